Source: an optimization exercise on an open RTL-to-GDS flow (aim: small area, a short achievable clock period and few clock cycles). Production flows keep margins and buffers that such runs may drop. Function was checked by simulation only, so behaviour that the tests miss may differ from the original. Order is by start time. A run may have started before the one above it ended, and the first run may already hold edits. The series may have gaps, and a smaller design here may also do less where the tests do not look. Power is estimated from default activity; no workload was simulated.

==> design/flow/config.mk <==
export PLATFORM = sky130hd
export DESIGN_NAME = framer
export DESIGN_NICKNAME = framer
export VERILOG_FILES = /design/flow/design.v
export SDC_FILE = /design/flow/constraint.sdc
export NUM_CORES = 4
export LEC_CHECK = 0
export CAP_MARGIN = 20
export CORE_MARGIN = 2
export CORE_UTILIZATION = 40
export SLEW_MARGIN = 20
==> design/flow/constraint.sdc <==
create_clock -name core_clock -period 10.0 [get_ports {clk}]
set_input_delay 2.0000 -clock core_clock [delete_from_list [all_inputs] [get_ports {clk}]]
set_output_delay 2.0000 -clock core_clock [all_outputs]
set_load 0.01 [all_outputs]
==> design/flow/design.v <==
module i2f_norm (
    input  wire [31:0] m,
    output wire [31:0] mn,      
    output wire [4:0]  msb,     
    output wire        nz       
);
    wire        z16 = (m[31:16] == 16'd0);
    wire [31:0] m1  = z16 ? {m[15:0], 16'd0} : m;
    wire        z8  = (m1[31:24] == 8'd0);
    wire [31:0] m2  = z8 ? {m1[23:0], 8'd0} : m1;
    wire        z4  = (m2[31:28] == 4'd0);
    wire [31:0] m3  = z4 ? {m2[27:0], 4'd0} : m2;
    wire        z2  = (m3[31:30] == 2'd0);
    wire [31:0] m4  = z2 ? {m3[29:0], 2'd0} : m3;
    wire        z1  = ~m4[31];
    assign mn  = z1 ? {m4[30:0], 1'b0} : m4;
    assign msb = ~{z16, z8, z4, z2, z1};
    assign nz  = m4[31] | m4[30];
endmodule
module rot_eng (
    input  wire        clk,
    input  wire        rst,
    input  wire        start,     
    input  wire        lay14,     
    input  wire [31:0] mn,        
    input  wire [4:0]  msb,
    input  wire        nz,
    output wire        loading,   
    output wire        idle,
    output wire        fin,       
    output wire [51:0] frac,
    output wire [10:0] expo
);
    localparam [1:0] S_IDLE = 2'd0, S_LOAD = 2'd1, S_D1 = 2'd2, S_D2 = 2'd3;
    localparam [17:0] DV1 = 18'd13070;    
    localparam [11:0] DV2 = 12'd200;      
    reg  [1:0]  st;
    reg  [3:0]  cnt;
    reg  [55:0] w;
    reg  [13:0] r;
    reg  [5:0]  dl;       
    reg         nzr;
    reg         al2;      
    reg         alr;      
    wire last = (cnt == 4'd13);
    assign loading = (st == S_LOAD);
    assign idle    = (st == S_IDLE);
    assign fin     = last && ((st == S_D2) || (st == S_D1 && !lay14));
    assign frac    = w[51:0];
    assign expo    = nzr ? {~dl[5], {5{dl[5]}}, dl[4:0]} : 11'd0;
    wire [17:0] t1 = {r, w[55:52]};
    reg  [3:0]  q1;
    reg  [17:0] m1;
    integer j;
    always @(*) begin
        q1 = 4'd0;
        for (j = 1; j < 16; j = j + 1)
            if (t1 >= j * DV1) q1 = j[3:0];
        m1 = q1 * DV1;
    end
    wire [17:0] r1 = t1 - m1;
    wire [3:0]  din2 = (cnt == 4'd13) ? 4'b0100 :
                       (cnt == 4'd12) ? (al2 ? {w[48], 3'b110} : 4'b0110) :
                       (al2 ? w[48:45] : w[47:44]);
    wire [11:0] t2 = {r[7:0], din2};
    reg  [3:0]  q2;
    reg  [11:0] m2;
    always @(*) begin
        q2 = 4'd0;
        for (j = 1; j < 16; j = j + 1)
            if (t2 >= j * DV2) q2 = j[3:0];
        m2 = q2 * DV2;
    end
    wire [11:0] r2 = t2 - m2;
    wire al   = (mn[31:19] >= 13'd6535);
    wire al2n = (w[48:42] >= 7'd100);    
    always @(posedge clk) begin
        if (rst) begin
            st <= S_IDLE;
        end else if (start) begin
            st <= S_LOAD;
        end else begin
            case (st)
                S_LOAD: begin
                    w   <= al ? {mn[21:0], 21'd0, 13'd6535} : {mn[20:0], 22'd0, 13'd6535};
                    r   <= al ? {4'd0, mn[31:22]} : {3'd0, mn[31:21]};
                    dl  <= {1'b0, msb} - 6'd13;
                    alr <= al;
                    nzr <= nz;
                    cnt <= 4'd0;
                    st  <= S_D1;
                end
                S_D1: begin
                    w   <= {w[51:0], q1};
                    r   <= r1[13:0];
                    cnt <= cnt + 4'd1;
                    if (cnt == 4'd0)
                        dl <= dl - {5'd0, ~alr};
                    if (last) begin
                        if (lay14) begin
                            al2 <= al2n;
                            r   <= al2n ? {10'd0, w[48:45]} : {9'd0, w[48:44]};
                            dl  <= dl - (al2n ? 6'd6 : 6'd7);
                            cnt <= 4'd0;
                            st  <= S_D2;
                        end else begin
                            st  <= S_IDLE;
                        end
                    end
                end
                S_D2: begin
                    w   <= {w[51:0], q2};
                    r   <= {6'd0, r2[7:0]};
                    cnt <= cnt + 4'd1;
                    if (last)
                        st <= S_IDLE;
                end
                default: st <= S_IDLE;
            endcase
        end
    end
endmodule
module framer (
    input  wire        clk,
    input  wire        rst,         
    input  wire        bus_we,
    input  wire [7:0]  bus_addr,
    input  wire [31:0] bus_wdata,
    output reg  [31:0] bus_rdata,
    output reg  [7:0]  tx_data,
    output wire        tx_last,
    output wire        tx_valid,
    input  wire        tx_ready
);
    localparam [5:0] R_CMD = 6'h00, R_STATUS = 6'h01, R_ERRARG = 6'h02,
                     R_CFG = 6'h03, R_RPM_L = 6'h04, R_RPM_R = 6'h05,
                     R_RXD = 6'h06, R_CKRES = 6'h07, R_M1_RPM = 6'h08,
                     R_M1_STAT = 6'h09, R_M1_POS = 6'h0A, R_M2_RPM = 6'h0B,
                     R_M2_STAT = 6'h0C, R_M2_POS = 6'h0D, R_IO1 = 6'h0E,
                     R_IO2 = 6'h0F, R_IO1_FLAGS = 6'h10, R_M1_ROT_LO = 6'h11,
                     R_M1_ROT_HI = 6'h12, R_M2_ROT_LO = 6'h13,
                     R_M2_ROT_HI = 6'h14;
    localparam [3:0] OP_ENC_INIT = 4'h1, OP_STATUS_POLL = 4'h2,
                     OP_RPM_SET = 4'h3, OP_PARSE = 4'h4, OP_CKSUM = 4'h5;
    localparam [3:0] E_RPM_RANGE = 4'd1, E_UNKNOWN_LAYOUT = 4'd2,
                     E_TRUNCATED = 4'd3, E_CHECKSUM = 4'd4, E_ILLEGAL = 4'd5;
    localparam [1:0] PH_IDLE = 2'd0,   
                     PH_TX   = 2'd1,   
                     PH_RX   = 2'd2,   
                     PH_CHK  = 2'd3;   
    reg  [1:0]  phase;
    reg         cfg_vck, vck;
    reg  [31:0] rpm_l, rpm_r;
    reg         done, err, ign, ckv;
    reg  [3:0]  errcode, lastop;
    reg  [1:0]  layout;
    reg  [15:0] errarg;        
    reg  [7:0]  acc;           
    reg  [4:0]  rxcnt;         
    reg  [3:0]  txidx;
    reg  [15:0] m1_rpm, m2_rpm, io1, io2;
    reg  [7:0]  m1_stat, m2_stat;
    reg  [31:0] m1_pos, m2_pos;
    wire [5:0] widx   = bus_addr[7:2];
    wire       wr_cmd = bus_we && (widx == R_CMD);
    wire       wr_sts = bus_we && (widx == R_STATUS);
    wire       wr_cfg = bus_we && (widx == R_CFG);
    wire       wr_rl  = bus_we && (widx == R_RPM_L);
    wire       wr_rr  = bus_we && (widx == R_RPM_R);
    wire       wr_rxd = bus_we && (widx == R_RXD);
    wire [3:0] op       = bus_wdata[3:0];
    wire [7:0] rx_data  = bus_wdata[7:0];
    wire       rx_end   = bus_wdata[8];
    wire       rx_nodat = bus_wdata[9];
    wire       busy  = (phase != PH_IDLE);
    wire       in_rx = (phase == PH_RX);
    wire       bw    = wr_rxd && in_rx && !rx_nodat;    
    wire l_oor = (rpm_l[31:15] != {17{rpm_l[15]}});
    wire r_oor = (rpm_r[31:15] != {17{rpm_r[15]}});
    wire [7:0] d4    = errarg[15:8];
    wire       lay14 = (d4 == 8'd14);
    wire       lay16 = (d4 == 8'd16);
    wire       short = lay14 ? (rxcnt < 5'd20) : (rxcnt < 5'd24);
    wire        e1_load, e1_idle, e1_fin, e2_load, e2_idle, e2_fin;
    wire [51:0] e1_frac, e2_frac;
    wire [10:0] e1_exp, e2_exp;
    wire [31:0] nm;
    wire [4:0]  nmsb;
    wire        nnz;
    wire [23:0] pos_lo  = rxcnt[4] ? m2_pos[23:0] : m1_pos[23:0];
    wire [23:0] neg_lo  = 24'd0 - pos_lo;
    wire        lo_zero = (pos_lo == 24'd0);
    wire [31:0] pos_abs = rx_data[7] ? {~rx_data + {7'd0, lo_zero}, neg_lo}
                                     : {rx_data, pos_lo};
    reg  [31:0] mag;
    always @(posedge clk)
        mag <= pos_abs;
    i2f_norm u_norm (.m(mag), .mn(nm), .msb(nmsb), .nz(nnz));
    rot_eng u_e1 (
        .clk(clk), .rst(rst), .start(bw && rxcnt == 5'd11), .lay14(lay14),
        .mn(nm), .msb(nmsb), .nz(nnz), .loading(e1_load), .idle(e1_idle),
        .fin(e1_fin), .frac(e1_frac), .expo(e1_exp)
    );
    rot_eng u_e2 (
        .clk(clk), .rst(rst), .start(bw && rxcnt == 5'd18), .lay14(lay14),
        .mn(nm), .msb(nmsb), .nz(nnz), .loading(e2_load), .idle(e2_idle),
        .fin(e2_fin), .frac(e2_frac), .expo(e2_exp)
    );
    wire rot_ready = (e1_idle || e1_fin) && (e2_idle || e2_fin);
    wire fr_rpm = (lastop[1:0] == 2'b11);
    wire fr_enc = (lastop[1:0] == 2'b01);
    always @(*) begin
        case (txidx)
            4'd0:    tx_data = 8'hB7;
            4'd1:    tx_data = 8'hB8;
            4'd2:    tx_data = 8'h01;
            4'd3:    tx_data = fr_rpm ? 8'hCF : fr_enc ? 8'h0A : 8'h04;
            4'd4:    tx_data = fr_rpm ? 8'h07 : 8'h01;
            4'd5:    tx_data = fr_rpm ? 8'h01 : fr_enc ? 8'h0A : 8'hD8;
            4'd6:    tx_data = fr_rpm ? m1_pos[7:0] : fr_enc ? 8'h7B : 8'hB3;
            4'd7:    tx_data = m1_pos[15:8];
            4'd8:    tx_data = 8'h01;
            4'd9:    tx_data = m1_pos[23:16];
            4'd10:   tx_data = m1_pos[31:24];
            4'd11:   tx_data = 8'h00;
            default: tx_data = acc;
        endcase
    end
    assign tx_valid = (phase == PH_TX);
    assign tx_last  = fr_rpm ? (txidx == 4'd12) : (txidx == 4'd6);
    wire [7:0] acc_in  = (phase == PH_TX) ? tx_data : rx_data;
    wire [7:0] acc_sub = acc - acc_in;
    always @(posedge clk) begin
        if (rst) begin
            phase   <= PH_IDLE;
            cfg_vck <= 1'b0;
            rpm_l   <= 32'd0;
            rpm_r   <= 32'd0;
            done    <= 1'b0;
            err     <= 1'b0;
            ign     <= 1'b0;
            ckv     <= 1'b0;
            errcode <= 4'd0;
            lastop  <= 4'd0;
            layout  <= 2'd0;
        end else begin
            if (wr_sts && bus_wdata[3])
                ign <= 1'b0;
            if (wr_cfg)
                cfg_vck <= bus_wdata[0];
            if (wr_rl)
                rpm_l <= bus_wdata;
            if (wr_rr)
                rpm_r <= bus_wdata;
            if (wr_cmd) begin
                if (busy) begin
                    ign <= 1'b1;
                end else begin
                    done    <= 1'b0;
                    err     <= 1'b0;
                    errcode <= 4'd0;
                    ckv     <= 1'b0;
                    layout  <= 2'd0;
                    lastop  <= op;
                    txidx   <= 4'd0;
                    acc     <= 8'd0;
                    rxcnt   <= 5'd0;
                    vck     <= cfg_vck;
                    case (op)
                        OP_ENC_INIT, OP_STATUS_POLL:
                            phase <= PH_TX;
                        OP_RPM_SET: begin
                            if (l_oor || r_oor) begin
                                done    <= 1'b1;
                                err     <= 1'b1;
                                errcode <= E_RPM_RANGE;
                                errarg  <= {14'd0, r_oor, l_oor};
                            end else begin
                                m1_pos <= {rpm_r[15:0], rpm_l[15:0]};
                                phase  <= PH_TX;
                            end
                        end
                        OP_PARSE, OP_CKSUM:
                            phase <= PH_RX;
                        default: begin
                            done    <= 1'b1;
                            err     <= 1'b1;
                            errcode <= E_ILLEGAL;
                            errarg  <= {12'd0, op};
                        end
                    endcase
                end
            end
            if (wr_rxd) begin
                if (!in_rx) begin
                    ign <= 1'b1;
                end else begin
                    if (!rx_nodat) begin
                        if (rxcnt != 5'd31)
                            rxcnt <= rxcnt + 5'd1;
                        acc         <= acc_sub;
                        errarg[7:0] <= rx_data;
                        case (rxcnt)
                            5'd4:  errarg[15:8]   <= rx_data;
                            5'd5:  m1_rpm[7:0]    <= rx_data;
                            5'd6:  m1_rpm[15:8]   <= rx_data;
                            5'd7:  m1_stat        <= rx_data;
                            5'd8:  m1_pos[7:0]    <= rx_data;
                            5'd9:  m1_pos[15:8]   <= rx_data;
                            5'd10: m1_pos[23:16]  <= rx_data;
                            5'd11: m1_pos[31:24]  <= rx_data;
                            5'd12: m2_rpm[7:0]    <= rx_data;
                            5'd13: m2_rpm[15:8]   <= rx_data;
                            5'd14: m2_stat        <= rx_data;
                            5'd15: m2_pos[7:0]    <= rx_data;
                            5'd16: m2_pos[15:8]   <= rx_data;
                            5'd17: m2_pos[23:16]  <= rx_data;
                            5'd18: m2_pos[31:24]  <= rx_data;
                            5'd19: io1[7:0]       <= rx_data;
                            5'd20: io1[15:8]      <= rx_data;
                            5'd21: io2[7:0]       <= rx_data;
                            5'd22: io2[15:8]      <= rx_data;
                            default: ;
                        endcase
                    end
                    if (rx_end)
                        phase <= PH_CHK;
                end
            end
            case (phase)
                PH_TX: begin
                    if (tx_ready) begin
                        txidx <= txidx + 4'd1;
                        acc   <= acc_sub;
                        if (tx_last) begin
                            done  <= 1'b1;
                            phase <= PH_IDLE;
                        end
                    end
                end
                PH_CHK: begin
                    if (lastop == OP_CKSUM) begin
                        done  <= 1'b1;
                        ckv   <= 1'b1;
                        phase <= PH_IDLE;
                    end else if (rxcnt < 5'd5) begin
                        done    <= 1'b1;
                        err     <= 1'b1;
                        errcode <= E_TRUNCATED;
                        errarg  <= {11'd0, rxcnt};
                        phase   <= PH_IDLE;
                    end else if (!lay14 && !lay16) begin
                        done    <= 1'b1;
                        err     <= 1'b1;
                        errcode <= E_UNKNOWN_LAYOUT;
                        errarg  <= {8'd0, d4};
                        phase   <= PH_IDLE;
                    end else if (short) begin
                        done    <= 1'b1;
                        err     <= 1'b1;
                        errcode <= E_TRUNCATED;
                        errarg  <= {11'd0, rxcnt};
                        phase   <= PH_IDLE;
                    end else if (vck && (acc != 8'd0)) begin
                        done    <= 1'b1;
                        err     <= 1'b1;
                        errcode <= E_CHECKSUM;
                        errarg  <= {errarg[7:0] + acc, errarg[7:0]};
                        phase   <= PH_IDLE;
                    end else if (rot_ready) begin
                        done    <= 1'b1;
                        layout  <= lay14 ? 2'd1 : 2'd2;
                        phase   <= PH_IDLE;
                    end
                end
                default: ;
            endcase
        end
    end
    wire tel_ok = (layout != 2'd0);
    wire l16_ok = layout[1];
    always @(*) begin
        case (bus_addr[7:2])
            R_STATUS:    bus_rdata = {16'd0, lastop, 2'b00, layout, errcode,
                                      ign, err, done, busy};
            R_ERRARG:    bus_rdata = err ? {16'd0, errarg} : 32'd0;
            R_CFG:       bus_rdata = {31'd0, cfg_vck};
            R_RPM_L:     bus_rdata = rpm_l;
            R_RPM_R:     bus_rdata = rpm_r;
            R_CKRES:     bus_rdata = ckv ? {24'd0, acc} : 32'd0;
            R_M1_RPM:    bus_rdata = tel_ok ? {{16{m1_rpm[15]}}, m1_rpm} : 32'd0;
            R_M1_STAT:   bus_rdata = tel_ok ? {24'd0, m1_stat} : 32'd0;
            R_M1_POS:    bus_rdata = tel_ok ? m1_pos : 32'd0;
            R_M2_RPM:    bus_rdata = tel_ok ? {{16{m2_rpm[15]}}, m2_rpm} : 32'd0;
            R_M2_STAT:   bus_rdata = tel_ok ? {24'd0, m2_stat} : 32'd0;
            R_M2_POS:    bus_rdata = tel_ok ? m2_pos : 32'd0;
            R_IO1:       bus_rdata = l16_ok ? {{16{io1[15]}}, io1} : 32'd0;
            R_IO2:       bus_rdata = l16_ok ? {{16{io2[15]}}, io2} : 32'd0;
            R_IO1_FLAGS: bus_rdata = l16_ok ? {25'd0, io1[6:0]} : 32'd0;
            R_M1_ROT_LO: bus_rdata = tel_ok ? e1_frac[31:0] : 32'd0;
            R_M1_ROT_HI: bus_rdata = tel_ok ? {m1_pos[31], e1_exp, e1_frac[51:32]} : 32'd0;
            R_M2_ROT_LO: bus_rdata = tel_ok ? e2_frac[31:0] : 32'd0;
            R_M2_ROT_HI: bus_rdata = tel_ok ? {m2_pos[31], e2_exp, e2_frac[51:32]} : 32'd0;
            default:     bus_rdata = 32'd0;
        endcase
    end
endmodule
==> design/flow/run.sh <==
#!/bin/bash
# synth_recipe.tcl (not shown) runs the flow's synth.tcl, then flattens the netlist and writes it again
# the make line also repeats each setting of config.mk as NAME=value (left out here)
make -C /OpenROAD-flow-scripts/flow DESIGN_CONFIG=/design/flow/config.mk WORK_HOME=/design/flow/orfs CLKGATE_MAP_FILE= SYNTH_SCRIPT=/design/flow/synth_recipe.tcl finish
==> summary.txt, run 1 <==
Clock tree
  – H-tree depth: 2
  – Post-CTS setup buffer count: 0
  – Cells resized by post-CTS repair: 0
  – Hold-fix buffers at CTS: 0
  – CTS max path bufs: 3
  – Root buffer cell: clkbuf_16
  – TritonCTS buffer count: 52
  – TritonCTS sink count: 461
  – Clk slew on worst S/H paths: 0.06 ns
  – Clock Latency Late Sink: 0.64 ns
  – CTS tree: done

Drt
  – Drt drc: 0
  – 1st-pass router iterations: 6
  – Post-route ant nets: 0
  – Initial drt markers: 3,540
  – DR vias/cell: 6.307
  – Wire per inst: 25.58 um
  – Via count: 27,140
  – Final wirelength: 110.1 mm

Worst setup path
  – CP top delay family: buffers and inverters
  – Path depth of the worst reg2reg path: 15
  – Max FO, Critical Path: 20
  – Critical path's most frequent cell: clkdlybuf4s50_1
  – Slowest cell on crit path: nor2_2
  – Worst-path cell chain: clkdlybuf4s50_1 > nor2_1 > nand3b_1 > nor2_2 > buf_4 > a22oi_1 > and4_1 > inv_1 > a21oi_1 > o21ai_0 > clkdlybuf4s50_1
  – Critical path type: primary input to output port
  – CP arrival: 5.69 ns
  – Critical path depth: 11
  – Crit end category: output port
  – Worst EP required: 8.00 ns
  – CP Launch Type: primary input
  – Crit-path max cell delay: 0.69 ns
  – Crit path buffers/inverters: 4

GRT
  – Largest net degree at the start of global routing: 69
  – Number of global-route vias before repair: 25,290
  – M2 GR Usage: 44.52%
  – First-pass GRT wire length: 163.1 mm
  – Overall routing resource usage: 27.43%
  – Antenna violations before repair: 3
  – Grt met1 use: 35.85%
  – Most Crowded Layer GR: met2
  – Met3 GRT Util: 3.447%
  – Grt ovf: 0

Cells and area
  – Layout area overhead: 11.36%
  – Filler cells: 7,269
  – Net count, final: 3,463
  – Share of layout cells above drive strength 1: 7.169%
  – Diodes inserted: 0
  – Design area: 33,660 um^2

Pwr
  – LEAKAGE: 0.01165 uW
  – Worst vdd ir: 150.7 uV
  – Power, Total: 4899 uW
  – Power Density: 145.6 nW/um^2

Synth
  – Count of state elements after synthesis: 461
  – Synthesized area: 30,220 um^2
  – EDFF count, synth: 344
  – YS warnings: 2
  – Share of the synthesized area in the top cell type: 34.18%
  – Main synth FF type: edfxtp_1
  – Post-Syn Instances: 3,321
  – Asr flop ratio synth: 0%
  – Mean post-synth cell area: 9.101 um^2
  – Post-synth top cells: nand2_1, edfxtp_1, a21oi_1
  – Cell taking the most area after synthesis: edfxtp_1
  – Yosys cell types: 106
  – Post-synthesis sequential area ratio: 41.93%
  – Top-count cell post-synth: nand2_1
  – Top post-synthesis cells by area: edfxtp_1, dfxtp_1, nand2_1, ha_1, a21oi_1

Job
  – Max_cap viols: 0

STA
  – Fin. Hold Viols: 0
  – Period utilization: 76.87%
  – Fin crit period: 7.687 ns
  – Fmax: 130.1 MHz
  – Rel. slew slack: 30.36%
  – Setup TNS Final: 0 ns
  – Pins Over Slew Limit: 0
  – Worst slew pin tran: 1.045 ns
  – Fin Hold WS: 0.4833 ns
  – Setup ws final: 2.313 ns
  – Worst Skew: 0.04451 ns
  – RSZ-0062 raised after global routing: false
  – Final number of setup-violating endpoints: 0

Placement
  – GPL Wtd Cong: 0.9478
  – PortBufs: 83
  – Area post-placement: 31,870 um^2
  – Post-detail-place hpwl: 78.89 mm
  – Place WS: 2.428 ns

Status
  – Outcome: no timing/DRC/antenna violations

Floorplanning
  – Core ar.: 74,570 um^2
  – Row cnt: 100
  – IO Pins: 86
  – Initial core utilization: 40.53%
  – Die area: 77,770 um^2
  – Die Ht: 278.9 um
  – Die X: 278.9 um

Worst hold path
  – HP Class: register to register
  – Worst hold path depth: 1
==> worst reg2reg max path, cell delays in order, from the launching register on <==
cell,delay [ns]
dfxtp_1,0.36
or4_1,0.75
nor2_1,0.76
nand2_2,0.49
o21a_2,0.51
a21oi_1,0.41
o21ai_4,0.09
buf_4,0.29
inv_1,0.81
o21ai_0,0.25
and4b_4,0.28
a311oi_4,0.50
nor2_4,0.26
inv_6,0.31
mux2_1,0.38
mux2_2,0.28
==> logic make-up after synthesis <==
logic type	after synthesis	share of synthesized area, %
DFF	461	41.93
buffers and inverters	334	4.351
adders and majority gates	129	5.638
AOI/OAI and AO/OA	1012	22.23
xor gates and xnor gates	96	2.782
muxes	144	5.088
and+or+nand+nor	1145	17.98
==> through the flow <==
| step | util (%) | cells |
|---|---|---|
| global route | 45.13 | 4303 |
| CTS | 45.13 | 4303 |
| global placement | 42.73 | 4205 |
| floorplan | - | 3321 |
| finish | 45.13 | 4303 |
| detailed placement | 42.73 | 4205 |
==> power breakdown <==
part	internal (uW)	switching [uW]	total, uW
clock	1150	854	2000
sequential	2120	65.9	2180
combinational	265	447	712
total	3530	1370	4900
==> cells in the final DEF, fill, tap and decap left out, types with 101 or more instances in the layout <==
cell type / n
nand2_1: 414
edfxtp_1: 344
a21oi_1: 274
nor2_1: 237
o21ai_0: 200
a22oi_1: 119
ha_1: 117
dfxtp_1: 117
mux2i_1: 114
inv_1: 111
nand3_1: 101
==> routing by layer <==
layer | wire length, um | vias to the layer above
li1 | - | 12370
met1 | 44010 | 13040
met2 | 50730 | 1471
met3 | 9140 | 254
met4 | 6181 | 0
met5 | 0 | -
==> cell type report <==
type                       count  area, um^2  share of cell area, %
multi-input combinational   2526       16340                  48.54
tap                          969        1212                  3.602
clock inverter                29       322.8                 0.9591
timing repair buffer         134        1206                  3.584
inverter                     115       436.7                  1.297
sequential                   461       12670                  37.65
clock buffer                  69        1469                  4.364
==> sequential cells by signal (all words and copies together), names as in the netlist, 5 cells and up <==
name	cells
acc	8
errarg	16
io1	16
io2	16
m1_pos	32
m1_rpm	16
m1_stat	8
m2_pos	32
m2_rpm	16
m2_stat	8
mag	32
rpm_l	32
rpm_r	32
rxcnt	5
u_e1.dl	6
u_e1.r	14
u_e1.w	56
u_e2.dl	6
u_e2.r	14
u_e2.w	56
==> path summary, 6_finish.rpt <==
| check | start | endpoint | slack (ns) |
|---|---|---|---|
| setup / recovery | bus_addr[6] | bus_rdata[9] | 2.31 |
| hold / removal | errcode[3]$_SDFF_PP0_ | errcode[3]$_SDFF_PP0_ | 0.48 |
| setup reg to reg | mag[28]$_DFF_P_ | u_e2.w[40]$_DFFE_PP_ | 2.99 |
| hold reg to reg | errcode[3]$_SDFF_PP0_ | errcode[3]$_SDFF_PP0_ | 0.48 |
Testbench counts, summed over its fixed seeds: cycles 20,834.
==> run 2, diff against run 1 <==
==> design/flow/design.v (replaced) <==
module i2f_norm (
    input  wire [31:0] m,
    output wire [31:0] mn,      
    output wire [4:0]  msb,     
    output wire        nz       
);
    wire        z16 = (m[31:16] == 16'd0);
    wire [31:0] m1  = z16 ? {m[15:0], 16'd0} : m;
    wire        z8  = (m1[31:24] == 8'd0);
    wire [31:0] m2  = z8 ? {m1[23:0], 8'd0} : m1;
    wire        z4  = (m2[31:28] == 4'd0);
    wire [31:0] m3  = z4 ? {m2[27:0], 4'd0} : m2;
    wire        z2  = (m3[31:30] == 2'd0);
    wire [31:0] m4  = z2 ? {m3[29:0], 2'd0} : m3;
    wire        z1  = ~m4[31];
    assign mn  = z1 ? {m4[30:0], 1'b0} : m4;
    assign msb = ~{z16, z8, z4, z2, z1};
    assign nz  = m4[31] | m4[30];
endmodule
module rot_eng (
    input  wire        clk,
    input  wire        rst,
    input  wire        start,     
    input  wire        lay14,     
    input  wire [31:0] mn,        
    input  wire [4:0]  msb,
    input  wire        nz,
    output wire        idle,
    output wire        fin,       
    output wire [51:0] frac,
    output wire [10:0] expo
);
    localparam [1:0] S_IDLE = 2'd0, S_LOAD = 2'd1, S_RUN = 2'd2;
    localparam [17:0] DV1 = 18'd13070;    
    localparam [11:0] DV2 = 12'd200;      
    reg  [1:0]  st;
    reg  [4:0]  cnt;
    reg  [55:0] w;
    reg  [13:0] r;        
    reg  [7:0]  rb;       
    reg  [5:0]  dl;       
    reg         nzr;
    reg         alr;      
    reg         al2;      
    wire run  = (st == S_RUN);
    wire c3   = (cnt == 5'd3);
    wire d1on = (cnt <= 5'd13);
    wire d2on = lay14 && (cnt >= 5'd3);
    assign idle = (st == S_IDLE);
    assign fin  = run && (lay14 ? (cnt == 5'd16) : (cnt == 5'd13));
    assign frac = w[51:0];
    assign expo = nzr ? {~dl[5], {5{dl[5]}}, dl[4:0]} : 11'd0;
    wire [17:0] t1 = {r, w[55:52]};
    reg  [3:0]  q1;
    reg  [17:0] m1;
    integer j;
    always @(*) begin
        q1 = 4'd0;
        for (j = 1; j < 16; j = j + 1)
            if (t1 >= j * DV1) q1 = j[3:0];
        m1 = q1 * DV1;
    end
    wire [17:0] r1 = t1 - m1;
    wire        al2n = (w[8:2] >= 7'd100);
    wire        a2   = c3 ? al2n : al2;
    wire [7:0]  rb0  = c3 ? (al2n ? {4'd0, w[8:5]} : {3'd0, w[8:4]}) : rb;
    wire [3:0]  din2 = (cnt == 5'd16) ? 4'b0100 :
                       (cnt == 5'd15) ? (a2 ? {w[4], 3'b110} : 4'b0110) :
                       (a2 ? w[4:1] : w[3:0]);
    wire [11:0] t2 = {rb0, din2};
    reg  [3:0]  q2;
    reg  [11:0] m2;
    always @(*) begin
        q2 = 4'd0;
        for (j = 1; j < 16; j = j + 1)
            if (t2 >= j * DV2) q2 = j[3:0];
        m2 = q2 * DV2;
    end
    wire [11:0] r2 = t2 - m2;
    wire al = (mn[31:19] >= 13'd6535);
    always @(posedge clk) begin
        if (rst)
            st <= S_IDLE;
        else if (start)
            st <= S_LOAD;
        else if (st == S_LOAD)
            st <= S_RUN;
        else if (fin)
            st <= S_IDLE;
    end
    always @(posedge clk) begin
        if (st == S_LOAD) begin
            w   <= al ? {mn[21:0], 21'd0, 13'd6535} : {mn[20:0], 22'd0, 13'd6535};
            r   <= al ? {4'd0, mn[31:22]} : {3'd0, mn[31:21]};
            dl  <= {1'b0, msb} - 6'd13;
            alr <= al;
            nzr <= nz;
            cnt <= 5'd0;
        end else if (run) begin
            cnt <= cnt + 5'd1;
            if (d1on)
                r <= r1[13:0];
            if (d2on)
                rb <= r2[7:0];
            if (cnt == 5'd0)
                dl <= dl - {5'd0, ~alr};
            if (c3 && lay14) begin
                al2 <= al2n;
                dl  <= dl - (al2n ? 6'd6 : 6'd7);
            end
            if (!d2on)
                w <= {w[51:0], q1};
            else if (cnt <= 5'd13)
                w <= {w[51:8], q2, w[3:0], q1};
            else if (cnt == 5'd14)
                w <= {w[51:8], q2, w[3:0], 4'd0};
            else if (cnt == 5'd15)
                w <= {w[55:8], q2, w[3:0]};
            else
                w <= {w[55:4], q2};
        end
    end
endmodule
module framer (
    input  wire        clk,
    input  wire        rst,         
    input  wire        bus_we,
    input  wire [7:0]  bus_addr,
    input  wire [31:0] bus_wdata,
    output reg  [31:0] bus_rdata,
    output reg  [7:0]  tx_data,
    output wire        tx_last,
    output wire        tx_valid,
    input  wire        tx_ready
);
    localparam [5:0] R_CMD = 6'h00, R_STATUS = 6'h01, R_ERRARG = 6'h02,
                     R_CFG = 6'h03, R_RPM_L = 6'h04, R_RPM_R = 6'h05,
                     R_RXD = 6'h06, R_CKRES = 6'h07, R_M1_RPM = 6'h08,
                     R_M1_STAT = 6'h09, R_M1_POS = 6'h0A, R_M2_RPM = 6'h0B,
                     R_M2_STAT = 6'h0C, R_M2_POS = 6'h0D, R_IO1 = 6'h0E,
                     R_IO2 = 6'h0F, R_IO1_FLAGS = 6'h10, R_M1_ROT_LO = 6'h11,
                     R_M1_ROT_HI = 6'h12, R_M2_ROT_LO = 6'h13,
                     R_M2_ROT_HI = 6'h14;
    localparam [3:0] OP_ENC_INIT = 4'h1, OP_STATUS_POLL = 4'h2,
                     OP_RPM_SET = 4'h3, OP_PARSE = 4'h4, OP_CKSUM = 4'h5;
    localparam [3:0] E_RPM_RANGE = 4'd1, E_UNKNOWN_LAYOUT = 4'd2,
                     E_TRUNCATED = 4'd3, E_CHECKSUM = 4'd4, E_ILLEGAL = 4'd5;
    localparam [1:0] PH_IDLE = 2'd0,   
                     PH_TX   = 2'd1,   
                     PH_RX   = 2'd2,   
                     PH_CHK  = 2'd3;   
    reg  [1:0]  phase;
    reg         cfg_vck, vck;
    reg  [31:0] rpm_l, rpm_r;
    reg         done, err, ign, ckv;
    reg  [3:0]  errcode, lastop;
    reg  [1:0]  layout;
    reg  [15:0] errarg;        
    reg  [7:0]  acc;           
    reg  [4:0]  rxcnt;         
    reg  [3:0]  txidx;
    reg  [15:0] m1_rpm, m2_rpm, io1, io2;
    reg  [7:0]  m1_stat, m2_stat;
    reg  [31:0] m1_pos, m2_pos;
    wire [5:0] widx   = bus_addr[7:2];
    wire       wr_cmd = bus_we && (widx == R_CMD);
    wire       wr_sts = bus_we && (widx == R_STATUS);
    wire       wr_cfg = bus_we && (widx == R_CFG);
    wire       wr_rl  = bus_we && (widx == R_RPM_L);
    wire       wr_rr  = bus_we && (widx == R_RPM_R);
    wire       wr_rxd = bus_we && (widx == R_RXD);
    wire [3:0] op       = bus_wdata[3:0];
    wire [7:0] rx_data  = bus_wdata[7:0];
    wire       rx_end   = bus_wdata[8];
    wire       rx_nodat = bus_wdata[9];
    wire       busy  = (phase != PH_IDLE);
    wire       in_rx = (phase == PH_RX);
    wire       bw    = wr_rxd && in_rx && !rx_nodat;    
    wire l_oor = (rpm_l[31:15] != {17{rpm_l[15]}});
    wire r_oor = (rpm_r[31:15] != {17{rpm_r[15]}});
    wire [7:0] d4    = errarg[15:8];
    wire       lay14 = (d4 == 8'd14);
    wire       lay16 = (d4 == 8'd16);
    wire       short = lay14 ? (rxcnt < 5'd20) : (rxcnt < 5'd24);
    wire        e1_idle, e1_fin, e2_idle, e2_fin;
    wire [51:0] e1_frac, e2_frac;
    wire [10:0] e1_exp, e2_exp;
    wire [31:0] nm;
    wire [4:0]  nmsb;
    wire        nnz;
    wire [23:0] pos_lo  = rxcnt[4] ? m2_pos[23:0] : m1_pos[23:0];
    wire [23:0] neg_lo  = 24'd0 - pos_lo;
    wire        lo_zero = (pos_lo == 24'd0);
    wire [31:0] pos_abs = rx_data[7] ? {~rx_data + {7'd0, lo_zero}, neg_lo}
                                     : {rx_data, pos_lo};
    reg  [31:0] mag;
    always @(posedge clk)
        mag <= pos_abs;
    i2f_norm u_norm (.m(mag), .mn(nm), .msb(nmsb), .nz(nnz));
    rot_eng u_e1 (
        .clk(clk), .rst(rst), .start(bw && rxcnt == 5'd11), .lay14(lay14),
        .mn(nm), .msb(nmsb), .nz(nnz), .idle(e1_idle),
        .fin(e1_fin), .frac(e1_frac), .expo(e1_exp)
    );
    rot_eng u_e2 (
        .clk(clk), .rst(rst), .start(bw && rxcnt == 5'd18), .lay14(lay14),
        .mn(nm), .msb(nmsb), .nz(nnz), .idle(e2_idle),
        .fin(e2_fin), .frac(e2_frac), .expo(e2_exp)
    );
    wire rot_ready = (e1_idle || e1_fin) && (e2_idle || e2_fin);
    wire fr_rpm = (lastop[1:0] == 2'b11);
    wire fr_enc = (lastop[1:0] == 2'b01);
    always @(*) begin
        case (txidx)
            4'd0:    tx_data = 8'hB7;
            4'd1:    tx_data = 8'hB8;
            4'd2:    tx_data = 8'h01;
            4'd3:    tx_data = fr_rpm ? 8'hCF : fr_enc ? 8'h0A : 8'h04;
            4'd4:    tx_data = fr_rpm ? 8'h07 : 8'h01;
            4'd5:    tx_data = fr_rpm ? 8'h01 : fr_enc ? 8'h0A : 8'hD8;
            4'd6:    tx_data = fr_rpm ? m1_pos[7:0] : fr_enc ? 8'h7B : 8'hB3;
            4'd7:    tx_data = m1_pos[15:8];
            4'd8:    tx_data = 8'h01;
            4'd9:    tx_data = m1_pos[23:16];
            4'd10:   tx_data = m1_pos[31:24];
            4'd11:   tx_data = 8'h00;
            default: tx_data = acc;
        endcase
    end
    assign tx_valid = (phase == PH_TX);
    assign tx_last  = fr_rpm ? (txidx == 4'd12) : (txidx == 4'd6);
    wire [7:0] acc_in  = (phase == PH_TX) ? tx_data : rx_data;
    wire [7:0] acc_sub = acc - acc_in;
    wire accept  = wr_cmd && !busy;
    wire tx_xfer  = (phase == PH_TX) && tx_ready;
    wire chk_ck   = (phase == PH_CHK) && (lastop == OP_CKSUM);
    reg        chk_err, chk_ret;
    reg [3:0]  chk_code;
    reg [15:0] chk_arg;
    always @(*) begin
        chk_err  = 1'b1;
        chk_ret  = 1'b1;
        chk_code = E_TRUNCATED;
        chk_arg  = {11'd0, rxcnt};
        if (rxcnt < 5'd5) begin
        end else if (!lay14 && !lay16) begin
            chk_code = E_UNKNOWN_LAYOUT;
            chk_arg  = {8'd0, d4};
        end else if (short) begin
        end else if (vck && (acc != 8'd0)) begin
            chk_code = E_CHECKSUM;
            chk_arg  = {errarg[7:0] + acc, errarg[7:0]};
        end else begin
            chk_err  = 1'b0;
            chk_ret  = rot_ready;
        end
    end
    always @(posedge clk) begin
        if (rst) begin
            phase   <= PH_IDLE;
            cfg_vck <= 1'b0;
            rpm_l   <= 32'd0;
            rpm_r   <= 32'd0;
            done    <= 1'b0;
            err     <= 1'b0;
            ign     <= 1'b0;
            ckv     <= 1'b0;
            errcode <= 4'd0;
            lastop  <= 4'd0;
            layout  <= 2'd0;
        end else begin
            if (wr_sts && bus_wdata[3])
                ign <= 1'b0;
            if (wr_cfg)
                cfg_vck <= bus_wdata[0];
            if (wr_rl)
                rpm_l <= bus_wdata;
            if (wr_rr)
                rpm_r <= bus_wdata;
            if ((wr_cmd && busy) || (wr_rxd && !in_rx))
                ign <= 1'b1;
            if (accept) begin
                done    <= 1'b0;
                err     <= 1'b0;
                errcode <= 4'd0;
                ckv     <= 1'b0;
                layout  <= 2'd0;
                lastop  <= op;
                case (op)
                    OP_ENC_INIT, OP_STATUS_POLL:
                        phase <= PH_TX;
                    OP_RPM_SET: begin
                        if (l_oor || r_oor) begin
                            done    <= 1'b1;
                            err     <= 1'b1;
                            errcode <= E_RPM_RANGE;
                        end else begin
                            phase   <= PH_TX;
                        end
                    end
                    OP_PARSE, OP_CKSUM:
                        phase <= PH_RX;
                    default: begin
                        done    <= 1'b1;
                        err     <= 1'b1;
                        errcode <= E_ILLEGAL;
                    end
                endcase
            end
            if (wr_rxd && in_rx && rx_end)
                phase <= PH_CHK;
            if (tx_xfer && tx_last) begin
                done  <= 1'b1;
                phase <= PH_IDLE;
            end
            if (chk_ck) begin
                done  <= 1'b1;
                ckv   <= 1'b1;
                phase <= PH_IDLE;
            end else if (phase == PH_CHK && chk_ret) begin
                done  <= 1'b1;
                phase <= PH_IDLE;
                if (chk_err) begin
                    err     <= 1'b1;
                    errcode <= chk_code;
                end else begin
                    layout  <= lay14 ? 2'd1 : 2'd2;
                end
            end
        end
    end
    always @(posedge clk) begin
        if (accept) begin
            txidx <= 4'd0;
            acc   <= 8'd0;
            rxcnt <= 5'd0;
            vck   <= cfg_vck;
            if (op == OP_RPM_SET)
                m1_pos <= {rpm_r[15:0], rpm_l[15:0]};
            if (op == OP_RPM_SET)
                errarg <= {14'd0, r_oor, l_oor};
            else
                errarg <= {12'd0, op};
        end
        if (bw) begin
            if (rxcnt != 5'd31)
                rxcnt <= rxcnt + 5'd1;
            acc         <= acc_sub;
            errarg[7:0] <= rx_data;
            case (rxcnt)
                5'd4:  errarg[15:8]   <= rx_data;
                5'd5:  m1_rpm[7:0]    <= rx_data;
                5'd6:  m1_rpm[15:8]   <= rx_data;
                5'd7:  m1_stat        <= rx_data;
                5'd8:  m1_pos[7:0]    <= rx_data;
                5'd9:  m1_pos[15:8]   <= rx_data;
                5'd10: m1_pos[23:16]  <= rx_data;
                5'd11: m1_pos[31:24]  <= rx_data;
                5'd12: m2_rpm[7:0]    <= rx_data;
                5'd13: m2_rpm[15:8]   <= rx_data;
                5'd14: m2_stat        <= rx_data;
                5'd15: m2_pos[7:0]    <= rx_data;
                5'd16: m2_pos[15:8]   <= rx_data;
                5'd17: m2_pos[23:16]  <= rx_data;
                5'd18: m2_pos[31:24]  <= rx_data;
                5'd19: io1[7:0]       <= rx_data;
                5'd20: io1[15:8]      <= rx_data;
                5'd21: io2[7:0]       <= rx_data;
                5'd22: io2[15:8]      <= rx_data;
                default: ;
            endcase
        end
        if (tx_xfer) begin
            txidx <= txidx + 4'd1;
            acc   <= acc_sub;
        end
        if (phase == PH_CHK && chk_err)
            errarg <= chk_arg;
    end
    wire tel_ok = (layout != 2'd0);
    wire l16_ok = layout[1];
    always @(*) begin
        case (bus_addr[7:2])
            R_STATUS:    bus_rdata = {16'd0, lastop, 2'b00, layout, errcode,
                                      ign, err, done, busy};
            R_ERRARG:    bus_rdata = err ? {16'd0, errarg} : 32'd0;
            R_CFG:       bus_rdata = {31'd0, cfg_vck};
            R_RPM_L:     bus_rdata = rpm_l;
            R_RPM_R:     bus_rdata = rpm_r;
            R_CKRES:     bus_rdata = ckv ? {24'd0, acc} : 32'd0;
            R_M1_RPM:    bus_rdata = tel_ok ? {{16{m1_rpm[15]}}, m1_rpm} : 32'd0;
            R_M1_STAT:   bus_rdata = tel_ok ? {24'd0, m1_stat} : 32'd0;
            R_M1_POS:    bus_rdata = tel_ok ? m1_pos : 32'd0;
            R_M2_RPM:    bus_rdata = tel_ok ? {{16{m2_rpm[15]}}, m2_rpm} : 32'd0;
            R_M2_STAT:   bus_rdata = tel_ok ? {24'd0, m2_stat} : 32'd0;
            R_M2_POS:    bus_rdata = tel_ok ? m2_pos : 32'd0;
            R_IO1:       bus_rdata = l16_ok ? {{16{io1[15]}}, io1} : 32'd0;
            R_IO2:       bus_rdata = l16_ok ? {{16{io2[15]}}, io2} : 32'd0;
            R_IO1_FLAGS: bus_rdata = l16_ok ? {25'd0, io1[6:0]} : 32'd0;
            R_M1_ROT_LO: bus_rdata = tel_ok ? e1_frac[31:0] : 32'd0;
            R_M1_ROT_HI: bus_rdata = tel_ok ? {m1_pos[31], e1_exp, e1_frac[51:32]} : 32'd0;
            R_M2_ROT_LO: bus_rdata = tel_ok ? e2_frac[31:0] : 32'd0;
            R_M2_ROT_HI: bus_rdata = tel_ok ? {m2_pos[31], e2_exp, e2_frac[51:32]} : 32'd0;
            default:     bus_rdata = 32'd0;
        endcase
    end
endmodule
==> run 2 against run 1 <==
  * Synthesized cell count grew 0.57%
  * Die area rose by 0.14%
  * Core utilization barely moved
  * Highest routed layer is now met5
  * Area after synthesis increased by 0.14%
  * Global-route usage shrank 0.69 points
  * Register-to-register slack improved by 0.47 ns
  * Via count fell by 0.45%
  * Combinational power down 32%
  * Critical path type unchanged
  * Total power is 5.2% lower
  * Clock power about the same
  * Critical path depth shrank 3
  * Maximum frequency down 2.9%
==> summary.txt, run 2 <==
Status
  – Outcome: no timing/DRC/antenna violations

STA
  – Final number of setup-violating endpoints: 0
  – Fmax: 126.4 MHz
  – Worst Skew: 0.03815 ns
  – Worst slew pin tran: 1.080 ns
  – Fin. Hold Viols: 0
  – RSZ-0062 raised after global routing: false
  – Period utilization: 79.14%
  – Fin crit period: 7.914 ns
  – Setup TNS Final: 0 ns
  – Rel. slew slack: 27.76%
  – Pins Over Slew Limit: 0

Cells and area
  – Layout area overhead: 11.43%
  – Most frequent cells in the layout: nand2_1, edfxtp_1, a21oi_1
  – Final Core Density: 45.15%
  – Top Registers: u_e1.w x56, u_e2.w x56
  – Share of layout cells above drive strength 1: 6.473%
  – Design area: 33,730 um^2
  – Net count, final: 3,496
  – Commonest non-fill, non-tap cell in the layout: nand2_1

GRT
  – Largest net degree at the start of global routing: 86
  – Grt ovf: 0
  – Antenna violations before repair: 5
  – Overall routing resource usage: 26.75%
  – First-pass GRT wire length: 160.1 mm
  – Number of global-route vias before repair: 24,790

Synth
  – Post-synthesis sequential area ratio: 41.84%
  – Share of the synthesized area in the top cell type: 30.46%
  – EDFF count, synth: 307
  – Post-Syn Instances: 3,340
  – Top post-synthesis cells by area: edfxtp_1, dfxtp_1, nand2_1, ha_1, a21oi_1
  – Top-count cell post-synth: nand2_1
  – YS warnings: 2
  – Cell taking the most area after synthesis: edfxtp_1
  – Synthesized area: 30,270 um^2
  – Asr flop ratio synth: 0%
  – Post-synth top cells: nand2_1, edfxtp_1, a21oi_1
  – Mean post-synth cell area: 9.062 um^2
  – Yosys cell types: 100
  – Count of state elements after synthesis: 479
  – Main synth FF type: edfxtp_1

Clock tree
  – Post-CTS setup buffer count: 0
  – Hold-fix buffers at CTS: 0
  – Clk slew on worst S/H paths: 0.06 ns
  – Root buffer cell: clkbuf_16
  – CTS tree: done
  – Cells resized by post-CTS repair: 0
  – Clock Latency Late Sink: 0.64 ns
  – CTS max path bufs: 3
  – H-tree depth: 2
  – TritonCTS sink count: 479
  – TritonCTS buffer count: 54

Worst setup path
  – CP Launch Type: primary input
  – Max FO, Critical Path: 11
  – Worst-path cell chain: clkdlybuf4s50_1 > nand3b_1 > nor2_1 > a22oi_1 > nor2b_1 > nor2_1 > o211ai_1 > clkdlybuf4s50_1
  – Crit-path max cell delay: 0.77 ns
  – Critical path type: primary input to output port
  – Crit end category: output port
  – Worst EP required: 8.00 ns
  – CP arrival: 5.91 ns
  – Crit path buffers/inverters: 2
  – Slowest cell on crit path: nor2b_1
  – CP top delay family: simple AND/OR/NAND/NOR gates

Floorplanning
  – Core ar.: 74,700 um^2
  – Initial core utilization: 40.52%
  – IO Pins: 86
  – Die X: 279.1 um
  – Row cnt: 100
  – Die area: 77,880 um^2
  – Die Ht: 279.1 um

Pwr
  – Power Density: 137.7 nW/um^2
  – Clock power share: 43.3%
  – Worst vdd ir: 137.7 uV
  – Logic pwr share: 10.5%
  – Switching part of the total: 26.59%
  – Flop pwr share: 46.2%
  – P_int: 3410 uW
  – Sw Pwr: 1235 uW
  – LEAKAGE: 0.01219 uW

Drt
  – Initial drt markers: 3,346
  – Drt drc: 0
  – Post-route ant nets: 0
  – Final wirelength: 106.7 mm
  – 1st-pass router iterations: 9
  – Via count: 27,010
  – Wire per inst: 24.58 um
  – DR vias/cell: 6.226

Placement
  – PortBufs: 83
  – Post-detail-place hpwl: 76.47 mm
  – GPL Wtd Cong: 0.9334
  – Area post-placement: 31,920 um^2

Worst hold path
  – HP Class: register to register

Job
  – Max_cap viols: 0
-- run 2: cell types whose count changed after synthesis, sizes merged, moves of 16 or more --
cell / change
nor2b: -21
nor2: +19
a21o: +25
a22oi: -36
mux2i: +16
edfxtp: -37
o21ai: -38
dfxtp: +55
a222oi: +22
a221o: +23
-- run 2: worst paths after layout --
kind	startpoint	end	slack, ns	cells after the start
max	bus_addr[2]	bus_rdata[31]	2.09	8
min	ign$_SDFFE_PP0P_	ign$_SDFFE_PP0P_	0.46	2
max reg2reg	u_e1.r[5]$_DFFE_PP_	u_e1.r[13]$_SDFFCE_PP0P_	3.46	24
min reg2reg	ign$_SDFFE_PP0P_	ign$_SDFFE_PP0P_	0.46	2
-- run 2: per-stage QoR --
stage / setup slack (ns) / total power (uW) / hold slack, ns / cells
after detailed placement: 2.155 / 2665 / 0.4487 / 4235
after floorplan: 4.107 / 2534 / 0.4311 / 3340
after CTS: 2.130 / 4657 / 0.4574 / 4336
after global routing: 1.978 / 4794 / 0.4874 / 4339
final: 2.086 / 4645 / 0.4591 / 4339
after global placement: 2.112 / 2663 / 0.4468 / 4235
-- run 2: logic make-up (layout without fill, tap and decap cells) --
group           count (synthesis)  after routing  synth area share, %
simple gates                 1146           1146                17.70
compound gates               1007           1007                22.54
flops                         479            479                41.84
buf+inv                       330            358                4.357
mux                           145            145                4.874
fa+ha+maj                     129            129                5.680
xor+xnor                      104            104                3.010
other cells                     0              2                    0
-- run 2: layout make-up --
type,instances,area [um^2]
diodes,2,5.005
clock buffers,68,1498
clock inverters,33,289.0
fillers,7168,40970
inverters,120,450.4
multi-input cells,2531,16370
flip-flops and latches,479,12660
well taps,969,1212
repair buffers,137,1234
-- run 2: power groups by stage --
| stage | Combinational [uW] | Clock (uW) | Sequential, uW |
|---|---|---|---|
| after global placement | 475 | 0 | 2190 |
| after detailed placement | 477 | 0 | 2190 |
| final | 486 | 2010 | 2150 |
| after global routing | 532 | 2110 | 2150 |
| after CTS | 479 | 2030 | 2150 |
| after floorplan | 359 | 0 | 2170 |
-- run 2: metal layers --
layer | vias up | GRT usage, % | wire length [um]
li1 | 12470 | - | -
met1 | 13020 | 35.86 | 44180
met2 | 1286 | 42.82 | 49110
met3 | 241 | 3.548 | 8004
met4 | 6 | 12.50 | 5336
met5 | - | 0 | 41
-- run 2: worst register-to-register path, delay by kind of cell, from the launching register on --
family / cells / cell delay (ns)
simple gates: 7 / 1.20
flops: 1 / 0.59
buf+inv: 1 / 0.05
compound gates: 9 / 2.59
fa+ha+maj: 5 / 1.49
xor+xnor: 2 / 0.33
Testbench counts for the RTL of run 2, summed over its fixed seeds: cycles 18,689.
==> run 3, diff against run 2 <==
--- a/design/flow/config.mk
+++ b/design/flow/config.mk
@@ -8,4 +8,5 @@
 export CAP_MARGIN = 20
 export CORE_MARGIN = 2
 export CORE_UTILIZATION = 40
+export SETUP_SLACK_MARGIN = 4.5
 export SLEW_MARGIN = 20
==> run 3 against run 2 <==
  * Die area unchanged
  * Wire length up 6.8%
  * Critical endpoint is now bus_rdata[27]
  * Largest cell class unchanged
  * Global-route usage up 1.2 points
  * Maximum frequency up 31%
  * Non-clock buffer count up 234
  * First-iteration DRC count up 8.3%
  * Largest power group unchanged
  * Design area up 9.8%
  * Clock power about the same
  * Synthesized cell count unchanged
  * Core utilization up 4.4 points
==> summary.txt, run 3 <==
Placement
  – Area post-placement: 31,960 um^2
  – PortBufs: 83
  – Post-detail-place hpwl: 77.49 mm
  – GPL Wtd Cong: 0.9710

Drt
  – Final wirelength: 113.9 mm
  – DR vias/cell: 6.264
  – Via count: 28,620
  – Initial drt markers: 3,624
  – Post-route ant nets: 0
  – 1st-pass router iterations: 14
  – Wire per inst: 24.93 um
  – Drt drc: 0

STA
  – Rel. slew slack: 26.22%
  – Pins Over Slew Limit: 0
  – Worst Skew: 0.04680 ns
  – RSZ-0062 raised after global routing: true
  – Final number of setup-violating endpoints: 0
  – Period utilization: 60.34%
  – Fmax: 165.7 MHz
  – Worst slew pin tran: 1.104 ns
  – Fin. Hold Viols: 0
  – Fin Hold WS: 0.4757 ns
  – Setup TNS Final: 0 ns
  – Fin crit period: 6.034 ns

Worst setup path
  – Worst reg2reg startpoint: u_e2.r[13]$_SDFFCE_PP0P_
  – CP Launch Type: primary input
  – Worst EP required: 8.00 ns
  – CP arrival: 4.03 ns
  – Reg2Reg Capture Point: u_e2.r[13]$_SDFFCE_PP0P_
  – Path depth of the worst reg2reg path: 29
  – Max FO, Critical Path: 16
  – Crit end category: output port
  – Critical path type: primary input to output port
  – R2R setup slack: 4.38 ns

Job
  – Max_cap viols: 0

Synth
  – Asr flop ratio synth: 0%
  – Count of state elements after synthesis: 479
  – Yosys cell types: 100
  – Share of the synthesized area in the top cell type: 30.46%
  – YS warnings: 2
  – EDFF count, synth: 307
  – Post-synth top cells: nand2_1, edfxtp_1, a21oi_1
  – Synthesized area: 30,270 um^2
  – Post-synthesis sequential area ratio: 41.84%
  – Post-Syn Instances: 3,340
  – Cell taking the most area after synthesis: edfxtp_1
  – Main synth FF type: edfxtp_1
  – Mean post-synth cell area: 9.062 um^2
  – Top-count cell post-synth: nand2_1
  – Top post-synthesis cells by area: edfxtp_1, dfxtp_1, nand2_1, ha_1, a21oi_1

Pwr
  – LEAKAGE: 0.01386 uW
  – Switching part of the total: 26.39%
  – Clock power share: 42.7%
  – Flop pwr share: 46.0%
  – Worst vdd ir: 114.1 uV
  – Power Density: 126.1 nW/um^2
  – P_int: 3438 uW
  – Logic pwr share: 11.3%
  – Sw Pwr: 1233 uW

Worst hold path
  – Hold EP: ign$_SDFFE_PP0P_
  – HP Class: register to register
  – Worst hold path depth: 2
  – Hold Startpoint: ign$_SDFFE_PP0P_

GRT
  – Grt ovf: 0
  – M2 GR Usage: 45.41%
  – Number of global-route vias before repair: 26,580
  – Most Crowded Layer GR: met2
  – First-pass GRT wire length: 167.0 mm
  – Overall routing resource usage: 27.93%
  – Antenna violations before repair: 4
  – Grt met1 use: 36.48%
  – Met3 GRT Util: 3.456%
  – Largest net degree at the start of global routing: 67

Clock tree
  – CTS tree: done
  – Clk slew on worst S/H paths: 0.06 ns
  – Clock Latency Late Sink: 0.64 ns
  – CTS max path bufs: 3
  – Root buffer cell: clkbuf_16
  – TritonCTS sink count: 479
  – TritonCTS buffer count: 52
  – Hold-fix buffers at CTS: 0
  – H-tree depth: 2

Cells and area
  – Commonest non-fill, non-tap cell in the layout: nand2_1
  – Layout area overhead: 22.40%
  – Net count, final: 3,729
  – Share of layout cells above drive strength 1: 19.26%
  – Most frequent cells in the layout: nand2_1, edfxtp_1, nor2_1, a21oi_1, buf_4
  – Design area: 37,050 um^2
  – Filler cells: 6,844
  – Top Registers: u_e1.w x56, u_e2.w x56

Status
  – Outcome: no timing/DRC/antenna violations

Floorplanning
  – Core ar.: 74,700 um^2
  – Die Ht: 279.1 um
  – Initial core utilization: 40.52%
  – Die X: 279.1 um
  – IO Pins: 86
  – Die area: 77,880 um^2
  – Row cnt: 100
## run 3: worst max path at each step
| stage | from | to | slack [ns] | cells past startpoint |
|---|---|---|---|---|
| 2_1_floorplan | bus_addr[7] | bus_rdata[31] | 4.42 | 9 |
| 3_3_place_gp | bus_addr[2] | bus_rdata[16] | 2.28 | 8 |
| 3_5_place_dp | bus_addr[2] | bus_rdata[31] | 2.27 | 8 |
| 4_1_cts | bus_addr[7] | bus_rdata[2] | 3.95 | 11 |
| 5_1_grt | bus_addr[7] | bus_rdata[2] | 3.90 | 10 |
| 6_report | bus_addr[7] | bus_rdata[27] | 3.97 | 10 |
## run 3: metrics by stage
step                utilization [%]  power (uW)  worst slack (ns)  std cells
detailed placement            42.79        2666             2.272       4232
finish                        49.59        4671             3.966       4569
global placement              42.79        2663             2.275       4232
CTS                           47.65        4663             3.948       4479
global route                  49.59        4814             3.901       4569
floorplan                         -        2535             4.418       3340
## run 3: final cells by class
type                       instances  area (um^2)  share of cell area, %
multi-input combinational       2532        17670                  47.70
inverter                         120        457.9                  1.236
timing repair buffer             371         3279                  8.852
antenna                            1        2.502               0.006755
clock buffer                      64         1429                  3.857
tap                              969         1212                  3.273
sequential                       479        12660                  34.18
clock inverter                    33        331.6                 0.8950
## run 3: kinds of logic after synthesis
kind of cell	Yosys count	share of synthesized area (%)
AND/OR/NAND/NOR	1146	17.70
AO/OA/AOI/OAI	1007	22.54
flip-flops	479	41.84
buffers and inverters	330	4.357
multiplexers	145	4.874
adder cells (fa/ha/maj)	129	5.680
XOR/XNOR	104	3.010
## run 3: power by group through the flow
stage	combinational, uW	sequential (uW)	clock, uW
global route	571	2150	2090
detailed placement	478	2190	0
finish	527	2150	2000
CTS	499	2150	2020
floorplan	361	2170	0
global placement	475	2190	0
## run 3: what timing repair did
item,in CTS,in global routing
resized for setup,355,175
pin swaps,114,120
setup endpoints to repair,108,96
setup buffers,147,84
hold endpoints to repair,0,0
cloned,3,4
## run 3: critical path, cell delays in order
cell,delay (ns)
buf_8,0.08
nand2b_4,0.11
or3_4,0.15
buf_4,0.12
nor2_4,0.05
buf_12,0.16
a222oi_1,0.66
a21oi_4,0.13
or3b_4,0.41
buf_6,0.14
## run 3: layer usage
layer / vias to the layer above / part of all wire, % / wire (um)
met5: - / 0.014 / 16
met2: 1490 / 46 / 52630
met3: 324 / 7.6 / 8618
met1: 13840 / 40 / 45760
li1: 12960 / - / -
met4: 4 / 6.0 / 6860
==> run 4, diff against run 3 <==
--- a/design/flow/design.v
+++ b/design/flow/design.v
@@ -34,8 +34,8 @@
     localparam [17:0] DV1 = 18'd13070;    
     localparam [11:0] DV2 = 12'd200;      
     reg  [1:0]  st;
-    reg  [4:0]  cnt;
-    reg  [55:0] w;
+    reg  [3:0]  cnt;
+    reg  [51:0] w;
     reg  [13:0] r;        
     reg  [7:0]  rb;       
     reg  [5:0]  dl;       
@@ -43,14 +43,14 @@
     reg         alr;      
     reg         al2;      
     wire run  = (st == S_RUN);
-    wire c3   = (cnt == 5'd3);
-    wire d1on = (cnt <= 5'd13);
-    wire d2on = lay14 && (cnt >= 5'd3);
+    wire c3   = (cnt == 4'd3);
+    wire d1on = (cnt <= 4'd12);
+    wire d2on = lay14 && (cnt >= 4'd3);
     assign idle = (st == S_IDLE);
-    assign fin  = run && (lay14 ? (cnt == 5'd16) : (cnt == 5'd13));
-    assign frac = w[51:0];
+    assign fin  = run && (lay14 ? (cnt == 4'd15) : (cnt == 4'd12));
+    assign frac = w;
     assign expo = nzr ? {~dl[5], {5{dl[5]}}, dl[4:0]} : 11'd0;
-    wire [17:0] t1 = {r, w[55:52]};
+    wire [17:0] t1 = {r, w[51:48]};
     reg  [3:0]  q1;
     reg  [17:0] m1;
     integer j;
@@ -61,11 +61,13 @@
         m1 = q1 * DV1;
     end
     wire [17:0] r1 = t1 - m1;
-    wire        al2n = (w[8:2] >= 7'd100);
+    wire        al2n = (w[11:6] >= 6'd36);
+    wire [8:0]  rb0a = {1'b1, w[11:4]} - 9'd200;
+    wire [8:0]  rb0b = {2'b01, w[11:5]} - 9'd200;
     wire        a2   = c3 ? al2n : al2;
-    wire [7:0]  rb0  = c3 ? (al2n ? {4'd0, w[8:5]} : {3'd0, w[8:4]}) : rb;
-    wire [3:0]  din2 = (cnt == 5'd16) ? 4'b0100 :
-                       (cnt == 5'd15) ? (a2 ? {w[4], 3'b110} : 4'b0110) :
+    wire [7:0]  rb0  = c3 ? (nzr ? (al2n ? rb0b[7:0] : rb0a[7:0]) : 8'd0) : rb;
+    wire [3:0]  din2 = (cnt == 4'd15) ? 4'b0100 :
+                       (cnt == 4'd14) ? (a2 ? {w[4], 3'b110} : 4'b0110) :
                        (a2 ? w[4:1] : w[3:0]);
     wire [11:0] t2 = {rb0, din2};
     reg  [3:0]  q2;
@@ -77,7 +79,9 @@
         m2 = q2 * DV2;
     end
     wire [11:0] r2 = t2 - m2;
-    wire al = (mn[31:19] >= 13'd6535);
+    wire        al  = (mn[31:18] >= 14'd13070);
+    wire [14:0] ra  = {1'b0, mn[31:18]} - 15'd13070;
+    wire [14:0] rna = mn[31:17] - 15'd13070;
     always @(posedge clk) begin
         if (rst)
             st <= S_IDLE;
@@ -90,34 +94,32 @@
     end
     always @(posedge clk) begin
         if (st == S_LOAD) begin
-            w   <= al ? {mn[21:0], 21'd0, 13'd6535} : {mn[20:0], 22'd0, 13'd6535};
-            r   <= al ? {4'd0, mn[31:22]} : {3'd0, mn[31:21]};
+            w   <= al ? {mn[17:0], 21'd0, 13'd6535} : {mn[16:0], 22'd0, 13'd6535};
+            r   <= nz ? (al ? ra[13:0] : rna[13:0]) : 14'd0;
             dl  <= {1'b0, msb} - 6'd13;
             alr <= al;
             nzr <= nz;
-            cnt <= 5'd0;
+            cnt <= 4'd0;
         end else if (run) begin
-            cnt <= cnt + 5'd1;
+            cnt <= cnt + 4'd1;
             if (d1on)
                 r <= r1[13:0];
             if (d2on)
                 rb <= r2[7:0];
-            if (cnt == 5'd0)
+            if (cnt == 4'd0)
                 dl <= dl - {5'd0, ~alr};
             if (c3 && lay14) begin
                 al2 <= al2n;
                 dl  <= dl - (al2n ? 6'd6 : 6'd7);
             end
             if (!d2on)
-                w <= {w[51:0], q1};
-            else if (cnt <= 5'd13)
-                w <= {w[51:8], q2, w[3:0], q1};
-            else if (cnt == 5'd14)
-                w <= {w[51:8], q2, w[3:0], 4'd0};
-            else if (cnt == 5'd15)
-                w <= {w[55:8], q2, w[3:0]};
+                w <= {w[47:0], q1};
+            else if (cnt <= 4'd13)
+                w <= {w[47:8], q2, w[3:0], q1};
+            else if (cnt == 4'd14)
+                w <= {w[51:8], q2, w[3:0]};
             else
-                w <= {w[55:4], q2};
+                w <= {w[51:4], q2};
         end
     end
 endmodule
--- a/design/flow/config.mk
+++ b/design/flow/config.mk
@@ -8,5 +8,5 @@
 export CAP_MARGIN = 20
 export CORE_MARGIN = 2
 export CORE_UTILIZATION = 40
-export SETUP_SLACK_MARGIN = 4.5
+export SETUP_SLACK_MARGIN = 4.0
 export SLEW_MARGIN = 20
==> run 4 against run 3 <==
  * Critical path type unchanged
  * Cell count is 1.9% higher
  * Area after synthesis up 2.5%
  * Still clean
  * Largest cell class unchanged
  * Sequential share of layout area about the same
  * Via count up 0.76%
  * First-iteration DRC count decreased by 1.2%
==> summary.txt, run 4 <==
Floorplanning
  – IO Pins: 86
  – Die Ht: 282.5 um
  – Initial core utilization: 40.25%
  – Die area: 79,820 um^2
  – Row cnt: 102
  – Die X: 282.5 um
  – Core ar.: 77,080 um^2

Placement
  – Area post-placement: 32,690 um^2
  – Post-detail-place hpwl: 79.67 mm
  – GPL Wtd Cong: 0.9616
  – PortBufs: 83

STA
  – Fmax: 166.2 MHz
  – Worst slew pin tran: 1.115 ns
  – Fin. Hold Viols: 0
  – Worst Skew: 0.03228 ns
  – Pins Over Slew Limit: 0
  – Period utilization: 60.16%
  – Rel. slew slack: 24.97%
  – Setup TNS Final: 0 ns
  – RSZ-0062 raised after global routing: true
  – Fin crit period: 6.016 ns
  – Final number of setup-violating endpoints: 0

Clock tree
  – H-tree depth: 2
  – TritonCTS sink count: 469
  – CTS tree: done
  – TritonCTS buffer count: 51
  – Clk slew on worst S/H paths: 0.06 ns
  – Root buffer cell: clkbuf_16
  – Clock Latency Late Sink: 0.63 ns
  – Hold-fix buffers at CTS: 0
  – CTS max path bufs: 3

Cells and area
  – FF/Latch Area: 12,380 um^2
  – Top Registers: u_e1.w x52, u_e2.w x52
  – Design area: 36,180 um^2
  – Layout area overhead: 16.60%
  – Net count, final: 3,748
  – Most frequent cells in the layout: nand2_1, edfxtp_1, a21oi_1
  – Filler cells: 7,423
  – Share of layout cells above drive strength 1: 14.08%
  – Diodes inserted: 0
  – Final Core Density: 46.94%
  – Multi-input logic area: 18,040 um^2
  – Commonest non-fill, non-tap cell in the layout: nand2_1

GRT
  – Antenna violations before repair: 0
  – Number of global-route vias before repair: 26,370
  – Grt ovf: 0
  – Largest net degree at the start of global routing: 85
  – Overall routing resource usage: 27.93%
  – First-pass GRT wire length: 168.9 mm

Synth
  – EDFF count, synth: 299
  – Post-Syn Instances: 3,462
  – Asr flop ratio synth: 0%
  – Top-count cell post-synth: nand2_1
  – Share of the synthesized area in the top cell type: 28.94%
  – Post-synthesis sequential area ratio: 39.90%
  – Mean post-synth cell area: 8.963 um^2
  – Top post-synthesis cells by area: edfxtp_1, dfxtp_1, nand2_1, ha_1, mux2i_1
  – Yosys cell types: 107
  – Cell taking the most area after synthesis: edfxtp_1
  – Post-synth top cells: nand2_1, edfxtp_1, nor2_1
  – Synthesized area: 31,030 um^2
  – YS warnings: 2
  – Count of state elements after synthesis: 469
  – Main synth FF type: edfxtp_1

Pwr
  – Worst vdd ir: 126.5 uV
  – Power Density: 128.9 nW/um^2
  – LEAKAGE: 0.01340 uW

Worst setup path
  – R2R setup slack: 4.10 ns
  – CP top delay family: buffers and inverters
  – CP Launch Type: primary input
  – Critical path type: primary input to output port
  – Crit path buffers/inverters: 4
  – Worst-path cell chain: buf_4 > nand2_1 > nor2_4 > buf_12 > buf_4 > a22oi_1 > nand2_1 > a221oi_1 > o211ai_1 > dlygate4sd2_1
  – Crit end category: output port
  – Worst EP required: 8.00 ns
  – CP arrival: 4.02 ns
  – Slowest cell on crit path: a221oi_1
  – Crit-path max cell delay: 0.37 ns
  – Max FO, Critical Path: 7

Drt
  – WL met3: 9.488 mm
  – Drt drc: 0
  – Initial drt markers: 3,581
  – Highest routed metal layer: met4
  – Post-route ant nets: 0
  – DR vias/cell: 6.194
  – 1st-pass router iterations: 6
  – Via count: 28,840
  – Met2 wire len: 52.03 mm
  – Wire per inst: 24.55 um
  – Final wirelength: 114.3 mm
  – DRT met1 WL: 46.37 mm

Worst hold path
  – HP Class: register to register

Status
  – Outcome: no timing/DRC/antenna violations

Job
  – Max_cap viols: 0
run 4: cell count changes after synthesis, moves of 16 or more:
cell	delta
and3_1	+38
a22oi_1	+24
nand2_1	+22
and2_1	-20
xnor2_1	+17
a222oi_1	-16
run 4: logic make-up (layout without fill, tap and decap cells):
family / Yosys count / after routing / share of synthesized area, %
flops: 469 / 469 / 39.90
xor+xnor: 121 / 121 / 3.415
buf+inv: 344 / 495 / 4.419
compound gates: 1026 / 1028 / 22.74
simple gates: 1213 / 1214 / 18.59
mux: 158 / 158 / 5.310
fa+ha+maj: 131 / 131 / 5.621
run 4: repair_timing:
action | CTS | global route
pin swaps | 66 | 74
hold endpoints to repair | 0 | 0
gates resized for setup | 200 | 89
setup endpoints to repair | 98 | 51
gates cloned | 5 | 1
setup buffers | 78 | 63
run 4: power by group:
part           switching, uW  total [uW]  internal, uW
clock                    842        1920          1080
sequential              28.9        2100          2070
combinational            411         643           232
run 4: tightest hold or removal path, stage by stage, from the launching register on:
cell and delay [ns]:
dfxtp_1 0.31, nand2_1 0.05, a21oi_1 0.05
run 4: path summary, 6_finish.rpt:
check / from / end / depth (start not counted)
worst min-delay path: ign$_SDFFE_PP0P_ / ign$_SDFFE_PP0P_ / 2
worst max-delay path: bus_addr[3] / bus_rdata[24] / 10
worst min register to register: ign$_SDFFE_PP0P_ / ign$_SDFFE_PP0P_ / 2
worst max register to register: u_e2.w[50]$_DFFE_PP_ / u_e2.r[13]$_DFFE_PP_ / 28
run 4: cell type report:
cell class / instances / area share (%)
clock inverter: 24 / 0.7608
timing repair buffer: 280 / 6.470
sequential: 469 / 34.23
inverter: 119 / 1.248
tap: 1040 / 3.597
clock buffer: 72 / 3.832
multi-input combinational: 2652 / 49.87
run 4: routing by layer:
metal | track usage, % | vias up
met1 | 37.34 | 13870
li1 | - | 13150
met4 | 14.06 | 0
met3 | 3.378 | 266
met2 | 44.59 | 1552
met5 | 0 | -
run 4: per-stage QoR:
| stage | std cells | power, uW | setup slack (ns) | hold slack, ns |
|---|---|---|---|---|
| finish | 4656 | 4662 | 3.984 | 0.4635 |
| detailed placement | 4413 | 2744 | 2.360 | 0.4552 |
| floorplan | 3462 | 2560 | 4.126 | 0.4293 |
| global placement | 4413 | 2738 | 2.354 | 0.4450 |
| CTS | 4592 | 4658 | 3.938 | 0.4666 |
| global route | 4656 | 4800 | 3.849 | 0.4969 |
Testbench counts for the RTL of run 4, summed over its fixed seeds: cycles 18,305.
==> run 5, diff against run 4 <==
--- a/design/flow/config.mk
+++ b/design/flow/config.mk
@@ -8,5 +8,5 @@
 export CAP_MARGIN = 20
 export CORE_MARGIN = 2
 export CORE_UTILIZATION = 40
-export SETUP_SLACK_MARGIN = 4.0
+export SETUP_SLACK_MARGIN = 5.0
 export SLEW_MARGIN = 20
==> run 5 against run 4 <==
  * Sequential share of layout area decreased by 2.1 points
  * First-iteration DRC count is 3.2% lower
  * Non-clock buffer count rose by 128
  * Critical path type unchanged
  * Critical endpoint is now bus_rdata[2]
  * Highest routed layer is now met5
==> summary.txt, run 5 <==
Status
  – Outcome: no timing/DRC/antenna violations

Synth
  – Top-count cell post-synth: nand2_1
  – Mean post-synth cell area: 8.963 um^2
  – Post-Syn Instances: 3,462
  – Yosys cell types: 107
  – Synthesized area: 31,030 um^2
  – Share of the synthesized area in the top cell type: 28.94%
  – Count of state elements after synthesis: 469
  – Top post-synthesis cells by area: edfxtp_1, dfxtp_1, nand2_1, ha_1, mux2i_1
  – Post-synth top cells: nand2_1, edfxtp_1, nor2_1
  – YS warnings: 2
  – EDFF count, synth: 299
  – Cell taking the most area after synthesis: edfxtp_1
  – Post-synthesis sequential area ratio: 39.90%
  – Main synth FF type: edfxtp_1
  – Asr flop ratio synth: 0%

Placement
  – GPL Wtd Cong: 0.9653
  – PortBufs: 83
  – Area post-placement: 33,020 um^2
  – Post-detail-place hpwl: 81.07 mm

STA
  – Fmax: 166.9 MHz
  – Pins Over Slew Limit: 0
  – RSZ-0062 raised after global routing: true
  – Fin crit period: 5.991 ns
  – Worst slew pin tran: 1.137 ns
  – Rel. slew slack: 23.91%
  – Worst Skew: 0.04647 ns
  – Setup TNS Final: 0 ns
  – Final number of setup-violating endpoints: 0
  – Fin. Hold Viols: 0
  – Period utilization: 59.91%

Pwr
  – Worst vdd ir: 130.0 uV
  – Power Density: 123.5 nW/um^2
  – LEAKAGE: 0.01442 uW
  – Power, Total: 4771 uW

GRT
  – Number of global-route vias before repair: 26,980
  – Grt ovf: 0
  – First-pass GRT wire length: 172.6 mm
  – Overall routing resource usage: 28.56%
  – Largest net degree at the start of global routing: 85
  – Antenna violations before repair: 4

Worst hold path
  – Hold EP: rpm_r[13]$_SDFFE_PP0P_
  – HP Class: register to register
  – Hold Startpoint: rpm_r[13]$_SDFFE_PP0P_
  – Worst hold path depth: 2

Worst setup path
  – R2R setup slack: 4.13 ns
  – Worst reg2reg startpoint: u_e1.w[51]$_DFFE_PP_
  – Critical path's most frequent cell: buf_12
  – Crit end category: output port
  – Critical path type: primary input to output port
  – Max FO, Critical Path: 7
  – Slowest cell on crit path: o211ai_1
  – Worst-path cell chain: buf_12 > nor2_4 > nand3b_1 > buf_4 > nor3b_4 > buf_12 > buf_6 > a222oi_1 > nand3_1 > a211oi_2 > o211ai_1 > buf_2
  – Crit-path max cell delay: 0.32 ns
  – CP top delay family: buffers and inverters
  – CP Launch Type: primary input
  – Worst EP required: 8.00 ns
  – Crit path buffers/inverters: 5
  – Path depth of the worst reg2reg path: 27
  – CP arrival: 3.99 ns
  – Reg2Reg Capture Point: u_e1.r[13]$_DFFE_PP_

Clock tree
  – Clock Latency Late Sink: 0.63 ns
  – Hold-fix buffers at CTS: 0
  – Root buffer cell: clkbuf_16
  – Clk slew on worst S/H paths: 0.06 ns
  – CTS max path bufs: 3
  – H-tree depth: 2
  – CTS tree: done
  – TritonCTS sink count: 469
  – TritonCTS buffer count: 52

Cells and area
  – Layout area overhead: 24.53%
  – Most frequent cells in the layout: nand2_1, edfxtp_1, buf_4
  – Design area: 38,640 um^2
  – Filler cells: 7,268
  – Top Registers: u_e1.w x52, u_e2.w x52
  – Net count, final: 3,876
  – Multi-input logic area: 19,050 um^2
  – Share of layout cells above drive strength 1: 21.60%
  – FF/Latch Area: 12,410 um^2
  – Commonest non-fill, non-tap cell in the layout: nand2_1

Drt
  – 1st-pass router iterations: 10
  – DR vias/cell: 6.179
  – Post-route ant nets: 0
  – Initial drt markers: 3,466
  – Via count: 29,580
  – Final wirelength: 119.3 mm
  – Wire per inst: 24.92 um
  – Drt drc: 0

Floorplanning
  – Die Ht: 282.5 um
  – Die X: 282.5 um
  – Die area: 79,820 um^2
  – Core ar.: 77,080 um^2
  – Initial core utilization: 40.25%
  – Row cnt: 102
  – IO Pins: 86

Job
  – Max_cap viols: 0
-- run 5: cell count changes in the layout (fill, tap and decap cells not counted), moves of 15 or more --
cell,delta
a21oi_2,+18
buf_4,+79
a21oi_1,-18
a22oi_1,-24
dlygate4sd2_1,-15
a22oi_2,+24
buf_2,+16
buf_6,+32
-- run 5: worst max path at each step --
stage / start / endpoint / slack (ns) / cells past startpoint
5_1_grt: u_e1.r[6]$_DFFE_PP_ / u_e1.r[13]$_DFFE_PP_ / 3.86 / 29
2_1_floorplan: u_e1.r[0]$_DFFE_PP_ / u_e1.r[13]$_DFFE_PP_ / 4.61 / 25
4_1_cts: bus_addr[5] / bus_rdata[1] / 4.12 / 11
3_5_place_dp: bus_addr[5] / bus_rdata[8] / 2.57 / 9
6_report: bus_addr[4] / bus_rdata[2] / 4.01 / 12
3_3_place_gp: bus_addr[5] / bus_rdata[8] / 2.55 / 9
-- run 5: cell type report --
cell class | count | area share, %
Sequential cell | 469 | 32.10
Clock buffer | 70 | 3.704
Antenna cell | 2 | 0.01295
Multi-Input combinational cell | 2651 | 49.29
Inverter | 119 | 1.243
Timing Repair Buffer | 408 | 9.636
Clock inverter | 28 | 0.6379
Tap cell | 1040 | 3.368
-- run 5: logic make-up after synthesis --
kind of cell | count (synthesis) | synth area share, %
XOR/XNOR | 121 | 3.415
flip-flops | 469 | 39.90
AND/OR/NAND/NOR | 1213 | 18.59
AO/OA/AOI/OAI | 1026 | 22.74
adder cells (fa/ha/maj) | 131 | 5.621
buffers and inverters | 344 | 4.419
multiplexers | 158 | 5.310
-- run 5: timing repair --
item | CTS | global route
gates cloned | 7 | 6
endpoints found under the setup margin | 175 | 99
gates resized for setup | 355 | 207
pin swaps | 116 | 121
setup buffers | 167 | 102
-- run 5: report_power, final --
group,switching [uW],internal (uW)
Sequential,32.6,2070
Combinational,452,304
Clock,850,1070
-- run 5: worst reg2reg max path: stages, from the launching register on --
cell and delay, ns:
edfxtp_1 0.40, buf_6 0.16, a311oi_2 0.29, nand2_1 0.14, a311o_1 0.35, a311oi_2 0.24, buf_4 0.15, o21ai_0 0.07
a41o_1 0.27, a31oi_2 0.22, o21ai_2 0.11, nand3_4 0.16, ha_1 0.25, ha_1 0.20, inv_1 0.07, fa_2 0.45
ha_4 0.24, a21oi_2 0.16, o21ai_1 0.09, a21oi_2 0.18, o21ai_2 0.08, a21oi_2 0.18, nor2b_1 0.06, o21a_1 0.19
o41a_1 0.33, xnor2_1 0.19, xnor2_1 0.09, mux2_2 0.27
-- run 5: per-stage QoR --
step / cells / hold WS (ns) / util (%) / setup WS [ns]
2_1_floorplan: 3462 / 0.4293 / - / 4.608
3_3_place_gp: 4405 / 0.4649 / 42.83 / 2.553
3_5_place_dp: 4405 / 0.4702 / 42.84 / 2.572
4_1_cts: 4677 / 0.4789 / 47.79 / 4.124
5_1_grt: 4785 / 0.4981 / 50.12 / 3.862
6_report: 4787 / 0.4778 / 50.13 / 4.009
-- run 5: metal layers --
metal,share of wire (%),GRT usage (%)
met1,40,37.42
met2,46,45.38
met3,7.8,3.783
met4,6.6,16.35
met5,0.020,0
==> run 6, diff against run 5 <==
--- a/design/flow/config.mk
+++ b/design/flow/config.mk
@@ -7,6 +7,7 @@
 export LEC_CHECK = 0
 export CAP_MARGIN = 20
 export CORE_MARGIN = 2
-export CORE_UTILIZATION = 40
-export SETUP_SLACK_MARGIN = 5.0
+export CORE_UTILIZATION = 60
+export PLACE_DENSITY = 0.72
+export SETUP_SLACK_MARGIN = 4.0
 export SLEW_MARGIN = 20
==> run 6 against run 5 <==
  * Global-route usage up 13 points
  * Die area down 33%
  * Combinational power down 13%
  * Largest cell class unchanged
==> summary.txt, run 6 <==
Drt
  – Via count: 30,130
  – Final wirelength: 114.5 mm
  – DRT met1 WL: 39.50 mm
  – Initial drt markers: 4,476
  – WL met3: 14.35 mm
  – Post-route ant nets: 0
  – DR vias/cell: 7.034
  – Wire per inst: 26.73 um
  – Highest routed metal layer: met4
  – Drt drc: 0
  – 1st-pass router iterations: 10
  – Met2 wire len: 52.17 mm

Placement
  – Area post-placement: 32,270 um^2
  – GPL Wtd Cong: 1.003
  – Post-detail-place hpwl: 79.57 mm
  – PortBufs: 83
  – Place WS: 2.392 ns

Synth
  – Post-synthesis sequential area ratio: 39.90%
  – Post-Syn Instances: 3,462
  – Top-count cell post-synth: nand2_1
  – Main synth FF type: edfxtp_1
  – YS warnings: 2
  – Asr flop ratio synth: 0%
  – Top post-synthesis cells by area: edfxtp_1, dfxtp_1, nand2_1, ha_1, mux2i_1
  – Post-synth top cells: nand2_1, edfxtp_1, nor2_1
  – Yosys cell types: 107
  – Cell taking the most area after synthesis: edfxtp_1
  – Synthesized area: 31,030 um^2
  – EDFF count, synth: 299
  – Share of the synthesized area in the top cell type: 28.94%
  – Mean post-synth cell area: 8.963 um^2
  – Count of state elements after synthesis: 469

Worst hold path
  – HP Class: register to register
  – Worst hold path depth: 2

Clock tree
  – Clock Latency Late Sink: 0.63 ns
  – TritonCTS sink count: 469
  – H-tree depth: 2
  – Clk slew on worst S/H paths: 0.07 ns
  – CTS max path bufs: 3
  – Hold-fix buffers at CTS: 0
  – CTS tree: done
  – Root buffer cell: clkbuf_16
  – TritonCTS buffer count: 49

STA
  – Pins Over Slew Limit: 0
  – Setup ws final: 3.912 ns
  – Fin. Hold Viols: 0
  – RSZ-0062 raised after global routing: true
  – Fin crit period: 6.088 ns
  – Rel. slew slack: 29.65%
  – Period utilization: 60.88%
  – Final number of setup-violating endpoints: 0
  – Setup TNS Final: 0 ns
  – Worst slew pin tran: 1.055 ns
  – Fmax: 164.3 MHz
  – Worst Skew: 0.04253 ns

Worst setup path
  – Critical path type: register to register
  – Crit end category: register
  – Critical path's most frequent cell: a21oi_2
  – CP arrival: 6.46 ns
  – Slowest cell on crit path: fa_2
  – Worst EP required: 10.38 ns
  – CP Launch Type: register
  – Crit-path max cell delay: 0.58 ns
  – Path depth of the worst reg2reg path: 26
  – Max FO, Critical Path: 4

Pwr
  – Worst vdd ir: 164.9 uV
  – Power, Total: 4676 uW
  – LEAKAGE: 0.01339 uW
  – Power Density: 131.0 nW/um^2

Floorplanning
  – Row cnt: 83
  – Die area: 53,550 um^2
  – IO Pins: 86
  – Die Ht: 231.4 um
  – Die X: 231.4 um
  – Core ar.: 51,200 um^2
  – Initial core utilization: 60.61%

Cells and area
  – Share of layout cells above drive strength 1: 13.97%
  – Net count, final: 3,735
  – Top Registers: u_e1.w x52, u_e2.w x52
  – Layout area overhead: 15.04%
  – Most frequent cells in the layout: nand2_1, edfxtp_1, a21oi_1
  – Commonest non-fill, non-tap cell in the layout: nand2_1
  – Design area: 35,700 um^2
  – Final Core Density: 69.73%

GRT
  – Largest net degree at the start of global routing: 85
  – First-pass GRT wire length: 170.9 mm
  – Grt ovf: 0
  – Number of global-route vias before repair: 28,130
  – Overall routing resource usage: 41.75%
  – Antenna violations before repair: 3

Status
  – Outcome: no timing/DRC/antenna violations

Job
  – Max_cap viols: 0
run 6: path summary, 6_finish.rpt:
path | start | end | slack, ns
worst max-delay path | u_e2.r[3]$_DFFE_PP_ | u_e2.r[13]$_DFFE_PP_ | 3.91
worst min-delay path | rpm_r[5]$_SDFFE_PP0P_ | rpm_r[5]$_SDFFE_PP0P_ | 0.47
worst max register to register | u_e2.r[3]$_DFFE_PP_ | u_e2.r[13]$_DFFE_PP_ | 3.91
worst min register to register | rpm_r[5]$_SDFFE_PP0P_ | rpm_r[5]$_SDFFE_PP0P_ | 0.47
run 6: final cells by class:
class	count	area [um^2]
Multi-Input combinational cell	2652	18040
Fill cell	3841	15500
Sequential cell	469	12380
Timing Repair Buffer	269	2270
Clock buffer	66	1396
Tap cell	680	850.8
Inverter	119	456.7
Clock inverter	26	289.0
Antenna cell	3	7.507
run 6: what timing repair did:
action | in CTS | in global routing
pin swaps | 58 | 48
resized for setup | 200 | 89
endpoints found under the setup margin | 95 | 50
setup buffers | 80 | 46
cloned | 5 | 0
run 6: logic make-up (layout without fill, tap and decap cells):
logic type | after synthesis | in the layout | share of synthesized area, %
flops | 469 | 469 | 39.90
fa+ha+maj | 131 | 131 | 5.621
mux | 158 | 158 | 5.310
simple gates | 1213 | 1215 | 18.59
other cells | 0 | 3 | 0
compound gates | 1026 | 1027 | 22.74
xor+xnor | 121 | 121 | 3.415
buf+inv | 344 | 480 | 4.419
run 6: layer usage:
| metal | vias up | global-route usage [%] |
|---|---|---|
| met5 | - | 0 |
| met4 | 0 | 25.85 |
| met3 | 454 | 8.317 |
| met2 | 2286 | 66.72 |
| met1 | 14260 | 52.09 |
| li1 | 13130 | - |
run 6: power by group:
| group | internal, uW | switching (uW) |
|---|---|---|
| combinational | 233 | 421 |
| clock | 1100 | 826 |
| sequential | 2070 | 33.5 |
run 6: metrics by stage:
stage               hold WS [ns]  cells
CTS                       0.4712   4234
finish                    0.4739   4284
global placement          0.4576   4056
detailed placement        0.4628   4057
global route              0.4940   4282
floorplan                 0.4293   3462
run 6: critical path, delay by kind of cell (launching register included):
kind	cells	cell delay, ns
xor gates and xnor gates	2	0.30
DFF	1	0.50
buffers and inverters	3	0.28
AOI/OAI and AO/OA	10	1.80
adders and majority gates	5	1.47
muxes	1	0.26
and+or+nand+nor	5	1.22
==> run 7, diff against run 6 <==
--- a/design/flow/design.v
+++ b/design/flow/design.v
@@ -123,6 +123,110 @@
         end
     end
 endmodule
+module rot_eng8 (
+    input  wire        clk,
+    input  wire        rst,
+    input  wire        start,     
+    input  wire        lay14,     
+    input  wire [31:0] mn,        
+    input  wire [4:0]  msb,
+    input  wire        nz,
+    output wire        idle,
+    output wire        fin,       
+    output wire [51:0] frac,
+    output wire [10:0] expo
+);
+    localparam [1:0] S_IDLE = 2'd0, S_LOAD = 2'd1, S_RUN = 2'd2;
+    localparam [16:0] DV1 = 17'd13070;    
+    localparam [10:0] DV2 = 11'd200;      
+    reg  [1:0]  st;
+    reg  [4:0]  cnt;
+    reg  [53:0] w;
+    reg  [13:0] r;        
+    reg  [7:0]  rb;       
+    reg  [5:0]  dl;       
+    reg         nzr;
+    reg         alr;      
+    reg         al2;      
+    wire run  = (st == S_RUN);
+    wire c4   = (cnt == 5'd4);
+    wire d1on = (cnt <= 5'd17);
+    wire d2on = lay14 && (cnt >= 5'd4);
+    assign idle = (st == S_IDLE);
+    assign fin  = run && (lay14 ? (cnt == 5'd21) : (cnt == 5'd17));
+    assign frac = w[51:0];
+    assign expo = nzr ? {~dl[5], {5{dl[5]}}, dl[4:0]} : 11'd0;
+    wire [16:0] t1 = {r, w[53:51]};
+    reg  [2:0]  q1;
+    reg  [16:0] m1;
+    integer j;
+    always @(*) begin
+        q1 = 3'd0;
+        for (j = 1; j < 8; j = j + 1)
+            if (t1 >= j * DV1) q1 = j[2:0];
+        m1 = q1 * DV1;
+    end
+    wire [16:0] r1 = t1 - m1;
+    wire        al2n = (w[10:4] >= 7'd100);
+    wire        a2   = c4 ? al2n : al2;
+    wire [7:0]  rb0  = c4 ? (nzr ? (al2n ? {2'd0, w[10:5]} : {1'd0, w[10:4]}) : 8'd0) : rb;
+    wire [2:0]  din2 = (cnt >= 5'd20) ? 3'b100 :
+                       (cnt == 5'd19) ? (a2 ? {w[4:3], 1'b1} : {w[3], 2'b01}) :
+                       (a2 ? w[4:2] : w[3:1]);
+    wire [10:0] t2 = {rb0, din2};
+    reg  [2:0]  q2;
+    reg  [10:0] m2;
+    always @(*) begin
+        q2 = 3'd0;
+        for (j = 1; j < 8; j = j + 1)
+            if (t2 >= j * DV2) q2 = j[2:0];
+        m2 = q2 * DV2;
+    end
+    wire [10:0] r2 = t2 - m2;
+    wire al = (mn[31:19] >= 13'd6535);
+    always @(posedge clk) begin
+        if (rst)
+            st <= S_IDLE;
+        else if (start)
+            st <= S_LOAD;
+        else if (st == S_LOAD)
+            st <= S_RUN;
+        else if (fin)
+            st <= S_IDLE;
+    end
+    always @(posedge clk) begin
+        if (st == S_LOAD) begin
+            w   <= al ? {mn[19:0], 21'd0, 13'd6535} : {mn[18:0], 22'd0, 13'd6535};
+            r   <= al ? {2'd0, mn[31:20]} : {1'd0, mn[31:19]};
+            dl  <= {1'b0, msb} - 6'd13;
+            alr <= al;
+            nzr <= nz;
+            cnt <= 5'd0;
+        end else if (run) begin
+            cnt <= cnt + 5'd1;
+            if (d1on)
+                r <= r1[13:0];
+            if (d2on)
+                rb <= r2[7:0];
+            if (cnt == 5'd0)
+                dl <= dl - {5'd0, ~alr};
+            if (c4 && lay14) begin
+                al2 <= al2n;
+                dl  <= dl - (al2n ? 6'd6 : 6'd7);
+            end
+            if (!d2on)
+                w <= {w[50:0], q1};
+            else if (cnt <= 5'd18)
+                w <= {w[50:6], q2, w[2:0], q1};
+            else if (cnt == 5'd19)
+                w <= {w[50:6], q2, 6'd0};
+            else if (cnt == 5'd20)
+                w <= {w[53:6], q2, w[2:0]};
+            else
+                w <= {w[53:3], q2};
+        end
+    end
+endmodule
 module framer (
     input  wire        clk,
     input  wire        rst,         
@@ -199,7 +303,7 @@
     always @(posedge clk)
         mag <= pos_abs;
     i2f_norm u_norm (.m(mag), .mn(nm), .msb(nmsb), .nz(nnz));
-    rot_eng u_e1 (
+    rot_eng8 u_e1 (
         .clk(clk), .rst(rst), .start(bw && rxcnt == 5'd11), .lay14(lay14),
         .mn(nm), .msb(nmsb), .nz(nnz), .idle(e1_idle),
         .fin(e1_fin), .frac(e1_frac), .expo(e1_exp)
--- a/design/flow/config.mk
+++ b/design/flow/config.mk
@@ -7,7 +7,6 @@
 export LEC_CHECK = 0
 export CAP_MARGIN = 20
 export CORE_MARGIN = 2
-export CORE_UTILIZATION = 60
-export PLACE_DENSITY = 0.72
+export CORE_UTILIZATION = 40
 export SETUP_SLACK_MARGIN = 4.0
 export SLEW_MARGIN = 20
==> run 7 against run 6 <==
  * Design area is 2.4% lower
  * Sequential power barely moved
  * Non-clock buffer count shrank 25
  * Via count down 8.9%
  * Critical path depth decreased by 13
  * Largest cell class unchanged
  * Total power rose by 0.86%
  * Core utilization fell by 23 points
  * Register-to-register slack better by 0.36 ns
  * Flip-flop and latch count grew 3
  * Cell count rose by 2.5%
  * Synthesized cell count decreased by 5.1%
==> summary.txt, run 7 <==
Worst setup path
  – Reg2Reg Capture Point: u_e2.r[13]$_DFFE_PP_
  – CP arrival: 4.29 ns
  – Worst EP required: 8.00 ns
  – Critical path type: primary input to output port
  – Worst reg2reg startpoint: u_e2.r[1]$_DFFE_PP_
  – Path depth of the worst reg2reg path: 26
  – Crit end category: output port
  – Max FO, Critical Path: 6
  – R2R setup slack: 4.27 ns
  – CP Launch Type: primary input

Placement
  – PortBufs: 83
  – GPL Wtd Cong: 0.9430
  – Post-detail-place hpwl: 76.06 mm
  – Area post-placement: 31,490 um^2

Floorplanning
  – Row cnt: 100
  – Initial core utilization: 40.26%
  – Die X: 277.1 um
  – Die area: 76,760 um^2
  – IO Pins: 86
  – Core ar.: 74,070 um^2
  – Die Ht: 277.1 um

GRT
  – Met3 GRT Util: 3.451%
  – Antenna violations before repair: 0
  – Most Crowded Layer GR: met2
  – Number of global-route vias before repair: 25,090
  – M2 GR Usage: 42.69%
  – Overall routing resource usage: 27.23%
  – Grt met1 use: 37.00%
  – Largest net degree at the start of global routing: 86
  – Grt ovf: 0
  – First-pass GRT wire length: 160.8 mm

Cells and area
  – Net count, final: 3,540
  – Top Registers: u_e1.w x54, u_e2.w x52
  – Diodes inserted: 0
  – Filler cells: 7,070
  – Layout area overhead: 16.86%
  – Share of layout cells above drive strength 1: 14.15%
  – Design area: 34,850 um^2
  – Largest register by flop count: u_e1.w
  – Flip-flop count of the largest register after layout: 54
  – Most frequent cells in the layout: nand2_1, edfxtp_1, a21oi_1
  – Commonest non-fill, non-tap cell in the layout: nand2_1

Drt
  – Drt drc: 0
  – DR vias/cell: 6.253
  – Final wirelength: 109.3 mm
  – Wire per inst: 24.91 um
  – Post-route ant nets: 0
  – Via count: 27,450
  – 1st-pass router iterations: 8
  – Initial drt markers: 3,753

STA
  – Worst Skew: 0.04932 ns
  – Period utilization: 62.87%
  – Fin crit period: 6.287 ns
  – Fmax: 159.1 MHz
  – Rel. slew slack: 23.91%
  – Final number of setup-violating endpoints: 0
  – Setup TNS Final: 0 ns
  – Fin. Hold Viols: 0
  – RSZ-0062 raised after global routing: true
  – Worst slew pin tran: 1.141 ns
  – Pins Over Slew Limit: 0

Pwr
  – Worst vdd ir: 131.0 uV
  – Clock power share: 42.8%
  – Logic pwr share: 12.4%
  – Power Density: 135.3 nW/um^2
  – P_int: 3435 uW
  – Switching part of the total: 27.16%
  – Flop pwr share: 44.8%
  – Sw Pwr: 1281 uW
  – LEAKAGE: 0.01285 uW

Clock tree
  – TritonCTS sink count: 472
  – TritonCTS buffer count: 52
  – CTS tree: done
  – CTS max path bufs: 3
  – Clk slew on worst S/H paths: 0.06 ns
  – Hold-fix buffers at CTS: 0
  – Clock Latency Late Sink: 0.65 ns
  – Root buffer cell: clkbuf_16
  – H-tree depth: 2

Synth
  – Share of the synthesized area in the top cell type: 30.31%
  – Cell taking the most area after synthesis: edfxtp_1
  – Post-Syn Instances: 3,285
  – EDFF count, synth: 301
  – Top-count cell post-synth: nand2_1
  – Yosys cell types: 97
  – Synthesized area: 29,820 um^2
  – Top post-synthesis cells by area: edfxtp_1, dfxtp_1, nand2_1, mux2i_1, ha_1
  – YS warnings: 3
  – Post-synthesis sequential area ratio: 41.79%
  – Asr flop ratio synth: 0%
  – Mean post-synth cell area: 9.079 um^2
  – Count of state elements after synthesis: 472
  – Post-synth top cells: nand2_1, edfxtp_1, a21oi_1
  – Main synth FF type: edfxtp_1

Worst hold path
  – Worst hold path depth: 2
  – HP Class: register to register
  – Hold Startpoint: ign$_SDFFE_PP0P_
  – Hold EP: ign$_SDFFE_PP0P_

Status
  – Outcome: no timing/DRC/antenna violations

Job
  – Max_cap viols: 0
-- run 7: cell count changes after synthesis, sizes merged, moves of 19 or more --
| cell | previous run | this run |
|---|---|---|
| nand2 | 453 | 406 |
| and3 | 84 | 42 |
| a22oi | 108 | 81 |
| nand3 | 100 | 125 |
| clkbuf | 195 | 172 |
| and2 | 26 | 45 |
-- run 7: worst max path at each step --
| stage | to | startpoint | slack, ns | cells past startpoint |
|---|---|---|---|---|
| finish | bus_rdata[4] | bus_addr[7] | 3.71 | 13 |
| CTS | bus_rdata[7] | bus_addr[7] | 3.76 | 13 |
| detailed placement | bus_rdata[1] | bus_addr[3] | 2.46 | 12 |
| global placement | bus_rdata[1] | bus_addr[3] | 2.43 | 12 |
| floorplan | bus_rdata[9] | bus_addr[7] | 4.09 | 8 |
| global route | bus_rdata[4] | bus_addr[7] | 3.74 | 13 |
-- run 7: kinds of logic (layout without fill, tap and decap cells) --
family	after synthesis	after routing	share of synthesized area, %
compound gates	983	984	22.19
buf+inv	319	453	4.267
simple gates	1122	1122	17.72
flops	472	472	41.79
fa+ha+maj	120	120	5.387
xor+xnor	112	112	3.289
mux	157	157	5.366
-- run 7: critical path, stage by stage --
cell and delay (ns):
buf_8 0.07, nand2b_4 0.11, or3_4 0.15, nor3_4 0.05, buf_12 0.14, buf_12 0.13, a222oi_1 0.55, nand3_1 0.16
a221oi_2 0.32, nor2b_1 0.10, o21ai_2 0.20, nand3_2 0.14, buf_6 0.17
-- run 7: power by group through the flow --
| stage | clock (uW) | combinational (uW) | sequential (uW) |
|---|---|---|---|
| 4_1_cts | 2030 | 569 | 2110 |
| 3_5_place_dp | 0 | 549 | 2150 |
| 3_3_place_gp | 0 | 546 | 2150 |
| 6_report | 2020 | 583 | 2110 |
| 5_1_grt | 2110 | 627 | 2110 |
| 2_1_floorplan | 0 | 394 | 2130 |
-- run 7: per-layer routing --
layer | routed length [um] | part of all wire [%] | vias to the layer above
li1 | - | - | 12490
met1 | 44550 | 41 | 13220
met2 | 48670 | 45 | 1480
met3 | 9993 | 9.1 | 261
met4 | 6123 | 5.6 | 0
met5 | 0 | 0 | -
-- run 7: repair_timing --
item,4_1_cts,5_1_grt
endpoints found under the hold margin,0,0
setup endpoints to repair,99,91
pin swaps,44,55
setup buffers,62,41
gates resized for setup,251,100
gates cloned,4,2
-- run 7: area by class of cell --
cell class	instances	area (um^2)	share of cell area [%]
multi-input combinational	2495	16860	48.37
tap	969	1212	3.479
sequential	472	12460	35.76
timing repair buffer	244	2096	6.013
inverter	111	429.2	1.231
clock inverter	30	317.8	0.9119
clock buffer	68	1475	4.233
-- run 7: per-stage QoR --
step                      power, uW  worst slack [ns]  hold slack [ns]  utilization (%)  std cells
after CTS                      4710             3.756           0.4713            46.14       4346
final                          4716             3.713           0.4766            47.05       4389
after global placement         2697             2.428           0.4549            42.51       4182
after global routing           4851             3.743           0.4873            47.05       4389
after floorplan                2528             4.093           0.4298                -       3285
after detailed placement       2700             2.463           0.4624            42.52       4182
Testbench counts for the RTL of run 7, summed over its fixed seeds: cycles 18,305.
==> run 8, diff against run 7 <==
--- a/design/flow/design.v
+++ b/design/flow/design.v
@@ -17,214 +17,38 @@
     assign msb = ~{z16, z8, z4, z2, z1};
     assign nz  = m4[31] | m4[30];
 endmodule
-module rot_eng (
-    input  wire        clk,
-    input  wire        rst,
-    input  wire        start,     
-    input  wire        lay14,     
-    input  wire [31:0] mn,        
-    input  wire [4:0]  msb,
-    input  wire        nz,
-    output wire        idle,
-    output wire        fin,       
-    output wire [51:0] frac,
-    output wire [10:0] expo
-);
-    localparam [1:0] S_IDLE = 2'd0, S_LOAD = 2'd1, S_RUN = 2'd2;
-    localparam [17:0] DV1 = 18'd13070;    
-    localparam [11:0] DV2 = 12'd200;      
-    reg  [1:0]  st;
-    reg  [3:0]  cnt;
-    reg  [51:0] w;
-    reg  [13:0] r;        
-    reg  [7:0]  rb;       
-    reg  [5:0]  dl;       
-    reg         nzr;
-    reg         alr;      
-    reg         al2;      
-    wire run  = (st == S_RUN);
-    wire c3   = (cnt == 4'd3);
-    wire d1on = (cnt <= 4'd12);
-    wire d2on = lay14 && (cnt >= 4'd3);
-    assign idle = (st == S_IDLE);
-    assign fin  = run && (lay14 ? (cnt == 4'd15) : (cnt == 4'd12));
-    assign frac = w;
-    assign expo = nzr ? {~dl[5], {5{dl[5]}}, dl[4:0]} : 11'd0;
-    wire [17:0] t1 = {r, w[51:48]};
-    reg  [3:0]  q1;
-    reg  [17:0] m1;
-    integer j;
-    always @(*) begin
-        q1 = 4'd0;
-        for (j = 1; j < 16; j = j + 1)
-            if (t1 >= j * DV1) q1 = j[3:0];
-        m1 = q1 * DV1;
-    end
-    wire [17:0] r1 = t1 - m1;
-    wire        al2n = (w[11:6] >= 6'd36);
-    wire [8:0]  rb0a = {1'b1, w[11:4]} - 9'd200;
-    wire [8:0]  rb0b = {2'b01, w[11:5]} - 9'd200;
-    wire        a2   = c3 ? al2n : al2;
-    wire [7:0]  rb0  = c3 ? (nzr ? (al2n ? rb0b[7:0] : rb0a[7:0]) : 8'd0) : rb;
-    wire [3:0]  din2 = (cnt == 4'd15) ? 4'b0100 :
-                       (cnt == 4'd14) ? (a2 ? {w[4], 3'b110} : 4'b0110) :
-                       (a2 ? w[4:1] : w[3:0]);
-    wire [11:0] t2 = {rb0, din2};
-    reg  [3:0]  q2;
-    reg  [11:0] m2;
-    always @(*) begin
-        q2 = 4'd0;
-        for (j = 1; j < 16; j = j + 1)
-            if (t2 >= j * DV2) q2 = j[3:0];
-        m2 = q2 * DV2;
-    end
-    wire [11:0] r2 = t2 - m2;
-    wire        al  = (mn[31:18] >= 14'd13070);
-    wire [14:0] ra  = {1'b0, mn[31:18]} - 15'd13070;
-    wire [14:0] rna = mn[31:17] - 15'd13070;
-    always @(posedge clk) begin
-        if (rst)
-            st <= S_IDLE;
-        else if (start)
-            st <= S_LOAD;
-        else if (st == S_LOAD)
-            st <= S_RUN;
-        else if (fin)
-            st <= S_IDLE;
-    end
-    always @(posedge clk) begin
-        if (st == S_LOAD) begin
-            w   <= al ? {mn[17:0], 21'd0, 13'd6535} : {mn[16:0], 22'd0, 13'd6535};
-            r   <= nz ? (al ? ra[13:0] : rna[13:0]) : 14'd0;
-            dl  <= {1'b0, msb} - 6'd13;
-            alr <= al;
-            nzr <= nz;
-            cnt <= 4'd0;
-        end else if (run) begin
-            cnt <= cnt + 4'd1;
-            if (d1on)
-                r <= r1[13:0];
-            if (d2on)
-                rb <= r2[7:0];
-            if (cnt == 4'd0)
-                dl <= dl - {5'd0, ~alr};
-            if (c3 && lay14) begin
-                al2 <= al2n;
-                dl  <= dl - (al2n ? 6'd6 : 6'd7);
-            end
-            if (!d2on)
-                w <= {w[47:0], q1};
-            else if (cnt <= 4'd13)
-                w <= {w[47:8], q2, w[3:0], q1};
-            else if (cnt == 4'd14)
-                w <= {w[51:8], q2, w[3:0]};
-            else
-                w <= {w[51:4], q2};
-        end
-    end
-endmodule
-module rot_eng8 (
-    input  wire        clk,
-    input  wire        rst,
-    input  wire        start,     
-    input  wire        lay14,     
-    input  wire [31:0] mn,        
-    input  wire [4:0]  msb,
-    input  wire        nz,
-    output wire        idle,
-    output wire        fin,       
-    output wire [51:0] frac,
-    output wire [10:0] expo
+module rd_mux (
+    input  wire [5:0]  widx,
+    input  wire        tel_ok, l16_ok, err, ckv,
+    input  wire [15:0] sts, errarg, m1_rpm, m2_rpm, io1, io2,
+    input  wire [7:0]  acc, m1_stat, m2_stat,
+    input  wire        cfg,
+    input  wire [31:0] rpm_l, rpm_r, m1_pos, m2_pos, r1l, r1h, r2l, r2h,
+    output reg  [31:0] q
 );
-    localparam [1:0] S_IDLE = 2'd0, S_LOAD = 2'd1, S_RUN = 2'd2;
-    localparam [16:0] DV1 = 17'd13070;    
-    localparam [10:0] DV2 = 11'd200;      
-    reg  [1:0]  st;
-    reg  [4:0]  cnt;
-    reg  [53:0] w;
-    reg  [13:0] r;        
-    reg  [7:0]  rb;       
-    reg  [5:0]  dl;       
-    reg         nzr;
-    reg         alr;      
-    reg         al2;      
-    wire run  = (st == S_RUN);
-    wire c4   = (cnt == 5'd4);
-    wire d1on = (cnt <= 5'd17);
-    wire d2on = lay14 && (cnt >= 5'd4);
-    assign idle = (st == S_IDLE);
-    assign fin  = run && (lay14 ? (cnt == 5'd21) : (cnt == 5'd17));
-    assign frac = w[51:0];
-    assign expo = nzr ? {~dl[5], {5{dl[5]}}, dl[4:0]} : 11'd0;
-    wire [16:0] t1 = {r, w[53:51]};
-    reg  [2:0]  q1;
-    reg  [16:0] m1;
-    integer j;
-    always @(*) begin
-        q1 = 3'd0;
-        for (j = 1; j < 8; j = j + 1)
-            if (t1 >= j * DV1) q1 = j[2:0];
-        m1 = q1 * DV1;
-    end
-    wire [16:0] r1 = t1 - m1;
-    wire        al2n = (w[10:4] >= 7'd100);
-    wire        a2   = c4 ? al2n : al2;
-    wire [7:0]  rb0  = c4 ? (nzr ? (al2n ? {2'd0, w[10:5]} : {1'd0, w[10:4]}) : 8'd0) : rb;
-    wire [2:0]  din2 = (cnt >= 5'd20) ? 3'b100 :
-                       (cnt == 5'd19) ? (a2 ? {w[4:3], 1'b1} : {w[3], 2'b01}) :
-                       (a2 ? w[4:2] : w[3:1]);
-    wire [10:0] t2 = {rb0, din2};
-    reg  [2:0]  q2;
-    reg  [10:0] m2;
     always @(*) begin
-        q2 = 3'd0;
-        for (j = 1; j < 8; j = j + 1)
-            if (t2 >= j * DV2) q2 = j[2:0];
-        m2 = q2 * DV2;
-    end
-    wire [10:0] r2 = t2 - m2;
-    wire al = (mn[31:19] >= 13'd6535);
-    always @(posedge clk) begin
-        if (rst)
-            st <= S_IDLE;
-        else if (start)
-            st <= S_LOAD;
-        else if (st == S_LOAD)
-            st <= S_RUN;
-        else if (fin)
-            st <= S_IDLE;
-    end
-    always @(posedge clk) begin
-        if (st == S_LOAD) begin
-            w   <= al ? {mn[19:0], 21'd0, 13'd6535} : {mn[18:0], 22'd0, 13'd6535};
-            r   <= al ? {2'd0, mn[31:20]} : {1'd0, mn[31:19]};
-            dl  <= {1'b0, msb} - 6'd13;
-            alr <= al;
-            nzr <= nz;
-            cnt <= 5'd0;
-        end else if (run) begin
-            cnt <= cnt + 5'd1;
-            if (d1on)
-                r <= r1[13:0];
-            if (d2on)
-                rb <= r2[7:0];
-            if (cnt == 5'd0)
-                dl <= dl - {5'd0, ~alr};
-            if (c4 && lay14) begin
-                al2 <= al2n;
-                dl  <= dl - (al2n ? 6'd6 : 6'd7);
-            end
-            if (!d2on)
-                w <= {w[50:0], q1};
-            else if (cnt <= 5'd18)
-                w <= {w[50:6], q2, w[2:0], q1};
-            else if (cnt == 5'd19)
-                w <= {w[50:6], q2, 6'd0};
-            else if (cnt == 5'd20)
-                w <= {w[53:6], q2, w[2:0]};
-            else
-                w <= {w[53:3], q2};
-        end
+        case (widx)
+            6'h01:   q = {16'd0, sts};
+            6'h02:   q = err ? {16'd0, errarg} : 32'd0;
+            6'h03:   q = {31'd0, cfg};
+            6'h04:   q = rpm_l;
+            6'h05:   q = rpm_r;
+            6'h07:   q = ckv ? {24'd0, acc} : 32'd0;
+            6'h08:   q = tel_ok ? {{16{m1_rpm[15]}}, m1_rpm} : 32'd0;
+            6'h09:   q = tel_ok ? {24'd0, m1_stat} : 32'd0;
+            6'h0A:   q = tel_ok ? m1_pos : 32'd0;
+            6'h0B:   q = tel_ok ? {{16{m2_rpm[15]}}, m2_rpm} : 32'd0;
+            6'h0C:   q = tel_ok ? {24'd0, m2_stat} : 32'd0;
+            6'h0D:   q = tel_ok ? m2_pos : 32'd0;
+            6'h0E:   q = l16_ok ? {{16{io1[15]}}, io1} : 32'd0;
+            6'h0F:   q = l16_ok ? {{16{io2[15]}}, io2} : 32'd0;
+            6'h10:   q = l16_ok ? {25'd0, io1[6:0]} : 32'd0;
+            6'h11:   q = tel_ok ? r1l : 32'd0;
+            6'h12:   q = tel_ok ? r1h : 32'd0;
+            6'h13:   q = tel_ok ? r2l : 32'd0;
+            6'h14:   q = tel_ok ? r2h : 32'd0;
+            default: q = 32'd0;    
+        endcase
     end
 endmodule
 module framer (
@@ -233,7 +57,7 @@
     input  wire        bus_we,
     input  wire [7:0]  bus_addr,
     input  wire [31:0] bus_wdata,
-    output reg  [31:0] bus_rdata,
+    output wire [31:0] bus_rdata,
     output reg  [7:0]  tx_data,
     output wire        tx_last,
     output wire        tx_valid,
@@ -303,16 +127,190 @@
     always @(posedge clk)
         mag <= pos_abs;
     i2f_norm u_norm (.m(mag), .mn(nm), .msb(nmsb), .nz(nnz));
-    rot_eng8 u_e1 (
-        .clk(clk), .rst(rst), .start(bw && rxcnt == 5'd11), .lay14(lay14),
-        .mn(nm), .msb(nmsb), .nz(nnz), .idle(e1_idle),
-        .fin(e1_fin), .frac(e1_frac), .expo(e1_exp)
-    );
-    rot_eng u_e2 (
-        .clk(clk), .rst(rst), .start(bw && rxcnt == 5'd18), .lay14(lay14),
-        .mn(nm), .msb(nmsb), .nz(nnz), .idle(e2_idle),
-        .fin(e2_fin), .frac(e2_frac), .expo(e2_exp)
-    );
+    wire e1_start = bw && rxcnt == 5'd11;
+    wire e2_start = bw && rxcnt == 5'd18;
+    localparam [1:0] e1_S_IDLE = 2'd0, e1_S_LOAD = 2'd1, e1_S_RUN = 2'd2;
+    localparam [16:0] e1_DV1 = 17'd13070;    
+    localparam [10:0] e1_DV2 = 11'd200;      
+    reg  [1:0]  e1_st;
+    reg  [4:0]  e1_cnt;
+    reg  [53:0] e1_w;
+    reg  [13:0] e1_r;        
+    reg  [7:0]  e1_rb;       
+    reg  [5:0]  e1_dl;       
+    reg         e1_nzr;
+    reg         e1_alr;      
+    reg         e1_al2;      
+    wire e1_run  = (e1_st == e1_S_RUN);
+    wire e1_c4   = (e1_cnt == 5'd4);
+    wire e1_d1on = (e1_cnt <= 5'd17);
+    wire e1_d2on = lay14 && (e1_cnt >= 5'd4);
+    assign e1_idle = (e1_st == e1_S_IDLE);
+    assign e1_fin  = e1_run && (lay14 ? (e1_cnt == 5'd21) : (e1_cnt == 5'd17));
+    assign e1_frac = e1_w[51:0];
+    assign e1_exp = e1_nzr ? {~e1_dl[5], {5{e1_dl[5]}}, e1_dl[4:0]} : 11'd0;
+    wire [16:0] e1_t1 = {e1_r, e1_w[53:51]};
+    reg  [2:0]  e1_q1;
+    reg  [16:0] e1_m1;
+    integer e1_j;
+    always @(*) begin
+        e1_q1 = 3'd0;
+        for (e1_j = 1; e1_j < 8; e1_j = e1_j + 1)
+            if (e1_t1 >= e1_j * e1_DV1) e1_q1 = e1_j[2:0];
+        e1_m1 = e1_q1 * e1_DV1;
+    end
+    wire [16:0] e1_r1 = e1_t1 - e1_m1;
+    wire        e1_al2n = (e1_w[10:4] >= 7'd100);
+    wire        e1_a2   = e1_c4 ? e1_al2n : e1_al2;
+    wire [7:0]  e1_rb0  = e1_c4 ? (e1_nzr ? (e1_al2n ? {2'd0, e1_w[10:5]} : {1'd0, e1_w[10:4]}) : 8'd0) : e1_rb;
+    wire [2:0]  e1_din2 = (e1_cnt >= 5'd20) ? 3'b100 :
+                       (e1_cnt == 5'd19) ? (e1_a2 ? {e1_w[4:3], 1'b1} : {e1_w[3], 2'b01}) :
+                       (e1_a2 ? e1_w[4:2] : e1_w[3:1]);
+    wire [10:0] e1_t2 = {e1_rb0, e1_din2};
+    reg  [2:0]  e1_q2;
+    reg  [10:0] e1_m2;
+    always @(*) begin
+        e1_q2 = 3'd0;
+        for (e1_j = 1; e1_j < 8; e1_j = e1_j + 1)
+            if (e1_t2 >= e1_j * e1_DV2) e1_q2 = e1_j[2:0];
+        e1_m2 = e1_q2 * e1_DV2;
+    end
+    wire [10:0] e1_r2 = e1_t2 - e1_m2;
+    wire e1_al = (nm[31:19] >= 13'd6535);
+    always @(posedge clk) begin
+        if (rst)
+            e1_st <= e1_S_IDLE;
+        else if (e1_start)
+            e1_st <= e1_S_LOAD;
+        else if (e1_st == e1_S_LOAD)
+            e1_st <= e1_S_RUN;
+        else if (e1_fin)
+            e1_st <= e1_S_IDLE;
+    end
+    always @(posedge clk) begin
+        if (e1_st == e1_S_LOAD) begin
+            e1_w   <= e1_al ? {nm[19:0], 21'd0, 13'd6535} : {nm[18:0], 22'd0, 13'd6535};
+            e1_r   <= e1_al ? {2'd0, nm[31:20]} : {1'd0, nm[31:19]};
+            e1_dl  <= {1'b0, nmsb} - 6'd13;
+            e1_alr <= e1_al;
+            e1_nzr <= nnz;
+            e1_cnt <= 5'd0;
+        end else if (e1_run) begin
+            e1_cnt <= e1_cnt + 5'd1;
+            if (e1_d1on)
+                e1_r <= e1_r1[13:0];
+            if (e1_d2on)
+                e1_rb <= e1_r2[7:0];
+            if (e1_cnt == 5'd0)
+                e1_dl <= e1_dl - {5'd0, ~e1_alr};
+            if (e1_c4 && lay14) begin
+                e1_al2 <= e1_al2n;
+                e1_dl  <= e1_dl - (e1_al2n ? 6'd6 : 6'd7);
+            end
+            if (!e1_d2on)
+                e1_w <= {e1_w[50:0], e1_q1};
+            else if (e1_cnt <= 5'd18)
+                e1_w <= {e1_w[50:6], e1_q2, e1_w[2:0], e1_q1};
+            else if (e1_cnt == 5'd19)
+                e1_w <= {e1_w[50:6], e1_q2, 6'd0};
+            else if (e1_cnt == 5'd20)
+                e1_w <= {e1_w[53:6], e1_q2, e1_w[2:0]};
+            else
+                e1_w <= {e1_w[53:3], e1_q2};
+        end
+    end
+    localparam [1:0] e2_S_IDLE = 2'd0, e2_S_LOAD = 2'd1, e2_S_RUN = 2'd2;
+    localparam [17:0] e2_DV1 = 18'd13070;    
+    localparam [11:0] e2_DV2 = 12'd200;      
+    reg  [1:0]  e2_st;
+    reg  [3:0]  e2_cnt;
+    reg  [51:0] e2_w;
+    reg  [13:0] e2_r;        
+    reg  [7:0]  e2_rb;       
+    reg  [5:0]  e2_dl;       
+    reg         e2_nzr;
+    reg         e2_alr;      
+    reg         e2_al2;      
+    wire e2_run  = (e2_st == e2_S_RUN);
+    wire e2_c3   = (e2_cnt == 4'd3);
+    wire e2_d1on = (e2_cnt <= 4'd12);
+    wire e2_d2on = lay14 && (e2_cnt >= 4'd3);
+    assign e2_idle = (e2_st == e2_S_IDLE);
+    assign e2_fin  = e2_run && (lay14 ? (e2_cnt == 4'd15) : (e2_cnt == 4'd12));
+    assign e2_frac = e2_w;
+    assign e2_exp = e2_nzr ? {~e2_dl[5], {5{e2_dl[5]}}, e2_dl[4:0]} : 11'd0;
+    wire [17:0] e2_t1 = {e2_r, e2_w[51:48]};
+    reg  [3:0]  e2_q1;
+    reg  [17:0] e2_m1;
+    integer e2_j;
+    always @(*) begin
+        e2_q1 = 4'd0;
+        for (e2_j = 1; e2_j < 16; e2_j = e2_j + 1)
+            if (e2_t1 >= e2_j * e2_DV1) e2_q1 = e2_j[3:0];
+        e2_m1 = e2_q1 * e2_DV1;
+    end
+    wire [17:0] e2_r1 = e2_t1 - e2_m1;
+    wire        e2_al2n = (e2_w[11:6] >= 6'd36);
+    wire [8:0]  e2_rb0a = {1'b1, e2_w[11:4]} - 9'd200;
+    wire [8:0]  e2_rb0b = {2'b01, e2_w[11:5]} - 9'd200;
+    wire        e2_a2   = e2_c3 ? e2_al2n : e2_al2;
+    wire [7:0]  e2_rb0  = e2_c3 ? (e2_nzr ? (e2_al2n ? e2_rb0b[7:0] : e2_rb0a[7:0]) : 8'd0) : e2_rb;
+    wire [3:0]  e2_din2 = (e2_cnt == 4'd15) ? 4'b0100 :
+                       (e2_cnt == 4'd14) ? (e2_a2 ? {e2_w[4], 3'b110} : 4'b0110) :
+                       (e2_a2 ? e2_w[4:1] : e2_w[3:0]);
+    wire [11:0] e2_t2 = {e2_rb0, e2_din2};
+    reg  [3:0]  e2_q2;
+    reg  [11:0] e2_m2;
+    always @(*) begin
+        e2_q2 = 4'd0;
+        for (e2_j = 1; e2_j < 16; e2_j = e2_j + 1)
+            if (e2_t2 >= e2_j * e2_DV2) e2_q2 = e2_j[3:0];
+        e2_m2 = e2_q2 * e2_DV2;
+    end
+    wire [11:0] e2_r2 = e2_t2 - e2_m2;
+    wire        e2_al  = (nm[31:18] >= 14'd13070);
+    wire [14:0] e2_ra  = {1'b0, nm[31:18]} - 15'd13070;
+    wire [14:0] e2_rna = nm[31:17] - 15'd13070;
+    always @(posedge clk) begin
+        if (rst)
+            e2_st <= e2_S_IDLE;
+        else if (e2_start)
+            e2_st <= e2_S_LOAD;
+        else if (e2_st == e2_S_LOAD)
+            e2_st <= e2_S_RUN;
+        else if (e2_fin)
+            e2_st <= e2_S_IDLE;
+    end
+    always @(posedge clk) begin
+        if (e2_st == e2_S_LOAD) begin
+            e2_w   <= e2_al ? {nm[17:0], 21'd0, 13'd6535} : {nm[16:0], 22'd0, 13'd6535};
+            e2_r   <= nnz ? (e2_al ? e2_ra[13:0] : e2_rna[13:0]) : 14'd0;
+            e2_dl  <= {1'b0, nmsb} - 6'd13;
+            e2_alr <= e2_al;
+            e2_nzr <= nnz;
+            e2_cnt <= 4'd0;
+        end else if (e2_run) begin
+            e2_cnt <= e2_cnt + 4'd1;
+            if (e2_d1on)
+                e2_r <= e2_r1[13:0];
+            if (e2_d2on)
+                e2_rb <= e2_r2[7:0];
+            if (e2_cnt == 4'd0)
+                e2_dl <= e2_dl - {5'd0, ~e2_alr};
+            if (e2_c3 && lay14) begin
+                e2_al2 <= e2_al2n;
+                e2_dl  <= e2_dl - (e2_al2n ? 6'd6 : 6'd7);
+            end
+            if (!e2_d2on)
+                e2_w <= {e2_w[47:0], e2_q1};
+            else if (e2_cnt <= 4'd13)
+                e2_w <= {e2_w[47:8], e2_q2, e2_w[3:0], e2_q1};
+            else if (e2_cnt == 4'd14)
+                e2_w <= {e2_w[51:8], e2_q2, e2_w[3:0]};
+            else
+                e2_w <= {e2_w[51:4], e2_q2};
+        end
+    end
     wire rot_ready = (e1_idle || e1_fin) && (e2_idle || e2_fin);
     wire fr_rpm = (lastop[1:0] == 2'b11);
     wire fr_enc = (lastop[1:0] == 2'b01);
@@ -485,29 +483,14 @@
     end
     wire tel_ok = (layout != 2'd0);
     wire l16_ok = layout[1];
-    always @(*) begin
-        case (bus_addr[7:2])
-            R_STATUS:    bus_rdata = {16'd0, lastop, 2'b00, layout, errcode,
-                                      ign, err, done, busy};
-            R_ERRARG:    bus_rdata = err ? {16'd0, errarg} : 32'd0;
-            R_CFG:       bus_rdata = {31'd0, cfg_vck};
-            R_RPM_L:     bus_rdata = rpm_l;
-            R_RPM_R:     bus_rdata = rpm_r;
-            R_CKRES:     bus_rdata = ckv ? {24'd0, acc} : 32'd0;
-            R_M1_RPM:    bus_rdata = tel_ok ? {{16{m1_rpm[15]}}, m1_rpm} : 32'd0;
-            R_M1_STAT:   bus_rdata = tel_ok ? {24'd0, m1_stat} : 32'd0;
-            R_M1_POS:    bus_rdata = tel_ok ? m1_pos : 32'd0;
-            R_M2_RPM:    bus_rdata = tel_ok ? {{16{m2_rpm[15]}}, m2_rpm} : 32'd0;
-            R_M2_STAT:   bus_rdata = tel_ok ? {24'd0, m2_stat} : 32'd0;
-            R_M2_POS:    bus_rdata = tel_ok ? m2_pos : 32'd0;
-            R_IO1:       bus_rdata = l16_ok ? {{16{io1[15]}}, io1} : 32'd0;
-            R_IO2:       bus_rdata = l16_ok ? {{16{io2[15]}}, io2} : 32'd0;
-            R_IO1_FLAGS: bus_rdata = l16_ok ? {25'd0, io1[6:0]} : 32'd0;
-            R_M1_ROT_LO: bus_rdata = tel_ok ? e1_frac[31:0] : 32'd0;
-            R_M1_ROT_HI: bus_rdata = tel_ok ? {m1_pos[31], e1_exp, e1_frac[51:32]} : 32'd0;
-            R_M2_ROT_LO: bus_rdata = tel_ok ? e2_frac[31:0] : 32'd0;
-            R_M2_ROT_HI: bus_rdata = tel_ok ? {m2_pos[31], e2_exp, e2_frac[51:32]} : 32'd0;
-            default:     bus_rdata = 32'd0;
-        endcase
-    end
+    rd_mux u_rd (
+        .widx(bus_addr[7:2]), .tel_ok(tel_ok), .l16_ok(l16_ok), .err(err),
+        .ckv(ckv), .sts({lastop, 2'b00, layout, errcode, ign, err, done, busy}),
+        .errarg(errarg), .cfg(cfg_vck), .rpm_l(rpm_l), .rpm_r(rpm_r),
+        .acc(acc), .m1_rpm(m1_rpm), .m1_stat(m1_stat), .m1_pos(m1_pos),
+        .m2_rpm(m2_rpm), .m2_stat(m2_stat), .m2_pos(m2_pos), .io1(io1),
+        .io2(io2), .r1l(e1_frac[31:0]), .r1h({m1_pos[31], e1_exp, e1_frac[51:32]}),
+        .r2l(e2_frac[31:0]), .r2h({m2_pos[31], e2_exp, e2_frac[51:32]}),
+        .q(bus_rdata)
+    );
 endmodule
--- a/design/flow/config.mk
+++ b/design/flow/config.mk
@@ -10,3 +10,4 @@
 export CORE_UTILIZATION = 40
 export SETUP_SLACK_MARGIN = 4.0
 export SLEW_MARGIN = 20
+export SYNTH_HIERARCHICAL = 1
==> run 8 against run 7 <==
  * Still clean
  * Clock skew is 0.044 ns higher
  * Global-route usage increased by 1.6 points
  * First-iteration DRC count fell by 2.4%
  * Design area grew 4.7%
  * Critical path depth down 3
  * Register-to-register slack worse by 0.27 ns
  * Core utilization is 0.99 points higher
  * Maximum frequency increased by 4.2%
==> summary.txt, run 8 <==
Status
  – Outcome: no timing/DRC/antenna violations

Pwr
  – Logic pwr share: 12.8%
  – Power, Total: 4832 uW
  – Flop pwr share: 43.6%
  – Sw Pwr: 1289 uW
  – Worst vdd ir: 98.62 uV
  – P_int: 3543 uW
  – Clock power share: 43.6%
  – Power Density: 132.4 nW/um^2
  – Switching part of the total: 26.68%
  – LEAKAGE: 0.01347 uW

Worst setup path
  – Max FO, Critical Path: 13
  – CP Launch Type: primary input
  – Critical path type: primary input to output port
  – Crit end category: output port
  – R2R setup slack: 4.00 ns
  – Worst EP required: 8.00 ns
  – CP arrival: 4.03 ns

Synth
  – Main synth FF type: edfxtp_1
  – Count of state elements after synthesis: 472
  – Post-Syn Instances: 3,366
  – Asr flop ratio synth: 0%
  – Top-count cell post-synth: nand2_1
  – Synthesized area: 30,690 um^2
  – EDFF count, synth: 301
  – Mean post-synth cell area: 9.117 um^2
  – Yosys cell types: 114
  – Cell taking the most area after synthesis: edfxtp_1
  – Top post-synthesis cells by area: edfxtp_1, dfxtp_1, mux2i_1, nand2_1, ha_1
  – YS warnings: 8
  – Post-synthesis sequential area ratio: 40.61%
  – Share of the synthesized area in the top cell type: 29.45%
  – Post-synth top cells: nand2_1, edfxtp_1, a21oi_1

STA
  – Pins Over Slew Limit: 0
  – Period utilization: 60.33%
  – Rel. slew slack: 23.45%
  – Fin. Hold Viols: 0
  – Worst Skew: 0.09329 ns
  – Fin crit period: 6.033 ns
  – Final number of setup-violating endpoints: 0
  – Fmax: 165.8 MHz
  – Worst slew pin tran: 1.138 ns
  – Setup TNS Final: 0 ns
  – RSZ-0062 raised after global routing: true

GRT
  – Grt ovf: 0
  – Number of global-route vias before repair: 26,250
  – Met3 GRT Util: 4.439%
  – Overall routing resource usage: 28.79%
  – M2 GR Usage: 44.91%
  – Most Crowded Layer GR: met2
  – Antenna violations before repair: 1
  – First-pass GRT wire length: 171.5 mm
  – Largest net degree at the start of global routing: 71
  – Grt met1 use: 38.11%

Drt
  – Post-route ant nets: 0
  – Via count: 28,500
  – Wire per inst: 25.72 um
  – 1st-pass router iterations: 7
  – Initial drt markers: 3,663
  – Final wirelength: 117.2 mm
  – DR vias/cell: 6.255
  – Drt drc: 0

Placement
  – GPL Wtd Cong: 0.9730
  – Area post-placement: 32,330 um^2
  – Post-detail-place hpwl: 80.16 mm
  – PortBufs: 83

Cells and area
  – Share of layout cells above drive strength 1: 15.17%
  – Commonest non-fill, non-tap cell in the layout: nand2_1
  – Largest register by flop count: e1_w
  – Layout area overhead: 18.89%
  – Top Registers: e1_w x54, e2_w x52
  – Diodes inserted: 0
  – Net count, final: 3,644
  – Design area: 36,490 um^2
  – Flip-flop count of the largest register after layout: 54
  – Most frequent cells in the layout: nand2_1, edfxtp_1, a21oi_1

Floorplanning
  – Initial core utilization: 40.41%
  – IO Pins: 86
  – Die area: 78,960 um^2
  – Die X: 281.0 um
  – Row cnt: 101
  – Die Ht: 281.0 um
  – Core ar.: 75,950 um^2

Clock tree
  – Root buffer cell: clkbuf_16
  – TritonCTS buffer count: 54
  – H-tree depth: 2
  – Clock Latency Late Sink: 0.67 ns
  – CTS max path bufs: 3
  – TritonCTS sink count: 472
  – CTS tree: done
  – Clk slew on worst S/H paths: 0.07 ns

Worst hold path
  – HP Class: register to register

Job
  – Max_cap viols: 0
[run 8: cell types whose count changed in the layout (fill, tap and decap cells not counted), sizes merged, moves of 22 or more]
cell / change
a22oi: +40
and3: +33
mux2i: +38
a222oi: -29
clkbuf: +24
a211o: +22
[run 8: kinds of logic after synthesis]
| logic type | after synthesis | share of synthesized area, % |
|---|---|---|
| multiplexers | 191 | 6.319 |
| XOR/XNOR | 115 | 3.306 |
| adder cells (fa/ha/maj) | 119 | 5.145 |
| flip-flops | 472 | 40.61 |
| AND/OR/NAND/NOR | 1165 | 18.71 |
| buffers and inverters | 336 | 4.640 |
| AO/OA/AOI/OAI | 967 | 21.26 |
| other | 1 | 0.01222 |
[run 8: per-stage QoR]
stage               hold slack, ns  cells  setup slack, ns  utilization [%]
floorplan                   0.4299   3367            4.058                -
global placement            0.4566   4311            2.276            42.57
detailed placement          0.4659   4311            2.304            42.57
CTS                         0.4744   4535            3.961            47.49
global route                0.4978   4557            3.722            48.04
finish                      0.4740   4557            3.967            48.04
[run 8: layout make-up]
| cell class | instances | area (um^2) |
|---|---|---|
| fill | 7132 | 39460 |
| inverter | 112 | 431.7 |
| sequential | 472 | 12460 |
| multi-input combinational | 2560 | 17670 |
| clock inverter | 19 | 225.2 |
| clock buffer | 83 | 1692 |
| tap | 1030 | 1289 |
| timing repair buffer | 281 | 2715 |
[run 8: path summary, 6_finish.rpt]
path / start / to / cells past startpoint
setup / recovery: bus_addr[3] / bus_rdata[19] / 10
hold / removal: rpm_l[5]$_SDFFE_PP0P_ / rpm_l[5]$_SDFFE_PP0P_ / 2
setup reg to reg: e2_w[51]$_DFFE_PP_ / e2_r[13]$_DFFE_PP_ / 26
hold reg to reg: rpm_l[5]$_SDFFE_PP0P_ / rpm_l[5]$_SDFFE_PP0P_ / 2
[run 8: power groups by stage]
stage               logic (uW)  registers [uW]  clock network [uW]
floorplan                  384            2130                   0
global placement           531            2140                   0
detailed placement         534            2140                   0
CTS                        577            2100                2120
global route               663            2100                2200
finish                     618            2100                2110
[run 8: routing by layer]
metal,vias to the layer above,part of all wire [%]
met5,-,0
met4,0,6.6
met3,381,9.7
met2,1690,44
met1,13590,39
li1,12840,-
[run 8: timing repair]
action | 4_1_cts | 5_1_grt
hold buffers | 0 | 0
resized for setup | 254 | 80
pin swaps | 63 | 47
endpoints found under the hold margin | 0 | 0
cloned | 8 | 3
setup buffers | 114 | 19
endpoints found under the setup margin | 99 | 68
[run 8: Yosys stat by module (local to each module, per instance)]
module,copies in the design,flops+latches
rd_mux,1,0
framer,1,472
i2f_norm,1,0
[run 8: critical path, stage by stage]
cell and delay, ns:
buf_4 0.14, buf_12 0.14, or4b_4 0.55, buf_4 0.17
nor2_4 0.11, buf_12 0.16, a22oi_1 0.10, nand2_1 0.14
a211o_1 0.23, clkdlybuf4s15_2 0.26
Testbench counts for the RTL of run 8, summed over its fixed seeds: cycles 18,305.
==> run 9, diff against run 8 <==
==> design/flow/design.v: back to that of run 7 <==
--- a/design/flow/config.mk
+++ b/design/flow/config.mk
@@ -8,6 +8,5 @@
 export CAP_MARGIN = 20
 export CORE_MARGIN = 2
 export CORE_UTILIZATION = 40
-export SETUP_SLACK_MARGIN = 4.0
+export SETUP_SLACK_MARGIN = 4.2
 export SLEW_MARGIN = 20
-export SYNTH_HIERARCHICAL = 1
==> run 9 against run 8 <==
  * Area after synthesis shrank 2.8%
  * Synthesized cell count fell by 2.4%
  * Non-clock buffer count up 5
  * Total power decreased by 3.9%
  * Worst hold slack worse by 0.0044 ns
  * Cell count shrank 2.7%
  * Still clean on timing, DRC and antenna
  * Clock skew decreased by 0.052 ns
  * Largest cell class unchanged
  * Via count fell by 3.8%
==> summary.txt, run 9 <==
Worst setup path
  – Critical path depth: 13
  – Crit-path max cell delay: 0.60 ns
  – Crit end category: output port
  – Worst-path cell chain: buf_8 > clkinvlp_4 > buf_6 > nor3_4 > buf_6 > buf_12 > a222oi_1 > nand3_1 > a221oi_4 > nor2b_2 > o21ai_2 > nand3_2 > buf_6
  – CP top delay family: compound AO/OA/AOI/OAI gates
  – Critical path's most frequent cell: buf_6
  – CP arrival: 4.39 ns
  – Max FO, Critical Path: 9
  – Critical path type: primary input to output port
  – Path depth of the worst reg2reg path: 24
  – Worst EP required: 8.00 ns
  – Slowest cell on crit path: a222oi_1
  – CP Launch Type: primary input
  – Crit path buffers/inverters: 6
  – R2R setup slack: 4.29 ns

Cells and area
  – Commonest non-fill, non-tap cell in the layout: nand2_1
  – Top Registers: u_e1.w x54, u_e2.w x52
  – Net count, final: 3,583
  – Non-Filler Instances: 4,432
  – Filler cells: 7,030
  – Largest register by flop count: u_e1.w
  – Final Core Density: 47.73%
  – Design area: 35,350 um^2
  – Flip-flop count of the largest register after layout: 54
  – Share of layout cells above drive strength 1: 15.68%
  – Layout area overhead: 18.53%
  – Diodes inserted: 0
  – Most frequent cells in the layout: nand2_1, edfxtp_1, a21oi_1

STA
  – Fin crit period: 6.386 ns
  – Period utilization: 63.86%
  – Rel. slew slack: 23.03%
  – Fin. Hold Viols: 0
  – Worst Skew: 0.04084 ns
  – Setup TNS Final: 0 ns
  – RSZ-0062 raised after global routing: true
  – Final number of setup-violating endpoints: 0
  – Fmax: 156.6 MHz
  – Fin Hold WS: 0.4696 ns
  – Worst slew pin tran: 1.152 ns
  – Pins Over Slew Limit: 0

Synth
  – Synthesized area: 29,820 um^2
  – Main synth FF type: edfxtp_1
  – Cell taking the most area after synthesis: edfxtp_1
  – Asr flop ratio synth: 0%
  – Count of state elements after synthesis: 472
  – Share of the synthesized area in the top cell type: 30.31%
  – Post-Syn Instances: 3,285
  – Post-synth top cells: nand2_1, edfxtp_1, a21oi_1
  – Yosys cell types: 97
  – Top post-synthesis cells by area: edfxtp_1, dfxtp_1, nand2_1, mux2i_1, ha_1
  – EDFF count, synth: 301
  – Mean post-synth cell area: 9.079 um^2
  – YS warnings: 3
  – Post-synthesis sequential area ratio: 41.79%
  – Top-count cell post-synth: nand2_1

Job
  – Max_cap viols: 0

Placement
  – Area post-placement: 31,500 um^2
  – GPL Wtd Cong: 0.9532
  – PortBufs: 83
  – Post-detail-place hpwl: 76.06 mm
  – Cells after DPL: 4,180

GRT
  – Largest net degree at the start of global routing: 86
  – Grt ovf: 0
  – First-pass GRT wire length: 161.7 mm
  – Number of global-route vias before repair: 25,410
  – Overall routing resource usage: 27.37%
  – Antenna violations before repair: 0

Clock tree
  – CTS max path bufs: 3
  – TritonCTS buffer count: 53
  – Hold-fix buffers at CTS: 0
  – Clock Latency Late Sink: 0.65 ns
  – TritonCTS sink count: 472
  – CTS tree: done
  – Root buffer cell: clkbuf_16
  – Clk slew on worst S/H paths: 0.06 ns
  – H-tree depth: 2

Floorplanning
  – Initial core utilization: 40.26%
  – IO Pins: 86
  – Die X: 277.1 um
  – Die Ht: 277.1 um
  – Core ar.: 74,070 um^2
  – Die area: 76,760 um^2
  – Row cnt: 100

Drt
  – Final wirelength: 108.9 mm
  – DR vias/cell: 6.184
  – Initial drt markers: 3,636
  – 1st-pass router iterations: 9
  – Post-route ant nets: 0
  – Wire per inst: 24.58 um
  – Via count: 27,410
  – Drt drc: 0

Pwr
  – LEAKAGE: 0.01304 uW
  – Worst vdd ir: 144.3 uV
  – Power Density: 131.4 nW/um^2

Worst hold path
  – Worst hold path depth: 2
  – HP Class: register to register

Status
  – Outcome: no timing/DRC/antenna violations
run 9: changes by cell type after synthesis, sizes merged, moves of 17 or more:
cell / before / now
a211o: 26 / 4
a221oi: 9 / 27
a222oi: 21 / 50
a22oi: 121 / 81
and3: 75 / 42
buf: 78 / 36
clkbuf: 146 / 172
mux2i: 175 / 137
o21ai: 186 / 203
run 9: routing by layer:
layer  wire, um  vias up  GRT usage, %
met3       9857      254         3.712
met1      44460    13100         37.20
met5          0        -             0
met2      48560     1479         42.83
li1           -    12580             -
met4       6038        0         13.63
run 9: worst paths after layout:
kind | start | endpoint
worst max register to register | u_e2.r[2]$_DFFE_PP_ | u_e2.r[13]$_DFFE_PP_
worst max-delay path | bus_addr[3] | bus_rdata[7]
worst min register to register | ign$_SDFFE_PP0P_ | ign$_SDFFE_PP0P_
worst min-delay path | ign$_SDFFE_PP0P_ | ign$_SDFFE_PP0P_
run 9: where the power goes:
part / switching, uW / internal, uW
registers: 35.8 / 2080
logic: 373 / 208
clock network: 870 / 1080
total: 1280 / 3370
run 9: cells by family after synthesis:
family / Yosys count / synth area share (%)
muxes: 157 / 5.366
DFF: 472 / 41.79
and+or+nand+nor: 1122 / 17.72
adders and majority gates: 120 / 5.387
buffers and inverters: 319 / 4.267
xor gates and xnor gates: 112 / 3.289
AOI/OAI and AO/OA: 983 / 22.19
run 9: area by class of cell:
type	count	area [um^2]	share of cell area [%]
Sequential cell	472	12460	35.26
Tap cell	969	1212	3.430
Timing Repair Buffer	286	2460	6.958
Multi-Input combinational cell	2495	17070	48.29
Clock buffer	72	1453	4.109
Inverter	111	436.7	1.235
Clock inverter	27	254.0	0.7185
run 9: worst min-delay path, stage by stage, from the launching register on:
cell and delay [ns]:
dfxtp_1 0.32, nand2_1 0.05, a21oi_1 0.05
run 9: stage by stage:
| step | worst slack (ns) | total power, uW |
|---|---|---|
| after detailed placement | 2.328 | 2702 |
| final | 3.614 | 4645 |
| after floorplan | 4.205 | 2528 |
| after global placement | 2.350 | 2699 |
| after global routing | 3.664 | 4781 |
| after CTS | 3.683 | 4639 |
run 9: what timing repair did:
item	4_1_cts	5_1_grt
setup endpoints to repair	100	100
setup buffers	94	55
gates resized for setup	311	105
pin swaps	66	74
gates cloned	3	1
Testbench counts for the RTL of run 9, summed over its fixed seeds: cycles 18,305.
==> run 10, diff against run 9 <==
--- a/design/flow/config.mk
+++ b/design/flow/config.mk
@@ -5,8 +5,9 @@
 export SDC_FILE = /design/flow/constraint.sdc
 export NUM_CORES = 4
 export LEC_CHECK = 0
+export ABC_AREA = 1
 export CAP_MARGIN = 20
 export CORE_MARGIN = 2
 export CORE_UTILIZATION = 40
-export SETUP_SLACK_MARGIN = 4.2
+export SETUP_SLACK_MARGIN = 4.0
 export SLEW_MARGIN = 20
==> run 10 against run 9 <==
  * Design area grew 1.8%
  * Critical path type unchanged
  * First-iteration DRC count shrank 20%
  * Sequential share of layout area shrank 0.64 points
  * Synthesized cell count grew 23%
==> summary.txt, run 10 <==
Floorplanning
  – Initial core utilization: 40.55%
  – Die X: 279.4 um
  – Die Ht: 279.4 um
  – Core ar.: 74,820 um^2
  – IO Pins: 86
  – Row cnt: 100
  – Die area: 78,070 um^2

Drt
  – Drt drc: 0
  – Final wirelength: 111.6 mm
  – Initial drt markers: 2,899
  – DR vias/cell: 5.630
  – Via count: 29,250
  – Post-route ant nets: 0
  – 1st-pass router iterations: 6
  – Wire per inst: 21.48 um

Cells and area
  – Diodes inserted: 0
  – Net count, final: 4,343
  – Largest register by flop count: u_e1.w
  – Most frequent cells in the layout: nand2_1, inv_1, nor2_1
  – Share of layout cells above drive strength 1: 12.59%
  – Top Registers: u_e1.w x54, u_e2.w x52
  – Layout area overhead: 18.64%
  – Flip-flop count of the largest register after layout: 54
  – Commonest non-fill, non-tap cell in the layout: nand2_1
  – Filler cells: 7,428

Synth
  – Post-Syn Instances: 4,032
  – Top-count cell post-synth: nand2_1
  – EDFF count, synth: 301
  – Share of the synthesized area in the top cell type: 29.79%
  – Mean post-synth cell area: 7.525 um^2
  – Synthesized area: 30,340 um^2
  – Post-synthesis sequential area ratio: 41.07%
  – YS warnings: 3
  – Post-synth top cells: nand2_1, inv_1, nor2_1
  – Yosys cell types: 65
  – Cell taking the most area after synthesis: edfxtp_1
  – Main synth FF type: edfxtp_1
  – Asr flop ratio synth: 0%
  – Count of state elements after synthesis: 472
  – Top post-synthesis cells by area: edfxtp_1, nand2_1, dfxtp_1, inv_1, o21ai_0

STA
  – Worst slew pin tran: 1.125 ns
  – Rel. slew slack: 24.71%
  – Fin Hold WS: 0.4728 ns
  – Setup TNS Final: 0 ns
  – Setup ws final: 3.940 ns
  – Final number of setup-violating endpoints: 0
  – RSZ-0062 raised after global routing: true
  – Fin. Hold Viols: 0
  – Fmax: 165.0 MHz
  – Worst Skew: 0.06383 ns
  – Period utilization: 60.60%
  – Fin crit period: 6.060 ns
  – Pins Over Slew Limit: 0

Pwr
  – LEAKAGE: 0.01526 uW
  – Worst vdd ir: 137.2 uV
  – Power, Total: 5313 uW
  – Power Density: 147.6 nW/um^2

GRT
  – Grt ovf: 0
  – Largest net degree at the start of global routing: 70
  – Antenna violations before repair: 0
  – First-pass GRT wire length: 165.6 mm
  – Overall routing resource usage: 27.80%
  – Number of global-route vias before repair: 27,080

Worst setup path
  – Max FO, Critical Path: 16
  – CP Launch Type: primary input
  – CP arrival: 4.06 ns
  – Critical path type: primary input to output port
  – Slowest cell on crit path: a211oi_1
  – Worst EP required: 8.00 ns
  – Crit-path max cell delay: 0.52 ns
  – Crit end category: output port
  – Worst-path cell chain: buf_2 > inv_1 > nand2_1 > nor2_2 > inv_2 > nor2_4 > buf_8 > nand2_1 > o21ai_0 > a211oi_1 > o2111ai_2 > buf_2

Worst hold path
  – HP Class: register to register

Clock tree
  – TritonCTS buffer count: 55
  – Clk slew on worst S/H paths: 0.06 ns
  – Clock Latency Late Sink: 0.66 ns
  – H-tree depth: 2
  – TritonCTS sink count: 472
  – CTS tree: done
  – CTS max path bufs: 3
  – Hold-fix buffers at CTS: 0
  – Root buffer cell: clkbuf_16

Placement
  – Place WS: 1.880 ns
  – GPL Wtd Cong: 0.9931
  – PortBufs: 83
  – Post-detail-place hpwl: 82.57 mm

Status
  – Outcome: no timing/DRC/antenna violations

Job
  – Max_cap viols: 0
-- run 10: area by class of cell --
type                    count  area, um^2  share of cell area [%]
repair buffers            237        2091                   5.808
clock inverters            29       326.6                  0.9072
inverters                 569        2161                   6.003
repair inverters            1       7.507                 0.02086
clock buffers              75        1574                   4.373
well taps                 969        1212                   3.368
flip-flops and latches    472       12460                   34.62
multi-input cells        2843       16160                   44.90
-- run 10: repair_timing --
item	4_1_cts	5_1_grt
setup endpoints to repair	83	97
setup buffers	48	50
pin swaps	44	42
cloned	3	0
gates resized for setup	316	92
-- run 10: metal layers --
metal  global-route usage (%)  up-vias  wire length (um)
li1                         -    13960                 -
met4                    13.25        0              5942
met2                    46.29     1321             52160
met5                        0        -                 0
met1                    36.04    13680             45040
met3                    3.253      284              8468
-- run 10: through the flow --
stage               utilization [%]  cell area, um^2  std cells
floorplan                         -            30340       4032
global placement              43.01            32180       4990
detailed placement            43.01            32180       4990
CTS                           47.15            35280       5145
global route                  48.11            36000       5195
finish                        48.11            36000       5195
-- run 10: final timing paths --
| kind | from | endpoint | slack (ns) | cells after the start |
|---|---|---|---|---|
| max | bus_addr[3] | bus_rdata[23] | 3.94 | 12 |
| min | ckv$_SDFFE_PP0P_ | ckv$_SDFFE_PP0P_ | 0.47 | 2 |
| max reg2reg | u_e2.r[7]$_DFFE_PP_ | u_e2.r[13]$_DFFE_PP_ | 4.26 | 39 |
| min reg2reg | ckv$_SDFFE_PP0P_ | ckv$_SDFFE_PP0P_ | 0.47 | 2 |
-- run 10: worst max-delay path, delay by kind of cell --
family / cells / cell delay (ns)
AOI/OAI and AO/OA: 3 / 0.91
buffers and inverters: 5 / 0.75
and+or+nand+nor: 4 / 0.37
-- run 10: power by group --
part / switching, uW / internal [uW]
Clock: 880 / 1240
Combinational: 728 / 310
Sequential: 43.0 / 2110
Total: 1650 / 3660
-- run 10: logic make-up (layout without fill, tap and decap cells) --
group	count (synthesis)	in the layout	share of synthesized area, %
flops	472	472	41.07
fa+ha+maj	120	120	5.295
mux	1	1	0.03299
simple gates	1735	1735	23.88
buf+inv	717	911	9.204
compound gates	904	904	18.12
xor+xnor	83	83	2.396
==> run 11, diff against run 10 <==
==> design/flow/design.v: back to that of run 4 <==
--- a/design/flow/config.mk
+++ b/design/flow/config.mk
@@ -5,9 +5,10 @@
 export SDC_FILE = /design/flow/constraint.sdc
 export NUM_CORES = 4
 export LEC_CHECK = 0
-export ABC_AREA = 1
 export CAP_MARGIN = 20
 export CORE_MARGIN = 2
 export CORE_UTILIZATION = 40
+export CTS_CLUSTER_DIAMETER = 110
+export CTS_CLUSTER_SIZE = 24
 export SETUP_SLACK_MARGIN = 4.0
 export SLEW_MARGIN = 20
==> run 11 against run 10 <==
  * Core utilization fell by 2.2 points
  * Global-route usage fell by 0.12 points
  * Via count shrank 2.3%
  * Clock power decreased by 44%
  * Count of clock-buffer cells in the layout down 35
  * Sequential power fell by 3%
  * Combinational power shrank 38%
  * Wire length is 2.1% higher
  * Largest power group unchanged
==> summary.txt, run 11 <==
STA
  – Setup TNS Final: 0 ns
  – Period utilization: 60.11%
  – Worst Skew: 0.01681 ns
  – Fin crit period: 6.011 ns
  – Fin. Hold Viols: 0
  – Setup ws final: 3.989 ns
  – Rel. slew slack: 18.89%
  – Fmax: 166.4 MHz
  – Worst slew pin tran: 1.206 ns
  – Final number of setup-violating endpoints: 0
  – RSZ-0062 raised after global routing: true
  – Pins Over Slew Limit: 0

Synth
  – Cell taking the most area after synthesis: edfxtp_1
  – Post-Syn Instances: 3,462
  – Post-synth top cells: nand2_1, edfxtp_1, nor2_1
  – Post-synthesis compound-gate area fraction: 22.74%
  – Synthesized area: 31,030 um^2
  – Mean post-synth cell area: 8.963 um^2
  – Main synth FF type: edfxtp_1
  – EDFF count, synth: 299
  – Yosys cell types: 107
  – Simple logic cell fraction of the synthesized area: 18.59%
  – Mux share of post-synthesis cell area: 5.310%
  – Count of state elements after synthesis: 469
  – Largest family of logic cells by synthesized area: compound AO/OA/AOI/OAI gates
  – YS warnings: 2
  – Post-synthesis sequential area ratio: 39.90%
  – Share of the synthesized area in the top cell type: 28.94%
  – Top post-synthesis cells by area: edfxtp_1, dfxtp_1, nand2_1, ha_1, mux2i_1
  – Asr flop ratio synth: 0%
  – Adder-cell share of the synthesized area: 5.621%
  – Top-count cell post-synth: nand2_1
  – Xor/xnor share of the synthesized area: 3.415%

Clock tree
  – Hold-fix buffers at CTS: 0
  – TritonCTS buffer count: 24
  – CTS tree: done
  – H-tree depth: 1
  – Root buffer cell: clkbuf_16
  – Clk slew on worst S/H paths: 0.10 ns
  – Clock Latency Late Sink: 0.60 ns
  – TritonCTS sink count: 469
  – CTS max path bufs: 3

Drt
  – Drt drc: 0
  – Initial drt markers: 3,574
  – DR vias/cell: 6.193
  – Wire per inst: 24.70 um
  – 1st-pass router iterations: 9
  – Post-route ant nets: 0
  – Via count: 28,560
  – Final wirelength: 113.9 mm

Pwr
  – Power, Total: 3911 uW
  – Worst vdd ir: 120.2 uV
  – LEAKAGE: 0.01298 uW
  – Power Density: 110.6 nW/um^2

Worst setup path
  – Worst EP required: 8.00 ns
  – Max FO, Critical Path: 22
  – CP Launch Type: primary input
  – Critical path type: primary input to output port
  – Crit end category: output port
  – CP arrival: 4.01 ns

GRT
  – Largest net degree at the start of global routing: 85
  – Grt ovf: 0
  – Antenna violations before repair: 2
  – Number of global-route vias before repair: 26,150
  – Overall routing resource usage: 27.68%
  – First-pass GRT wire length: 167.9 mm

Status
  – Outcome: no timing/DRC/antenna violations

Placement
  – PortBufs: 83
  – GPL Wtd Cong: 0.9616
  – Post-detail-place hpwl: 79.67 mm
  – Place WS: 2.360 ns
  – Area post-placement: 32,690 um^2

Cells and area
  – Net count, final: 3,728
  – Filler cells: 7,492
  – Most frequent cells in the layout: nand2_1, edfxtp_1, nor2_1, a21oi_1, buf_4
  – Layout area overhead: 13.99%
  – Commonest non-fill, non-tap cell in the layout: nand2_1
  – Share of layout cells above drive strength 1: 13.36%
  – Design area: 35,370 um^2
  – Top Registers: u_e1.w x52, u_e2.w x52

Floorplanning
  – Die X: 282.5 um
  – Core ar.: 77,080 um^2
  – Row cnt: 102
  – Initial core utilization: 40.25%
  – IO Pins: 86
  – Die Ht: 282.5 um
  – Die area: 79,820 um^2

Job
  – Max_cap viols: 0

Worst hold path
  – HP Class: register to register
[run 11: power breakdown]
group / leakage (uW) / switching (uW) / total (uW) / internal (uW)
combinational: 0.00853 / 409 / 642 / 233
sequential: 0.00409 / 29.3 / 2090 / 2060
clock: 0.000364 / 669 / 1180 / 507
total: 0.0130 / 1110 / 3910 / 2800
[run 11: path summary, 6_finish.rpt]
path                                            from              endpoint  slack, ns  cells after the start
worst max-delay path                     bus_addr[4]         bus_rdata[18]       3.99                     10
worst min-delay path                ign$_SDFFE_PP0P_      ign$_SDFFE_PP0P_       0.48                      2
worst max register to register  u_e2.w[50]$_DFFE_PP_  u_e2.r[13]$_DFFE_PP_       4.14                     27
worst min register to register      ign$_SDFFE_PP0P_      ign$_SDFFE_PP0P_       0.48                      2
[run 11: worst max-delay path, cell delays in order]
cell and delay, ns:
buf_6 0.11, nor2_4 0.05, nand3b_1 0.09, buf_6 0.13, nor2_1 0.05, buf_6 0.18
a222oi_1 0.63, a21o_1 0.28, nand3_1 0.16, dlygate4sd2_1 0.33
[run 11: through the flow]
stage          hold WS, ns  util (%)  cells
2_1_floorplan       0.4293         -   3462
3_3_place_gp        0.4450     42.41   4413
3_5_place_dp        0.4552     42.41   4413
4_1_cts             0.4723     44.74   4541
5_1_grt             0.5034     45.88   4610
6_report            0.4800     45.89   4612
[run 11: cell families (layout without fill, tap and decap cells)]
family                     after synthesis  after routing
AOI/OAI and AO/OA                     1026           1028
xor gates and xnor gates               121            121
adders and majority gates              131            131
buffers and inverters                  344            449
DFF                                    469            469
muxes                                  158            158
other                                    0              2
and+or+nand+nor                       1213           1214
[run 11: repair_timing]
item,CTS,global route
cloned,5,1
pin swaps,58,87
setup endpoints to repair,98,58
setup buffers,80,68
resized for setup,192,109
[run 11: final cells by class]
type / instances / area, um^2 / area share (%)
antenna: 2 / 5.005 / 0.01415
clock buffer: 40 / 724.4 / 2.048
clock inverter: 3 / 33.78 / 0.09551
inverter: 119 / 454.2 / 1.284
multi-input combinational: 2652 / 18080 / 51.12
sequential: 469 / 12380 / 35.01
tap: 1040 / 1301 / 3.679
timing repair buffer: 287 / 2389 / 6.753
[run 11: layer usage]
layer | track usage (%) | routed length (um)
met1 | 37.09 | 46080
met2 | 44.97 | 51950
met3 | 3.246 | 9610
met4 | 12.21 | 6262
met5 | 0 | 11
Testbench counts for the RTL of run 11, summed over its fixed seeds: cycles 18,305.
==> run 12, diff against run 11 <==
==> design/flow/design.v: back to that of run 7 <==
--- a/design/flow/config.mk
+++ b/design/flow/config.mk
@@ -5,6 +5,7 @@
 export SDC_FILE = /design/flow/constraint.sdc
 export NUM_CORES = 4
 export LEC_CHECK = 0
+export ABC_AREA = 1
 export CAP_MARGIN = 20
 export CORE_MARGIN = 2
 export CORE_UTILIZATION = 40
==> run 12 against run 11 <==
  * Setup slack got worse by 0.030 ns
  * Clock power barely moved
  * Worst hold slack worse by 0.0032 ns
  * Maximum frequency decreased by 0.50%
  * Area after synthesis decreased by 2.2%
  * Sequential power rose by 3%
  * Still clean on timing, DRC and antenna
==> summary.txt, run 12 <==
Pwr
  – Power Density: 124.3 nW/um^2
  – Worst vdd ir: 113.7 uV
  – LEAKAGE: 0.01475 uW

Job
  – Max_cap viols: 0

Floorplanning
  – IO Pins: 86
  – Die area: 78,070 um^2
  – Row cnt: 100
  – Core ar.: 74,820 um^2
  – Die Ht: 279.4 um
  – Initial core utilization: 40.55%
  – Die X: 279.4 um

Synth
  – Post-synthesis compound-gate area fraction: 18.12%
  – Post-Syn Instances: 4,032
  – Post-synth top cells: nand2_1, inv_1, nor2_1
  – Yosys cell types: 65
  – Xor/xnor share of the synthesized area: 2.396%
  – Mean post-synth cell area: 7.525 um^2
  – Largest family of logic cells by synthesized area: simple AND/OR/NAND/NOR gates
  – Simple logic cell fraction of the synthesized area: 23.88%
  – Synthesized area: 30,340 um^2
  – Mux share of post-synthesis cell area: 0.03299%
  – Top post-synthesis cells by area: edfxtp_1, nand2_1, dfxtp_1, inv_1, o21ai_0
  – YS warnings: 3
  – Count of state elements after synthesis: 472
  – Cell taking the most area after synthesis: edfxtp_1
  – Main synth FF type: edfxtp_1
  – Top-count cell post-synth: nand2_1
  – Adder-cell share of the synthesized area: 5.295%
  – Asr flop ratio synth: 0%
  – Post-synthesis sequential area ratio: 41.07%
  – EDFF count, synth: 301
  – Share of the synthesized area in the top cell type: 29.79%

Clock tree
  – TritonCTS sink count: 472
  – Root buffer cell: clkbuf_16
  – H-tree depth: 1
  – TritonCTS buffer count: 24
  – Clock Latency Late Sink: 0.62 ns
  – CTS max path bufs: 3
  – Hold-fix buffers at CTS: 0
  – Clk slew on worst S/H paths: 0.11 ns
  – CTS tree: done

Drt
  – Initial drt markers: 2,838
  – Wire per inst: 21.53 um
  – DRT met1 WL: 45.84 mm
  – Via count: 29,150
  – 1st-pass router iterations: 5
  – WL met3: 7.507 mm
  – DR vias/cell: 5.656
  – Post-route ant nets: 0
  – Drt drc: 0
  – Highest routed metal layer: met4
  – Met2 wire len: 51.51 mm
  – Final wirelength: 110.9 mm

Cells and area
  – Layout area overhead: 15.31%
  – Share of layout cells above drive strength 1: 12.38%
  – Net count, final: 4,332
  – Final Core Density: 46.76%
  – Design area: 34,990 um^2
  – Commonest non-fill, non-tap cell in the layout: nand2_1
  – Most frequent cells in the layout: nand2_1, inv_1, nor2_1
  – Diodes inserted: 0
  – Largest register by flop count: u_e1.w
  – Flip-flop count of the largest register after layout: 54
  – Top Registers: u_e1.w x54, u_e2.w x52

Worst hold path
  – HP Class: register to register

STA
  – Fin Hold WS: 0.4768 ns
  – RSZ-0062 raised after global routing: true
  – Worst Skew: 0.05159 ns
  – Period utilization: 60.41%
  – Fin. Hold Viols: 0
  – Setup TNS Final: 0 ns
  – Fmax: 165.5 MHz
  – Pins Over Slew Limit: 0
  – Rel. slew slack: 24.65%
  – Worst slew pin tran: 1.126 ns
  – Final number of setup-violating endpoints: 0
  – Fin crit period: 6.041 ns

GRT
  – Grt ovf: 0
  – First-pass GRT wire length: 164.0 mm
  – Overall routing resource usage: 27.43%
  – Antenna violations before repair: 0
  – Largest net degree at the start of global routing: 70
  – Number of global-route vias before repair: 26,720

Worst setup path
  – Critical path type: primary input to output port
  – Crit end category: output port
  – CP Launch Type: primary input
  – CP arrival: 4.04 ns
  – Max FO, Critical Path: 5
  – Worst EP required: 8.00 ns

Placement
  – PortBufs: 83
  – Post-detail-place hpwl: 82.57 mm
  – Area post-placement: 32,180 um^2
  – GPL Wtd Cong: 0.9931

Status
  – Outcome: no timing/DRC/antenna violations
-- run 12: through the flow --
step / power (uW) / setup WS [ns] / instances
after floorplan: 2922 / 4.306 / 4032
final: 4350 / 3.959 / 5154
after global placement: 3194 / 1.875 / 4990
after global routing: 4547 / 3.865 / 5154
after detailed placement: 3199 / 1.880 / 4990
after CTS: 4343 / 3.897 / 5095
-- run 12: power breakdown --
| group | switching (uW) | leakage, uW | internal (uW) | total (uW) |
|---|---|---|---|---|
| Clock | 687 | 0.000346 | 470 | 1160 |
| Sequential | 43.3 | 0.00411 | 2110 | 2150 |
| Combinational | 728 | 0.0103 | 310 | 1040 |
| Total | 1460 | 0.0148 | 2890 | 4350 |
-- run 12: worst paths after layout --
kind | slack, ns | startpoint | cells past startpoint | end
setup / recovery | 3.96 | bus_addr[6] | 15 | bus_rdata[9]
hold / removal | 0.48 | ckv$_SDFFE_PP0P_ | 2 | ckv$_SDFFE_PP0P_
setup reg to reg | 4.27 | u_e2.r[1]$_DFFE_PP_ | 33 | u_e2.r[13]$_DFFE_PP_
hold reg to reg | 0.48 | ckv$_SDFFE_PP0P_ | 2 | ckv$_SDFFE_PP0P_
-- run 12: kinds of logic (layout without fill, tap and decap cells) --
| logic type | after synthesis | after routing |
|---|---|---|
| AO/OA/AOI/OAI | 904 | 904 |
| XOR/XNOR | 83 | 83 |
| adder cells (fa/ha/maj) | 120 | 120 |
| buffers and inverters | 717 | 870 |
| flip-flops | 472 | 472 |
| multiplexers | 1 | 1 |
| AND/OR/NAND/NOR | 1735 | 1735 |
-- run 12: cell type report --
cell class                      count  area [um^2]
Timing Repair inverter              1        7.507
Inverter                          569         2163
Multi-Input combinational cell   2843        16240
Timing Repair Buffer              257         2185
Tap cell                          969         1212
Sequential cell                   472        12460
Fill cell                        7515        39830
Clock buffer                       38        663.1
Clock inverter                      5        53.80
-- run 12: layer usage --
layer  GRT usage, %  vias up
li1               -    13910
met1          35.94    13760
met2          45.40     1213
met3          2.927      270
met4          13.14        0
met5              0        -
-- run 12: repair_timing --
item | CTS | global route
setup endpoints to repair | 90 | 98
resized for setup | 315 | 124
pin swaps | 44 | 55
setup buffers | 59 | 59
cloned | 3 | 0
-- run 12: critical path, cell delays in order --
cell and delay (ns):
buf_6 0.08, inv_1 0.04, nor2_2 0.10, inv_2 0.07, nor2_2 0.11, inv_2 0.07, nor2_2 0.13, buf_6 0.15
clkinvlp_4 0.18, buf_6 0.17, buf_6 0.11, o211ai_1 0.31, a2111oi_4 0.11, o2111ai_2 0.23, buf_2 0.17
Testbench counts for the RTL of run 12, summed over its fixed seeds: cycles 18,305.
==> run 13, diff against run 12 <==
--- a/design/flow/config.mk
+++ b/design/flow/config.mk
@@ -5,7 +5,6 @@
 export SDC_FILE = /design/flow/constraint.sdc
 export NUM_CORES = 4
 export LEC_CHECK = 0
-export ABC_AREA = 1
 export CAP_MARGIN = 20
 export CORE_MARGIN = 2
 export CORE_UTILIZATION = 40
==> run 13 against run 12 <==
  * Synthesized cell count fell by 19%
  * Flip-flop and latch count did not move
  * Global-route usage fell by 0.50 points
  * Critical path depth fell by 2
  * Worst hold slack improved by 0.0049 ns
==> summary.txt, run 13 <==
Synth
  – Top-count cell post-synth: nand2_1
  – Share of the synthesized area in the top cell type: 30.31%
  – Main synth FF type: edfxtp_1
  – Post-Syn Instances: 3,285
  – EDFF count, synth: 301
  – Top post-synthesis cells by area: edfxtp_1, dfxtp_1, nand2_1, mux2i_1, ha_1
  – Asr flop ratio synth: 0%
  – Synthesized area: 29,820 um^2
  – Mean post-synth cell area: 9.079 um^2
  – Cell taking the most area after synthesis: edfxtp_1
  – Post-synthesis sequential area ratio: 41.79%
  – YS warnings: 3
  – Count of state elements after synthesis: 472
  – Yosys cell types: 97
  – Post-synth top cells: nand2_1, edfxtp_1, a21oi_1

Clock tree
  – Clk slew on worst S/H paths: 0.10 ns
  – CTS tree: done
  – CTS max path bufs: 3
  – TritonCTS sink count: 472
  – H-tree depth: 1
  – Root buffer cell: clkbuf_16
  – Clock Latency Late Sink: 0.64 ns
  – TritonCTS buffer count: 25

Worst hold path
  – Worst hold path depth: 2
  – HP Class: register to register

Cells and area
  – Filler cells: 7,199
  – Layout area overhead: 13.01%
  – Largest register by flop count: u_e1.w
  – Commonest non-fill, non-tap cell in the layout: nand2_1
  – Diodes inserted: 0
  – Share of layout cells above drive strength 1: 12.26%
  – Net count, final: 3,506
  – Top Registers: u_e1.w x54, u_e2.w x52
  – Most frequent cells in the layout: nand2_1, edfxtp_1, a21oi_1
  – Flip-flop count of the largest register after layout: 54

Worst setup path
  – CP arrival: 4.30 ns
  – Critical path type: primary input to output port
  – Critical path's most frequent cell: buf_12
  – CP Launch Type: primary input
  – Worst-path cell chain: buf_8 > nand2b_4 > or3_4 > nor3_4 > buf_12 > buf_12 > a222oi_1 > nand3_1 > a221oi_4 > nor2b_1 > o21ai_2 > nand3_2 > buf_6
  – Crit-path max cell delay: 0.50 ns
  – Max FO, Critical Path: 7
  – Path depth of the worst reg2reg path: 28
  – Worst EP required: 8.00 ns
  – Crit end category: output port
  – Slowest cell on crit path: a222oi_1

Pwr
  – Power Density: 115.7 nW/um^2
  – Worst vdd ir: 122.5 uV
  – LEAKAGE: 0.01229 uW

Placement
  – Post-detail-place hpwl: 76.06 mm
  – PortBufs: 83
  – GPL Wtd Cong: 0.9430
  – Place WS: 2.463 ns

Job
  – Max_cap viols: 0

STA
  – Final number of setup-violating endpoints: 0
  – RSZ-0062 raised after global routing: true
  – Setup TNS Final: 0 ns
  – Rel. slew slack: 24.36%
  – Fmax: 158.6 MHz
  – Fin crit period: 6.304 ns
  – Setup ws final: 3.696 ns
  – Fin. Hold Viols: 0
  – Pins Over Slew Limit: 0
  – Period utilization: 63.04%
  – Worst slew pin tran: 1.135 ns
  – Worst Skew: 0.05545 ns

GRT
  – Antenna violations before repair: 1
  – Grt ovf: 0
  – Overall routing resource usage: 26.93%
  – Largest net degree at the start of global routing: 86
  – First-pass GRT wire length: 159.5 mm
  – Number of global-route vias before repair: 24,660

Drt
  – Drt drc: 0
  – Final wirelength: 108.0 mm
  – 1st-pass router iterations: 9
  – Post-route ant nets: 0
  – Initial drt markers: 3,497
  – Via count: 27,140
  – Wire per inst: 24.95 um
  – DR vias/cell: 6.267

Floorplanning
  – Initial core utilization: 40.26%
  – Core ar.: 74,070 um^2
  – Die X: 277.1 um
  – Die area: 76,760 um^2
  – Die Ht: 277.1 um
  – IO Pins: 86
  – Row cnt: 100

Status
  – Outcome: no timing/DRC/antenna violations
## run 13: worst max-delay path, delay by kind of cell
kind / cells / cell delay [ns]
AO/OA/AOI/OAI: 3 / 0.99
AND/OR/NAND/NOR: 6 / 0.76
buffers and inverters: 4 / 0.51
## run 13: final timing paths
path	from	end	slack (ns)
worst min-delay path	ign$_SDFFE_PP0P_	ign$_SDFFE_PP0P_	0.48
worst max register to register	u_e2.r[1]$_DFFE_PP_	u_e2.r[13]$_DFFE_PP_	4.21
worst min register to register	ign$_SDFFE_PP0P_	ign$_SDFFE_PP0P_	0.48
worst max-delay path	bus_addr[7]	bus_rdata[7]	3.70
## run 13: cell type report
type	instances	area, um^2	area share (%)
clock buffer	40	681.9	2.023
clock inverter	6	110.1	0.3267
inverter	111	429.2	1.273
multi-input combinational	2495	16790	49.81
sequential	472	12460	36.98
tap	969	1212	3.597
timing repair buffer	237	2018	5.988
## run 13: what timing repair did
action / 4_1_cts / 5_1_grt
setup endpoints to repair: 99 / 93
gates cloned: 5 / 0
resized for setup: 212 / 114
hold buffers: 0 / 0
pin swaps: 41 / 57
setup buffers: 59 / 38
## run 13: where the power goes
part	internal, uW	switching (uW)
combinational	204	377
clock	505	705
sequential	2070	35.3
## run 13: through the flow
step | area, um^2 | instances | hold WS (ns) | utilization [%] | total power [uW]
floorplan | 29820 | 3285 | 0.4298 | - | 2528
global placement | 31480 | 4182 | 0.4549 | 42.51 | 2697
detailed placement | 31490 | 4182 | 0.4624 | 42.52 | 2700
CTS | 33130 | 4292 | 0.4778 | 44.73 | 3900
global route | 33700 | 4330 | 0.4926 | 45.50 | 4024
finish | 33700 | 4330 | 0.4818 | 45.50 | 3901
## run 13: per-layer routing
metal	routed length (um)	up-vias	part of all wire (%)	global-route usage (%)
met5	12	-	0.011	0
met4	5496	2	5.1	11.75
met3	9070	244	8.4	3.484
met2	48870	1372	45	42.78
met1	44590	13120	41	36.80
li1	-	12400	-	-
## run 13: cell families (layout without fill, tap and decap cells)
logic type      after synthesis  in the layout  synth area share (%)
simple gates               1122           1122                 17.72
buf+inv                     319            394                 4.267
compound gates              983            984                 22.19
flops                       472            472                 41.79
mux                         157            157                 5.366
xor+xnor                    112            112                 3.289
fa+ha+maj                   120            120                 5.387
==> run 14, diff against run 13 <==
==> design/flow/config.mk (replaced) <==
export PLATFORM = sky130hd
export DESIGN_NAME = framer
export DESIGN_NICKNAME = framer
export VERILOG_FILES = /design/flow/design.v
export SDC_FILE = /design/flow/constraint.sdc
export NUM_CORES = 4
export LEC_CHECK = 0
export ABC_AREA = 1
export CAP_MARGIN = 20
export CORE_MARGIN = 2
export CORE_UTILIZATION = 40
export CTS_CLUSTER_DIAMETER = 125
export CTS_CLUSTER_SIZE = 28
export SETUP_SLACK_MARGIN = 4.0
export SLEW_MARGIN = 20
==> run 14 against run 13 <==
  * Still clean on timing, DRC and antenna
  * Maximum frequency up 5.1%
  * Global-route usage up 0.36 points
  * Cell count up 18%
  * Design area up 2.5%
  * Area after synthesis up 1.7%
  * Count of clock-buffer cells in the layout down 7
  * Flip-flop and latch count unchanged
  * Critical path type unchanged
  * Highest routed layer unchanged
==> summary.txt, run 14 <==
STA
  – Pins Over Slew Limit: 0
  – Fmax: 166.7 MHz
  – Fin. Hold Viols: 0
  – Final number of setup-violating endpoints: 0
  – Worst Skew: 0.04035 ns
  – RSZ-0062 raised after global routing: true
  – Rel. slew slack: 22.68%
  – Fin crit period: 5.998 ns
  – Setup TNS Final: 0 ns
  – Period utilization: 59.98%
  – Worst slew pin tran: 1.157 ns

Cells and area
  – Diodes inserted: 0
  – Non-Filler Instances: 5,113
  – Layout area overhead: 13.81%
  – Largest register by flop count: u_e1.w
  – Most frequent cells in the layout: nand2_1, inv_1, nor2_1
  – Commonest non-fill, non-tap cell in the layout: nand2_1
  – Net count, final: 4,294
  – Share of layout cells above drive strength 1: 10.79%
  – Top Registers: u_e1.w x54, u_e2.w x52
  – Design area: 34,530 um^2
  – Flip-flop count of the largest register after layout: 54

GRT
  – Most Crowded Layer GR: met2
  – Grt ovf: 0
  – Antenna violations before repair: 1
  – First-pass GRT wire length: 163.2 mm
  – Met3 GRT Util: 3.194%
  – Overall routing resource usage: 27.29%
  – Largest net degree at the start of global routing: 70
  – M2 GR Usage: 45.41%
  – Grt met1 use: 35.53%
  – Number of global-route vias before repair: 26,560

Synth
  – Share of the synthesized area in the top cell type: 29.79%
  – Top-count cell post-synth: nand2_1
  – EDFF count, synth: 301
  – YS warnings: 3
  – Main synth FF type: edfxtp_1
  – Post-Syn Instances: 4,032
  – Asr flop ratio synth: 0%
  – Synthesized area: 30,340 um^2
  – Count of state elements after synthesis: 472
  – Mean post-synth cell area: 7.525 um^2
  – Post-synth top cells: nand2_1, inv_1, nor2_1
  – Post-synthesis sequential area ratio: 41.07%
  – Top post-synthesis cells by area: edfxtp_1, nand2_1, dfxtp_1, inv_1, o21ai_0
  – Cell taking the most area after synthesis: edfxtp_1
  – Yosys cell types: 65

Floorplanning
  – IO Pins: 86
  – Die Ht: 279.4 um
  – Die area: 78,070 um^2
  – Row cnt: 100
  – Initial core utilization: 40.55%
  – Die X: 279.4 um
  – Core ar.: 74,820 um^2

Worst setup path
  – Max FO, Critical Path: 5
  – CP arrival: 4.00 ns
  – CP top delay family: buffers and inverters
  – Worst EP required: 8.00 ns
  – Critical path type: primary input to output port
  – Slowest cell on crit path: o211ai_1
  – Crit end category: output port
  – Crit path buffers/inverters: 8
  – Crit-path max cell delay: 0.29 ns
  – CP Launch Type: primary input
  – Worst-path cell chain: buf_2 > nor2_2 > inv_2 > nor2_2 > inv_2 > nor2_2 > buf_6 > clkinvlp_4 > buf_6 > buf_6 > o211ai_1 > a2111oi_4 > o2111ai_2 > buf_2

Drt
  – Drt drc: 0
  – Final wirelength: 110.2 mm
  – 1st-pass router iterations: 6
  – Post-route ant nets: 0
  – DR vias/cell: 5.639
  – Initial drt markers: 2,776
  – Wire per inst: 21.55 um
  – Via count: 28,830

Placement
  – Cells after DPL: 4,990
  – GPL Wtd Cong: 0.9931
  – PortBufs: 83
  – Area post-placement: 32,180 um^2
  – Post-detail-place hpwl: 82.57 mm

Clock tree
  – TritonCTS sink count: 472
  – Root buffer cell: clkbuf_16
  – CTS max path bufs: 3
  – TritonCTS buffer count: 21
  – H-tree depth: 1
  – Clk slew on worst S/H paths: 0.11 ns
  – CTS tree: done
  – Hold-fix buffers at CTS: 0
  – Clock Latency Late Sink: 0.60 ns

Pwr
  – Power Density: 124.5 nW/um^2
  – Worst vdd ir: 110.2 uV
  – LEAKAGE: 0.01451 uW

Worst hold path
  – HP Class: register to register

Job
  – Max_cap viols: 0

Status
  – Outcome: no timing/DRC/antenna violations
run 14: logic make-up after synthesis:
group | synth area share [%]
adders and majority gates | 5.295
xor gates and xnor gates | 2.396
muxes | 0.03299
buffers and inverters | 9.204
DFF | 41.07
and+or+nand+nor | 23.88
AOI/OAI and AO/OA | 18.12
run 14: worst min-delay path: cells and delay by family (launching register included):
kind / cells / cell delay, ns
flops: 1 / 0.33
simple gates: 1 / 0.06
compound gates: 1 / 0.05
run 14: where the power goes:
part	internal, uW	leakage, uW	switching, uW
clock	446	0.000311	660
sequential	2110	0.00411	43.3
combinational	309	0.0101	729
total	2870	0.0145	1430
run 14: layout make-up:
| cell class | count | area (um^2) |
|---|---|---|
| fill | 7582 | 40290 |
| multi-input combinational | 2843 | 16100 |
| sequential | 472 | 12460 |
| inverter | 569 | 2156 |
| timing repair buffer | 222 | 1937 |
| tap | 969 | 1212 |
| clock buffer | 33 | 570.5 |
| clock inverter | 4 | 85.08 |
| timing repair inverter | 1 | 7.507 |
run 14: path summary, 6_finish.rpt:
| path | to | cells after the start | slack (ns) | startpoint |
|---|---|---|---|---|
| max | bus_rdata[9] | 14 | 4.00 | bus_addr[7] |
| min | ckv$_SDFFE_PP0P_ | 2 | 0.48 | ckv$_SDFFE_PP0P_ |
| max reg2reg | u_e2.r[13]$_DFFE_PP_ | 33 | 4.17 | u_e2.r[0]$_DFFE_PP_ |
| min reg2reg | ckv$_SDFFE_PP0P_ | 2 | 0.48 | ckv$_SDFFE_PP0P_ |
run 14: through the flow:
stage	power [uW]	worst slack [ns]	hold WS, ns	util, %
3_5_place_dp	3199	1.880	0.4562	43.01
5_1_grt	4494	3.768	0.5200	46.15
3_3_place_gp	3194	1.875	0.4503	43.01
4_1_cts	4296	3.938	0.4729	45.42
2_1_floorplan	2922	4.306	0.4238	-
6_report	4299	4.002	0.4778	46.15
run 14: what timing repair did:
| action | CTS | global route |
|---|---|---|
| gates resized for setup | 317 | 81 |
| pin swaps | 46 | 33 |
| setup buffers | 46 | 37 |
| cloned | 3 | 0 |
| setup endpoints to repair | 79 | 97 |
run 14: layer usage:
| metal | part of all wire, % | vias to the layer above | wire length, um |
|---|---|---|---|
| met4 | 5.3 | 2 | 5785 |
| met2 | 47 | 1166 | 51330 |
| met5 | 0.012 | - | 13 |
| met1 | 41 | 13570 | 45340 |
| li1 | - | 13840 | - |
| met3 | 7.0 | 254 | 7719 |
==> run 15, diff against run 14 <==
--- a/design/flow/config.mk
+++ b/design/flow/config.mk
@@ -9,7 +9,7 @@
 export CAP_MARGIN = 20
 export CORE_MARGIN = 2
 export CORE_UTILIZATION = 40
-export CTS_CLUSTER_DIAMETER = 125
-export CTS_CLUSTER_SIZE = 28
-export SETUP_SLACK_MARGIN = 4.0
+export CTS_CLUSTER_DIAMETER = 110
+export CTS_CLUSTER_SIZE = 24
+export SETUP_SLACK_MARGIN = 4.3
 export SLEW_MARGIN = 20
==> run 15 against run 14 <==
  * Still clean on timing, DRC and antenna
  * Count of clock-buffer cells in the layout rose by 5
  * Wire length rose by 4.0%
  * Register-to-register slack improved by 0.24 ns
  * First-iteration DRC count rose by 12%
  * Sequential share of layout area fell by 1.9 points
  * Maximum frequency rose by 0.42%
  * Global-route usage rose by 0.50 points
  * Non-clock buffer count rose by 90
  * Clock skew rose by 0.013 ns
  * Largest power group unchanged
==> summary.txt, run 15 <==
Floorplanning
  – Die X: 279.4 um
  – Row cnt: 100
  – Die area: 78,070 um^2
  – Die Ht: 279.4 um
  – Core ar.: 74,820 um^2
  – IO Pins: 86
  – Initial core utilization: 40.55%

Cells and area
  – Share of layout cells above drive strength 1: 15.68%
  – Net count, final: 4,388
  – Layout area overhead: 20.28%
  – Top Registers: u_e1.w x54, u_e2.w x52
  – Most frequent cells in the layout: nand2_1, inv_1, nor2_1
  – Diodes inserted: 0
  – Commonest non-fill, non-tap cell in the layout: nand2_1
  – Non-Filler Instances: 5,210
  – Largest register by flop count: u_e1.w
  – Final Core Density: 48.77%
  – Flip-flop count of the largest register after layout: 54

STA
  – Fin crit period: 5.973 ns
  – Fin. Hold Viols: 0
  – Rel. slew slack: 19.21%
  – Setup ws final: 4.027 ns
  – Fin Hold WS: 0.4759 ns
  – Worst Skew: 0.05303 ns
  – Period utilization: 59.73%
  – Setup TNS Final: 0 ns
  – RSZ-0062 raised after global routing: true
  – Fmax: 167.4 MHz
  – Final number of setup-violating endpoints: 0
  – Worst slew pin tran: 1.207 ns
  – Pins Over Slew Limit: 0

Placement
  – Post-detail-place hpwl: 82.57 mm
  – Place WS: 1.880 ns
  – GPL Wtd Cong: 0.9931
  – PortBufs: 83
  – Cells after DPL: 4,990

Drt
  – Post-route ant nets: 0
  – 1st-pass router iterations: 6
  – Via count: 29,650
  – Drt drc: 0
  – Wire per inst: 21.99 um
  – DR vias/cell: 5.690
  – Initial drt markers: 3,097
  – Final wirelength: 114.6 mm

Synth
  – Yosys cell types: 65
  – Cell taking the most area after synthesis: edfxtp_1
  – Mean post-synth cell area: 7.525 um^2
  – Top post-synthesis cells by area: edfxtp_1, nand2_1, dfxtp_1, inv_1, o21ai_0
  – Share of the synthesized area in the top cell type: 29.79%
  – Post-synth top cells: nand2_1, inv_1, nor2_1
  – YS warnings: 3
  – EDFF count, synth: 301
  – Asr flop ratio synth: 0%
  – Post-Syn Instances: 4,032
  – Synthesized area: 30,340 um^2
  – Count of state elements after synthesis: 472
  – Main synth FF type: edfxtp_1
  – Post-synthesis sequential area ratio: 41.07%
  – Top-count cell post-synth: nand2_1

Pwr
  – LEAKAGE: 0.01532 uW
  – Power Density: 119.9 nW/um^2
  – Worst vdd ir: 113.3 uV

Clock tree
  – TritonCTS buffer count: 24
  – Root buffer cell: clkbuf_16
  – CTS max path bufs: 3
  – CTS tree: done
  – Clock Latency Late Sink: 0.63 ns
  – Clk slew on worst S/H paths: 0.11 ns
  – TritonCTS sink count: 472
  – H-tree depth: 1

Worst hold path
  – HP Class: register to register

Worst setup path
  – Crit end category: output port
  – Max FO, Critical Path: 3
  – Worst EP required: 8.00 ns
  – Slowest cell on crit path: a311oi_2
  – CP Launch Type: primary input
  – Critical path type: primary input to output port
  – CP arrival: 3.97 ns
  – Worst-path cell chain: buf_8 > inv_4 > nor2_4 > inv_4 > nor2_4 > inv_4 > nor2_4 > buf_6 > clkinvlp_4 > buf_6 > buf_6 > o22ai_4 > a21oi_2 > o2111ai_2 > a311oi_2 > o221ai_2 > buf_2
  – Crit-path max cell delay: 0.30 ns

Status
  – Outcome: no timing/DRC/antenna violations

GRT
  – Number of global-route vias before repair: 27,040
  – First-pass GRT wire length: 165.8 mm
  – Overall routing resource usage: 27.78%
  – Antenna violations before repair: 0
  – Grt ovf: 0
  – Largest net degree at the start of global routing: 70

Job
  – Max_cap viols: 0
==> run 15: cell counts after synthesis <==
Identical to the previous run, type by type.
==> run 15: per-stage QoR <==
stage | area, um^2 | total power [uW]
after floorplan | 30340 | 2922
after global placement | 32180 | 3194
after detailed placement | 32180 | 3199
after CTS | 34790 | 4353
after global routing | 36490 | 4568
final | 36490 | 4375
==> run 15: cell type report <==
| type | instances | area (um^2) |
|---|---|---|
| clock inverters | 5 | 53.80 |
| fillers | 7332 | 38330 |
| inverters | 569 | 2198 |
| multi-input cells | 2843 | 16970 |
| well taps | 969 | 1212 |
| clock buffers | 38 | 663.1 |
| repair buffers | 312 | 2922 |
| flip-flops and latches | 472 | 12460 |
| repair inverters | 2 | 13.76 |
==> run 15: worst paths after layout <==
kind	startpoint	end	slack (ns)	cells after the start
worst min-delay path	ckv$_SDFFE_PP0P_	ckv$_SDFFE_PP0P_	0.48	2
worst max-delay path	bus_addr[6]	bus_rdata[1]	4.03	17
worst min register to register	ckv$_SDFFE_PP0P_	ckv$_SDFFE_PP0P_	0.48	2
worst max register to register	u_e2.r[5]$_DFFE_PP_	u_e2.r[13]$_DFFE_PP_	4.41	32
==> run 15: kinds of logic (layout without fill, tap and decap cells) <==
group	Yosys count	count (layout)	synth area share (%)
AO/OA/AOI/OAI	904	904	18.12
adder cells (fa/ha/maj)	120	120	5.295
buffers and inverters	717	926	9.204
XOR/XNOR	83	83	2.396
flip-flops	472	472	41.07
multiplexers	1	1	0.03299
AND/OR/NAND/NOR	1735	1735	23.88
==> run 15: worst max-delay path, delay by kind of cell <==
kind	cells	cell delay [ns]
buffers and inverters	9	0.97
AO/OA/AOI/OAI	5	0.90
AND/OR/NAND/NOR	3	0.10
==> run 15: what timing repair did <==
action | in CTS | in global routing
pin swaps | 69 | 109
resized for setup | 454 | 228
setup buffers | 88 | 80
endpoints found under the setup margin | 101 | 97
gates cloned | 6 | 3
hold buffers | 0 | 0
==> run 15: per-layer routing <==
metal  GRT usage (%)  up-vias  routed length [um]
met3           3.570      341                8502
li1                -    14020                   -
met5               0        -                   0
met1           35.97    13870               46160
met4           14.27        0                6963
met2           45.59     1408               52940
==> run 15: power by group <==
group	leakage, uW	switching, uW	internal, uW
Combinational	0.0109	739	321
Clock	0.000346	689	471
Sequential	0.00411	43.4	2110
==> run 16, diff against run 15 <==
--- a/design/flow/config.mk
+++ b/design/flow/config.mk
@@ -9,7 +9,7 @@
 export CAP_MARGIN = 20
 export CORE_MARGIN = 2
 export CORE_UTILIZATION = 40
-export CTS_CLUSTER_DIAMETER = 110
-export CTS_CLUSTER_SIZE = 24
-export SETUP_SLACK_MARGIN = 4.3
+export CTS_CLUSTER_DIAMETER = 115
+export CTS_CLUSTER_SIZE = 26
+export SETUP_SLACK_MARGIN = 4.0
 export SLEW_MARGIN = 20
==> run 16 against run 15 <==
  * Setup slack got worse by 0.032 ns
  * Sequential share of layout area rose by 1.4 points
  * Core utilization fell by 1.9 points
  * Worst hold slack improved by 0.0030 ns
  * First-iteration DRC count fell by 6.8%
  * Count of clock-buffer cells in the layout fell by 2
  * Area after synthesis did not move
  * Largest cell class unchanged
  * Largest power group unchanged
  * Highest routed layer is now met5
==> summary.txt, run 16 <==
Status
  – Outcome: no timing/DRC/antenna violations

Placement
  – GPL Wtd Cong: 0.9931
  – Post-detail-place hpwl: 82.57 mm
  – PortBufs: 83
  – Place WS: 1.880 ns

Synth
  – Top post-synthesis cells by area: edfxtp_1, nand2_1, dfxtp_1, inv_1, o21ai_0
  – Share of the synthesized area in the top cell type: 29.79%
  – EDFF count, synth: 301
  – Count of state elements after synthesis: 472
  – Post-synth top cells: nand2_1, inv_1, nor2_1
  – Synthesized area: 30,340 um^2
  – Mean post-synth cell area: 7.525 um^2
  – Cell taking the most area after synthesis: edfxtp_1
  – Asr flop ratio synth: 0%
  – Post-synthesis sequential area ratio: 41.07%
  – Yosys cell types: 65
  – YS warnings: 3
  – Main synth FF type: edfxtp_1
  – Top-count cell post-synth: nand2_1
  – Post-Syn Instances: 4,032

Drt
  – DR vias/cell: 5.661
  – Drt drc: 0
  – 1st-pass router iterations: 7
  – Initial drt markers: 2,885
  – Wire per inst: 21.52 um
  – Via count: 29,230
  – Final wirelength: 111.1 mm
  – Post-route ant nets: 0

STA
  – Rel. slew slack: 23.62%
  – Setup TNS Final: 0 ns
  – Fmax: 166.5 MHz
  – Pins Over Slew Limit: 0
  – Fin. Hold Viols: 0
  – Period utilization: 60.05%
  – RSZ-0062 raised after global routing: true
  – Worst slew pin tran: 1.141 ns
  – Final number of setup-violating endpoints: 0
  – Setup ws final: 3.995 ns
  – Worst Skew: 0.05810 ns
  – Fin crit period: 6.005 ns

Floorplanning
  – IO Pins: 86
  – Die Ht: 279.4 um
  – Die area: 78,070 um^2
  – Die X: 279.4 um
  – Initial core utilization: 40.55%
  – Row cnt: 100
  – Core ar.: 74,820 um^2

Worst setup path
  – Worst EP required: 8.00 ns
  – Worst-path cell chain: buf_6 > inv_2 > nor2_4 > inv_2 > nor2_2 > inv_2 > nor2_4 > buf_12 > inv_1 > nor2_4 > inv_2 > nor2_1 > a2111oi_2 > o2111ai_2 > buf_2
  – Crit path buffers/inverters: 8
  – Slowest cell on crit path: a2111oi_2
  – Max FO, Critical Path: 11
  – CP arrival: 4.01 ns
  – CP top delay family: buffers and inverters
  – Critical path type: primary input to output port
  – Crit end category: output port
  – CP Launch Type: primary input
  – Crit-path max cell delay: 0.51 ns
  – R2R setup slack: 4.24 ns
  – Critical path's most frequent cell: inv_2

GRT
  – Antenna violations before repair: 1
  – Number of global-route vias before repair: 26,620
  – Most Crowded Layer GR: met2
  – Met3 GRT Util: 2.969%
  – M2 GR Usage: 45.55%
  – Overall routing resource usage: 27.39%
  – Grt met1 use: 35.96%
  – Largest net degree at the start of global routing: 70
  – First-pass GRT wire length: 163.7 mm
  – Grt ovf: 0

Cells and area
  – Diodes inserted: 0
  – Layout area overhead: 15.64%
  – Filler cells: 7,513
  – Top Registers: u_e1.w x54, u_e2.w x52
  – Flip-flop count of the largest register after layout: 54
  – Net count, final: 4,343
  – Share of layout cells above drive strength 1: 12.37%
  – Most frequent cells in the layout: nand2_1, inv_1, nor2_1
  – Largest register by flop count: u_e1.w
  – Commonest non-fill, non-tap cell in the layout: nand2_1

Pwr
  – Power Density: 122.3 nW/um^2
  – LEAKAGE: 0.01481 uW
  – Worst vdd ir: 123.2 uV

Clock tree
  – CTS max path bufs: 3
  – Clock Latency Late Sink: 0.61 ns
  – TritonCTS sink count: 472
  – H-tree depth: 1
  – TritonCTS buffer count: 22
  – CTS tree: done
  – Root buffer cell: clkbuf_16
  – Clk slew on worst S/H paths: 0.11 ns

Job
  – Max_cap viols: 0

Worst hold path
  – HP Class: register to register
[run 16: cell counts after synthesis]
No cell type changed its count.
[run 16: cell type report]
type,instances,area [um^2],share of cell area [%]
repair inverters,1,7.507,0.02140
multi-input cells,2843,16220,46.23
well taps,969,1212,3.456
inverters,569,2167,6.176
repair buffers,270,2360,6.726
clock buffers,36,613.1,1.747
clock inverters,4,43.79,0.1248
flip-flops and latches,472,12460,35.52
[run 16: timing repair]
action / CTS / global route
resized for setup: 316 / 118
pin swaps: 46 / 53
setup buffers: 60 / 70
hold buffers: 0 / 0
cloned: 3 / 1
endpoints found under the setup margin: 80 / 97
[run 16: worst paths after layout]
kind	startpoint	to	cells past startpoint
worst max-delay path	bus_addr[6]	bus_rdata[24]	15
worst min-delay path	ckv$_SDFFE_PP0P_	ckv$_SDFFE_PP0P_	2
worst max register to register	u_e2.r[7]$_DFFE_PP_	u_e2.r[13]$_DFFE_PP_	39
worst min register to register	ckv$_SDFFE_PP0P_	ckv$_SDFFE_PP0P_	2
[run 16: logic make-up after synthesis]
kind of cell               synth area share, %
and+or+nand+nor                          23.88
AOI/OAI and AO/OA                        18.12
buffers and inverters                    9.204
DFF                                      41.07
adders and majority gates                5.295
xor gates and xnor gates                 2.396
muxes                                  0.03299
[run 16: worst min-delay path, delay by kind of cell, from the launching register on]
family | cells | cell delay (ns)
AOI/OAI and AO/OA | 1 | 0.05
DFF | 1 | 0.33
and+or+nand+nor | 1 | 0.06
[run 16: routing by layer]
metal,share of wire [%],vias to the layer above
met3,6.8,262
met4,5.3,2
met5,0.012,-
met2,47,1213
met1,41,13830
li1,-,13920
[run 16: stage by stage]
step | utilization (%) | cell area (um^2) | std cells | total power [uW] | hold WS [ns]
6_report | 46.89 | 35090 | 5164 | 4292 | 0.4789
5_1_grt | 46.89 | 35090 | 5164 | 4495 | 0.5200
4_1_cts | 45.64 | 34150 | 5093 | 4277 | 0.4727
3_5_place_dp | 43.01 | 32180 | 4990 | 3199 | 0.4562
3_3_place_gp | 43.01 | 32180 | 4990 | 3194 | 0.4503
2_1_floorplan | - | 30340 | 4032 | 2922 | 0.4238
[run 16: where the power goes]
group          switching (uW)  internal [uW]  total, uW
clock                     663            434       1100
combinational             728            312       1040
sequential               43.2           2110       2150

==> afterwards: timing with drivers on the ports <==
Ports are ideal in the flow. The routed layouts listed here were re-timed in OpenROAD.
Step 1 sets driving cells, clkbuf_16 on the clock port and buf_2 on the other inputs (assumed; they add their load-dependent delay and slew).
Step 2 times the ports against the registers' clock, not the clock port: input delays grow and output delays shrink by t, the midpoint of the rising clock arrivals with the driver on.
a / b / c = no drivers / after step 1 / after step 2; a / b = the first two.
run	t (ns)	setup WS [ns]	hold slack, ns	latest minus earliest clock arrival (ns)	slew at the worst register clock pin (ns)
run 1	0.688	2.313 / 2.289 / 2.289	0.483 / 0.483 / 0.483	0.045 / 0.045	0.07 / 0.07
run 2	0.691	2.086 / 2.043 / 2.043	0.459 / 0.459 / 0.459	0.039 / 0.039	0.07 / 0.07
run 3	0.686	3.966 / 3.898 / 3.898	0.476 / 0.476 / 0.476	0.048 / 0.048	0.07 / 0.07
run 4	0.685	3.984 / 3.959 / 3.959	0.464 / 0.464 / 0.464	0.034 / 0.034	0.06 / 0.06
run 5	0.677	4.009 / 3.963 / 3.963	0.478 / 0.478 / 0.478	0.050 / 0.050	0.07 / 0.07
run 6	0.673	3.912 / 3.912 / 3.912	0.474 / 0.474 / 0.474	0.044 / 0.044	0.07 / 0.07
run 7	0.692	3.713 / 3.663 / 3.663	0.477 / 0.477 / 0.477	0.055 / 0.056	0.07 / 0.07
run 8	0.683	3.967 / 3.935 / 3.935	0.474 / 0.474 / 0.474	0.096 / 0.095	0.07 / 0.07
run 9	0.698	3.614 / 3.568 / 3.568	0.470 / 0.470 / 0.470	0.044 / 0.044	0.07 / 0.07
run 10	0.694	3.940 / 3.913 / 3.913	0.473 / 0.473 / 0.473	0.068 / 0.067	0.07 / 0.07
run 11	0.654	3.989 / 3.934 / 3.934	0.480 / 0.480 / 0.480	0.017 / 0.018	0.11 / 0.11
run 12	0.666	3.959 / 3.921 / 3.921	0.477 / 0.477 / 0.477	0.053 / 0.052	0.11 / 0.11
run 13	0.667	3.696 / 3.647 / 3.647	0.482 / 0.482 / 0.482	0.064 / 0.064	0.11 / 0.11
run 14	0.647	4.002 / 3.965 / 3.965	0.478 / 0.478 / 0.478	0.040 / 0.040	0.12 / 0.12
run 15	0.671	4.027 / 3.987 / 3.987	0.476 / 0.476 / 0.476	0.054 / 0.054	0.11 / 0.11
run 16	0.651	3.995 / 3.963 / 3.963	0.479 / 0.479 / 0.479	0.062 / 0.061	0.12 / 0.12
After both steps every run listed still meets setup and hold. The setup slack of run 3, which loses most, moves by -0.068 ns with the drivers and by -0.068 ns with both steps.
